Context: an optimization exercise on an open-source flow, tuned for small area, a short achievable clock period and few clock cycles per item. The choices shown serve that exercise and are no tape-out recipe. At most, simulation tests tie the RTL to the original design; equivalence was not proved. The runs stand in the order in which they began. Some may have run side by side, so a run need not build on the results above it, and the first need not be the original design. Not every run is shown, and edits may drop behaviour that the tests do not exercise. The RTL of runs 1, 2 and 5 was laid out without a check of its function.

==> design.v <==
module hpd_pd_engine (
    input  wire         clk,
    input  wire         rst,
    input  wire         ht_we,
    input  wire [3:0]   ht_idx,
    input  wire         ht_valid,
    input  wire [3:0]   ht_len,
    input  wire [11:0]  ht_pat,
    input  wire [7:0]   ht_code,
    input  wire [7:0]   ltidx,
    input  wire         cmd_valid,
    input  wire [1:0]   cmd_op,
    output wire         cmd_ready,
    input  wire         in_valid,
    input  wire [7:0]   in_data,
    input  wire         in_last,
    output reg          in_ready,
    output wire         done,
    output reg          pvalid,
    output reg          hdr,
    output reg  [4:0]   err_code,
    output reg  [15:0]  err_ptr,
    output reg  [15:0]  bitptr,
    output reg          inchain,
    output reg  [3:0]   ccount,
    output reg  [15:0]  pcount,
    output reg  [15:0]  derrcnt,
    output wire [511:0] acc
);
    localparam NSLOT = 64;
    localparam OP_INIT = 2'd0;
    localparam OP_STEP = 2'd1;
    localparam E_NONE       = 5'h00;
    localparam E_HUF_SHORT  = 5'h01;
    localparam E_HUF_LONG   = 5'h02;
    localparam E_SIGN_BAD   = 5'h03;
    localparam E_SIGN_SHORT = 5'h04;
    localparam E_PD_RANGE   = 5'h06;
    localparam E_PD_HDR_LEN = 5'h07;
    localparam E_CFG_LTIDX  = 5'h12;
    localparam S_IDLE  = 3'd0;
    localparam S_MARK  = 3'd1;
    localparam S_HDR   = 3'd2;
    localparam S_CONT  = 3'd3;
    localparam S_DRAIN = 3'd4;
    localparam S_DONE  = 3'd5;
    localparam F_SIGN = 2'd0;
    localparam F_HUF1 = 2'd1;
    localparam F_HUF2 = 2'd2;
    reg        ht_v   [0:15];
    reg [3:0]  ht_l   [0:15];
    reg [11:0] ht_p   [0:15];
    reg [7:0]  ht_c   [0:15];
    reg [7:0]  acc_r  [0:NSLOT-1];
    reg [7:0]  scr    [0:NSLOT-1];
    reg [2:0]  state;
    reg [1:0]  field;
    reg [23:0] bb;         
    reg [4:0]  bcnt;       
    reg        seen_last;
    reg [15:0] p;          
    reg [15:0] q;          
    reg [15:0] hp;         
    reg [3:0]  hlen;       
    reg [5:0]  slot;
    reg        neg;
    reg [7:0]  d1;
    reg [15:0] vcnt;       
    assign cmd_ready = (state == S_IDLE);
    assign done      = (state == S_DONE);
    genvar g;
    generate
        for (g = 0; g < NSLOT; g = g + 1) begin : g_acc
            assign acc[8*g +: 8] = acc_r[g];
        end
    endgenerate
    wire [4:0] need = (field == F_SIGN) ? 5'd2 : {1'b0, hlen};
    wire       have = (bcnt >= need);
    reg        hit;
    reg [7:0]  hit_code;
    reg [11:0] cand;
    integer    k;
    always @(*) begin
        cand = bb[23:12] >> (4'd12 - hlen);
        hit = 1'b0;
        hit_code = 8'd0;
        for (k = 15; k >= 0; k = k - 1) begin
            if (ht_v[k] && ht_l[k] == hlen &&
                ((ht_p[k] ^ cand) & ((12'h001 << hlen) - 12'h001)) == 12'h000) begin
                hit = 1'b1;
                hit_code = ht_c[k];
            end
        end
    end
    wire [12:0] mag  = {1'b0, d1, 4'b0000} + {5'b00000, hit_code};
    wire [13:0] sum  = neg ? ({6'b0, scr[slot]} - {1'b0, mag})
                           : ({6'b0, scr[slot]} + {1'b0, mag});
    wire        in_range = (sum[13:8] == 6'd0);
    wire [7:0]  marker_hdr = 8'hAA + ltidx;
    integer i;
    task automatic fail;
        input [4:0]  code;
        input [15:0] ptr;
        begin
            err_code <= code;
            err_ptr  <= ptr;
            inchain  <= 1'b0;
            ccount   <= 4'd0;
            derrcnt  <= derrcnt + 16'd1;
            state    <= seen_last ? S_DONE : S_DRAIN;
        end
    endtask
    always @(*) begin
        case (state)
            S_MARK, S_HDR, S_DRAIN: in_ready = 1'b1;
            S_CONT:                 in_ready = !have && !seen_last;
            default:                in_ready = 1'b0;
        endcase
    end
    always @(posedge clk) begin
        if (rst) begin
            state     <= S_IDLE;
            field     <= F_SIGN;
            bb        <= 24'd0;
            bcnt      <= 5'd0;
            seen_last <= 1'b0;
            p         <= 16'd0;
            q         <= 16'd0;
            hp        <= 16'd0;
            hlen      <= 4'd1;
            slot      <= 6'd0;
            neg       <= 1'b0;
            d1        <= 8'd0;
            vcnt      <= 16'd0;
            pvalid    <= 1'b0;
            hdr       <= 1'b0;
            err_code  <= E_NONE;
            err_ptr   <= 16'd0;
            bitptr    <= 16'd0;
            inchain   <= 1'b0;
            ccount    <= 4'd0;
            pcount    <= 16'd0;
            derrcnt   <= 16'd0;
            for (i = 0; i < 16; i = i + 1) begin
                ht_v[i] <= 1'b0;
                ht_l[i] <= 4'd0;
                ht_p[i] <= 12'd0;
                ht_c[i] <= 8'd0;
            end
            for (i = 0; i < NSLOT; i = i + 1) begin
                acc_r[i] <= 8'd0;
                scr[i]   <= 8'd0;
            end
        end else begin
            case (state)
                S_IDLE: begin
                    if (ht_we) begin
                        ht_v[ht_idx] <= ht_valid;
                        ht_l[ht_idx] <= ht_len;
                        ht_p[ht_idx] <= ht_pat;
                        ht_c[ht_idx] <= ht_code;
                    end
                    if (cmd_valid) begin
                        err_code <= E_NONE;
                        err_ptr  <= 16'd0;
                        case (cmd_op)
                            OP_INIT: begin
                                inchain <= 1'b0;
                                ccount  <= 4'd0;
                                pvalid  <= 1'b0;
                                hdr     <= 1'b0;
                                pcount  <= 16'd0;
                                state   <= S_DONE;
                            end
                            OP_STEP: begin
                                pvalid    <= 1'b0;
                                hdr       <= 1'b0;
                                seen_last <= 1'b0;
                                if (ltidx > 8'h55) begin
                                    err_code <= E_CFG_LTIDX;
                                    err_ptr  <= {8'd0, ltidx};
                                    state    <= S_DRAIN;
                                end else begin
                                    state    <= S_MARK;
                                end
                            end
                            default: begin  
                                inchain <= 1'b0;
                                ccount  <= 4'd0;
                                pvalid  <= 1'b0;
                                hdr     <= 1'b0;
                                state   <= S_DONE;
                            end
                        endcase
                    end
                end
                S_MARK: begin
                    if (in_valid) begin
                        seen_last <= in_last;
                        if (in_data == marker_hdr) begin
                            hdr  <= 1'b1;
                            vcnt <= 16'd0;
                            if (in_last) begin
                                err_code <= E_PD_HDR_LEN;
                                err_ptr  <= 16'd0;
                                inchain  <= 1'b0;
                                ccount   <= 4'd0;
                                derrcnt  <= derrcnt + 16'd1;
                                state    <= S_DONE;
                            end else begin
                                state <= S_HDR;
                            end
                        end else if (inchain) begin
                            for (i = 0; i < NSLOT; i = i + 1)
                                scr[i] <= acc_r[i];
                            field <= F_SIGN;
                            bb    <= 24'd0;
                            bcnt  <= 5'd0;
                            p     <= 16'd0;
                            q     <= 16'd0;
                            hlen  <= 4'd1;
                            slot  <= 6'd0;
                            state <= S_CONT;
                        end else begin
                            state <= in_last ? S_DONE : S_DRAIN;
                        end
                    end
                end
                S_HDR: begin
                    if (in_valid) begin
                        if (vcnt < NSLOT)
                            scr[vcnt[5:0]] <= in_data;
                        if (vcnt != 16'hFFFF)
                            vcnt <= vcnt + 16'd1;
                        if (in_last) begin
                            if (vcnt == NSLOT - 1) begin
                                for (i = 0; i < NSLOT; i = i + 1)
                                    acc_r[i] <= (i == NSLOT - 1) ? in_data : scr[i];
                                inchain <= 1'b1;
                                ccount  <= 4'd0;
                                pvalid  <= 1'b1;
                                pcount  <= pcount + 16'd1;
                            end else begin
                                err_code <= E_PD_HDR_LEN;
                                err_ptr  <= (vcnt == 16'hFFFF) ? 16'hFFFF : vcnt + 16'd1;
                                inchain  <= 1'b0;
                                ccount   <= 4'd0;
                                derrcnt  <= derrcnt + 16'd1;
                            end
                            state <= S_DONE;
                        end
                    end
                end
                S_CONT: begin
                    if (!have) begin
                        if (seen_last) begin
                            if (field == F_SIGN)
                                fail(E_SIGN_SHORT, p);
                            else
                                fail(E_HUF_SHORT, hp);
                        end else if (in_valid) begin
                            bb        <= bb | ({16'd0, in_data} << (5'd16 - bcnt));
                            bcnt      <= bcnt + 5'd8;
                            seen_last <= in_last;
                        end
                    end else begin
                        case (field)
                            F_SIGN: begin
                                if (bb[23] == 1'b0) begin
                                    neg   <= bb[22];
                                    bb    <= bb << 2;
                                    bcnt  <= bcnt - 5'd2;
                                    p     <= p + 16'd2;
                                    hp    <= p + 16'd2;
                                    hlen  <= 4'd1;
                                    field <= F_HUF1;
                                end else begin
                                    fail(E_SIGN_BAD, p);
                                end
                            end
                            default: begin  
                                if (hit) begin
                                    bb   <= bb << hlen;
                                    bcnt <= bcnt - {1'b0, hlen};
                                    p    <= p + {12'd0, hlen};
                                    hp   <= p + {12'd0, hlen};
                                    hlen <= 4'd1;
                                    if (field == F_HUF1) begin
                                        d1    <= hit_code;
                                        field <= F_HUF2;
                                    end else if (!in_range) begin
                                        fail(E_PD_RANGE, q);
                                    end else begin
                                        scr[slot] <= sum[7:0];
                                        field     <= F_SIGN;
                                        slot      <= slot + 6'd1;
                                        q         <= p + {12'd0, hlen};
                                        if (slot == 6'd63) begin
                                            for (i = 0; i < NSLOT; i = i + 1)
                                                acc_r[i] <= (i == NSLOT - 1) ? sum[7:0] : scr[i];
                                            bitptr  <= p + {12'd0, hlen};
                                            ccount  <= ccount + 4'd1;
                                            if (ccount == 4'd8)
                                                inchain <= 1'b0;
                                            pvalid  <= 1'b1;
                                            pcount  <= pcount + 16'd1;
                                            state   <= seen_last ? S_DONE : S_DRAIN;
                                        end
                                    end
                                end else if (hlen == 4'd12) begin
                                    fail(E_HUF_LONG, hp);
                                end else begin
                                    hlen <= hlen + 4'd1;
                                end
                            end
                        endcase
                    end
                end
                S_DRAIN: begin
                    if (in_valid && in_last)
                        state <= S_DONE;
                end
                default: begin  
                    state <= S_IDLE;
                end
            endcase
        end
    end
endmodule
==> run.sh <==
#!/bin/bash
# synth_recipe.tcl (not shown) runs the flow's synth.tcl, then flattens the netlist and writes it again
# the make line also repeats each setting of config.mk as NAME=value (left out here)
make -C /OpenROAD-flow-scripts/flow DESIGN_CONFIG=/design/flow/config.mk WORK_HOME=/design/flow/orfs CLKGATE_MAP_FILE= SYNTH_SCRIPT=/design/flow/synth_recipe.tcl finish
==> config.mk <==
export PLATFORM = sky130hd
export DESIGN_NAME = hpd_pd_engine
export DESIGN_NICKNAME = hpd_pd_engine
export VERILOG_FILES = /design/flow/design.v
export SDC_FILE = /design/flow/constraint.sdc
export NUM_CORES = 4
export LEC_CHECK = 0
export CAP_MARGIN = 20
export CORE_MARGIN = 2
export CORE_UTILIZATION = 40
export SLEW_MARGIN = 20
==> constraint.sdc <==
create_clock -name core_clock -period 12.0 [get_ports {clk}]
set_input_delay 2.4000 -clock core_clock [delete_from_list [all_inputs] [get_ports {clk}]]
set_output_delay 2.4000 -clock core_clock [all_outputs]
set_load 0.01 [all_outputs]
==> report_table.html, run 1 <==
<table>
<tr><th>Metric</th><th>Value</th></tr>
<tr><th colspan="2">Status</th></tr>
<tr><td>Result of the run</td><td>no timing/DRC/antenna violations</td></tr>
<tr><th colspan="2">Synthesis</th></tr>
<tr><td>Sequential cell area fraction in the yosys report</td><td>52.1%</td></tr>
<tr><td>Netlist area before placement</td><td>79900 um2</td></tr>
<tr><td>Post-synth top cells</td><td>sky130_fd_sc_hd__nand2_1, sky130_fd_sc_hd__edfxtp_1, sky130_fd_sc_hd__dfxtp_1</td></tr>
<tr><td>Distinct cell type count of the synthesized netlist</td><td>between 100 and 150</td></tr>
<tr><td>Share of flip-flops with an asynchronous set or reset after synthesis</td><td>0%</td></tr>
<tr><td>Flops &amp; latches, synth</td><td>1623</td></tr>
<tr><td>Yosys Warn Count</td><td>2</td></tr>
<tr><td>Synth top area cells</td><td>sky130_fd_sc_hd__edfxtp_1, sky130_fd_sc_hd__dfxtp_1, sky130_fd_sc_hd__nand2_1</td></tr>
<tr><td>Mean instance size in the synthesized netlist</td><td>9.77 um2</td></tr>
<tr><td>Cell type with the largest total area after synthesis</td><td>sky130_fd_sc_hd__edfxtp_1</td></tr>
<tr><td>Post-synth top area share</td><td>between 30% and 40%</td></tr>
<tr><td>Main synth FF type</td><td>sky130_fd_sc_hd__edfxtp_1</td></tr>
<tr><td>Mapped Nets</td><td>around 8300</td></tr>
<tr><td>Most frequently used cell type in the post-synthesis netlist</td><td>sky130_fd_sc_hd__nand2_1</td></tr>
<tr><td>Number of flops mapped to enable cells by yosys</td><td>roughly 910</td></tr>
<tr><td>Instance count of the mapped netlist</td><td>8173</td></tr>
<tr><th colspan="2">Critical path</th></tr>
<tr><td>Worst Reg2Reg Path Length in Cells</td><td>47</td></tr>
<tr><td>Element type at the critical path start</td><td>register</td></tr>
<tr><td>Crit path max fanout</td><td>23</td></tr>
<tr><td>CP Class</td><td>register to register</td></tr>
<tr><td>Arrival time of data at the critical path endpoint</td><td>between 10 and 15 ns</td></tr>
<tr><td>Number of buffers and inverters on the critical path</td><td>9</td></tr>
<tr><td>Largest incremental delay on the critical path</td><td>0.81 ns</td></tr>
<tr><td>Dominant delay contributor by cell family on the critical path</td><td>compound AO/OA/AOI/OAI gates</td></tr>
<tr><td>FF-to-FF End</td><td>scr[32][0]$_DFFE_PP_</td></tr>
<tr><td>Endpoint required time on the critical path</td><td>12.55 ns</td></tr>
<tr><td>Launch instance of the worst register-to-register path</td><td>hlen[1]$_SDFFE_PP0P_</td></tr>
<tr><td>Crit path capture type</td><td>register</td></tr>
<tr><td>Critical-path cell with the highest stage delay</td><td>sky130_fd_sc_hd__a31oi_1</td></tr>
<tr><td>Worst-case register-to-register setup slack</td><td>between 0.6 and 0.7 ns</td></tr>
<tr><th colspan="2">Detailed routing</th></tr>
<tr><td>Avg WL per Cell</td><td>28.4 um</td></tr>
<tr><td>Initial drt markers</td><td>about 8300</td></tr>
<tr><td>Total wire length after detailed routing</td><td>327000 um</td></tr>
<tr><td>Detailed-route DRC error count</td><td>0</td></tr>
<tr><td>Number of iterations in the first detailed-routing pass</td><td>7</td></tr>
<tr><td>Post-route antenna net violation count</td><td>0</td></tr>
<tr><td>Per-cell via count in the routed design</td><td>5.97</td></tr>
<tr><td>Routed via count</td><td>68700</td></tr>
<tr><th colspan="2">Hold path</th></tr>
<tr><td>End point of the most critical hold path</td><td>hdr$_SDFFE_PP0P_</td></tr>
<tr><td>Cell depth of the worst min-delay path</td><td>2</td></tr>
<tr><td>Classification of the worst-slack hold path</td><td>register to register</td></tr>
<tr><td>Start point of the worst min-delay path</td><td>hdr$_SDFFE_PP0P_</td></tr>
<tr><th colspan="2">Final layout</th></tr>
<tr><td>Relative area change from synthesis to final layout</td><td>20.3%</td></tr>
<tr><td>Proportion of layout cells with a drive suffix above 1</td><td>about 11%</td></tr>
<tr><td>Register area</td><td>41600 um2</td></tr>
<tr><td>Final standard cell utilization of the core</td><td>roughly half</td></tr>
<tr><td>Filler cell count</td><td>18400</td></tr>
<tr><td># nets final</td><td>between 8000 and 9000</td></tr>
<tr><td>Combined area of the multi-input logic cells</td><td>35500 um2</td></tr>
<tr><th colspan="2">STA</th></tr>
<tr><td>Final worst path period share</td><td>94.6%</td></tr>
<tr><td>Slew Viols, Final</td><td>0</td></tr>
<tr><td>Summed negative setup slack over all endpoints</td><td>0 ns</td></tr>
<tr><td>Transition at the pin with the smallest max-transition slack</td><td>1.27 ns</td></tr>
<tr><td>Hold Fails Final Rpt</td><td>0</td></tr>
<tr><td>Highest Clock Rate</td><td>88.1 MHz</td></tr>
<tr><td>Worst Skew</td><td>~0.086 ns</td></tr>
<tr><td>Final WS setup</td><td>between 0.6 and 0.7 ns</td></tr>
<tr><td>RSZ-0062 raised after global routing</td><td>false</td></tr>
<tr><td># setup viols final</td><td>0</td></tr>
<tr><td>Relative slew margins</td><td>15.2%</td></tr>
<tr><td>Min Tclk post-route</td><td>~11 ns</td></tr>
<tr><th colspan="2">Floorplanning</th></tr>
<tr><td>Core region area</td><td>199000 um2</td></tr>
<tr><td>DIE WIDTH</td><td>451 um</td></tr>
<tr><td>Number of top-level pins</td><td>between 600 and 700</td></tr>
<tr><td>Die Footprint</td><td>203000 um2</td></tr>
<tr><td>Effective utilization at floorplan</td><td>40.1%</td></tr>
<tr><td>Row count</td><td>164</td></tr>
<tr><td>Die boundary height</td><td>451 um</td></tr>
<tr><th colspan="2">Clock network</th></tr>
<tr><td>Clock tree from TritonCTS</td><td>built</td></tr>
<tr><td>Sinks on the clock net</td><td>1623</td></tr>
<tr><td>Maximum root-to-sink buffer count</td><td>3</td></tr>
<tr><td>CTS H-Tree Depth</td><td>4</td></tr>
<tr><td>Clock-pin slew of the registers on the worst-case setup and hold paths</td><td>0.07 ns</td></tr>
<tr><td>Library cell used as clock root buffer</td><td>sky130_fd_sc_hd__clkbuf_16</td></tr>
<tr><td>Number of buffers created by CTS</td><td>177</td></tr>
<tr><td>Clk Latency, worst-skew pair</td><td>between 0.8 and 0.9 ns</td></tr>
<tr><th colspan="2">Global route</th></tr>
<tr><td>Number of global-route vias before repair</td><td>64800</td></tr>
<tr><td>Met3 layer usage reported by global route</td><td>5.08%</td></tr>
<tr><td>Maximum number of pins on one net before global-route repair</td><td>202</td></tr>
<tr><td>Met1 usage</td><td>38.1%</td></tr>
<tr><td>GRT busiest layer</td><td>met2</td></tr>
<tr><td>Residual overflow from global routing</td><td>0</td></tr>
<tr><td>Number of antenna violations at the first check in global routing</td><td>14</td></tr>
<tr><td>Total GRT Usage</td><td>30.9%</td></tr>
<tr><td>Global routing usage on met2</td><td>50.8%</td></tr>
<tr><td>First-pass GRT wire length</td><td>465000 um</td></tr>
<tr><th colspan="2">Job</th></tr>
<tr><td>Number of max-cap violations</td><td>0</td></tr>
<tr><th colspan="2">Placed design</th></tr>
<tr><td>Post-Place Setup Slack</td><td>approximately 0.37 ns</td></tr>
<tr><td>Post-detail-place hpwl</td><td>231000 um</td></tr>
<tr><td>Port Buffers</td><td>~640</td></tr>
<tr><td>Gp weighted congestion</td><td>0.962</td></tr>
</table>
==> layout make-up <==
| class | instances | share of cell area [%] |
|---|---|---|
| Sequential cell | 1623 | 43.3 |
| Clock inverter | 81 | 0.876 |
| Clock buffer | 253 | 5.25 |
| Tap cell | 2656 | 3.46 |
| Antenna cell | 12 | 0.0312 |
| Inverter | 107 | 0.426 |
| Multi-Input combinational cell | 5801 | 36.9 |
| Timing Repair Buffer | 967 | 9.71 |
==> worst reg2reg max path: cells and delay by family, from the launching register on <==
family                     cells  cell delay [ns]
and+or+nand+nor                9             1.94
muxes                          3             0.35
xor gates and xnor gates       2             0.39
DFF                            1             0.33
adders and majority gates      6             1.94
AOI/OAI and AO/OA             18             4.68
buffers and inverters          9             1.46
==> through the flow <==
stage	instance area, um2	std cells	hold WS (ns)
floorplan	79900	8173	0.442
global placement	90000	11100	0.443
detailed placement	90000	11100	0.455
CTS	95900	11500	0.464
global route	96100	11500	0.483
finish	96100	11500	0.460
==> per-layer routing <==
layer	part of all wire, %	vias to the layer above
li1	-	30200
met1	37	34100
met2	47	3628
met3	8.4	777
met4	7.1	8
met5	0.014	-
==> layout by cell type (no fill, tap or decap), types with 28 or more instances in the layout <==
| cell | count |
|---|---|
| sky130_fd_sc_hd__o21ai_1 | 56 |
| sky130_fd_sc_hd__a31oi_2 | 28 |
| sky130_fd_sc_hd__ha_1 | 46 |
| sky130_fd_sc_hd__nand4_1 | 40 |
| sky130_fd_sc_hd__clkdlybuf4s50_1 | 640 |
| sky130_fd_sc_hd__buf_4 | 286 |
| sky130_fd_sc_hd__nand3_1 | 79 |
| sky130_fd_sc_hd__or3_1 | 40 |
| sky130_fd_sc_hd__xor2_1 | 116 |
| sky130_fd_sc_hd__o32ai_1 | 55 |
| sky130_fd_sc_hd__inv_1 | 101 |
| sky130_fd_sc_hd__nor2b_1 | 34 |
| sky130_fd_sc_hd__buf_12 | 37 |
| sky130_fd_sc_hd__nor2_1 | 397 |
| sky130_fd_sc_hd__mux4_2 | 186 |
| sky130_fd_sc_hd__nor4_1 | 32 |
| sky130_fd_sc_hd__o22ai_1 | 232 |
| sky130_fd_sc_hd__a31oi_1 | 57 |
| sky130_fd_sc_hd__and2_1 | 430 |
| sky130_fd_sc_hd__clkbuf_16 | 180 |
| sky130_fd_sc_hd__mux2i_1 | 88 |
| sky130_fd_sc_hd__a21oi_1 | 695 |
| sky130_fd_sc_hd__nor3_1 | 114 |
| sky130_fd_sc_hd__edfxtp_1 | 912 |
| sky130_fd_sc_hd__o21ai_0 | 448 |
| sky130_fd_sc_hd__clkinv_2 | 29 |
| sky130_fd_sc_hd__a211oi_1 | 77 |
| sky130_fd_sc_hd__dfxtp_1 | 703 |
| sky130_fd_sc_hd__and3_1 | 39 |
| sky130_fd_sc_hd__xnor2_1 | 199 |
| sky130_fd_sc_hd__nand2_1 | 1804 |
| sky130_fd_sc_hd__clkbuf_1 | 46 |
==> sequential cells by signal, indices dropped and copies added (netlist names), 4 cells and up, named ones only <==
| register | flops |
|---|---|
| d1 | 8 |
| bcnt | 5 |
| ht_p | 192 |
| q | 16 |
| ht_l | 64 |
| ht_v | 16 |
| bb | 24 |
| ccount | 4 |
| acc_r | 512 |
| p | 16 |
| bitptr | 16 |
| ht_c | 128 |
| vcnt | 16 |
| hlen | 4 |
| pcount | 16 |
| slot | 6 |
| err_code | 4 |
| derrcnt | 16 |
| err_ptr | 16 |
| scr | 512 |
| hp | 16 |
==> worst max path at each step <==
stage,start,to,slack [ns],cells after the start
floorplan,hlen[0]$_SDFFE_PP1P_,scr[24][0]$_DFFE_PP_,1.31,46
global placement,hlen[1]$_SDFFE_PP0P_,scr[17][7]$_DFFE_PP_,0.45,46
detailed placement,hlen[1]$_SDFFE_PP0P_,scr[16][4]$_DFFE_PP_,0.37,45
CTS,hlen[1]$_SDFFE_PP0P_,scr[16][7]$_DFFE_PP_,0.32,45
global route,hlen[1]$_SDFFE_PP0P_,scr[48][0]$_DFFE_PP_,0.06,48
finish,hlen[1]$_SDFFE_PP0P_,scr[32][0]$_DFFE_PP_,0.65,47
==> cells by family (layout without fill, tap and decap cells) <==
kind of cell	count (synthesis)	in the layout	synth area share [%]
adders and majority gates	50	50	0.821
buffers and inverters	750	1408	4.01
AOI/OAI and AO/OA	1979	1980	15.1
xor gates and xnor gates	323	323	3.57
other	1	13	0.00469
DFF	1623	1623	52.1
and+or+nand+nor	3145	3145	17.6
muxes	302	302	6.77
==> timing repair <==
action / 4_1_cts / 5_1_grt
endpoints found under the setup margin: 0 / 672
gates resized for setup: 0 / 8
hold buffers: 0 / 0
setup buffers: 0 / 10
Power of run 1 is not shown: the default activity estimate is doubtful for this run.
==> inputs of run 2 (changes only) <==
==> design.v (replaced) <==
module hpd_pd_engine (
    input  wire         clk,
    input  wire         rst,
    input  wire         ht_we,
    input  wire [3:0]   ht_idx,
    input  wire         ht_valid,
    input  wire [3:0]   ht_len,
    input  wire [11:0]  ht_pat,
    input  wire [7:0]   ht_code,
    input  wire [7:0]   ltidx,
    input  wire         cmd_valid,
    input  wire [1:0]   cmd_op,
    output wire         cmd_ready,
    input  wire         in_valid,
    input  wire [7:0]   in_data,
    input  wire         in_last,
    output reg          in_ready,
    output wire         done,
    output reg          pvalid,
    output reg          hdr,
    output reg  [4:0]   err_code,
    output reg  [15:0]  err_ptr,
    output reg  [15:0]  bitptr,
    output reg          inchain,
    output reg  [3:0]   ccount,
    output reg  [15:0]  pcount,
    output reg  [15:0]  derrcnt,
    output wire [511:0] acc
);
    localparam NSLOT = 64;
    localparam C     = 40;       
    localparam OP_INIT = 2'd0;
    localparam OP_STEP = 2'd1;
    localparam E_NONE       = 5'h00;
    localparam E_HUF_SHORT  = 5'h01;
    localparam E_HUF_LONG   = 5'h02;
    localparam E_SIGN_BAD   = 5'h03;
    localparam E_SIGN_SHORT = 5'h04;
    localparam E_PD_RANGE   = 5'h06;
    localparam E_PD_HDR_LEN = 5'h07;
    localparam E_CFG_LTIDX  = 5'h12;
    localparam S_CLR  = 3'd0;    
    localparam S_IDLE = 3'd1;
    localparam S_MARK = 3'd2;    
    localparam S_HDR  = 3'd3;
    localparam S_CONT = 3'd4;
    localparam S_FIN  = 3'd5;    
    localparam S_DONE = 3'd6;
    reg  [15:0]  tkv;
    reg  [63:0]  tlv;
    reg  [191:0] tpv;
    reg  [127:0] tcv;
    reg  [7:0]   acc_r [0:NSLOT-1];
    reg  [7:0]   sav   [0:NSLOT-1];
    reg  [2:0]   state;
    reg  [7:0]   stc;        
    reg  [15:0]  cnt;        
    reg  [6:0]   sl1;        
    reg  [C-1:0] bb;         
    reg  [5:0]   avail;      
    reg  [7:0]   hb;         
    reg          hbv;
    reg          last_seen;
    reg          rflag;      
    reg          v2;
    reg          neg2;
    reg  [7:0]   c1_2;
    reg  [7:0]   c2_2;
    reg  [4:0]   n2;
    assign cmd_ready = (state == S_IDLE);
    assign done      = (state == S_DONE);
    genvar g;
    generate
        for (g = 0; g < NSLOT; g = g + 1) begin : g_acc
            assign acc[8*g +: 8] = acc_r[g];
        end
    endgenerate
    function [12:0] hdec;
        input [11:0]  w;
        input [15:0]  kv;
        input [63:0]  kl;
        input [191:0] kp;
        input [127:0] kc;
        reg   [15:0]  m;
        reg   [15:0]  ml;
        reg   [12:1]  hit;
        reg   [12:1]  first;
        reg   [11:0]  msk;
        reg   [3:0]   l;
        reg   [7:0]   c;
        reg           seen;
        integer       k, n;
        begin
            for (k = 0; k < 16; k = k + 1) begin
                msk  = 12'hFFF << (4'd12 - kl[4*k +: 4]);
                m[k] = kv[k] & (((w ^ kp[12*k +: 12]) & msk) == 12'd0);
            end
            for (n = 1; n <= 12; n = n + 1) begin
                hit[n] = 1'b0;
                for (k = 0; k < 16; k = k + 1)
                    hit[n] = hit[n] | (m[k] & (kl[4*k +: 4] == n));
            end
            seen = 1'b0;
            for (n = 1; n <= 12; n = n + 1) begin
                first[n] = hit[n] & ~seen;
                seen     = seen | hit[n];
            end
            l = 4'd0;
            for (n = 1; n <= 12; n = n + 1)
                l = l | ({4{first[n]}} & n);
            for (k = 0; k < 16; k = k + 1) begin
                ml[k] = 1'b0;
                for (n = 1; n <= 12; n = n + 1)
                    ml[k] = ml[k] | (m[k] & first[n] & (kl[4*k +: 4] == n));
            end
            seen = 1'b0;
            c    = 8'd0;
            for (k = 0; k < 16; k = k + 1) begin
                c    = c | ({8{ml[k] & ~seen}} & kc[8*k +: 8]);
                seen = seen | ml[k];
            end
            hdec = {seen, l, c};
        end
    endfunction
    wire [5:0]   availm = avail + (hbv ? 6'd8 : 6'd0);
    wire [C-1:0] bbm    = bb | (hbv ? ({hb, {(C-8){1'b0}}} >> avail) : {C{1'b0}});
    wire         a2     = (availm >= 6'd2);
    wire         sbad   = bbm[C-1];
    wire         neg1   = bbm[C-2];
    wire [5:0]   r1     = availm - 6'd2;
    wire [12:0]  dec1   = hdec(bbm[C-3 -: 12], tkv, tlv, tpv, tcv);
    wire         any1   = dec1[12];
    wire [3:0]   L1     = dec1[11:8];
    wire [7:0]   code1  = dec1[7:0];
    wire         fit1   = any1 & ({2'b00, L1} <= r1);
    wire         long1  = ~any1 & (r1 >= 6'd12);
    wire [C-1:0] X      = bbm << ({2'b00, L1} + 6'd2);
    wire [12:0]  dec2   = hdec(X[C-1 -: 12], tkv, tlv, tpv, tcv);
    wire         any2   = dec2[12];
    wire [3:0]   L2     = dec2[11:8];
    wire [7:0]   code2  = dec2[7:0];
    wire [5:0]   r2     = r1 - {2'b00, L1};
    wire         fit2   = any2 & ({2'b00, L2} <= r2);
    wire         long2  = ~any2 & (r2 >= 6'd12);
    wire [4:0]   nslot  = {1'b0, L1} + {1'b0, L2} + 5'd2;
    wire [C-1:0] bbc    = X << L2;
    wire         fin    = last_seen;
    wire         act1   = (state == S_CONT) & ~sl1[6];
    reg          e1;
    reg  [4:0]   e1code;
    reg  [15:0]  e1ptr;
    reg          cons;
    always @(*) begin
        e1     = 1'b0;
        e1code = E_NONE;
        e1ptr  = cnt;
        cons   = 1'b0;
        if (!a2) begin
            e1     = fin;
            e1code = E_SIGN_SHORT;
        end else if (sbad) begin
            e1     = 1'b1;
            e1code = E_SIGN_BAD;
        end else if (!fit1) begin
            e1     = long1 | fin;
            e1code = long1 ? E_HUF_LONG : E_HUF_SHORT;
            e1ptr  = cnt + 16'd2;
        end else if (!fit2) begin
            e1     = long2 | fin;
            e1code = long2 ? E_HUF_LONG : E_HUF_SHORT;
            e1ptr  = cnt + 16'd2 + {12'd0, L1};
        end else begin
            cons   = 1'b1;
        end
        e1   = e1 & act1;
        cons = cons & act1;
    end
    wire [7:0]   old   = acc_r[0];
    wire [8:0]   mag9  = {1'b0, c1_2[3:0], 4'b0000} + {1'b0, c2_2};
    wire         magbig = (|c1_2[7:4]) | mag9[8];
    wire [8:0]   sum9  = neg2 ? ({1'b0, old} - {1'b0, mag9[7:0]})
                              : ({1'b0, old} + {1'b0, mag9[7:0]});
    wire         ok2   = ~magbig & ~sum9[8];
    wire         in_fire = in_valid & in_ready;
    wire         rdone   = ~rflag | (stc == 8'd0) | stc[7];
    wire         step    = (state == S_CLR) |
                           ((state == S_HDR) & in_fire & ~stc[6]) |
                           ((state == S_CONT) & v2 & ok2) |
                           ((state == S_FIN) & ~rdone);
    reg  [7:0]   a_in;
    always @(*) begin
        case (state)
            S_CLR:   a_in = 8'd0;
            S_HDR:   a_in = in_data;
            S_CONT:  a_in = sum9[7:0];
            default: a_in = stc[6] ? sav[0] : acc_r[0];
        endcase
    end
    integer i;
    always @(posedge clk) begin
        if (step) begin
            for (i = 0; i < NSLOT - 1; i = i + 1) begin
                acc_r[i] <= acc_r[i+1];
                sav[i]   <= sav[i+1];
            end
            acc_r[NSLOT-1] <= a_in;
            sav[NSLOT-1]   <= acc_r[0];
        end
    end
    always @(posedge clk) begin
        if (rst) begin
            tkv <= 16'd0;
        end else if (ht_we && state == S_IDLE) begin
            tkv[ht_idx]          <= ht_valid && ht_len != 4'd0 && ht_len <= 4'd12;
            tlv[4*ht_idx +: 4]   <= ht_len;
            tpv[12*ht_idx +: 12] <= ht_pat << (4'd12 - ht_len);
            tcv[8*ht_idx +: 8]   <= ht_code;
        end
    end
    always @(*) begin
        case (state)
            S_IDLE:  in_ready = cmd_valid && cmd_op == OP_STEP;
            S_MARK,
            S_HDR:   in_ready = 1'b1;
            S_CONT:  in_ready = ~last_seen & (sl1[6] | (availm <= C - 8));
            S_FIN:   in_ready = ~last_seen;
            default: in_ready = 1'b0;
        endcase
    end
    wire [7:0]  marker_hdr = 8'hAA + ltidx;
    wire        mark_now   = ((state == S_IDLE) & cmd_valid & (cmd_op == OP_STEP) &
                              (ltidx <= 8'h55) & in_valid) |
                             ((state == S_MARK) & in_valid);
    wire        last_now   = in_fire & in_last;
    task automatic fail;
        input [4:0]  code;
        input [15:0] ptr;
        begin
            err_code <= code;
            err_ptr  <= ptr;
            inchain  <= 1'b0;
            ccount   <= 4'd0;
            derrcnt  <= derrcnt + 16'd1;
        end
    endtask
    always @(posedge clk) begin
        if (rst) begin
            state     <= S_CLR;
            stc       <= 8'd0;
            last_seen <= 1'b0;
            rflag     <= 1'b0;
            v2        <= 1'b0;
            hbv       <= 1'b0;
            pvalid    <= 1'b0;
            hdr       <= 1'b0;
            err_code  <= E_NONE;
            err_ptr   <= 16'd0;
            bitptr    <= 16'd0;
            inchain   <= 1'b0;
            ccount    <= 4'd0;
            pcount    <= 16'd0;
            derrcnt   <= 16'd0;
        end else begin
            if (step)
                stc <= stc + 8'd1;
            if (last_now)
                last_seen <= 1'b1;
            case (state)
                S_CLR: begin
                    if (stc == 8'd63)
                        state <= S_IDLE;
                end
                S_IDLE: begin
                    stc       <= 8'd0;
                    last_seen <= last_now;
                    rflag     <= 1'b0;
                    if (cmd_valid) begin
                        err_code <= E_NONE;
                        err_ptr  <= 16'd0;
                        case (cmd_op)
                            OP_INIT: begin
                                inchain <= 1'b0;
                                ccount  <= 4'd0;
                                pvalid  <= 1'b0;
                                hdr     <= 1'b0;
                                pcount  <= 16'd0;
                                state   <= S_DONE;
                            end
                            OP_STEP: begin
                                pvalid <= 1'b0;
                                hdr    <= 1'b0;
                                if (ltidx > 8'h55) begin
                                    err_code  <= E_CFG_LTIDX;
                                    err_ptr   <= {8'd0, ltidx};
                                    state     <= last_now ? S_DONE : S_FIN;
                                end else if (!in_valid) begin
                                    state <= S_MARK;
                                end
                            end
                            default: begin  
                                inchain <= 1'b0;
                                ccount  <= 4'd0;
                                pvalid  <= 1'b0;
                                hdr     <= 1'b0;
                                state   <= S_DONE;
                            end
                        endcase
                    end
                end
                S_HDR: begin
                    if (in_fire) begin
                        if (cnt != 16'hFFFF)
                            cnt <= cnt + 16'd1;
                        if (in_last) begin
                            if (cnt == 16'd63) begin
                                inchain <= 1'b1;
                                ccount  <= 4'd0;
                                pvalid  <= 1'b1;
                                pcount  <= pcount + 16'd1;
                                state   <= S_DONE;
                            end else begin
                                fail(E_PD_HDR_LEN, (cnt == 16'hFFFF) ? 16'hFFFF : cnt + 16'd1);
                                rflag <= 1'b1;
                                state <= S_FIN;
                            end
                        end
                    end
                end
                S_CONT: begin
                    hbv <= in_fire & ~sl1[6];
                    if (in_fire)
                        hb <= in_data;
                    if (cons) begin
                        bb    <= bbc;
                        avail <= availm - {1'b0, nslot};
                        cnt   <= cnt + {11'd0, nslot};
                        sl1   <= sl1 + 7'd1;
                    end else begin
                        bb    <= bbm;
                        avail <= availm;
                    end
                    v2   <= cons;
                    neg2 <= neg1;
                    c1_2 <= code1;
                    c2_2 <= code2;
                    n2   <= nslot;
                    if (v2 && !ok2) begin
                        fail(E_PD_RANGE, cnt - {11'd0, n2});
                        rflag <= 1'b1;
                        state <= S_FIN;
                    end else if (v2 && stc == 8'd63) begin
                        bitptr  <= cnt;
                        ccount  <= ccount + 4'd1;
                        if (ccount == 4'd8)
                            inchain <= 1'b0;
                        pvalid  <= 1'b1;
                        pcount  <= pcount + 16'd1;
                        state   <= (last_seen | last_now) ? S_DONE : S_FIN;
                    end else if (e1) begin
                        fail(e1code, e1ptr);
                        rflag <= 1'b1;
                        state <= S_FIN;
                    end
                end
                S_FIN: begin
                    if (rdone && (last_seen || last_now))
                        state <= S_DONE;
                end
                S_DONE: begin
                    state <= S_IDLE;
                end
                default: begin  
                end
            endcase
            if (mark_now) begin
                if (in_data == marker_hdr) begin
                    hdr <= 1'b1;
                    cnt <= 16'd0;
                    if (in_last) begin
                        fail(E_PD_HDR_LEN, 16'd0);
                        state <= S_DONE;
                    end else begin
                        state <= S_HDR;
                    end
                end else if (inchain) begin
                    bb    <= {C{1'b0}};
                    avail <= 6'd0;
                    hbv   <= 1'b0;
                    cnt   <= 16'd0;
                    sl1   <= 7'd0;
                    v2    <= 1'b0;
                    state <= S_CONT;
                end else begin
                    state <= in_last ? S_DONE : S_FIN;
                end
            end
        end
    end
endmodule
==> run 2 against run 1 <==
  * The layout now fails its checks (setup timing)
  * Maximum frequency fell by 12%
  * Via count rose by 34%
  * Critical endpoint is now avail[5]$_DFFE_PN_
  * Non-clock buffer count rose by 2193
  * Cell count rose by 24%
  * Die area rose by 12%
  * Flip-flop and latch count fell by 9
  * Global-route usage rose by 15 points
  * Highest routed layer unchanged
  * Worst setup slack got worse by 1.5 ns
  * Routed wire length rose by 66%
==> report_table.html, run 2 <==
<table>
<tr><th>Metric</th><th>Value</th></tr>
<tr><th colspan="2">Placed design</th></tr>
<tr><td>Port Buffers</td><td>643 (was 642)</td></tr>
<tr><td># placed instances</td><td>13700 (was 11100)</td></tr>
<tr><td>Post-detail-place hpwl</td><td>422000 um (was 231000 um)</td></tr>
<tr><td>Gp weighted congestion</td><td>1.17 (was 0.962)</td></tr>
<tr><th colspan="2">Detailed routing</th></tr>
<tr><td>Per-cell via count in the routed design</td><td>6.46 (was 5.97)</td></tr>
<tr><td>Total wire length after detailed routing</td><td>543000 um (was 327000 um)</td></tr>
<tr><td>Post-route antenna net violation count</td><td>0 (unchanged)</td></tr>
<tr><td>Routed via count</td><td>92000 (was 68700)</td></tr>
<tr><td>Initial drt markers</td><td>15300 (was 8284)</td></tr>
<tr><td>Detailed-route DRC error count</td><td>0 (unchanged)</td></tr>
<tr><td>Detailed-routing wirelength on met1</td><td>203000 um (was 121000 um)</td></tr>
<tr><td>Top Metal Used</td><td>met5 (unchanged)</td></tr>
<tr><td>Met2 WL</td><td>226000 um (was 155000 um)</td></tr>
<tr><td>Avg WL per Cell</td><td>38.1 um (was 28.4 um)</td></tr>
<tr><td>Sum of met3 wire segment lengths after detailed routing</td><td>69400 um (was 27400 um)</td></tr>
<tr><td>Number of iterations in the first detailed-routing pass</td><td>10 (was 7)</td></tr>
<tr><th colspan="2">Clock network</th></tr>
<tr><td>Maximum root-to-sink buffer count</td><td>3 (unchanged)</td></tr>
<tr><td>Clock-pin slew of the registers on the worst-case setup and hold paths</td><td>0.07 ns (about the same)</td></tr>
<tr><td>Number of buffers created by CTS</td><td>172 (was 177)</td></tr>
<tr><td>CTS H-Tree Depth</td><td>4 (unchanged)</td></tr>
<tr><td>Library cell used as clock root buffer</td><td>sky130_fd_sc_hd__clkbuf_16 (unchanged)</td></tr>
<tr><td>Clock tree from TritonCTS</td><td>built (unchanged)</td></tr>
<tr><td>Clk Latency, worst-skew pair</td><td>0.92 ns (was 0.87 ns)</td></tr>
<tr><td>Sinks on the clock net</td><td>1614 (was 1623)</td></tr>
<tr><td>Hold-fix buffer count after cts</td><td>0 (unchanged)</td></tr>
<tr><th colspan="2">Synthesis</th></tr>
<tr><td>Compound-cell area share of the yosys netlist</td><td>15.9% (was 15.1%)</td></tr>
<tr><td>Number of flops mapped to enable cells by yosys</td><td>1507 (was 912)</td></tr>
<tr><td>Instance count of the mapped netlist</td><td>8213 (was 8173)</td></tr>
<tr><td>Largest family of logic cells by synthesized area</td><td>compound AO/OA/AOI/OAI gates (was simple AND/OR/NAND/NOR gates)</td></tr>
<tr><td>Sequential cell area fraction in the yosys report</td><td>53.1% (was 52.1%)</td></tr>
<tr><td>Post-synthesis adder-cell area fraction</td><td>2.64% (was 0.821%)</td></tr>
<tr><td>Mapped Nets</td><td>8449 (was 8276)</td></tr>
<tr><td>Yosys Warn Count</td><td>3 (was 2)</td></tr>
<tr><td>Share of flip-flops with an asynchronous set or reset after synthesis</td><td>0% (unchanged)</td></tr>
<tr><td>Proportion of synthesized area in mux cells</td><td>6.29% (was 6.77%)</td></tr>
<tr><td>Main synth FF type</td><td>sky130_fd_sc_hd__edfxtp_1 (unchanged)</td></tr>
<tr><td>Flops &amp; latches, synth</td><td>1614 (was 1623)</td></tr>
<tr><td>Simple-gate share of the synthesized area</td><td>15.8% (was 17.6%)</td></tr>
<tr><td>Post-synth top cells</td><td>sky130_fd_sc_hd__edfxtp_1, sky130_fd_sc_hd__nand2_1, sky130_fd_sc_hd__nor2_1 (was sky130_fd_sc_hd__nand2_1, sky130_fd_sc_hd__edfxtp_1, sky130_fd_sc_hd__dfxtp_1)</td></tr>
<tr><td>Most frequently used cell type in the post-synthesis netlist</td><td>sky130_fd_sc_hd__edfxtp_1 (was sky130_fd_sc_hd__nand2_1)</td></tr>
<tr><td>Mean instance size in the synthesized netlist</td><td>10.9 um2 (was 9.77 um2)</td></tr>
<tr><td>Synth top area cells</td><td>sky130_fd_sc_hd__edfxtp_1, sky130_fd_sc_hd__mux2i_1, sky130_fd_sc_hd__nand2_1 (was sky130_fd_sc_hd__edfxtp_1, sky130_fd_sc_hd__dfxtp_1, sky130_fd_sc_hd__nand2_1)</td></tr>
<tr><td>Netlist area before placement</td><td>89200 um2 (was 79900 um2)</td></tr>
<tr><td>Cell type with the largest total area after synthesis</td><td>sky130_fd_sc_hd__edfxtp_1 (unchanged)</td></tr>
<tr><td>Fraction of synthesized cell area in xor and xnor cells</td><td>2.98% (was 3.57%)</td></tr>
<tr><td>Distinct cell type count of the synthesized netlist</td><td>124 (was 119)</td></tr>
<tr><td>Post-synth top area share</td><td>50.7% (was 34.3%)</td></tr>
<tr><th colspan="2">Global route</th></tr>
<tr><td>First-pass GRT wire length</td><td>721000 um (was 465000 um)</td></tr>
<tr><td>Total GRT Usage</td><td>45.8% (was 30.9%)</td></tr>
<tr><td>Maximum number of pins on one net before global-route repair</td><td>192 (was 202)</td></tr>
<tr><td>Number of global-route vias before repair</td><td>87100 (was 64800)</td></tr>
<tr><td>Number of antenna violations at the first check in global routing</td><td>55 (was 14)</td></tr>
<tr><td>Residual overflow from global routing</td><td>0 (unchanged)</td></tr>
<tr><th colspan="2">Critical path</th></tr>
<tr><td>Crit path capture type</td><td>register (unchanged)</td></tr>
<tr><td>Crit path top cell by count</td><td>sky130_fd_sc_hd__buf_4</td></tr>
<tr><td>Critical-path cell with the highest stage delay</td><td>sky130_fd_sc_hd__mux4_2 (was sky130_fd_sc_hd__a31oi_1)</td></tr>
<tr><td>Endpoint required time on the critical path</td><td>12.59 ns (was 12.55 ns)</td></tr>
<tr><td>Largest incremental delay on the critical path</td><td>0.59 ns (was 0.81 ns)</td></tr>
<tr><td>CP Class</td><td>register to register (unchanged)</td></tr>
<tr><td>Element type at the critical path start</td><td>register (unchanged)</td></tr>
<tr><td>Arrival time of data at the critical path endpoint</td><td>13.45 ns (was 11.90 ns)</td></tr>
<tr><td>Crit path max fanout</td><td>9 (was 23)</td></tr>
<tr><td>Worst Reg2Reg Path Length in Cells</td><td>53 (was 47)</td></tr>
<tr><th colspan="2">Floorplanning</th></tr>
<tr><td>Die Footprint</td><td>227000 um2 (was 203000 um2)</td></tr>
<tr><td>DIE WIDTH</td><td>476 um (was 451 um)</td></tr>
<tr><td>Effective utilization at floorplan</td><td>40.2% (was 40.1%)</td></tr>
<tr><td>Core region area</td><td>222000 um2 (was 199000 um2)</td></tr>
<tr><td>Row count</td><td>173 (was 164)</td></tr>
<tr><td>Number of top-level pins</td><td>644 (unchanged)</td></tr>
<tr><td>Die boundary height</td><td>476 um (was 451 um)</td></tr>
<tr><th colspan="2">Final layout</th></tr>
<tr><td>Final non-filler cell total</td><td>14200 (was 11500)</td></tr>
<tr><td>Biggest registers after layout</td><td>acc_r x512, sav x512, tpv x192 (was acc_r x512, scr x512, ht_p x192)</td></tr>
<tr><td>Leading cell type in the layout, fill and taps excluded</td><td>sky130_fd_sc_hd__buf_4 (was sky130_fd_sc_hd__nand2_1)</td></tr>
<tr><td>Proportion of layout cells with a drive suffix above 1</td><td>32.9% (was 11.0%)</td></tr>
<tr><td>Relative area change from synthesis to final layout</td><td>45.1% (was 20.3%)</td></tr>
<tr><td># nets final</td><td>11300 (was 8780)</td></tr>
<tr><td>Most frequent cells in the layout</td><td>sky130_fd_sc_hd__buf_4, sky130_fd_sc_hd__edfxtp_1, sky130_fd_sc_hd__nand2_1 (was sky130_fd_sc_hd__nand2_1, sky130_fd_sc_hd__edfxtp_1, sky130_fd_sc_hd__dfxtp_1)</td></tr>
<tr><th colspan="2">Job</th></tr>
<tr><td>Number of max-cap violations</td><td>0 (unchanged)</td></tr>
<tr><th colspan="2">STA</th></tr>
<tr><td>Relative slew margins</td><td>11.1% (was 15.2%)</td></tr>
<tr><td>Worst Skew</td><td>0.118 ns (was 0.0858 ns)</td></tr>
<tr><td>Transition at the pin with the smallest max-transition slack</td><td>1.32 ns (was 1.27 ns)</td></tr>
<tr><td>Slew Viols, Final</td><td>0 (unchanged)</td></tr>
<tr><td>Min Tclk post-route</td><td>12.86 ns (was 11.35 ns)</td></tr>
<tr><td>Hold Fails Final Rpt</td><td>0 (unchanged)</td></tr>
<tr><td>Final WS setup</td><td>-0.859 ns (was 0.651 ns)</td></tr>
<tr><td>Highest Clock Rate</td><td>77.8 MHz (was 88.1 MHz)</td></tr>
<tr><td>Final worst path period share</td><td>107% (was 94.6%)</td></tr>
<tr><td>RSZ-0062 raised after global routing</td><td>true (was false)</td></tr>
<tr><td># setup viols final</td><td>123 (was 0)</td></tr>
<tr><th colspan="2">Status</th></tr>
<tr><td>Result of the run</td><td>finished with violations (was no timing/DRC/antenna violations)</td></tr>
<tr><td>Set of violated layout checks</td><td>setup timing</td></tr>
<tr><th colspan="2">Hold path</th></tr>
<tr><td>Classification of the worst-slack hold path</td><td>register to register (unchanged)</td></tr>
<tr><td>Cell depth of the worst min-delay path</td><td>0 (was 2)</td></tr>
</table>
run 2: per-stage QoR:
step / util [%] / hold slack, ns / TNS [ns] / setup WS, ns / area (um2)
floorplan: - / 0.400 / -95.68 / -1.22 / 89300
global placement: 52.5 / 0.400 / -340.29 / -3.08 / 117000
detailed placement: 52.5 / 0.405 / -306.81 / -2.76 / 117000
CTS: 57.2 / 0.326 / -9.01 / -0.310 / 127000
global route: 58.3 / 0.327 / -60.03 / -0.833 / 129000
finish: 58.3 / 0.317 / -56.97 / -0.859 / 130000
run 2: what timing repair did:
action | in CTS | in global routing
cloned | 7 | 2
gates resized for setup | 673 | 428
endpoints found under the setup margin | 129 | 124
pin swaps | 220 | 207
endpoints found under the hold margin | 0 | 0
setup buffers | 180 | 111
run 2: path summary, 6_finish.rpt:
path	from	to	slack [ns]
setup / recovery	avail[0]$_DFFE_PN_	avail[5]$_DFFE_PN_	-0.86
hold / removal	sav[62][4]$_DFFE_PP_	sav[61][4]$_DFFE_PP_	0.32
setup reg to reg	avail[0]$_DFFE_PN_	avail[5]$_DFFE_PN_	-0.86
hold reg to reg	sav[62][4]$_DFFE_PP_	sav[61][4]$_DFFE_PP_	0.32
run 2: layout make-up:
class	count	area (um2)
fill	18400	92600
sequential	1614	47400
multi-input combinational	5880	43200
timing repair buffer	3160	28300
clock buffer	215	4600
tap	2975	3720
clock inverter	101	1150
inverter	276	1050
antenna	21	52.6
run 2: critical path: cells and delay by family, from the launching register on:
family,cells,cell delay [ns]
flops,1,0.47
fa+ha+maj,4,1.25
compound gates,14,3.80
xor+xnor,3,0.46
buf+inv,17,3.04
mux,2,0.90
simple gates,13,2.61
run 2: logic make-up after synthesis:
group	after synthesis
and+or+nand+nor	2835
AOI/OAI and AO/OA	2047
DFF	1614
buffers and inverters	719
muxes	512
xor gates and xnor gates	303
adders and majority gates	183
run 2: layer usage:
layer,GRT usage [%],vias to the layer above
met5,0.0630,-
met2,66.8,7384
met1,57.7,45500
li1,-,37300
met3,15.8,1770
met4,29.5,38
Power of run 2 is not shown: the default activity estimate is doubtful for this run.
==> inputs of run 3 (changes only) <==
==> design.v (replaced) <==
module hpd_pd_engine (
    input  wire         clk,
    input  wire         rst,
    input  wire         ht_we,
    input  wire [3:0]   ht_idx,
    input  wire         ht_valid,
    input  wire [3:0]   ht_len,
    input  wire [11:0]  ht_pat,
    input  wire [7:0]   ht_code,
    input  wire [7:0]   ltidx,
    input  wire         cmd_valid,
    input  wire [1:0]   cmd_op,
    output wire         cmd_ready,
    input  wire         in_valid,
    input  wire [7:0]   in_data,
    input  wire         in_last,
    output reg          in_ready,
    output wire         done,
    output reg          pvalid,
    output reg          hdr,
    output reg  [4:0]   err_code,
    output reg  [15:0]  err_ptr,
    output reg  [15:0]  bitptr,
    output reg          inchain,
    output reg  [3:0]   ccount,
    output reg  [15:0]  pcount,
    output reg  [15:0]  derrcnt,
    output wire [511:0] acc
);
    localparam NSLOT = 64;
    localparam C     = 33;       
    localparam OP_INIT = 2'd0;
    localparam OP_STEP = 2'd1;
    localparam E_NONE       = 5'h00;
    localparam E_HUF_SHORT  = 5'h01;
    localparam E_HUF_LONG   = 5'h02;
    localparam E_SIGN_BAD   = 5'h03;
    localparam E_SIGN_SHORT = 5'h04;
    localparam E_PD_RANGE   = 5'h06;
    localparam E_PD_HDR_LEN = 5'h07;
    localparam E_CFG_LTIDX  = 5'h12;
    localparam S_CLR  = 3'd0;    
    localparam S_IDLE = 3'd1;
    localparam S_MARK = 3'd2;    
    localparam S_HDR  = 3'd3;
    localparam S_CONT = 3'd4;
    localparam S_FIN  = 3'd5;    
    localparam S_DONE = 3'd6;
    reg  [15:0]  tkv;
    reg  [3:0]   tl  [0:15];
    reg  [11:0]  tp  [0:15];
    reg  [7:0]   tc  [0:15];
    reg  [7:0]   acc_r [0:NSLOT-1];
    reg  [7:0]   sav   [0:NSLOT-1];
    reg  [2:0]   state;
    reg  [7:0]   stc;        
    reg  [15:0]  cnt;        
    reg  [6:0]   sl1;        
    reg  [C-1:0] bb;         
    reg  [5:0]   avail;      
    reg          last_seen;
    reg          rflag;      
    reg          eadj;       
    reg  [4:0]   eoff;
    reg          v2;
    reg          neg2;
    reg          big2;
    reg  [3:0]   c1_2;
    reg  [15:0]  ml2_2;      
    reg  [4:0]   n2;
    assign cmd_ready = (state == S_IDLE);
    assign done      = (state == S_DONE);
    genvar g;
    generate
        for (g = 0; g < NSLOT; g = g + 1) begin : g_acc
            assign acc[8*g +: 8] = acc_r[g];
        end
    endgenerate
    reg  [11:0]  tm [0:15];
    integer j, jb;
    always @(*) begin
        for (j = 0; j < 16; j = j + 1)
            for (jb = 0; jb < 12; jb = jb + 1)
                tm[j][11-jb] = (tl[j] > jb);
    end
    function [3:0] zcount;       
        input [12:1] H;
        begin
            zcount[3] = ~H[8];
            zcount[2] = ~H[4] & H[8];
            zcount[1] = (~H[2] & H[4]) | (~H[6] & H[8]) | (~H[10] & H[12]);
            zcount[0] = (~H[1] & H[2]) | (~H[3] & H[4]) | (~H[5] & H[6]) |
                        (~H[7] & H[8]) | (~H[9] & H[10]) | (~H[11] & H[12]);
        end
    endfunction
    reg  [11:0]  w1, w2;
    reg  [15:0]  m1, m2, ml1, ml2;
    reg  [12:1]  H1, H2;
    reg  [7:0]   code1;
    reg          seen1;
    integer      k, n, k2, n2i, n3, n4;
    always @(*) begin
        for (k = 0; k < 16; k = k + 1)
            m1[k] = tkv[k] & (((w1 ^ tp[k]) & tm[k]) == 12'd0);
        for (n = 1; n <= 11; n = n + 1) begin
            H1[n] = 1'b0;
            for (k = 0; k < 16; k = k + 1)
                H1[n] = H1[n] | (m1[k] & ~tm[k][11-n]);
        end
        H1[12] = |m1;
        for (k = 0; k < 16; k = k + 1) begin
            ml1[k] = m1[k];
            for (n = 1; n <= 11; n = n + 1)
                ml1[k] = ml1[k] & ~(H1[n] & tm[k][11-n]);
        end
        seen1 = 1'b0;
        code1 = 8'd0;
        for (k = 0; k < 16; k = k + 1) begin
            code1 = code1 | ({8{ml1[k] & ~seen1}} & tc[k]);
            seen1 = seen1 | ml1[k];
        end
    end
    always @(*) begin
        for (k2 = 0; k2 < 16; k2 = k2 + 1)
            m2[k2] = tkv[k2] & (((w2 ^ tp[k2]) & tm[k2]) == 12'd0);
        for (n2i = 1; n2i <= 11; n2i = n2i + 1) begin
            H2[n2i] = 1'b0;
            for (k2 = 0; k2 < 16; k2 = k2 + 1)
                H2[n2i] = H2[n2i] | (m2[k2] & ~tm[k2][11-n2i]);
        end
        H2[12] = |m2;
        for (k2 = 0; k2 < 16; k2 = k2 + 1) begin
            ml2[k2] = m2[k2];
            for (n2i = 1; n2i <= 11; n2i = n2i + 1)
                ml2[k2] = ml2[k2] & ~(H2[n2i] & tm[k2][11-n2i]);
        end
    end
    wire         in_fire = in_valid & in_ready;
    wire         act1   = (state == S_CONT) & ~sl1[6];
    wire         bin    = in_fire & act1;
    wire         fin    = last_seen;
    wire         a2     = (avail >= 6'd2);
    wire         sbad   = bb[C-1];
    wire         neg1   = bb[C-2];
    wire [5:0]   r1     = avail - 6'd2;      
    always @(*) w1 = bb[C-3 -: 12];
    wire [3:0]   z1     = zcount(H1);        
    wire         any1   = H1[12];
    reg          fit1;                       
    always @(*) begin
        fit1 = any1 & (r1 >= 6'd12);
        for (n3 = 1; n3 <= 11; n3 = n3 + 1)
            fit1 = fit1 | (H1[n3] & (r1 == n3));
    end
    wire         long1  = ~any1 & (r1 >= 6'd12);
    wire [12:1]  F1     = H1 & ~{H1[11:1], 1'b0};   
    integer      n5;
    always @(*) begin
        w2 = 12'd0;
        for (n5 = 1; n5 <= 12; n5 = n5 + 1)
            w2 = w2 | ({12{F1[n5]}} & bb[C-3-n5 -: 12]);
    end
    wire [3:0]   z2     = zcount(H2);
    wire         any2   = H2[12];
    wire [5:0]   r2     = r1 - 6'd1 - {2'b00, z1};   
    reg          fit2;
    always @(*) begin
        fit2 = any2 & (r2 >= 6'd12);
        for (n4 = 1; n4 <= 11; n4 = n4 + 1)
            fit2 = fit2 | (H2[n4] & (r2 == n4));
    end
    wire         long2  = ~any2 & (r2 >= 6'd12);
    wire [4:0]   nslot  = {1'b0, z1} + {1'b0, z2} + 5'd4;
    wire [C-1:0] ins0   = bin ? ({in_data, {(C-8){1'b0}}} >> avail) : {C{1'b0}};
    wire [C-1:0] bbi    = bb | ins0;
    wire [C-1:0] bbc    = (bbi << 4) << z1 << z2;
    wire [5:0]   avc    = r2 - 6'd1 + (bin ? 6'd8 : 6'd0) - {2'b00, z2};
    wire [5:0]   av0    = avail + (bin ? 6'd8 : 6'd0);
    reg          e1;
    reg  [4:0]   e1code;
    reg  [4:0]   e1off;
    reg          cons;
    always @(*) begin
        e1     = 1'b0;
        e1code = E_SIGN_SHORT;
        e1off  = 5'd0;
        cons   = 1'b0;
        if (!a2) begin
            e1     = fin;
        end else if (sbad) begin
            e1     = 1'b1;
            e1code = E_SIGN_BAD;
        end else if (!fit1) begin
            e1     = long1 | fin;
            e1code = long1 ? E_HUF_LONG : E_HUF_SHORT;
            e1off  = 5'd2;
        end else if (!fit2) begin
            e1     = long2 | fin;
            e1code = long2 ? E_HUF_LONG : E_HUF_SHORT;
            e1off  = {1'b0, z1} + 5'd3;
        end else begin
            cons   = 1'b1;
        end
        e1   = e1 & act1;
        cons = cons & act1;
    end
    wire [7:0]   old    = acc_r[0];
    reg  [7:0]   c2_2;
    reg          seen2;
    integer      k3;
    always @(*) begin
        seen2 = 1'b0;
        c2_2  = 8'd0;
        for (k3 = 0; k3 < 16; k3 = k3 + 1) begin
            c2_2  = c2_2 | ({8{ml2_2[k3] & ~seen2}} & tc[k3]);
            seen2 = seen2 | ml2_2[k3];
        end
    end
    wire [4:0]   magh   = {1'b0, c1_2} + {1'b0, c2_2[7:4]};
    wire [7:0]   mag    = {magh[3:0], c2_2[3:0]};
    wire [8:0]   sum9   = neg2 ? ({1'b0, old} - {1'b0, mag})
                               : ({1'b0, old} + {1'b0, mag});
    wire         ok2    = ~big2 & ~magh[4] & ~sum9[8];
    wire         rdone   = ~rflag | (stc == 8'd0) | stc[7];
    wire         step    = (state == S_CLR) |
                           ((state == S_HDR) & in_fire & ~stc[6]) |
                           ((state == S_CONT) & v2 & ok2) |
                           ((state == S_FIN) & ~rdone);
    reg  [7:0]   a_in;
    always @(*) begin
        case (state)
            S_CLR:   a_in = 8'd0;
            S_HDR:   a_in = in_data;
            S_CONT:  a_in = sum9[7:0];
            default: a_in = stc[6] ? sav[0] : acc_r[0];
        endcase
    end
    integer i;
    always @(posedge clk) begin
        if (step) begin
            for (i = 0; i < NSLOT - 1; i = i + 1) begin
                acc_r[i] <= acc_r[i+1];
                sav[i]   <= sav[i+1];
            end
            acc_r[NSLOT-1] <= a_in;
            sav[NSLOT-1]   <= acc_r[0];
        end
    end
    always @(posedge clk) begin
        if (rst) begin
            tkv <= 16'd0;
        end else if (ht_we && state == S_IDLE) begin
            tkv[ht_idx] <= ht_valid && ht_len != 4'd0 && ht_len <= 4'd12;
            tl[ht_idx]  <= ht_len;
            tp[ht_idx]  <= ht_pat << (4'd12 - ht_len);
            tc[ht_idx]  <= ht_code;
        end
    end
    always @(*) begin
        case (state)
            S_IDLE:  in_ready = cmd_valid && cmd_op == OP_STEP;
            S_MARK,
            S_HDR:   in_ready = 1'b1;
            S_CONT:  in_ready = ~last_seen & (sl1[6] | (avail <= C - 8));
            S_FIN:   in_ready = ~last_seen;
            default: in_ready = 1'b0;
        endcase
    end
    wire [7:0]  marker_hdr = 8'hAA + ltidx;
    wire        mark_now   = ((state == S_IDLE) & cmd_valid & (cmd_op == OP_STEP) &
                              (ltidx <= 8'h55) & in_valid) |
                             ((state == S_MARK) & in_valid);
    wire        last_now   = in_fire & in_last;
    wire [15:0] cnt_add    = cnt + ((state == S_HDR) ? 16'd1 : {11'd0, n2});
    task automatic fail;
        input [4:0]  code;
        input [15:0] ptr;
        begin
            err_code <= code;
            err_ptr  <= ptr;
            inchain  <= 1'b0;
            ccount   <= 4'd0;
            derrcnt  <= derrcnt + 16'd1;
        end
    endtask
    always @(posedge clk) begin
        if (rst) begin
            state     <= S_CLR;
            stc       <= 8'd0;
            last_seen <= 1'b0;
            rflag     <= 1'b0;
            eadj      <= 1'b0;
            v2        <= 1'b0;
            pvalid    <= 1'b0;
            hdr       <= 1'b0;
            err_code  <= E_NONE;
            err_ptr   <= 16'd0;
            bitptr    <= 16'd0;
            inchain   <= 1'b0;
            ccount    <= 4'd0;
            pcount    <= 16'd0;
            derrcnt   <= 16'd0;
        end else begin
            if (step)
                stc <= stc + 8'd1;
            if (last_now)
                last_seen <= 1'b1;
            case (state)
                S_CLR: begin
                    if (stc == 8'd63)
                        state <= S_IDLE;
                end
                S_IDLE: begin
                    stc       <= 8'd0;
                    last_seen <= last_now;
                    rflag     <= 1'b0;
                    eadj      <= 1'b0;
                    if (cmd_valid) begin
                        err_code <= E_NONE;
                        err_ptr  <= 16'd0;
                        case (cmd_op)
                            OP_INIT: begin
                                inchain <= 1'b0;
                                ccount  <= 4'd0;
                                pvalid  <= 1'b0;
                                hdr     <= 1'b0;
                                pcount  <= 16'd0;
                                state   <= S_DONE;
                            end
                            OP_STEP: begin
                                pvalid <= 1'b0;
                                hdr    <= 1'b0;
                                if (ltidx > 8'h55) begin
                                    err_code  <= E_CFG_LTIDX;
                                    err_ptr   <= {8'd0, ltidx};
                                    state     <= last_now ? S_DONE : S_FIN;
                                end else if (!in_valid) begin
                                    state <= S_MARK;
                                end
                            end
                            default: begin  
                                inchain <= 1'b0;
                                ccount  <= 4'd0;
                                pvalid  <= 1'b0;
                                hdr     <= 1'b0;
                                state   <= S_DONE;
                            end
                        endcase
                    end
                end
                S_HDR: begin
                    if (in_fire) begin
                        if (cnt != 16'hFFFF)
                            cnt <= cnt_add;
                        if (in_last) begin
                            if (cnt == 16'd63) begin
                                inchain <= 1'b1;
                                ccount  <= 4'd0;
                                pvalid  <= 1'b1;
                                pcount  <= pcount + 16'd1;
                                state   <= S_DONE;
                            end else begin
                                fail(E_PD_HDR_LEN, (cnt == 16'hFFFF) ? 16'hFFFF : cnt_add);
                                rflag <= 1'b1;
                                state <= S_FIN;
                            end
                        end
                    end
                end
                S_CONT: begin
                    if (cons) begin
                        bb    <= bbc;
                        avail <= avc;
                        sl1   <= sl1 + 7'd1;
                    end else begin
                        bb    <= bbi;
                        avail <= av0;
                    end
                    v2   <= cons;
                    neg2 <= neg1;
                    big2 <= |code1[7:4];
                    c1_2 <= code1[3:0];
                    ml2_2 <= ml2;
                    n2   <= nslot;
                    if (v2 && !ok2) begin
                        fail(E_PD_RANGE, cnt);
                        rflag <= 1'b1;
                        state <= S_FIN;
                    end else begin
                        if (v2)
                            cnt <= cnt_add;
                        if (v2 && stc == 8'd63) begin
                            bitptr  <= cnt_add;
                            ccount  <= ccount + 4'd1;
                            if (ccount == 4'd8)
                                inchain <= 1'b0;
                            pvalid  <= 1'b1;
                            pcount  <= pcount + 16'd1;
                            state   <= (last_seen | last_now) ? S_DONE : S_FIN;
                        end else if (e1) begin
                            fail(e1code, 16'd0);
                            eadj  <= 1'b1;
                            eoff  <= e1off;
                            rflag <= 1'b1;
                            state <= S_FIN;
                        end
                    end
                end
                S_FIN: begin
                    if (eadj) begin
                        err_ptr <= cnt + {11'd0, eoff};
                        eadj    <= 1'b0;
                    end
                    if (rdone && (last_seen || last_now))
                        state <= S_DONE;
                end
                S_DONE: begin
                    state <= S_IDLE;
                end
                default: begin  
                end
            endcase
            if (mark_now) begin
                if (in_data == marker_hdr) begin
                    hdr <= 1'b1;
                    cnt <= 16'd0;
                    if (in_last) begin
                        fail(E_PD_HDR_LEN, 16'd0);
                        state <= S_DONE;
                    end else begin
                        state <= S_HDR;
                    end
                end else if (inchain) begin
                    bb    <= {C{1'b0}};
                    avail <= 6'd0;
                    cnt   <= 16'd0;
                    sl1   <= 7'd0;
                    v2    <= 1'b0;
                    state <= S_CONT;
                end else begin
                    state <= in_last ? S_DONE : S_FIN;
                end
            end
        end
    end
endmodule
==> run 3 against run 2 <==
  * The run now finishes clean
  * Die area shrank 15%
  * Non-clock buffer count shrank 1895
  * Via count shrank 33%
  * Worst setup slack better by 0.94 ns
  * Count of clock-buffer cells in the layout is 11 lower
  * Maximum frequency grew 7.9%
  * Core utilization decreased by 7.9 points
  * Flip-flop and latch count is 5 lower
  * Area after synthesis decreased by 15%
  * Critical endpoint is now bb[26]$_DFFE_PN_
  * Global-route usage decreased by 8.1 points
  * Routed wire length down 31%
  * Highest routed layer unchanged
  * Sequential share of layout area is 13 points higher
==> report_table.html, run 3 <==
<table>
<tr><th>Metric</th><th>Value</th></tr>
<tr><th colspan="2">Status</th></tr>
<tr><td>Result of the run</td><td>no timing/DRC/antenna violations (was finished with violations)</td></tr>
<tr><th colspan="2">Final layout</th></tr>
<tr><td>Most frequent cells in the layout</td><td>sky130_fd_sc_hd__edfxtp_1, sky130_fd_sc_hd__clkdlybuf4s50_1, sky130_fd_sc_hd__buf_4 (was sky130_fd_sc_hd__buf_4, sky130_fd_sc_hd__edfxtp_1, sky130_fd_sc_hd__nand2_1)</td></tr>
<tr><td>Leading cell type in the layout, fill and taps excluded</td><td>sky130_fd_sc_hd__edfxtp_1 (was sky130_fd_sc_hd__buf_4)</td></tr>
<tr><td># nets final</td><td>7256 (was 11300)</td></tr>
<tr><td>Biggest registers after layout</td><td>acc_r x512, sav x512, tp x192 (was acc_r x512, sav x512, tpv x192)</td></tr>
<tr><td>Proportion of layout cells with a drive suffix above 1</td><td>15.0% (was 32.9%)</td></tr>
<tr><td>Relative area change from synthesis to final layout</td><td>25.4% (was 45.1%)</td></tr>
<tr><td>Filler cell count</td><td>16300 (was 18400)</td></tr>
<tr><th colspan="2">Synthesis</th></tr>
<tr><td>Distinct cell type count of the synthesized netlist</td><td>119 (was 124)</td></tr>
<tr><td>Compound-cell area share of the yosys netlist</td><td>15.5% (was 15.9%)</td></tr>
<tr><td>Flops &amp; latches, synth</td><td>1609 (was 1614)</td></tr>
<tr><td>Instance count of the mapped netlist</td><td>6049 (was 8213)</td></tr>
<tr><td>Mapped Nets</td><td>6173 (was 8449)</td></tr>
<tr><td>Post-synth top cells</td><td>sky130_fd_sc_hd__edfxtp_1, sky130_fd_sc_hd__nand2_1, sky130_fd_sc_hd__nor2_1 (unchanged)</td></tr>
<tr><td>Most frequently used cell type in the post-synthesis netlist</td><td>sky130_fd_sc_hd__edfxtp_1 (unchanged)</td></tr>
<tr><td>Cell type with the largest total area after synthesis</td><td>sky130_fd_sc_hd__edfxtp_1 (unchanged)</td></tr>
<tr><td>Post-synthesis adder-cell area fraction</td><td>1.26% (was 2.64%)</td></tr>
<tr><td>Largest family of logic cells by synthesized area</td><td>compound AO/OA/AOI/OAI gates (unchanged)</td></tr>
<tr><td>Share of flip-flops with an asynchronous set or reset after synthesis</td><td>0% (unchanged)</td></tr>
<tr><td>Yosys Warn Count</td><td>4 (was 3)</td></tr>
<tr><td>Fraction of synthesized cell area in xor and xnor cells</td><td>4.77% (was 2.98%)</td></tr>
<tr><td>Simple-gate share of the synthesized area</td><td>11.4% (was 15.8%)</td></tr>
<tr><td>Post-synth top area share</td><td>59.8% (was 50.7%)</td></tr>
<tr><td>Number of flops mapped to enable cells by yosys</td><td>1502 (was 1507)</td></tr>
<tr><td>Proportion of synthesized area in mux cells</td><td>1.81% (was 6.29%)</td></tr>
<tr><td>Synth top area cells</td><td>sky130_fd_sc_hd__edfxtp_1, sky130_fd_sc_hd__dfxtp_1, sky130_fd_sc_hd__xor2_1 (was sky130_fd_sc_hd__edfxtp_1, sky130_fd_sc_hd__mux2i_1, sky130_fd_sc_hd__nand2_1)</td></tr>
<tr><td>Mean instance size in the synthesized netlist</td><td>12.5 um2 (was 10.9 um2)</td></tr>
<tr><td>Netlist area before placement</td><td>75500 um2 (was 89200 um2)</td></tr>
<tr><td>Sequential cell area fraction in the yosys report</td><td>62.6% (was 53.1%)</td></tr>
<tr><td>Main synth FF type</td><td>sky130_fd_sc_hd__edfxtp_1 (unchanged)</td></tr>
<tr><th colspan="2">Floorplanning</th></tr>
<tr><td>DIE WIDTH</td><td>438 um (was 476 um)</td></tr>
<tr><td>Die boundary height</td><td>438 um (was 476 um)</td></tr>
<tr><td>Effective utilization at floorplan</td><td>40.2% (about the same)</td></tr>
<tr><td>Row count</td><td>159 (was 173)</td></tr>
<tr><td>Number of top-level pins</td><td>644 (unchanged)</td></tr>
<tr><td>Core region area</td><td>188000 um2 (was 222000 um2)</td></tr>
<tr><td>Die Footprint</td><td>192000 um2 (was 227000 um2)</td></tr>
<tr><th colspan="2">Critical path</th></tr>
<tr><td>Worst Reg2Reg Path Length in Cells</td><td>31 (was 53)</td></tr>
<tr><td>Largest incremental delay on the critical path</td><td>1.04 ns (was 0.59 ns)</td></tr>
<tr><td>Endpoint required time on the critical path</td><td>12.46 ns (was 12.59 ns)</td></tr>
<tr><td>Crit path max fanout</td><td>9 (unchanged)</td></tr>
<tr><td>CP Class</td><td>register to register (unchanged)</td></tr>
<tr><td>Element type at the critical path start</td><td>register (unchanged)</td></tr>
<tr><td>Launch instance of the worst register-to-register path</td><td>bb[21]$_DFFE_PN_ (was avail[0]$_DFFE_PN_)</td></tr>
<tr><td>Critical path origin</td><td>bb[21]$_DFFE_PN_ (was avail[0]$_DFFE_PN_)</td></tr>
<tr><td>Arrival time of data at the critical path endpoint</td><td>12.38 ns (was 13.45 ns)</td></tr>
<tr><td>Crit path top cell by count</td><td>sky130_fd_sc_hd__buf_4 (unchanged)</td></tr>
<tr><td>Critical-path cell with the highest stage delay</td><td>sky130_fd_sc_hd__nor2_2 (was sky130_fd_sc_hd__mux4_2)</td></tr>
<tr><td>Crit path capture type</td><td>register (unchanged)</td></tr>
<tr><th colspan="2">Hold path</th></tr>
<tr><td>Classification of the worst-slack hold path</td><td>register to register (unchanged)</td></tr>
<tr><td>Start point of the worst min-delay path</td><td>sav[39][6]$_DFFE_PP_ (was sav[62][4]$_DFFE_PP_)</td></tr>
<tr><td>Cell depth of the worst min-delay path</td><td>0 (unchanged)</td></tr>
<tr><th colspan="2">Clock network</th></tr>
<tr><td>Library cell used as clock root buffer</td><td>sky130_fd_sc_hd__clkbuf_16 (unchanged)</td></tr>
<tr><td>Post-CTS sizing</td><td>0 (was 673)</td></tr>
<tr><td>Clock tree from TritonCTS</td><td>built (unchanged)</td></tr>
<tr><td>Sinks on the clock net</td><td>1609 (was 1614)</td></tr>
<tr><td>Number of buffers created by CTS</td><td>164 (was 172)</td></tr>
<tr><td>Clock-pin slew of the registers on the worst-case setup and hold paths</td><td>0.06 ns (was 0.07 ns)</td></tr>
<tr><td>CTS H-Tree Depth</td><td>4 (unchanged)</td></tr>
<tr><td>Maximum root-to-sink buffer count</td><td>3 (unchanged)</td></tr>
<tr><td>Buffers inserted by post-CTS timing repair</td><td>0 (was 180)</td></tr>
<tr><td>Hold-fix buffer count after cts</td><td>0 (unchanged)</td></tr>
<tr><td>Clk Latency, worst-skew pair</td><td>0.86 ns (was 0.92 ns)</td></tr>
<tr><th colspan="2">STA</th></tr>
<tr><td>RSZ-0062 raised after global routing</td><td>false (was true)</td></tr>
<tr><td>Slew Viols, Final</td><td>0 (unchanged)</td></tr>
<tr><td>Summed negative setup slack over all endpoints</td><td>0 ns (was -56.97 ns)</td></tr>
<tr><td>Highest Clock Rate</td><td>83.9 MHz (was 77.8 MHz)</td></tr>
<tr><td># setup viols final</td><td>0 (was 123)</td></tr>
<tr><td>Hold Fails Final Rpt</td><td>0 (unchanged)</td></tr>
<tr><td>Final worst path period share</td><td>99.3% (was 107%)</td></tr>
<tr><td>Transition at the pin with the smallest max-transition slack</td><td>1.34 ns (was 1.32 ns)</td></tr>
<tr><td>Worst Skew</td><td>0.0812 ns (was 0.118 ns)</td></tr>
<tr><td>Min Tclk post-route</td><td>11.92 ns (was 12.86 ns)</td></tr>
<tr><td>Relative slew margins</td><td>9.31% (was 11.1%)</td></tr>
<tr><th colspan="2">Detailed routing</th></tr>
<tr><td>Routed via count</td><td>62000 (was 92000)</td></tr>
<tr><td>Total wire length after detailed routing</td><td>373000 um (was 543000 um)</td></tr>
<tr><td>Initial drt markers</td><td>8481 (was 15300)</td></tr>
<tr><td>Number of iterations in the first detailed-routing pass</td><td>8 (was 10)</td></tr>
<tr><td>Avg WL per Cell</td><td>38.1 um (about the same)</td></tr>
<tr><td>Detailed-route DRC error count</td><td>0 (unchanged)</td></tr>
<tr><td>Post-route antenna net violation count</td><td>0 (unchanged)</td></tr>
<tr><td>Per-cell via count in the routed design</td><td>6.35 (was 6.46)</td></tr>
<tr><th colspan="2">Placed design</th></tr>
<tr><td>Post-detail-place hpwl</td><td>284000 um (was 422000 um)</td></tr>
<tr><td>Gp weighted congestion</td><td>1.12 (was 1.17)</td></tr>
<tr><td>Port Buffers</td><td>643 (unchanged)</td></tr>
<tr><th colspan="2">Global route</th></tr>
<tr><td>Number of antenna violations at the first check in global routing</td><td>36 (was 55)</td></tr>
<tr><td>First-pass GRT wire length</td><td>498000 um (was 721000 um)</td></tr>
<tr><td>Maximum number of pins on one net before global-route repair</td><td>133 (was 192)</td></tr>
<tr><td>Total GRT Usage</td><td>37.7% (was 45.8%)</td></tr>
<tr><td>Residual overflow from global routing</td><td>0 (unchanged)</td></tr>
<tr><td>Number of global-route vias before repair</td><td>58600 (was 87100)</td></tr>
<tr><th colspan="2">Job</th></tr>
<tr><td>Number of max-cap violations</td><td>0 (unchanged)</td></tr>
</table>
run 3: cell count changes after synthesis, moves of 87 or more:
cell                       delta
sky130_fd_sc_hd__a22o_1     -185
sky130_fd_sc_hd__clkbuf_1    -89
sky130_fd_sc_hd__ha_1       -111
sky130_fd_sc_hd__inv_1      -146
sky130_fd_sc_hd__mux2_2     -166
sky130_fd_sc_hd__mux2i_1    -206
sky130_fd_sc_hd__nand2_1    -347
sky130_fd_sc_hd__nand3_1    -151
sky130_fd_sc_hd__nor2_1     -206
sky130_fd_sc_hd__nor3_1      -87
sky130_fd_sc_hd__o21ai_0    -170
sky130_fd_sc_hd__xor2_1      +98
run 3: cell type report:
type                    count  area (um2)  area share, %
clock inverters            97        1180           1.24
diodes                      8        20.0         0.0211
repair buffers           1265       11600           12.3
multi-input cells        3962       26700           28.2
well taps                2495        3120           3.30
clock buffers             204        4270           4.51
inverters                 130         494          0.522
flip-flops and latches   1609       47200           49.9
run 3: metal layers:
layer	up-vias	track usage [%]	share of wire, %
met5	-	0	0.023
met4	14	25.5	8.3
met3	1046	8.46	8.8
met2	4005	57.5	44
met1	31200	48.1	39
li1	25800	-	-
run 3: worst max-delay path, delay by kind of cell (launching register included):
family	cells	cell delay (ns)
AO/OA/AOI/OAI	11	4.33
XOR/XNOR	2	0.25
buffers and inverters	10	2.31
flip-flops	1	0.99
AND/OR/NAND/NOR	8	3.60
run 3: kinds of logic (layout without fill, tap and decap cells):
| logic type | after synthesis | count (layout) |
|---|---|---|
| other cells | 1 | 9 |
| flops | 1609 | 1609 |
| fa+ha+maj | 71 | 71 |
| simple gates | 1714 | 1714 |
| mux | 124 | 124 |
| buf+inv | 478 | 1696 |
| xor+xnor | 411 | 411 |
| compound gates | 1641 | 1641 |
run 3: metrics by stage:
step                hold slack (ns)  std cells  utilization (%)  worst slack [ns]  cell area, um2
floorplan                     0.400       6049                -             -8.85           75600
global placement              0.401       9458             47.5           -0.0137           89200
CTS                           0.357       9761             50.5             0.991           94600
global route                  0.368       9763             50.5             0.376           94700
finish                        0.371       9770             50.5            0.0843           94700
detailed placement            0.405       9460             47.5              1.10           89200
run 3: path summary, 6_finish.rpt:
path / slack, ns / to
worst max-delay path: 0.08 / bb[26]$_DFFE_PN_
worst max register to register: 0.08 / bb[26]$_DFFE_PN_
worst min register to register: 0.37 / sav[38][6]$_DFFE_PP_
worst min-delay path: 0.37 / sav[38][6]$_DFFE_PP_
Testbench counts for the RTL of run 3, summed over its fixed seeds: cycles 69,122, packets 968.
Power of run 3 is not shown: the default activity estimate is doubtful for this run.
==> inputs of run 4 (changes only) <==
--- a/config.mk
+++ b/config.mk
@@ -8,4 +8,5 @@
 export CAP_MARGIN = 20
 export CORE_MARGIN = 2
 export CORE_UTILIZATION = 40
+export SETUP_SLACK_MARGIN = 3
 export SLEW_MARGIN = 20
==> run 4 against run 3 <==
  * Flip-flop and latch count is the same
  * Clock skew decreased by 0.00070 ns
  * Non-clock buffer count grew 267
  * Hold slack better by 0.00075 ns
  * Register-to-register slack improved by 2.8 ns
  * Maximum frequency increased by 31%
  * Critical path depth up 3
  * Synthesized cell count unchanged
  * Still clean
==> report_table.html, run 4 <==
<table>
<tr><th>Metric</th><th>Value</th></tr>
<tr><th colspan="2">Floorplanning</th></tr>
<tr><td>Effective utilization at floorplan</td><td>40.2% (unchanged)</td></tr>
<tr><td>Core region area</td><td>188000 um2 (unchanged)</td></tr>
<tr><td>Die boundary height</td><td>438 um (unchanged)</td></tr>
<tr><td>Die Footprint</td><td>192000 um2 (unchanged)</td></tr>
<tr><td>Row count</td><td>159 (unchanged)</td></tr>
<tr><td>Number of top-level pins</td><td>644 (unchanged)</td></tr>
<tr><td>DIE WIDTH</td><td>438 um (unchanged)</td></tr>
<tr><th colspan="2">Clock network</th></tr>
<tr><td>Clk Latency, worst-skew pair</td><td>0.87 ns (was 0.86 ns)</td></tr>
<tr><td>Sinks on the clock net</td><td>1609 (unchanged)</td></tr>
<tr><td>Clock-pin slew of the registers on the worst-case setup and hold paths</td><td>0.07 ns (was 0.06 ns)</td></tr>
<tr><td>Clock tree from TritonCTS</td><td>built (unchanged)</td></tr>
<tr><td>Number of buffers created by CTS</td><td>164 (unchanged)</td></tr>
<tr><td>Maximum root-to-sink buffer count</td><td>3 (unchanged)</td></tr>
<tr><td>CTS H-Tree Depth</td><td>4 (unchanged)</td></tr>
<tr><td>Library cell used as clock root buffer</td><td>sky130_fd_sc_hd__clkbuf_16 (unchanged)</td></tr>
<tr><th colspan="2">Global route</th></tr>
<tr><td>Maximum number of pins on one net before global-route repair</td><td>133 (unchanged)</td></tr>
<tr><td>First-pass GRT wire length</td><td>503000 um (was 498000 um)</td></tr>
<tr><td>Number of global-route vias before repair</td><td>59600 (was 58600)</td></tr>
<tr><td>Number of antenna violations at the first check in global routing</td><td>46 (was 36)</td></tr>
<tr><td>Residual overflow from global routing</td><td>0 (unchanged)</td></tr>
<tr><td>Total GRT Usage</td><td>38.0% (was 37.7%)</td></tr>
<tr><th colspan="2">Critical path</th></tr>
<tr><td>Crit path capture type</td><td>register (unchanged)</td></tr>
<tr><td>Endpoint required time on the critical path</td><td>12.53 ns (was 12.46 ns)</td></tr>
<tr><td>Critical-path cell with the highest stage delay</td><td>sky130_fd_sc_hd__nor4_1 (was sky130_fd_sc_hd__nor2_2)</td></tr>
<tr><td>Crit path top cell by count</td><td>sky130_fd_sc_hd__buf_4 (unchanged)</td></tr>
<tr><td>Element type at the critical path start</td><td>register (unchanged)</td></tr>
<tr><td>Crit path max fanout</td><td>13 (was 9)</td></tr>
<tr><td>Largest incremental delay on the critical path</td><td>0.80 ns (was 1.04 ns)</td></tr>
<tr><td>Critical path origin</td><td>bb[21]$_DFFE_PN_ (unchanged)</td></tr>
<tr><td>Launch instance of the worst register-to-register path</td><td>bb[21]$_DFFE_PN_ (unchanged)</td></tr>
<tr><td>CP Class</td><td>register to register (unchanged)</td></tr>
<tr><td>Arrival time of data at the critical path endpoint</td><td>9.62 ns (was 12.38 ns)</td></tr>
<tr><th colspan="2">Status</th></tr>
<tr><td>Result of the run</td><td>no timing/DRC/antenna violations (unchanged)</td></tr>
<tr><th colspan="2">Detailed routing</th></tr>
<tr><td>Routed via count</td><td>63300 (was 62000)</td></tr>
<tr><td>Total wire length after detailed routing</td><td>378000 um (was 373000 um)</td></tr>
<tr><td>Number of iterations in the first detailed-routing pass</td><td>9 (was 8)</td></tr>
<tr><td>Detailed-route DRC error count</td><td>0 (unchanged)</td></tr>
<tr><td>Initial drt markers</td><td>8206 (was 8481)</td></tr>
<tr><td>Per-cell via count in the routed design</td><td>6.30 (was 6.35)</td></tr>
<tr><td>Post-route antenna net violation count</td><td>0 (unchanged)</td></tr>
<tr><td>Avg WL per Cell</td><td>37.6 um (was 38.1 um)</td></tr>
<tr><th colspan="2">STA</th></tr>
<tr><td>Worst Skew</td><td>0.0805 ns (was 0.0812 ns)</td></tr>
<tr><td># setup viols final</td><td>0 (unchanged)</td></tr>
<tr><td>RSZ-0062 raised after global routing</td><td>true (was false)</td></tr>
<tr><td>Relative slew margins</td><td>15.0% (was 9.31%)</td></tr>
<tr><td>Summed negative setup slack over all endpoints</td><td>0 ns (unchanged)</td></tr>
<tr><td>Highest Clock Rate</td><td>110 MHz (was 83.9 MHz)</td></tr>
<tr><td>Transition at the pin with the smallest max-transition slack</td><td>1.26 ns (was 1.34 ns)</td></tr>
<tr><td>Hold Fails Final Rpt</td><td>0 (unchanged)</td></tr>
<tr><td>Min Tclk post-route</td><td>9.09 ns (was 11.92 ns)</td></tr>
<tr><td>Final worst path period share</td><td>75.7% (was 99.3%)</td></tr>
<tr><td>Slew Viols, Final</td><td>0 (unchanged)</td></tr>
<tr><th colspan="2">Synthesis</th></tr>
<tr><td>Share of flip-flops with an asynchronous set or reset after synthesis</td><td>0% (unchanged)</td></tr>
<tr><td>Main synth FF type</td><td>sky130_fd_sc_hd__edfxtp_1 (unchanged)</td></tr>
<tr><td>Post-synth top area share</td><td>59.8% (unchanged)</td></tr>
<tr><td>Distinct cell type count of the synthesized netlist</td><td>119 (unchanged)</td></tr>
<tr><td>Mapped Nets</td><td>6173 (unchanged)</td></tr>
<tr><td>Number of flops mapped to enable cells by yosys</td><td>1502 (unchanged)</td></tr>
<tr><td>Netlist area before placement</td><td>75500 um2 (unchanged)</td></tr>
<tr><td>Most frequently used cell type in the post-synthesis netlist</td><td>sky130_fd_sc_hd__edfxtp_1 (unchanged)</td></tr>
<tr><td>Yosys Warn Count</td><td>4 (unchanged)</td></tr>
<tr><td>Flops &amp; latches, synth</td><td>1609 (unchanged)</td></tr>
<tr><td>Instance count of the mapped netlist</td><td>6049 (unchanged)</td></tr>
<tr><td>Post-synth top cells</td><td>sky130_fd_sc_hd__edfxtp_1, sky130_fd_sc_hd__nand2_1, sky130_fd_sc_hd__nor2_1 (unchanged)</td></tr>
<tr><td>Synth top area cells</td><td>sky130_fd_sc_hd__edfxtp_1, sky130_fd_sc_hd__dfxtp_1, sky130_fd_sc_hd__xor2_1 (unchanged)</td></tr>
<tr><td>Sequential cell area fraction in the yosys report</td><td>62.6% (unchanged)</td></tr>
<tr><td>Cell type with the largest total area after synthesis</td><td>sky130_fd_sc_hd__edfxtp_1 (unchanged)</td></tr>
<tr><td>Mean instance size in the synthesized netlist</td><td>12.5 um2 (unchanged)</td></tr>
<tr><th colspan="2">Final layout</th></tr>
<tr><td>Proportion of layout cells with a drive suffix above 1</td><td>20.6% (was 15.0%)</td></tr>
<tr><td># nets final</td><td>7524 (was 7256)</td></tr>
<tr><td>Biggest registers after layout</td><td>acc_r x512, sav x512, tp x192 (unchanged)</td></tr>
<tr><td>Most frequent cells in the layout</td><td>sky130_fd_sc_hd__edfxtp_1, sky130_fd_sc_hd__buf_4, sky130_fd_sc_hd__clkdlybuf4s50_1 (was sky130_fd_sc_hd__edfxtp_1, sky130_fd_sc_hd__clkdlybuf4s50_1, sky130_fd_sc_hd__buf_4)</td></tr>
<tr><td>Final standard cell utilization of the core</td><td>52.4% (was 50.5%)</td></tr>
<tr><td>Leading cell type in the layout, fill and taps excluded</td><td>sky130_fd_sc_hd__edfxtp_1 (unchanged)</td></tr>
<tr><td>Relative area change from synthesis to final layout</td><td>30.3% (was 25.4%)</td></tr>
<tr><th colspan="2">Hold path</th></tr>
<tr><td>Classification of the worst-slack hold path</td><td>register to register (unchanged)</td></tr>
<tr><td>Start point of the worst min-delay path</td><td>sav[39][6]$_DFFE_PP_ (unchanged)</td></tr>
<tr><th colspan="2">Placed design</th></tr>
<tr><td>Port Buffers</td><td>643 (unchanged)</td></tr>
<tr><td>Post-detail-place hpwl</td><td>284000 um (unchanged)</td></tr>
<tr><td>Gp weighted congestion</td><td>1.12 (unchanged)</td></tr>
<tr><th colspan="2">Job</th></tr>
<tr><td>Number of max-cap violations</td><td>0 (unchanged)</td></tr>
</table>
run 4: logic make-up (layout without fill, tap and decap cells):
group                    Yosys count  count (layout)  synth area share (%)
adder cells (fa/ha/maj)           71              71                  1.26
other                              1              12               0.00497
buffers and inverters            478            1964                  2.72
AO/OA/AOI/OAI                   1641            1641                  15.5
XOR/XNOR                         411             411                  4.77
flip-flops                      1609            1609                  62.6
AND/OR/NAND/NOR                 1714            1714                  11.4
multiplexers                     124             124                  1.81
run 4: final cells by class:
class                   count  area [um2]
inverters                 130         498
fillers                 16000       89200
multi-input cells        3962       28000
diodes                     11        27.5
clock buffers             204        4270
repair buffers           1532       14000
repair inverters            1        5.00
clock inverters            97        1180
flip-flops and latches   1609       47200
well taps                2495        3120
run 4: stage by stage:
step	hold WS [ns]	worst slack, ns	cells	area (um2)
CTS	0.357	3.00	9912	96700
finish	0.372	2.91	10000	98400
global route	0.368	2.88	10000	98300
detailed placement	0.405	1.10	9460	89200
floorplan	0.400	-8.85	6049	75600
global placement	0.401	-0.0137	9458	89200
run 4: routing by layer:
layer  wire length [um]  global-route usage (%)  part of all wire [%]  vias up
met3              35200                    8.90                   9.3     1192
met4              32900                    26.4                   8.7       26
li1                   -                       -                     -    26300
met2             165000                    57.9                    44     4113
met1             144000                    48.0                    38    31600
met5                153                       0                 0.041        -
run 4: critical path, delay by kind of cell, from the launching register on:
family / cells / cell delay [ns]
AOI/OAI and AO/OA: 11 / 2.83
buffers and inverters: 13 / 2.68
and+or+nand+nor: 8 / 2.44
DFF: 1 / 0.38
xor gates and xnor gates: 2 / 0.34
run 4: repair_timing:
action,CTS,global route
resized for setup,159,159
gates cloned,1,3
hold buffers,0,0
pin swaps,24,50
setup buffers,150,115
setup endpoints to repair,1155,883
run 4: final timing paths:
path / end / slack, ns / cells after the start
worst max-delay path: bb[26]$_DFFE_PN_ / 2.91 / 34
worst min-delay path: sav[38][6]$_DFFE_PP_ / 0.37 / 0
worst max register to register: bb[26]$_DFFE_PN_ / 2.91 / 34
worst min register to register: sav[38][6]$_DFFE_PP_ / 0.37 / 0
Power of run 4 is not shown: the default activity estimate is doubtful for this run.
==> inputs of run 5 (changes only) <==
--- a/design.v
+++ b/design.v
@@ -61,13 +61,17 @@
     reg          last_seen;
     reg          rflag;      
     reg          eadj;       
+    reg  [4:0]   ecode;
     reg  [4:0]   eoff;
     reg          v2;
     reg          neg2;
     reg          big2;
     reg  [3:0]   c1_2;
-    reg  [15:0]  ml2_2;      
-    reg  [4:0]   n2;
+    reg  [15:0]  m2_2;       
+    reg  [11:1]  H2_2;       
+    reg          e1r;        
+    reg  [3:0]   z1_2;
+    reg  [3:0]   z2_2;
     assign cmd_ready = (state == S_IDLE);
     assign done      = (state == S_DONE);
     genvar g;
@@ -94,7 +98,7 @@
         end
     endfunction
     reg  [11:0]  w1, w2;
-    reg  [15:0]  m1, m2, ml1, ml2;
+    reg  [15:0]  m1, m2, ml1, ml2_2;
     reg  [12:1]  H1, H2;
     reg  [7:0]   code1;
     reg          seen1;
@@ -129,14 +133,9 @@
                 H2[n2i] = H2[n2i] | (m2[k2] & ~tm[k2][11-n2i]);
         end
         H2[12] = |m2;
-        for (k2 = 0; k2 < 16; k2 = k2 + 1) begin
-            ml2[k2] = m2[k2];
-            for (n2i = 1; n2i <= 11; n2i = n2i + 1)
-                ml2[k2] = ml2[k2] & ~(H2[n2i] & tm[k2][11-n2i]);
-        end
     end
     wire         in_fire = in_valid & in_ready;
-    wire         act1   = (state == S_CONT) & ~sl1[6];
+    wire         act1   = (state == S_CONT) & ~sl1[6] & ~e1r;
     wire         bin    = in_fire & act1;
     wire         fin    = last_seen;
     wire         a2     = (avail >= 6'd2);
@@ -170,11 +169,22 @@
             fit2 = fit2 | (H2[n4] & (r2 == n4));
     end
     wire         long2  = ~any2 & (r2 >= 6'd12);
-    wire [4:0]   nslot  = {1'b0, z1} + {1'b0, z2} + 5'd4;
     wire [C-1:0] ins0   = bin ? ({in_data, {(C-8){1'b0}}} >> avail) : {C{1'b0}};
     wire [C-1:0] bbi    = bb | ins0;
-    wire [C-1:0] bbc    = (bbi << 4) << z1 << z2;
-    wire [5:0]   avc    = r2 - 6'd1 + (bin ? 6'd8 : 6'd0) - {2'b00, z2};
+    wire [12:1]  F2     = H2 & ~{H2[11:1], 1'b0};   
+    wire [C-1:0] bx1    = (bbi << 3) << z1;
+    wire [5:0]   avb    = r2 + (bin ? 6'd8 : 6'd0);
+    reg  [C-1:0] bbc;
+    reg  [5:0]   avc;
+    integer      n6;
+    always @(*) begin
+        bbc = {C{1'b0}};
+        avc = 6'd0;
+        for (n6 = 1; n6 <= 12; n6 = n6 + 1) begin
+            bbc = bbc | ({C{F2[n6]}} & (bx1 << n6));
+            avc = avc | ({6{F2[n6]}} & (avb - n6));
+        end
+    end
     wire [5:0]   av0    = avail + (bin ? 6'd8 : 6'd0);
     reg          e1;
     reg  [4:0]   e1code;
@@ -207,8 +217,13 @@
     wire [7:0]   old    = acc_r[0];
     reg  [7:0]   c2_2;
     reg          seen2;
-    integer      k3;
+    integer      k3, n7;
     always @(*) begin
+        for (k3 = 0; k3 < 16; k3 = k3 + 1) begin
+            ml2_2[k3] = m2_2[k3];
+            for (n7 = 1; n7 <= 11; n7 = n7 + 1)
+                ml2_2[k3] = ml2_2[k3] & ~(H2_2[n7] & tm[k3][11-n7]);
+        end
         seen2 = 1'b0;
         c2_2  = 8'd0;
         for (k3 = 0; k3 < 16; k3 = k3 + 1) begin
@@ -271,7 +286,8 @@
                               (ltidx <= 8'h55) & in_valid) |
                              ((state == S_MARK) & in_valid);
     wire        last_now   = in_fire & in_last;
-    wire [15:0] cnt_add    = cnt + ((state == S_HDR) ? 16'd1 : {11'd0, n2});
+    wire [15:0] cnt_add    = cnt + ((state == S_HDR) ? 16'd1 :
+                                    ({12'd0, z1_2} + {12'd0, z2_2} + 16'd4));
     task automatic fail;
         input [4:0]  code;
         input [15:0] ptr;
@@ -380,10 +396,17 @@
                     neg2 <= neg1;
                     big2 <= |code1[7:4];
                     c1_2 <= code1[3:0];
-                    ml2_2 <= ml2;
-                    n2   <= nslot;
+                    m2_2 <= m2;
+                    H2_2 <= H2[11:1];
+                    z1_2 <= z1;
+                    z2_2 <= z2;
+                    if (!e1r) begin
+                        ecode <= (v2 && !ok2) ? E_PD_RANGE : e1code;
+                        eoff  <= (v2 && !ok2) ? 5'd0 : e1off;
+                    end
+                    e1r <= e1;
                     if (v2 && !ok2) begin
-                        fail(E_PD_RANGE, cnt);
+                        eadj  <= 1'b1;
                         rflag <= 1'b1;
                         state <= S_FIN;
                     end else begin
@@ -397,10 +420,8 @@
                             pvalid  <= 1'b1;
                             pcount  <= pcount + 16'd1;
                             state   <= (last_seen | last_now) ? S_DONE : S_FIN;
-                        end else if (e1) begin
-                            fail(e1code, 16'd0);
+                        end else if (e1r) begin
                             eadj  <= 1'b1;
-                            eoff  <= e1off;
                             rflag <= 1'b1;
                             state <= S_FIN;
                         end
@@ -408,8 +429,8 @@
                 end
                 S_FIN: begin
                     if (eadj) begin
-                        err_ptr <= cnt + {11'd0, eoff};
-                        eadj    <= 1'b0;
+                        fail(ecode, cnt + {11'd0, eoff});
+                        eadj <= 1'b0;
                     end
                     if (rdone && (last_seen || last_now))
                         state <= S_DONE;
@@ -436,6 +457,7 @@
                     cnt   <= 16'd0;
                     sl1   <= 7'd0;
                     v2    <= 1'b0;
+                    e1r   <= 1'b0;
                     state <= S_CONT;
                 end else begin
                     state <= in_last ? S_DONE : S_FIN;
--- a/config.mk
+++ b/config.mk
@@ -8,5 +8,5 @@
 export CAP_MARGIN = 20
 export CORE_MARGIN = 2
 export CORE_UTILIZATION = 40
-export SETUP_SLACK_MARGIN = 3
+export SETUP_SLACK_MARGIN = 4
 export SLEW_MARGIN = 20
==> run 5 against run 4 <==
  * Cell area grew 5.7%
  * Maximum frequency is 10% higher
  * Clock skew shrank 0.027 ns
  * Cell count grew 2.9%
  * Critical endpoint is now avail[4]$_DFFE_PN_
  * Highest routed layer unchanged
==> report_table.html, run 5 <==
<table>
<tr><th>Metric</th><th>Value</th></tr>
<tr><th colspan="2">Job</th></tr>
<tr><td>Number of max-cap violations</td><td>0 (unchanged)</td></tr>
<tr><th colspan="2">Synthesis</th></tr>
<tr><td>Yosys Warn Count</td><td>4 (unchanged)</td></tr>
<tr><td>Post-synth top area share</td><td>59.4% (was 59.8%)</td></tr>
<tr><td>Synth top area cells</td><td>sky130_fd_sc_hd__edfxtp_1, sky130_fd_sc_hd__dfxtp_1, sky130_fd_sc_hd__xor2_1 (unchanged)</td></tr>
<tr><td>Most frequently used cell type in the post-synthesis netlist</td><td>sky130_fd_sc_hd__edfxtp_1 (unchanged)</td></tr>
<tr><td>Distinct cell type count of the synthesized netlist</td><td>118 (was 119)</td></tr>
<tr><td>Instance count of the mapped netlist</td><td>6225 (was 6049)</td></tr>
<tr><td>Mean instance size in the synthesized netlist</td><td>12.3 um2 (was 12.5 um2)</td></tr>
<tr><td>Main synth FF type</td><td>sky130_fd_sc_hd__edfxtp_1 (unchanged)</td></tr>
<tr><td>Mapped Nets</td><td>6360 (was 6173)</td></tr>
<tr><td>Flops &amp; latches, synth</td><td>1627 (was 1609)</td></tr>
<tr><td>Post-synth top cells</td><td>sky130_fd_sc_hd__edfxtp_1, sky130_fd_sc_hd__nand2_1, sky130_fd_sc_hd__nor2_1 (unchanged)</td></tr>
<tr><td>Cell type with the largest total area after synthesis</td><td>sky130_fd_sc_hd__edfxtp_1 (unchanged)</td></tr>
<tr><td>Number of flops mapped to enable cells by yosys</td><td>1520 (was 1502)</td></tr>
<tr><td>Share of flip-flops with an asynchronous set or reset after synthesis</td><td>0% (unchanged)</td></tr>
<tr><td>Sequential cell area fraction in the yosys report</td><td>62.2% (was 62.6%)</td></tr>
<tr><td>Netlist area before placement</td><td>76900 um2 (was 75500 um2)</td></tr>
<tr><th colspan="2">Global route</th></tr>
<tr><td>Residual overflow from global routing</td><td>0 (unchanged)</td></tr>
<tr><td>Number of global-route vias before repair</td><td>60100 (was 59600)</td></tr>
<tr><td>Maximum number of pins on one net before global-route repair</td><td>118 (was 133)</td></tr>
<tr><td>First-pass GRT wire length</td><td>520000 um (was 503000 um)</td></tr>
<tr><td>Number of antenna violations at the first check in global routing</td><td>51 (was 46)</td></tr>
<tr><td>Total GRT Usage</td><td>38.6% (was 38.0%)</td></tr>
<tr><th colspan="2">STA</th></tr>
<tr><td>Highest Clock Rate</td><td>122 MHz (was 110 MHz)</td></tr>
<tr><td>RSZ-0062 raised after global routing</td><td>true (unchanged)</td></tr>
<tr><td>Slew Viols, Final</td><td>0 (unchanged)</td></tr>
<tr><td>Worst Skew</td><td>0.0537 ns (was 0.0805 ns)</td></tr>
<tr><td># setup viols final</td><td>0 (unchanged)</td></tr>
<tr><td>Transition at the pin with the smallest max-transition slack</td><td>1.28 ns (was 1.26 ns)</td></tr>
<tr><td>Final worst path period share</td><td>68.6% (was 75.7%)</td></tr>
<tr><td>Hold Fails Final Rpt</td><td>0 (unchanged)</td></tr>
<tr><td>Summed negative setup slack over all endpoints</td><td>0 ns (unchanged)</td></tr>
<tr><td>Relative slew margins</td><td>14.3% (was 15.0%)</td></tr>
<tr><td>Min Tclk post-route</td><td>8.23 ns (was 9.09 ns)</td></tr>
<tr><th colspan="2">Floorplanning</th></tr>
<tr><td>Effective utilization at floorplan</td><td>40.3% (was 40.2%)</td></tr>
<tr><td>DIE WIDTH</td><td>442 um (was 438 um)</td></tr>
<tr><td>Number of top-level pins</td><td>644 (unchanged)</td></tr>
<tr><td>Die boundary height</td><td>442 um (was 438 um)</td></tr>
<tr><td>Die Footprint</td><td>196000 um2 (was 192000 um2)</td></tr>
<tr><td>Row count</td><td>160 (was 159)</td></tr>
<tr><td>Core region area</td><td>191000 um2 (was 188000 um2)</td></tr>
<tr><th colspan="2">Critical path</th></tr>
<tr><td>CP Class</td><td>register to register (unchanged)</td></tr>
<tr><td>Crit path top cell by count</td><td>sky130_fd_sc_hd__buf_4 (unchanged)</td></tr>
<tr><td>Crit path capture type</td><td>register (unchanged)</td></tr>
<tr><td>Crit path max fanout</td><td>16 (was 13)</td></tr>
<tr><td>Largest incremental delay on the critical path</td><td>0.60 ns (was 0.80 ns)</td></tr>
<tr><td>Element type at the critical path start</td><td>register (unchanged)</td></tr>
<tr><td>Endpoint required time on the critical path</td><td>12.53 ns (about the same)</td></tr>
<tr><td>Arrival time of data at the critical path endpoint</td><td>8.76 ns (was 9.62 ns)</td></tr>
<tr><td>Critical-path cell with the highest stage delay</td><td>sky130_fd_sc_hd__or4_4 (was sky130_fd_sc_hd__nor4_1)</td></tr>
<tr><th colspan="2">Placed design</th></tr>
<tr><td>Gp weighted congestion</td><td>1.15 (was 1.12)</td></tr>
<tr><td>Port Buffers</td><td>643 (unchanged)</td></tr>
<tr><td>Post-detail-place hpwl</td><td>290000 um (was 284000 um)</td></tr>
<tr><td># placed instances</td><td>9478 (was 9460)</td></tr>
<tr><th colspan="2">Final layout</th></tr>
<tr><td># nets final</td><td>7807 (was 7524)</td></tr>
<tr><td>Relative area change from synthesis to final layout</td><td>35.2% (was 30.3%)</td></tr>
<tr><td>Proportion of layout cells with a drive suffix above 1</td><td>24.1% (was 20.6%)</td></tr>
<tr><td>Leading cell type in the layout, fill and taps excluded</td><td>sky130_fd_sc_hd__edfxtp_1 (unchanged)</td></tr>
<tr><td>Final non-filler cell total</td><td>10300 (was 10000)</td></tr>
<tr><td>Biggest registers after layout</td><td>acc_r x512, sav x512, tp x192 (unchanged)</td></tr>
<tr><td>Most frequent cells in the layout</td><td>sky130_fd_sc_hd__edfxtp_1, sky130_fd_sc_hd__buf_4, sky130_fd_sc_hd__clkdlybuf4s50_1 (unchanged)</td></tr>
<tr><td>Filler cell count</td><td>16100 (was 16000)</td></tr>
<tr><th colspan="2">Detailed routing</th></tr>
<tr><td>Routed via count</td><td>66800 (was 63300)</td></tr>
<tr><td>Number of iterations in the first detailed-routing pass</td><td>13 (was 9)</td></tr>
<tr><td>Post-route antenna net violation count</td><td>0 (unchanged)</td></tr>
<tr><td>Per-cell via count in the routed design</td><td>6.46 (was 6.30)</td></tr>
<tr><td>Initial drt markers</td><td>10500 (was 8206)</td></tr>
<tr><td>Detailed-route DRC error count</td><td>0 (unchanged)</td></tr>
<tr><td>Avg WL per Cell</td><td>38.7 um (was 37.6 um)</td></tr>
<tr><td>Total wire length after detailed routing</td><td>400000 um (was 378000 um)</td></tr>
<tr><th colspan="2">Clock network</th></tr>
<tr><td>Library cell used as clock root buffer</td><td>sky130_fd_sc_hd__clkbuf_16 (unchanged)</td></tr>
<tr><td>Hold-fix buffer count after cts</td><td>0 (unchanged)</td></tr>
<tr><td>Clk Latency, worst-skew pair</td><td>0.84 ns (was 0.87 ns)</td></tr>
<tr><td>CTS H-Tree Depth</td><td>4 (unchanged)</td></tr>
<tr><td>Maximum root-to-sink buffer count</td><td>3 (unchanged)</td></tr>
<tr><td>Sinks on the clock net</td><td>1627 (was 1609)</td></tr>
<tr><td>Clock-pin slew of the registers on the worst-case setup and hold paths</td><td>0.06 ns (was 0.07 ns)</td></tr>
<tr><td>Clock tree from TritonCTS</td><td>built (unchanged)</td></tr>
<tr><td>Number of buffers created by CTS</td><td>173 (was 164)</td></tr>
<tr><th colspan="2">Hold path</th></tr>
<tr><td>Classification of the worst-slack hold path</td><td>register to register (unchanged)</td></tr>
<tr><th colspan="2">Status</th></tr>
<tr><td>Result of the run</td><td>no timing/DRC/antenna violations (unchanged)</td></tr>
</table>
run 5: cell count changes after synthesis, sizes merged, moves of 22 or more:
| cell | previous run | this run |
|---|---|---|
| mux2i | 96 | 67 |
| nand2 | 451 | 488 |
| buf | 119 | 159 |
| o21ai | 281 | 238 |
| xor2 | 208 | 243 |
| a221o | 57 | 32 |
| o22ai | 121 | 182 |
| or3 | 64 | 42 |
run 5: final cells by class:
class / count / area (um2) / share of cell area, %
clock buffers: 218 / 4630 / 4.45
well taps: 2511 / 3140 / 3.02
clock inverters: 97 / 947 / 0.911
repair buffers: 1660 / 16800 / 16.2
flip-flops and latches: 1627 / 47800 / 46.0
multi-input cells: 4054 / 30000 / 28.8
inverters: 156 / 592 / 0.569
diodes: 14 / 35.0 / 0.0337
run 5: logic make-up (layout without fill, tap and decap cells):
family | Yosys count | after routing | share of synthesized area [%]
AO/OA/AOI/OAI | 1657 | 1658 | 15.4
flip-flops | 1627 | 1627 | 62.2
AND/OR/NAND/NOR | 1781 | 1783 | 11.5
buffers and inverters | 547 | 2131 | 3.17
other | 1 | 15 | 0.00488
adder cells (fa/ha/maj) | 84 | 84 | 1.42
XOR/XNOR | 441 | 441 | 5.03
multiplexers | 87 | 87 | 1.24
run 5: timing repair:
action | in CTS | in global routing
setup endpoints to repair | 1168 | 1114
resized for setup | 361 | 437
pin swaps | 78 | 121
gates cloned | 10 | 57
setup buffers | 219 | 242
endpoints found under the hold margin | 0 | 0
run 5: final timing paths:
| path | startpoint | cells past startpoint | slack, ns | to |
|---|---|---|---|---|
| max | bb[22]$_DFFE_PN_ | 32 | 3.77 | avail[4]$_DFFE_PN_ |
| max reg2reg | bb[22]$_DFFE_PN_ | 32 | 3.77 | avail[4]$_DFFE_PN_ |
| min | sav[4][7]$_DFFE_PP_ | 0 | 0.39 | sav[3][7]$_DFFE_PP_ |
| min reg2reg | sav[4][7]$_DFFE_PP_ | 0 | 0.39 | sav[3][7]$_DFFE_PP_ |
run 5: per-stage QoR:
step | hold slack (ns) | cell area (um2) | utilization, % | setup WS (ns)
after floorplan | 0.400 | 76900 | - | 2.27
after global routing | 0.408 | 104000 | 54.5 | 3.60
after detailed placement | 0.405 | 89300 | 46.8 | 1.80
after CTS | 0.395 | 98600 | 51.7 | 4.00
after global placement | 0.400 | 89100 | 46.8 | 0.465
final | 0.390 | 104000 | 54.5 | 3.77
run 5: worst max-delay path, delay by kind of cell (launching register included):
family / cells / cell delay, ns
buffers and inverters: 12 / 2.16
AOI/OAI and AO/OA: 9 / 2.36
and+or+nand+nor: 9 / 2.68
DFF: 1 / 0.41
xor gates and xnor gates: 2 / 0.27
run 5: routing by layer:
metal  GRT usage [%]  vias up  wire, um
met5               0        -       307
met4            21.1       32     28100
met3            12.0     1283     47500
met2            56.0     4852    167000
met1            51.3    33500    157000
li1                -    27100         -
Power of run 5 is not shown: the default activity estimate is doubtful for this run.
==> inputs of run 6 (changes only) <==
--- a/design.v
+++ b/design.v
@@ -58,6 +58,7 @@
     reg  [6:0]   sl1;        
     reg  [C-1:0] bb;         
     reg  [5:0]   avail;      
+    reg  [13:0]  bbn;        
     reg          last_seen;
     reg          rflag;      
     reg          eadj;       
@@ -105,7 +106,7 @@
     integer      k, n, k2, n2i, n3, n4;
     always @(*) begin
         for (k = 0; k < 16; k = k + 1)
-            m1[k] = tkv[k] & (((w1 ^ tp[k]) & tm[k]) == 12'd0);
+            m1[k] = tkv[k] & (((w1 ^ ~tp[k]) & tm[k]) == 12'd0);
         for (n = 1; n <= 11; n = n + 1) begin
             H1[n] = 1'b0;
             for (k = 0; k < 16; k = k + 1)
@@ -139,10 +140,10 @@
     wire         bin    = in_fire & act1;
     wire         fin    = last_seen;
     wire         a2     = (avail >= 6'd2);
-    wire         sbad   = bb[C-1];
-    wire         neg1   = bb[C-2];
+    wire         sbad   = ~bbn[13];
+    wire         neg1   = ~bbn[12];
     wire [5:0]   r1     = avail - 6'd2;      
-    always @(*) w1 = bb[C-3 -: 12];
+    always @(*) w1 = bbn[11:0];
     wire [3:0]   z1     = zcount(H1);        
     wire         any1   = H1[12];
     reg          fit1;                       
@@ -386,10 +387,12 @@
                 S_CONT: begin
                     if (cons) begin
                         bb    <= bbc;
+                        bbn   <= ~bbc[C-1 -: 14];
                         avail <= avc;
                         sl1   <= sl1 + 7'd1;
                     end else begin
                         bb    <= bbi;
+                        bbn   <= ~bbi[C-1 -: 14];
                         avail <= av0;
                     end
                     v2   <= cons;
@@ -453,6 +456,7 @@
                     end
                 end else if (inchain) begin
                     bb    <= {C{1'b0}};
+                    bbn   <= 14'h3FFF;
                     avail <= 6'd0;
                     cnt   <= 16'd0;
                     sl1   <= 7'd0;
--- a/config.mk
+++ b/config.mk
@@ -7,6 +7,7 @@
 export LEC_CHECK = 0
 export CAP_MARGIN = 20
 export CORE_MARGIN = 2
-export CORE_UTILIZATION = 40
+export CORE_UTILIZATION = 55
+export PLACE_DENSITY = 0.65
 export SETUP_SLACK_MARGIN = 4
 export SLEW_MARGIN = 20
==> run 6 against run 5 <==
  * Synthesized cell count is 0.48% higher
  * The flow now stops in global routing (5_1_grt)
  * Area after synthesis is 1.3% higher
==> report_table.html, run 6 <==
<table>
<tr><th>Metric</th><th>Value</th></tr>
<tr><th colspan="2">Synthesis</th></tr>
<tr><td>Distinct cell type count of the synthesized netlist</td><td>133 (was 118)</td></tr>
<tr><td>Most frequently used cell type in the post-synthesis netlist</td><td>sky130_fd_sc_hd__edfxtp_1 (unchanged)</td></tr>
<tr><td>Instance count of the mapped netlist</td><td>6255 (was 6225)</td></tr>
<tr><td>Post-synth top area share</td><td>59.2% (was 59.4%)</td></tr>
<tr><td>Number of flops mapped to enable cells by yosys</td><td>1534 (was 1520)</td></tr>
<tr><td>Main synth FF type</td><td>sky130_fd_sc_hd__edfxtp_1 (unchanged)</td></tr>
<tr><td>Yosys Warn Count</td><td>4 (unchanged)</td></tr>
<tr><td>Mean instance size in the synthesized netlist</td><td>12.4 um2 (was 12.3 um2)</td></tr>
<tr><td>Flops &amp; latches, synth</td><td>1641 (was 1627)</td></tr>
<tr><td>Share of flip-flops with an asynchronous set or reset after synthesis</td><td>0% (unchanged)</td></tr>
<tr><td>Synth top area cells</td><td>sky130_fd_sc_hd__edfxtp_1, sky130_fd_sc_hd__dfxtp_1, sky130_fd_sc_hd__xnor2_1 (was sky130_fd_sc_hd__edfxtp_1, sky130_fd_sc_hd__dfxtp_1, sky130_fd_sc_hd__xor2_1)</td></tr>
<tr><td>Netlist area before placement</td><td>77800 um2 (was 76900 um2)</td></tr>
<tr><td>Post-synth top cells</td><td>sky130_fd_sc_hd__edfxtp_1, sky130_fd_sc_hd__nand2_1, sky130_fd_sc_hd__nor2_1 (unchanged)</td></tr>
<tr><td>Sequential cell area fraction in the yosys report</td><td>61.9% (was 62.2%)</td></tr>
<tr><td>Mapped Nets</td><td>6390 (was 6360)</td></tr>
<tr><td>Cell type with the largest total area after synthesis</td><td>sky130_fd_sc_hd__edfxtp_1 (unchanged)</td></tr>
<tr><th colspan="2">Clock network</th></tr>
<tr><td>CTS H-Tree Depth</td><td>4 (unchanged)</td></tr>
<tr><td>Hold-fix buffer count after cts</td><td>0 (unchanged)</td></tr>
<tr><td>Sinks on the clock net</td><td>1641 (was 1627)</td></tr>
<tr><td>Number of buffers created by CTS</td><td>163 (was 173)</td></tr>
<tr><td>Library cell used as clock root buffer</td><td>sky130_fd_sc_hd__clkbuf_16 (unchanged)</td></tr>
<tr><td>Maximum root-to-sink buffer count</td><td>3 (unchanged)</td></tr>
<tr><th colspan="2">Floorplanning</th></tr>
<tr><td>Row count</td><td>138 (was 160)</td></tr>
<tr><td>DIE WIDTH</td><td>380 um (was 442 um)</td></tr>
<tr><td>Effective utilization at floorplan</td><td>55.2% (was 40.3%)</td></tr>
<tr><td>Die boundary height</td><td>380 um (was 442 um)</td></tr>
<tr><td>Number of top-level pins</td><td>644 (unchanged)</td></tr>
<tr><th colspan="2">Placed design</th></tr>
<tr><td>Port Buffers</td><td>643 (unchanged)</td></tr>
<tr><td>Post-detail-place hpwl</td><td>265000 um (was 290000 um)</td></tr>
<tr><td>Gp weighted congestion</td><td>1.19 (was 1.15)</td></tr>
<tr><th colspan="2">Status</th></tr>
<tr><td>Last stage reached</td><td>global routing (5_1_grt)</td></tr>
<tr><td>First logged error message</td><td>[ERROR GRT-0232] Routing congestion too high. Check the congestion heatmap in the GUI.</td></tr>
<tr><td>Result of the run</td><td>stopped before the end (was no timing/DRC/antenna violations)</td></tr>
<tr><th colspan="2">Global route</th></tr>
<tr><td>Residual overflow from global routing</td><td>1</td></tr>
<tr><td>Maximum number of pins on one net before global-route repair</td><td>a little under 200</td></tr>
<tr><td>Total GRT Usage</td><td>56.6%</td></tr>
</table>
-- run 6: timing repair --
action                                  4_1_cts
endpoints found under the setup margin     1174
gates resized for setup                     347
pin swaps                                    60
cloned                                        3
setup buffers                               209
-- run 6: worst min-delay path by stage --
| stage | slack [ns] | startpoint | to | cells after the start |
|---|---|---|---|---|
| 4_1_cts | 0.40 | sav[28][3]$_DFFE_PP_ | sav[27][3]$_DFFE_PP_ | 0 |
| 3_5_place_dp | 0.40 | sav[11][2]$_DFFE_PP_ | sav[10][2]$_DFFE_PP_ | 0 |
| 3_3_place_gp | 0.40 | sav[31][1]$_DFFE_PP_ | sav[30][1]$_DFFE_PP_ | 0 |
| 2_1_floorplan | 0.40 | sav[1][0]$_DFFE_PP_ | sav[0][0]$_DFFE_PP_ | 0 |
-- run 6: cell families after synthesis --
family          Yosys count  synth area share (%)
other cells               1               0.00482
fa+ha+maj                91                  1.49
flops                  1641                  61.9
mux                      89                  1.26
xor+xnor                441                  4.97
compound gates         1702                  15.9
simple gates           1756                  11.5
buf+inv                 534                  3.01
-- run 6: layer usage --
layer | GRT usage (%) | GRT overflow
met2 | 77.3 | 0
met1 | 63.9 | 0
met5 | 7.80 | 0
met3 | 32.7 | 0
met4 | 44.7 | 1
-- run 6: metrics by stage --
stage / area, um2 / hold slack [ns] / worst slack, ns / instances / util (%)
4_1_cts: 98000 / 0.397 / 3.99 / 9339 / 69.5
3_5_place_dp: 88900 / 0.405 / 1.65 / 8826 / 63.0
3_3_place_gp: 88800 / 0.402 / 1.47 / 8824 / 63.0
2_1_floorplan: 78100 / 0.400 / -12.64 / 6255 / -
Testbench counts for the RTL of run 6, summed over its fixed seeds: cycles 69,122, packets 968.
==> inputs of run 7 (changes only) <==
--- a/config.mk
+++ b/config.mk
@@ -7,7 +7,8 @@
 export LEC_CHECK = 0
 export CAP_MARGIN = 20
 export CORE_MARGIN = 2
-export CORE_UTILIZATION = 55
-export PLACE_DENSITY = 0.65
+export CORE_UTILIZATION = 40
+export CTS_CLUSTER_DIAMETER = 100
+export CTS_CLUSTER_SIZE = 30
 export SETUP_SLACK_MARGIN = 4
 export SLEW_MARGIN = 20
==> run 7 against run 6 <==
  * The run now finishes clean
  * Area after synthesis unchanged
  * Synthesized cell count unchanged
==> report_table.html, run 7 <==
<table>
<tr><th>Metric</th><th>Value</th></tr>
<tr><th colspan="2">Critical path</th></tr>
<tr><td>Critical-path cell with the highest stage delay</td><td>sky130_fd_sc_hd__edfxtp_1</td></tr>
<tr><td>Crit path max fanout</td><td>11</td></tr>
<tr><td>FF-to-FF End</td><td>bb[29]$_DFFE_PN_</td></tr>
<tr><td>Number of buffers and inverters on the critical path</td><td>10</td></tr>
<tr><td>Dominant delay contributor by cell family on the critical path</td><td>simple AND/OR/NAND/NOR gates</td></tr>
<tr><td>Worst Reg2Reg Path Length in Cells</td><td>31</td></tr>
<tr><td>CP Class</td><td>register to register</td></tr>
<tr><td>Launch instance of the worst register-to-register path</td><td>tl[7][0]$_DFFE_PP_</td></tr>
<tr><td>Element type at the critical path start</td><td>register</td></tr>
<tr><td>Crit path top cell by count</td><td>sky130_fd_sc_hd__buf_4</td></tr>
<tr><td>Worst-case register-to-register setup slack</td><td>3.78 ns</td></tr>
<tr><td>Arrival time of data at the critical path endpoint</td><td>8.76 ns</td></tr>
<tr><td>Crit path capture type</td><td>register</td></tr>
<tr><td>Endpoint required time on the critical path</td><td>12.54 ns</td></tr>
<tr><td>Largest incremental delay on the critical path</td><td>0.70 ns</td></tr>
<tr><th colspan="2">Synthesis</th></tr>
<tr><td>Instance count of the mapped netlist</td><td>6255 (unchanged)</td></tr>
<tr><td>Number of flops mapped to enable cells by yosys</td><td>1534 (unchanged)</td></tr>
<tr><td>Sequential cell area fraction in the yosys report</td><td>61.9% (unchanged)</td></tr>
<tr><td>Post-synth top cells</td><td>sky130_fd_sc_hd__edfxtp_1, sky130_fd_sc_hd__nand2_1, sky130_fd_sc_hd__nor2_1 (unchanged)</td></tr>
<tr><td>Share of flip-flops with an asynchronous set or reset after synthesis</td><td>0% (unchanged)</td></tr>
<tr><td>Main synth FF type</td><td>sky130_fd_sc_hd__edfxtp_1 (unchanged)</td></tr>
<tr><td>Yosys Warn Count</td><td>4 (unchanged)</td></tr>
<tr><td>Distinct cell type count of the synthesized netlist</td><td>133 (unchanged)</td></tr>
<tr><td>Mapped Nets</td><td>6390 (unchanged)</td></tr>
<tr><td>Mean instance size in the synthesized netlist</td><td>12.4 um2 (unchanged)</td></tr>
<tr><td>Flops &amp; latches, synth</td><td>1641 (unchanged)</td></tr>
<tr><td>Cell type with the largest total area after synthesis</td><td>sky130_fd_sc_hd__edfxtp_1 (unchanged)</td></tr>
<tr><td>Synth top area cells</td><td>sky130_fd_sc_hd__edfxtp_1, sky130_fd_sc_hd__dfxtp_1, sky130_fd_sc_hd__xnor2_1 (unchanged)</td></tr>
<tr><td>Most frequently used cell type in the post-synthesis netlist</td><td>sky130_fd_sc_hd__edfxtp_1 (unchanged)</td></tr>
<tr><td>Post-synth top area share</td><td>59.2% (unchanged)</td></tr>
<tr><td>Netlist area before placement</td><td>77800 um2 (unchanged)</td></tr>
<tr><th colspan="2">Clock network</th></tr>
<tr><td>Hold-fix buffer count after cts</td><td>0 (unchanged)</td></tr>
<tr><td>Number of buffers created by CTS</td><td>85 (was 163)</td></tr>
<tr><td>Maximum root-to-sink buffer count</td><td>3 (unchanged)</td></tr>
<tr><td>Library cell used as clock root buffer</td><td>sky130_fd_sc_hd__clkbuf_16 (unchanged)</td></tr>
<tr><td>Clock-pin slew of the registers on the worst-case setup and hold paths</td><td>around 0.12 ns</td></tr>
<tr><td>Sinks on the clock net</td><td>1641 (unchanged)</td></tr>
<tr><td>CTS H-Tree Depth</td><td>3 (was 4)</td></tr>
<tr><td>Clk Latency, worst-skew pair</td><td>0.80 ns</td></tr>
<tr><td>Clock tree from TritonCTS</td><td>built</td></tr>
<tr><th colspan="2">Detailed routing</th></tr>
<tr><td>Detailed-route DRC error count</td><td>0</td></tr>
<tr><td>Number of iterations in the first detailed-routing pass</td><td>9</td></tr>
<tr><td>Post-route antenna net violation count</td><td>0</td></tr>
<tr><td>Avg WL per Cell</td><td>40.2 um</td></tr>
<tr><td>Initial drt markers</td><td>10400</td></tr>
<tr><td>Total wire length after detailed routing</td><td>412000 um</td></tr>
<tr><td>Routed via count</td><td>67500</td></tr>
<tr><td>Per-cell via count in the routed design</td><td>6.60</td></tr>
<tr><th colspan="2">STA</th></tr>
<tr><td>Highest Clock Rate</td><td>roughly 120 MHz</td></tr>
<tr><td>Summed negative setup slack over all endpoints</td><td>0 ns</td></tr>
<tr><td># setup viols final</td><td>0</td></tr>
<tr><td>Transition at the pin with the smallest max-transition slack</td><td>1.28 ns</td></tr>
<tr><td>Final worst path period share</td><td>68.5%</td></tr>
<tr><td>RSZ-0062 raised after global routing</td><td>true</td></tr>
<tr><td>Post-route worst hold slack</td><td>0.412 ns</td></tr>
<tr><td>Relative slew margins</td><td>approximately 14%</td></tr>
<tr><td>Worst Skew</td><td>~0.063 ns</td></tr>
<tr><td>Slew Viols, Final</td><td>0</td></tr>
<tr><td>Min Tclk post-route</td><td>8.22 ns</td></tr>
<tr><td>Hold Fails Final Rpt</td><td>0</td></tr>
<tr><th colspan="2">Placed design</th></tr>
<tr><td>Port Buffers</td><td>643 (unchanged)</td></tr>
<tr><td>Post-place instance area</td><td>91200 um2 (was 88900 um2)</td></tr>
<tr><td>Gp weighted congestion</td><td>1.11 (was 1.19)</td></tr>
<tr><td># placed instances</td><td>9612 (was 8826)</td></tr>
<tr><td>Post-detail-place hpwl</td><td>303000 um (was 265000 um)</td></tr>
<tr><th colspan="2">Floorplanning</th></tr>
<tr><td>Core region area</td><td>193000 um2</td></tr>
<tr><td>Number of top-level pins</td><td>644 (unchanged)</td></tr>
<tr><td>Row count</td><td>161 (was 138)</td></tr>
<tr><td>Die Footprint</td><td>198000 um2</td></tr>
<tr><td>Die boundary height</td><td>445 um (was 380 um)</td></tr>
<tr><td>Effective utilization at floorplan</td><td>40.3% (was 55.2%)</td></tr>
<tr><td>DIE WIDTH</td><td>445 um (was 380 um)</td></tr>
<tr><th colspan="2">Final layout</th></tr>
<tr><td>Most frequent cells in the layout</td><td>sky130_fd_sc_hd__edfxtp_1, sky130_fd_sc_hd__buf_4, sky130_fd_sc_hd__clkdlybuf4s50_1</td></tr>
<tr><td>Proportion of layout cells with a drive suffix above 1</td><td>23.2%</td></tr>
<tr><td>Final non-filler cell total</td><td>approximately 10000</td></tr>
<tr><td>Leading cell type in the layout, fill and taps excluded</td><td>sky130_fd_sc_hd__edfxtp_1</td></tr>
<tr><td>Biggest registers after layout</td><td>acc_r x512, sav x512, tp x192</td></tr>
<tr><td># nets final</td><td>7754</td></tr>
<tr><td>Relative area change from synthesis to final layout</td><td>30.6%</td></tr>
<tr><td>Cell area after layout</td><td>102000 um2</td></tr>
<tr><th colspan="2">Global route</th></tr>
<tr><td>Total GRT Usage</td><td>just under 40%</td></tr>
<tr><td>Number of antenna violations at the first check in global routing</td><td>38</td></tr>
<tr><td>First-pass GRT wire length</td><td>between 500000 and 600000 um</td></tr>
<tr><td>Maximum number of pins on one net before global-route repair</td><td>roughly 140</td></tr>
<tr><td>Residual overflow from global routing</td><td>0</td></tr>
<tr><td>Number of global-route vias before repair</td><td>60800</td></tr>
<tr><th colspan="2">Hold path</th></tr>
<tr><td>End point of the most critical hold path</td><td>sav[33][0]$_DFFE_PP_</td></tr>
<tr><td>Start point of the worst min-delay path</td><td>sav[34][0]$_DFFE_PP_</td></tr>
<tr><td>Cell depth of the worst min-delay path</td><td>0</td></tr>
<tr><td>Classification of the worst-slack hold path</td><td>register to register</td></tr>
<tr><th colspan="2">Job</th></tr>
<tr><td>Number of max-cap violations</td><td>0</td></tr>
<tr><th colspan="2">Status</th></tr>
<tr><td>Result of the run</td><td>no timing/DRC/antenna violations (was stopped before the end)</td></tr>
</table>
## run 7: how the worst max path moves through the flow
stage	start	endpoint	slack, ns	cells past startpoint
CTS	tl[0][2]$_DFFE_PP_	pcount[15]$_SDFFE_PP0P_	3.97	37
global placement	bbn[1]$_DFFE_PN_	bbn[0]$_DFFE_PN_	1.95	31
global route	tl[8][3]$_DFFE_PP_	bbn[0]$_DFFE_PN_	3.83	35
finish	tl[7][0]$_DFFE_PP_	bb[29]$_DFFE_PN_	3.78	31
floorplan	tl[4][2]$_DFFE_PP_	stc[4]$_SDFFE_PP0P_	-12.64	30
detailed placement	H2_2[10]$_DFFE_PP_	pcount[15]$_SDFFE_PP0P_	2.05	34
## run 7: repair_timing
action	4_1_cts	5_1_grt
endpoints found under the hold margin	0	0
endpoints found under the setup margin	1177	1128
setup buffers	274	160
pin swaps	61	142
gates resized for setup	313	363
gates cloned	1	11
## run 7: layout make-up
type | instances | area (um2)
clock inverter | 42 | 712
clock buffer | 114 | 2270
sequential | 1641 | 48200
inverter | 157 | 614
fill | 16600 | 91300
timing repair buffer | 1653 | 15900
multi-input combinational | 4081 | 30800
antenna | 23 | 57.6
tap | 2526 | 3160
## run 7: worst reg2reg max path, delay by kind of cell, from the launching register on
family / cells / cell delay, ns
and+or+nand+nor: 12 / 3.25
buffers and inverters: 10 / 1.82
AOI/OAI and AO/OA: 8 / 1.81
DFF: 1 / 0.70
muxes: 1 / 0.38
## run 7: metal layers
metal	part of all wire, %	global-route usage (%)	up-vias
met4	7.7	23.7	22
met3	12	13.0	1314
li1	-	-	27200
met5	0.078	0	-
met1	39	52.4	33900
met2	41	56.3	5042
## run 7: kinds of logic after synthesis
| family | after synthesis | synth area share, % |
|---|---|---|
| AO/OA/AOI/OAI | 1702 | 15.9 |
| XOR/XNOR | 441 | 4.97 |
| adder cells (fa/ha/maj) | 91 | 1.49 |
| other | 1 | 0.00482 |
| multiplexers | 89 | 1.26 |
| buffers and inverters | 534 | 3.01 |
| AND/OR/NAND/NOR | 1756 | 11.5 |
| flip-flops | 1641 | 61.9 |
## run 7: stage by stage
stage	util, %	setup slack (ns)
floorplan	-	-12.64
global placement	47.2	1.95
detailed placement	47.2	2.05
CTS	50.9	3.97
global route	52.7	3.83
finish	52.7	3.78
Power of run 7 is not shown: the default activity estimate is doubtful for this run.
==> inputs of run 8 (changes only) <==
--- a/config.mk
+++ b/config.mk
@@ -8,7 +8,5 @@
 export CAP_MARGIN = 20
 export CORE_MARGIN = 2
 export CORE_UTILIZATION = 40
-export CTS_CLUSTER_DIAMETER = 100
-export CTS_CLUSTER_SIZE = 30
 export SETUP_SLACK_MARGIN = 4
 export SLEW_MARGIN = 20
==> run 8 against run 7 <==
  * Count of clock-buffer cells in the layout is 103 higher
  * Worst setup slack better by 0.0063 ns
  * Via count is 0.97% higher
  * Critical path depth stayed put
  * Critical endpoint unchanged
  * Highest routed layer unchanged
  * Maximum frequency hardly changed
  * Area after synthesis stayed put
  * Routed wire length is 0.91% higher
  * Core utilization is 1.9 points higher
==> report_table.html, run 8 <==
<table>
<tr><th>Metric</th><th>Value</th></tr>
<tr><th colspan="2">Floorplanning</th></tr>
<tr><td>Die Footprint</td><td>198000 um2 (unchanged)</td></tr>
<tr><td>Effective utilization at floorplan</td><td>40.3% (unchanged)</td></tr>
<tr><td>DIE WIDTH</td><td>445 um (unchanged)</td></tr>
<tr><td>Core region area</td><td>193000 um2 (unchanged)</td></tr>
<tr><td>Number of top-level pins</td><td>644 (unchanged)</td></tr>
<tr><td>Die boundary height</td><td>445 um (unchanged)</td></tr>
<tr><td>Row count</td><td>161 (unchanged)</td></tr>
<tr><th colspan="2">Critical path</th></tr>
<tr><td>Crit path max fanout</td><td>10 (was 11)</td></tr>
<tr><td>Endpoint required time on the critical path</td><td>12.58 ns (was 12.54 ns)</td></tr>
<tr><td>Critical-path cell with the highest stage delay</td><td>sky130_fd_sc_hd__nand4_1 (was sky130_fd_sc_hd__edfxtp_1)</td></tr>
<tr><td>Crit path capture type</td><td>register (unchanged)</td></tr>
<tr><td>FF-to-FF End</td><td>bb[29]$_DFFE_PN_ (unchanged)</td></tr>
<tr><td>Worst Reg2Reg Path Length in Cells</td><td>31 (unchanged)</td></tr>
<tr><td>CP Class</td><td>register to register (unchanged)</td></tr>
<tr><td>Crit path top cell by count</td><td>sky130_fd_sc_hd__buf_4 (unchanged)</td></tr>
<tr><td>Worst-case register-to-register setup slack</td><td>3.79 ns (was 3.78 ns)</td></tr>
<tr><td>Arrival time of data at the critical path endpoint</td><td>8.79 ns (was 8.76 ns)</td></tr>
<tr><td>Largest incremental delay on the critical path</td><td>0.78 ns (was 0.70 ns)</td></tr>
<tr><td>Launch instance of the worst register-to-register path</td><td>tl[6][2]$_DFFE_PP_ (was tl[7][0]$_DFFE_PP_)</td></tr>
<tr><td>Element type at the critical path start</td><td>register (unchanged)</td></tr>
<tr><th colspan="2">Hold path</th></tr>
<tr><td>Classification of the worst-slack hold path</td><td>register to register (unchanged)</td></tr>
<tr><td>Start point of the worst min-delay path</td><td>sav[47][5]$_DFFE_PP_ (was sav[34][0]$_DFFE_PP_)</td></tr>
<tr><td>End point of the most critical hold path</td><td>sav[46][5]$_DFFE_PP_ (was sav[33][0]$_DFFE_PP_)</td></tr>
<tr><td>Cell depth of the worst min-delay path</td><td>0 (unchanged)</td></tr>
<tr><th colspan="2">STA</th></tr>
<tr><td>Hold Fails Final Rpt</td><td>0 (unchanged)</td></tr>
<tr><td># setup viols final</td><td>0 (unchanged)</td></tr>
<tr><td>Highest Clock Rate</td><td>122 MHz (about the same)</td></tr>
<tr><td>Min Tclk post-route</td><td>8.21 ns (was 8.22 ns)</td></tr>
<tr><td>Final worst path period share</td><td>68.4% (was 68.5%)</td></tr>
<tr><td>Worst Skew</td><td>0.0558 ns (was 0.0630 ns)</td></tr>
<tr><td>Relative slew margins</td><td>12.5% (was 14.2%)</td></tr>
<tr><td>Transition at the pin with the smallest max-transition slack</td><td>1.30 ns (was 1.28 ns)</td></tr>
<tr><td>Slew Viols, Final</td><td>0 (unchanged)</td></tr>
<tr><td>Summed negative setup slack over all endpoints</td><td>0 ns (unchanged)</td></tr>
<tr><td>RSZ-0062 raised after global routing</td><td>true (unchanged)</td></tr>
<tr><td>Final WS setup</td><td>3.79 ns (was 3.78 ns)</td></tr>
<tr><th colspan="2">Placed design</th></tr>
<tr><td>Post-detail-place hpwl</td><td>303000 um (unchanged)</td></tr>
<tr><td># placed instances</td><td>9612 (unchanged)</td></tr>
<tr><td>Port Buffers</td><td>643 (unchanged)</td></tr>
<tr><td>Gp weighted congestion</td><td>1.11 (unchanged)</td></tr>
<tr><td>Post-Place Setup Slack</td><td>2.05 ns (unchanged)</td></tr>
<tr><th colspan="2">Global route</th></tr>
<tr><td>First-pass GRT wire length</td><td>539000 um (was 535000 um)</td></tr>
<tr><td>Total GRT Usage</td><td>39.9% (was 39.6%)</td></tr>
<tr><td>Number of antenna violations at the first check in global routing</td><td>34 (was 38)</td></tr>
<tr><td>Residual overflow from global routing</td><td>0 (unchanged)</td></tr>
<tr><td>Number of global-route vias before repair</td><td>61900 (was 60800)</td></tr>
<tr><td>Maximum number of pins on one net before global-route repair</td><td>144 (unchanged)</td></tr>
<tr><th colspan="2">Synthesis</th></tr>
<tr><td>Mapped Nets</td><td>6390 (unchanged)</td></tr>
<tr><td>Post-synthesis adder-cell area fraction</td><td>1.49% (unchanged)</td></tr>
<tr><td>Flops &amp; latches, synth</td><td>1641 (unchanged)</td></tr>
<tr><td>Cell type with the largest total area after synthesis</td><td>sky130_fd_sc_hd__edfxtp_1 (unchanged)</td></tr>
<tr><td>Fraction of synthesized cell area in xor and xnor cells</td><td>4.97% (unchanged)</td></tr>
<tr><td>Post-synth top cells</td><td>sky130_fd_sc_hd__edfxtp_1, sky130_fd_sc_hd__nand2_1, sky130_fd_sc_hd__nor2_1 (unchanged)</td></tr>
<tr><td>Largest family of logic cells by synthesized area</td><td>compound AO/OA/AOI/OAI gates (unchanged)</td></tr>
<tr><td>Post-synth top area share</td><td>59.2% (unchanged)</td></tr>
<tr><td>Most frequently used cell type in the post-synthesis netlist</td><td>sky130_fd_sc_hd__edfxtp_1 (unchanged)</td></tr>
<tr><td>Compound-cell area share of the yosys netlist</td><td>15.9% (unchanged)</td></tr>
<tr><td>Yosys Warn Count</td><td>4 (unchanged)</td></tr>
<tr><td>Share of flip-flops with an asynchronous set or reset after synthesis</td><td>0% (unchanged)</td></tr>
<tr><td>Mean instance size in the synthesized netlist</td><td>12.4 um2 (unchanged)</td></tr>
<tr><td>Synth top area cells</td><td>sky130_fd_sc_hd__edfxtp_1, sky130_fd_sc_hd__dfxtp_1, sky130_fd_sc_hd__xnor2_1 (unchanged)</td></tr>
<tr><td>Number of flops mapped to enable cells by yosys</td><td>1534 (unchanged)</td></tr>
<tr><td>Sequential cell area fraction in the yosys report</td><td>61.9% (unchanged)</td></tr>
<tr><td>Netlist area before placement</td><td>77800 um2 (unchanged)</td></tr>
<tr><td>Distinct cell type count of the synthesized netlist</td><td>133 (unchanged)</td></tr>
<tr><td>Instance count of the mapped netlist</td><td>6255 (unchanged)</td></tr>
<tr><td>Main synth FF type</td><td>sky130_fd_sc_hd__edfxtp_1 (unchanged)</td></tr>
<tr><td>Proportion of synthesized area in mux cells</td><td>1.26% (unchanged)</td></tr>
<tr><td>Simple-gate share of the synthesized area</td><td>11.5% (unchanged)</td></tr>
<tr><th colspan="2">Job</th></tr>
<tr><td>Number of max-cap violations</td><td>0 (unchanged)</td></tr>
<tr><th colspan="2">Detailed routing</th></tr>
<tr><td>Post-route antenna net violation count</td><td>0 (unchanged)</td></tr>
<tr><td>Number of iterations in the first detailed-routing pass</td><td>19 (was 9)</td></tr>
<tr><td>Detailed-route DRC error count</td><td>0 (unchanged)</td></tr>
<tr><td>Initial drt markers</td><td>10600 (was 10400)</td></tr>
<tr><td>Total wire length after detailed routing</td><td>415000 um (was 412000 um)</td></tr>
<tr><td>Per-cell via count in the routed design</td><td>6.53 (was 6.60)</td></tr>
<tr><td>Avg WL per Cell</td><td>39.8 um (was 40.2 um)</td></tr>
<tr><td>Routed via count</td><td>68200 (was 67500)</td></tr>
<tr><th colspan="2">Clock network</th></tr>
<tr><td>Clk Latency, worst-skew pair</td><td>0.87 ns (was 0.80 ns)</td></tr>
<tr><td>Library cell used as clock root buffer</td><td>sky130_fd_sc_hd__clkbuf_16 (unchanged)</td></tr>
<tr><td>Sinks on the clock net</td><td>1641 (unchanged)</td></tr>
<tr><td>Clock tree from TritonCTS</td><td>built (unchanged)</td></tr>
<tr><td>CTS H-Tree Depth</td><td>4 (was 3)</td></tr>
<tr><td>Clock-pin slew of the registers on the worst-case setup and hold paths</td><td>0.06 ns (was 0.12 ns)</td></tr>
<tr><td>Number of buffers created by CTS</td><td>174 (was 85)</td></tr>
<tr><td>Hold-fix buffer count after cts</td><td>0 (unchanged)</td></tr>
<tr><td>Maximum root-to-sink buffer count</td><td>3 (unchanged)</td></tr>
<tr><th colspan="2">Final layout</th></tr>
<tr><td>Relative area change from synthesis to final layout</td><td>35.3% (was 30.6%)</td></tr>
<tr><td>Proportion of layout cells with a drive suffix above 1</td><td>24.9% (was 23.2%)</td></tr>
<tr><td>Leading cell type in the layout, fill and taps excluded</td><td>sky130_fd_sc_hd__edfxtp_1 (unchanged)</td></tr>
<tr><td>Final non-filler cell total</td><td>10400 (was 10200)</td></tr>
<tr><td>Biggest registers after layout</td><td>acc_r x512, sav x512, tp x192 (unchanged)</td></tr>
<tr><td># nets final</td><td>7893 (was 7754)</td></tr>
<tr><td>Most frequent cells in the layout</td><td>sky130_fd_sc_hd__edfxtp_1, sky130_fd_sc_hd__buf_4, sky130_fd_sc_hd__clkdlybuf4s50_1 (unchanged)</td></tr>
<tr><th colspan="2">Status</th></tr>
<tr><td>Result of the run</td><td>no timing/DRC/antenna violations (unchanged)</td></tr>
</table>
[run 8: area by class of cell]
type | count | area [um2]
multi-input combinational | 4080 | 30900
antenna | 12 | 30.0
fill | 16200 | 87600
clock buffer | 217 | 4660
inverter | 157 | 617
clock inverter | 110 | 1180
tap | 2526 | 3160
timing repair buffer | 1704 | 16600
sequential | 1641 | 48200
[run 8: worst max-delay path by stage]
stage | slack [ns] | endpoint | startpoint
final | 3.79 | bb[29]$_DFFE_PN_ | tl[6][2]$_DFFE_PP_
after detailed placement | 2.05 | pcount[15]$_SDFFE_PP0P_ | H2_2[10]$_DFFE_PP_
after CTS | 3.96 | pcount[15]$_SDFFE_PP0P_ | H2_2[4]$_DFFE_PP_
after floorplan | -12.64 | stc[4]$_SDFFE_PP0P_ | tl[4][2]$_DFFE_PP_
after global routing | 3.83 | bbn[0]$_DFFE_PN_ | tl[8][3]$_DFFE_PP_
after global placement | 1.95 | bbn[0]$_DFFE_PN_ | bbn[1]$_DFFE_PN_
[run 8: worst max-delay path: cells and delay by family, from the launching register on]
kind | cells | cell delay [ns]
AO/OA/AOI/OAI | 7 | 2.58
XOR/XNOR | 1 | 0.07
buffers and inverters | 13 | 1.92
flip-flops | 1 | 0.49
multiplexers | 1 | 0.37
AND/OR/NAND/NOR | 9 | 2.44
[run 8: metal layers]
layer	vias up	part of all wire, %	track usage [%]
li1	27500	-	-
met3	1381	12	13.4
met1	34100	39	52.5
met4	22	8.0	24.8
met2	5080	41	56.3
met5	-	0.090	0.366
[run 8: stage by stage]
step	cell area, um2	hold WS [ns]	utilization, %
final	105000	0.394	54.6
after floorplan	78100	0.400	-
after CTS	101000	0.397	52.5
after global placement	91100	0.400	47.2
after detailed placement	91200	0.405	47.2
after global routing	105000	0.405	54.6
[run 8: repair_timing]
| item | CTS | global route |
|---|---|---|
| setup buffers | 277 | 202 |
| resized for setup | 329 | 376 |
| endpoints found under the setup margin | 1177 | 1132 |
| cloned | 4 | 13 |
| pin swaps | 73 | 164 |
[run 8: cell families after synthesis]
group	count (synthesis)
xor+xnor	441
buf+inv	534
flops	1641
simple gates	1756
fa+ha+maj	91
other cells	1
mux	89
compound gates	1702
Power of run 8 is not shown: the default activity estimate is doubtful for this run.
==> inputs of run 9 (changes only) <==
--- a/config.mk
+++ b/config.mk
@@ -7,6 +7,6 @@
 export LEC_CHECK = 0
 export CAP_MARGIN = 20
 export CORE_MARGIN = 2
-export CORE_UTILIZATION = 40
+export CORE_UTILIZATION = 50
 export SETUP_SLACK_MARGIN = 4
 export SLEW_MARGIN = 20
==> run 9 against run 8 <==
  * Non-clock buffer count is 156 lower
  * First-iteration DRC count is 30% higher
  * Synthesized cell count unchanged
  * Area after synthesis stayed put
  * Via count up 1.9%
  * Critical path depth is 1 higher
  * Worst setup slack lost 0.13 ns
  * Maximum frequency is 1.5% lower
  * Register-to-register slack lost 0.13 ns
  * Clock skew up 0.020 ns
  * Routed wire length down 8.2%
==> report_table.html, run 9 <==
<table>
<tr><th>Metric</th><th>Value</th></tr>
<tr><th colspan="2">Status</th></tr>
<tr><td>Result of the run</td><td>no timing/DRC/antenna violations (unchanged)</td></tr>
<tr><th colspan="2">Synthesis</th></tr>
<tr><td>Share of flip-flops with an asynchronous set or reset after synthesis</td><td>0% (unchanged)</td></tr>
<tr><td>Number of flops mapped to enable cells by yosys</td><td>1534 (unchanged)</td></tr>
<tr><td>Largest family of logic cells by synthesized area</td><td>compound AO/OA/AOI/OAI gates (unchanged)</td></tr>
<tr><td>Most frequently used cell type in the post-synthesis netlist</td><td>sky130_fd_sc_hd__edfxtp_1 (unchanged)</td></tr>
<tr><td>Instance count of the mapped netlist</td><td>6255 (unchanged)</td></tr>
<tr><td>Mapped Nets</td><td>6390 (unchanged)</td></tr>
<tr><td>Fraction of synthesized cell area in xor and xnor cells</td><td>4.97% (unchanged)</td></tr>
<tr><td>Flops &amp; latches, synth</td><td>1641 (unchanged)</td></tr>
<tr><td>Yosys Warn Count</td><td>4 (unchanged)</td></tr>
<tr><td>Cell type with the largest total area after synthesis</td><td>sky130_fd_sc_hd__edfxtp_1 (unchanged)</td></tr>
<tr><td>Sequential cell area fraction in the yosys report</td><td>61.9% (unchanged)</td></tr>
<tr><td>Simple-gate share of the synthesized area</td><td>11.5% (unchanged)</td></tr>
<tr><td>Synth top area cells</td><td>sky130_fd_sc_hd__edfxtp_1, sky130_fd_sc_hd__dfxtp_1, sky130_fd_sc_hd__xnor2_1 (unchanged)</td></tr>
<tr><td>Post-synth top cells</td><td>sky130_fd_sc_hd__edfxtp_1, sky130_fd_sc_hd__nand2_1, sky130_fd_sc_hd__nor2_1 (unchanged)</td></tr>
<tr><td>Post-synthesis adder-cell area fraction</td><td>1.49% (unchanged)</td></tr>
<tr><td>Distinct cell type count of the synthesized netlist</td><td>133 (unchanged)</td></tr>
<tr><td>Netlist area before placement</td><td>77800 um2 (unchanged)</td></tr>
<tr><td>Main synth FF type</td><td>sky130_fd_sc_hd__edfxtp_1 (unchanged)</td></tr>
<tr><td>Compound-cell area share of the yosys netlist</td><td>15.9% (unchanged)</td></tr>
<tr><td>Mean instance size in the synthesized netlist</td><td>12.4 um2 (unchanged)</td></tr>
<tr><td>Post-synth top area share</td><td>59.2% (unchanged)</td></tr>
<tr><td>Proportion of synthesized area in mux cells</td><td>1.26% (unchanged)</td></tr>
<tr><th colspan="2">Clock network</th></tr>
<tr><td>Clk Latency, worst-skew pair</td><td>0.86 ns (was 0.87 ns)</td></tr>
<tr><td>Clock-pin slew of the registers on the worst-case setup and hold paths</td><td>0.07 ns (was 0.06 ns)</td></tr>
<tr><td>CTS H-Tree Depth</td><td>4 (unchanged)</td></tr>
<tr><td>Number of buffers created by CTS</td><td>167 (was 174)</td></tr>
<tr><td>Sinks on the clock net</td><td>1641 (unchanged)</td></tr>
<tr><td>Library cell used as clock root buffer</td><td>sky130_fd_sc_hd__clkbuf_16 (unchanged)</td></tr>
<tr><td>Maximum root-to-sink buffer count</td><td>3 (unchanged)</td></tr>
<tr><td>Clock tree from TritonCTS</td><td>built (unchanged)</td></tr>
<tr><td>Hold-fix buffer count after cts</td><td>0 (unchanged)</td></tr>
<tr><th colspan="2">Final layout</th></tr>
<tr><td>Final non-filler cell total</td><td>9813 (was 10400)</td></tr>
<tr><td>Biggest registers after layout</td><td>acc_r x512, sav x512, tp x192 (unchanged)</td></tr>
<tr><td>Filler cell count</td><td>11100 (was 16200)</td></tr>
<tr><td>Combined area of the multi-input logic cells</td><td>30800 um2 (was 30900 um2)</td></tr>
<tr><td>Relative area change from synthesis to final layout</td><td>32.1% (was 35.3%)</td></tr>
<tr><td>Register area</td><td>48200 um2 (unchanged)</td></tr>
<tr><td>Cell area after layout</td><td>103000 um2 (was 105000 um2)</td></tr>
<tr><td>Proportion of layout cells with a drive suffix above 1</td><td>23.1% (was 24.9%)</td></tr>
<tr><td>Leading cell type in the layout, fill and taps excluded</td><td>sky130_fd_sc_hd__edfxtp_1 (unchanged)</td></tr>
<tr><td># nets final</td><td>7730 (was 7893)</td></tr>
<tr><td>Most frequent cells in the layout</td><td>sky130_fd_sc_hd__edfxtp_1, sky130_fd_sc_hd__buf_4, sky130_fd_sc_hd__clkdlybuf4s50_1 (unchanged)</td></tr>
<tr><th colspan="2">Global route</th></tr>
<tr><td>Residual overflow from global routing</td><td>0 (unchanged)</td></tr>
<tr><td>Number of global-route vias before repair</td><td>62700 (was 61900)</td></tr>
<tr><td>Number of antenna violations at the first check in global routing</td><td>46 (was 34)</td></tr>
<tr><td>Maximum number of pins on one net before global-route repair</td><td>220 (was 144)</td></tr>
<tr><td>Total GRT Usage</td><td>45.6% (was 39.9%)</td></tr>
<tr><td>First-pass GRT wire length</td><td>501000 um (was 539000 um)</td></tr>
<tr><th colspan="2">STA</th></tr>
<tr><td>Worst Skew</td><td>0.0756 ns (was 0.0558 ns)</td></tr>
<tr><td>Transition at the pin with the smallest max-transition slack</td><td>1.29 ns (was 1.30 ns)</td></tr>
<tr><td>Relative slew margins</td><td>14.3% (was 12.5%)</td></tr>
<tr><td>Slew Viols, Final</td><td>0 (unchanged)</td></tr>
<tr><td>Final worst path period share</td><td>69.5% (was 68.4%)</td></tr>
<tr><td>Highest Clock Rate</td><td>120 MHz (was 122 MHz)</td></tr>
<tr><td>Final WS setup</td><td>3.66 ns (was 3.79 ns)</td></tr>
<tr><td>RSZ-0062 raised after global routing</td><td>true (unchanged)</td></tr>
<tr><td>Summed negative setup slack over all endpoints</td><td>0 ns (unchanged)</td></tr>
<tr><td>Min Tclk post-route</td><td>8.34 ns (was 8.21 ns)</td></tr>
<tr><td>Hold Fails Final Rpt</td><td>0 (unchanged)</td></tr>
<tr><td># setup viols final</td><td>0 (unchanged)</td></tr>
<tr><th colspan="2">Placed design</th></tr>
<tr><td>Post-detail-place hpwl</td><td>265000 um (was 303000 um)</td></tr>
<tr><td>Post-place instance area</td><td>89100 um2 (was 91200 um2)</td></tr>
<tr><td>Port Buffers</td><td>643 (unchanged)</td></tr>
<tr><td>Gp weighted congestion</td><td>1.21 (was 1.11)</td></tr>
<tr><td># placed instances</td><td>8979 (was 9612)</td></tr>
<tr><td>Post-Place Setup Slack</td><td>2.11 ns (was 2.05 ns)</td></tr>
<tr><th colspan="2">Floorplanning</th></tr>
<tr><td>Row count</td><td>144 (was 161)</td></tr>
<tr><td>Number of top-level pins</td><td>644 (unchanged)</td></tr>
<tr><td>Core region area</td><td>154000 um2 (was 193000 um2)</td></tr>
<tr><td>Die Footprint</td><td>159000 um2 (was 198000 um2)</td></tr>
<tr><td>DIE WIDTH</td><td>399 um (was 445 um)</td></tr>
<tr><td>Effective utilization at floorplan</td><td>50.4% (was 40.3%)</td></tr>
<tr><td>Die boundary height</td><td>399 um (was 445 um)</td></tr>
<tr><th colspan="2">Critical path</th></tr>
<tr><td>CP Class</td><td>register to register (unchanged)</td></tr>
<tr><td>Crit path capture type</td><td>register (unchanged)</td></tr>
<tr><td>Crit path max fanout</td><td>6 (was 10)</td></tr>
<tr><td>Critical-path cell with the highest stage delay</td><td>sky130_fd_sc_hd__nor4_4 (was sky130_fd_sc_hd__nand4_1)</td></tr>
<tr><td>Worst Reg2Reg Path Length in Cells</td><td>32 (was 31)</td></tr>
<tr><td>Endpoint required time on the critical path</td><td>12.57 ns (was 12.58 ns)</td></tr>
<tr><td>Number of buffers and inverters on the critical path</td><td>10 (was 13)</td></tr>
<tr><td>Largest incremental delay on the critical path</td><td>0.67 ns (was 0.78 ns)</td></tr>
<tr><td>Element type at the critical path start</td><td>register (unchanged)</td></tr>
<tr><td>Levels on crit path</td><td>32 (was 31)</td></tr>
<tr><td>Dominant delay contributor by cell family on the critical path</td><td>simple AND/OR/NAND/NOR gates (was compound AO/OA/AOI/OAI gates)</td></tr>
<tr><td>Crit path top cell by count</td><td>sky130_fd_sc_hd__buf_6 (was sky130_fd_sc_hd__buf_4)</td></tr>
<tr><td>Arrival time of data at the critical path endpoint</td><td>8.92 ns (was 8.79 ns)</td></tr>
<tr><th colspan="2">Detailed routing</th></tr>
<tr><td>Sum of met3 wire segment lengths after detailed routing</td><td>56200 um (was 51100 um)</td></tr>
<tr><td>Initial drt markers</td><td>13800 (was 10600)</td></tr>
<tr><td>Number of iterations in the first detailed-routing pass</td><td>11 (was 19)</td></tr>
<tr><td>Detailed-routing wirelength on met1</td><td>133000 um (was 161000 um)</td></tr>
<tr><td>Detailed-route DRC error count</td><td>0 (unchanged)</td></tr>
<tr><td>Top Metal Used</td><td>met5 (unchanged)</td></tr>
<tr><td>Per-cell via count in the routed design</td><td>7.08 (was 6.53)</td></tr>
<tr><td>Post-route antenna net violation count</td><td>0 (unchanged)</td></tr>
<tr><td>Total wire length after detailed routing</td><td>381000 um (was 415000 um)</td></tr>
<tr><td>Routed via count</td><td>69500 (was 68200)</td></tr>
<tr><td>Avg WL per Cell</td><td>38.9 um (was 39.8 um)</td></tr>
<tr><td>Met2 WL</td><td>157000 um (was 169000 um)</td></tr>
<tr><th colspan="2">Hold path</th></tr>
<tr><td>Classification of the worst-slack hold path</td><td>register to register (unchanged)</td></tr>
<tr><td>Cell depth of the worst min-delay path</td><td>0 (unchanged)</td></tr>
<tr><th colspan="2">Job</th></tr>
<tr><td>Number of max-cap violations</td><td>0 (unchanged)</td></tr>
</table>
-- run 9: cell counts after synthesis --
No cell type changed its count.
-- run 9: cell families after synthesis --
| kind of cell | count (synthesis) |
|---|---|
| fa+ha+maj | 91 |
| simple gates | 1756 |
| other cells | 1 |
| buf+inv | 534 |
| mux | 89 |
| compound gates | 1702 |
| xor+xnor | 441 |
| flops | 1641 |
-- run 9: what timing repair did --
| action | CTS | global route |
|---|---|---|
| setup buffers | 272 | 204 |
| gates cloned | 5 | 8 |
| pin swaps | 68 | 134 |
| endpoints found under the setup margin | 1163 | 940 |
| gates resized for setup | 342 | 373 |
-- run 9: cell type report --
class | count | share of cell area [%]
flip-flops and latches | 1641 | 46.9
multi-input cells | 4080 | 30.0
clock buffers | 203 | 4.20
repair buffers | 1548 | 14.6
diodes | 39 | 0.0949
clock inverters | 101 | 1.17
inverters | 157 | 0.602
well taps | 2044 | 2.49
-- run 9: routing by layer --
layer / track usage [%] / vias up
met5: 1.42 / -
met3: 19.5 / 1998
met1: 56.4 / 33800
met4: 31.2 / 24
met2: 64.5 / 6442
li1: - / 27200
-- run 9: per-stage QoR --
stage,utilization [%],hold slack [ns]
floorplan,-,0.400
global placement,57.7,0.401
detailed placement,57.7,0.405
CTS,64.0,0.382
global route,66.6,0.391
finish,66.6,0.392
-- run 9: final timing paths --
path / from / to / slack (ns)
setup / recovery: tl[2][3]$_DFFE_PP_ / bb[28]$_DFFE_PN_ / 3.66
hold / removal: sav[50][7]$_DFFE_PP_ / sav[49][7]$_DFFE_PP_ / 0.39
setup reg to reg: tl[2][3]$_DFFE_PP_ / bb[28]$_DFFE_PN_ / 3.66
hold reg to reg: sav[50][7]$_DFFE_PP_ / sav[49][7]$_DFFE_PP_ / 0.39
Power of run 9 is not shown: the default activity estimate is doubtful for this run.
==> inputs of run 10 (changes only) <==
--- a/config.mk
+++ b/config.mk
@@ -8,5 +8,7 @@
 export CAP_MARGIN = 20
 export CORE_MARGIN = 2
 export CORE_UTILIZATION = 50
+export CTS_CLUSTER_DIAMETER = 100
+export CTS_CLUSTER_SIZE = 30
 export SETUP_SLACK_MARGIN = 4
 export SLEW_MARGIN = 20
==> run 10 against run 9 <==
  * Flip-flop and latch count unchanged
  * Clock skew up 0.027 ns
  * Worst setup slack worse by 0.066 ns
  * Area after synthesis unchanged
  * Core utilization down 2.3 points
  * Synthesized cell count unchanged
  * Sequential share of layout area up 1.7 points
  * Maximum frequency down 0.79%
  * Routed wire length down 1.5%
  * Global-route usage down 0.38 points
  * Register-to-register slack worse by 0.07 ns
  * Hold slack better by 0.018 ns
  * Critical endpoint unchanged
==> report_table.html, run 10 <==
<table>
<tr><th>Metric</th><th>Value</th></tr>
<tr><th colspan="2">Status</th></tr>
<tr><td>Result of the run</td><td>no timing/DRC/antenna violations (unchanged)</td></tr>
<tr><th colspan="2">Global route</th></tr>
<tr><td>Total GRT Usage</td><td>45.3% (was 45.6%)</td></tr>
<tr><td>Number of antenna violations at the first check in global routing</td><td>45 (was 46)</td></tr>
<tr><td>GRT busiest layer</td><td>met2 (unchanged)</td></tr>
<tr><td>Met3 layer usage reported by global route</td><td>19.5% (about the same)</td></tr>
<tr><td>Global routing usage on met2</td><td>63.6% (was 64.5%)</td></tr>
<tr><td>Met1 usage</td><td>56.3% (was 56.4%)</td></tr>
<tr><td>Residual overflow from global routing</td><td>0 (unchanged)</td></tr>
<tr><td>Number of global-route vias before repair</td><td>61200 (was 62700)</td></tr>
<tr><td>Maximum number of pins on one net before global-route repair</td><td>220 (unchanged)</td></tr>
<tr><td>First-pass GRT wire length</td><td>496000 um (was 501000 um)</td></tr>
<tr><th colspan="2">Critical path</th></tr>
<tr><td>Launch instance of the worst register-to-register path</td><td>tl[13][1]$_DFFE_PP_ (was tl[2][3]$_DFFE_PP_)</td></tr>
<tr><td>Largest incremental delay on the critical path</td><td>0.89 ns (was 0.67 ns)</td></tr>
<tr><td>Worst Reg2Reg Path Length in Cells</td><td>32 (unchanged)</td></tr>
<tr><td>End point of the critical path</td><td>bb[28]$_DFFE_PN_ (unchanged)</td></tr>
<tr><td>Crit path max fanout</td><td>9 (was 6)</td></tr>
<tr><td>Levels on crit path</td><td>32 (unchanged)</td></tr>
<tr><td>Element type at the critical path start</td><td>register (unchanged)</td></tr>
<tr><td>Critical path origin</td><td>tl[13][1]$_DFFE_PP_ (was tl[2][3]$_DFFE_PP_)</td></tr>
<tr><td>Number of buffers and inverters on the critical path</td><td>10 (unchanged)</td></tr>
<tr><td>Dominant delay contributor by cell family on the critical path</td><td>compound AO/OA/AOI/OAI gates (was simple AND/OR/NAND/NOR gates)</td></tr>
<tr><td>Critical-path cell with the highest stage delay</td><td>sky130_fd_sc_hd__o32ai_4 (was sky130_fd_sc_hd__nor4_4)</td></tr>
<tr><td>Arrival time of data at the critical path endpoint</td><td>8.91 ns (was 8.92 ns)</td></tr>
<tr><td>CP Class</td><td>register to register (unchanged)</td></tr>
<tr><td>Endpoint required time on the critical path</td><td>12.50 ns (was 12.57 ns)</td></tr>
<tr><td>FF-to-FF End</td><td>bb[28]$_DFFE_PN_ (unchanged)</td></tr>
<tr><td>Crit path capture type</td><td>register (unchanged)</td></tr>
<tr><td>Worst-case register-to-register setup slack</td><td>3.59 ns (was 3.66 ns)</td></tr>
<tr><th colspan="2">Placed design</th></tr>
<tr><td>Port Buffers</td><td>643 (unchanged)</td></tr>
<tr><td>Post-detail-place hpwl</td><td>265000 um (unchanged)</td></tr>
<tr><td>Gp weighted congestion</td><td>1.21 (unchanged)</td></tr>
<tr><td>Post-Place Setup Slack</td><td>2.11 ns (unchanged)</td></tr>
<tr><th colspan="2">Detailed routing</th></tr>
<tr><td>Post-route antenna net violation count</td><td>0 (unchanged)</td></tr>
<tr><td>Routed via count</td><td>68600 (was 69500)</td></tr>
<tr><td>Number of iterations in the first detailed-routing pass</td><td>16 (was 11)</td></tr>
<tr><td>Total wire length after detailed routing</td><td>376000 um (was 381000 um)</td></tr>
<tr><td>Per-cell via count in the routed design</td><td>7.14 (was 7.08)</td></tr>
<tr><td>Avg WL per Cell</td><td>39.1 um (was 38.9 um)</td></tr>
<tr><td>Detailed-route DRC error count</td><td>0 (unchanged)</td></tr>
<tr><td>Initial drt markers</td><td>13200 (was 13800)</td></tr>
<tr><th colspan="2">Final layout</th></tr>
<tr><td>Proportion of layout cells with a drive suffix above 1</td><td>21.3% (was 23.1%)</td></tr>
<tr><td>Biggest registers after layout</td><td>acc_r x512, sav x512, tp x192 (unchanged)</td></tr>
<tr><td>Leading cell type in the layout, fill and taps excluded</td><td>sky130_fd_sc_hd__edfxtp_1 (unchanged)</td></tr>
<tr><td># nets final</td><td>7611 (was 7730)</td></tr>
<tr><td>Most frequent cells in the layout</td><td>sky130_fd_sc_hd__edfxtp_1, sky130_fd_sc_hd__buf_4, sky130_fd_sc_hd__clkdlybuf4s50_1 (unchanged)</td></tr>
<tr><td>Relative area change from synthesis to final layout</td><td>27.6% (was 32.1%)</td></tr>
<tr><th colspan="2">Floorplanning</th></tr>
<tr><td>Number of top-level pins</td><td>644 (unchanged)</td></tr>
<tr><td>Effective utilization at floorplan</td><td>50.4% (unchanged)</td></tr>
<tr><td>Core region area</td><td>154000 um2 (unchanged)</td></tr>
<tr><td>Die boundary height</td><td>399 um (unchanged)</td></tr>
<tr><td>DIE WIDTH</td><td>399 um (unchanged)</td></tr>
<tr><td>Row count</td><td>144 (unchanged)</td></tr>
<tr><td>Die Footprint</td><td>159000 um2 (unchanged)</td></tr>
<tr><th colspan="2">Clock network</th></tr>
<tr><td>Maximum root-to-sink buffer count</td><td>3 (unchanged)</td></tr>
<tr><td>Sinks on the clock net</td><td>1641 (unchanged)</td></tr>
<tr><td>Clock-pin slew of the registers on the worst-case setup and hold paths</td><td>0.11 ns (was 0.07 ns)</td></tr>
<tr><td>Clk Latency, worst-skew pair</td><td>0.84 ns (was 0.86 ns)</td></tr>
<tr><td>Number of buffers created by CTS</td><td>71 (was 167)</td></tr>
<tr><td>CTS H-Tree Depth</td><td>3 (was 4)</td></tr>
<tr><td>Clock tree from TritonCTS</td><td>built (unchanged)</td></tr>
<tr><td>Library cell used as clock root buffer</td><td>sky130_fd_sc_hd__clkbuf_16 (unchanged)</td></tr>
<tr><th colspan="2">STA</th></tr>
<tr><td>Relative slew margins</td><td>18.4% (was 14.3%)</td></tr>
<tr><td>Final WS setup</td><td>3.59 ns (was 3.66 ns)</td></tr>
<tr><td>Summed negative setup slack over all endpoints</td><td>0 ns (unchanged)</td></tr>
<tr><td>Highest Clock Rate</td><td>119 MHz (was 120 MHz)</td></tr>
<tr><td>Min Tclk post-route</td><td>8.41 ns (was 8.34 ns)</td></tr>
<tr><td>Hold Fails Final Rpt</td><td>0 (unchanged)</td></tr>
<tr><td>Final worst path period share</td><td>70.1% (was 69.5%)</td></tr>
<tr><td># setup viols final</td><td>0 (unchanged)</td></tr>
<tr><td>RSZ-0062 raised after global routing</td><td>true (unchanged)</td></tr>
<tr><td>Worst Skew</td><td>0.102 ns (was 0.0756 ns)</td></tr>
<tr><td>Slew Viols, Final</td><td>0 (unchanged)</td></tr>
<tr><td>Transition at the pin with the smallest max-transition slack</td><td>1.22 ns (was 1.29 ns)</td></tr>
<tr><th colspan="2">Synthesis</th></tr>
<tr><td>Cell type with the largest total area after synthesis</td><td>sky130_fd_sc_hd__edfxtp_1 (unchanged)</td></tr>
<tr><td>Main synth FF type</td><td>sky130_fd_sc_hd__edfxtp_1 (unchanged)</td></tr>
<tr><td>Netlist area before placement</td><td>77800 um2 (unchanged)</td></tr>
<tr><td>Flops &amp; latches, synth</td><td>1641 (unchanged)</td></tr>
<tr><td>Mapped Nets</td><td>6390 (unchanged)</td></tr>
<tr><td>Yosys Warn Count</td><td>4 (unchanged)</td></tr>
<tr><td>Distinct cell type count of the synthesized netlist</td><td>133 (unchanged)</td></tr>
<tr><td>Number of flops mapped to enable cells by yosys</td><td>1534 (unchanged)</td></tr>
<tr><td>Most frequently used cell type in the post-synthesis netlist</td><td>sky130_fd_sc_hd__edfxtp_1 (unchanged)</td></tr>
<tr><td>Synth top area cells</td><td>sky130_fd_sc_hd__edfxtp_1, sky130_fd_sc_hd__dfxtp_1, sky130_fd_sc_hd__xnor2_1 (unchanged)</td></tr>
<tr><td>Post-synth top cells</td><td>sky130_fd_sc_hd__edfxtp_1, sky130_fd_sc_hd__nand2_1, sky130_fd_sc_hd__nor2_1 (unchanged)</td></tr>
<tr><td>Share of flip-flops with an asynchronous set or reset after synthesis</td><td>0% (unchanged)</td></tr>
<tr><td>Post-synth top area share</td><td>59.2% (unchanged)</td></tr>
<tr><td>Instance count of the mapped netlist</td><td>6255 (unchanged)</td></tr>
<tr><td>Sequential cell area fraction in the yosys report</td><td>61.9% (unchanged)</td></tr>
<tr><td>Mean instance size in the synthesized netlist</td><td>12.4 um2 (unchanged)</td></tr>
<tr><th colspan="2">Job</th></tr>
<tr><td>Number of max-cap violations</td><td>0 (unchanged)</td></tr>
<tr><th colspan="2">Hold path</th></tr>
<tr><td>Classification of the worst-slack hold path</td><td>register to register (unchanged)</td></tr>
</table>
run 10: per-layer routing:
| metal | wire [um] | share of wire [%] |
|---|---|---|
| met1 | 132000 | 35 |
| met2 | 155000 | 41 |
| met3 | 54800 | 15 |
| met4 | 33700 | 9.0 |
| met5 | 360 | 0.096 |
run 10: worst min path at each step:
stage,from,end,slack (ns),depth (start not counted)
after floorplan,sav[1][0]$_DFFE_PP_,sav[0][0]$_DFFE_PP_,0.40,0
after global placement,sav[11][5]$_DFFE_PP_,sav[10][5]$_DFFE_PP_,0.40,0
after detailed placement,sav[11][0]$_DFFE_PP_,sav[10][0]$_DFFE_PP_,0.40,0
after CTS,sav[62][5]$_DFFE_PP_,sav[61][5]$_DFFE_PP_,0.41,0
after global routing,sav[62][5]$_DFFE_PP_,sav[61][5]$_DFFE_PP_,0.42,0
final,sav[53][1]$_DFFE_PP_,sav[52][1]$_DFFE_PP_,0.41,0
run 10: through the flow:
step                      utilization (%)  instances  hold WS (ns)  area, um2
after global routing                 64.3       9574         0.420      99300
after global placement               57.7       8978         0.401      89000
after floorplan                         -       6255         0.400      78100
final                                64.3       9608         0.411      99300
after CTS                            61.9       9382         0.411      95600
after detailed placement             57.7       8979         0.405      89100
run 10: what timing repair did:
item,in CTS,in global routing
endpoints found under the hold margin,0,0
pin swaps,56,122
hold buffers,0,0
cloned,2,10
resized for setup,340,357
setup endpoints to repair,1162,937
setup buffers,282,172
run 10: final cells by class:
class | count | area, um2
clock buffers | 99 | 1900
multi-input cells | 4081 | 30800
diodes | 42 | 105
inverters | 157 | 626
flip-flops and latches | 1641 | 48200
fillers | 11500 | 55100
well taps | 2044 | 2560
repair buffers | 1524 | 14700
clock inverters | 20 | 374
run 10: logic make-up (layout without fill, tap and decap cells):
logic type / Yosys count / in the layout / share of synthesized area (%)
other: 1 / 43 / 0.00482
multiplexers: 89 / 89 / 1.26
flip-flops: 1641 / 1641 / 61.9
AND/OR/NAND/NOR: 1756 / 1757 / 11.5
XOR/XNOR: 441 / 441 / 4.97
adder cells (fa/ha/maj): 91 / 91 / 1.49
AO/OA/AOI/OAI: 1702 / 1702 / 15.9
buffers and inverters: 534 / 1800 / 3.01
Power of run 10 is not shown: the default activity estimate is doubtful for this run.

## port drivers added, routing unchanged
In the flow no input, the clock included, has a driving cell. The finished layouts below were timed again as built, in two steps.
Step 1 (the two cells are an assumption about what drives the block):
set clk [get_ports {clk}]
set_driving_cell -lib_cell sky130_fd_sc_hd__clkbuf_16 $clk
set_driving_cell -lib_cell sky130_fd_sc_hd__buf_2 [delete_from_list [all_inputs] $clk]
Step 2 moves the port delays by t, midway between the first and last clock arrival at a register: inputs arrive t later, outputs are due t later. That takes back most of the time a late clock gives input paths.
a / b / c = no drivers / after step 1 / after step 2; a / b = the first two.
run | t (ns) | slack for setup (ns) | hold WS [ns] | clock arrival spread, ns | cell pins on the clock port's net
run 1 | 0.911 | 0.651 / 0.651 / 0.651 | 0.460 / 0.460 / 0.460 | 0.086 / 0.086 | 1
run 2 | 0.976 | -0.859 / -0.859 / -0.859 | 0.317 / 0.317 / 0.317 | 0.126 / 0.126 | 1
run 3 | 0.914 | 0.084 / 0.084 / 0.084 | 0.371 / 0.371 / 0.371 | 0.087 / 0.087 | 1
run 4 | 0.925 | 2.913 / 2.913 / 2.913 | 0.372 / 0.372 / 0.372 | 0.085 / 0.085 | 1
run 5 | 0.910 | 3.770 / 3.770 / 3.770 | 0.390 / 0.390 / 0.390 | 0.053 / 0.054 | 1
run 7 | 0.867 | 3.781 / 3.781 / 3.688 | 0.412 / 0.412 / 0.412 | 0.063 / 0.063 | 1
run 8 | 0.937 | 3.787 / 3.787 / 3.484 | 0.394 / 0.394 / 0.394 | 0.055 / 0.056 | 1
run 9 | 0.919 | 3.658 / 3.658 / 3.658 | 0.392 / 0.392 / 0.392 | 0.075 / 0.076 | 1
run 10 | 0.877 | 3.592 / 3.592 / 3.592 | 0.411 / 0.411 / 0.411 | 0.106 / 0.106 | 1
For run 8, which loses most, drivers alone change the setup slack by 0.000 ns; drivers and shift together by -0.303 ns.
